From an optimization exercise on the open Yosys and OpenROAD flow, aimed at small area, a short achievable clock period and few clock cycles; shortcuts taken in it are not production practice.
At most, simulation tests tie the RTL to the original design; equivalence was not proved.
Order is by start time. A run may have started before the one above it ended, and the first run may already hold edits.
Not every run is shown, and edits may drop behaviour that the tests do not exercise.
For run 2, only the layout was checked, not whether the RTL still works.

$ cat design/flow/run.sh
#!/bin/bash
# synth_recipe.tcl (not shown) runs the flow's synth.tcl, then flattens the netlist and writes it again
# the make line also repeats each setting of config.mk as NAME=value (left out here)
make -C /OpenROAD-flow-scripts/flow DESIGN_CONFIG=/design/flow/config.mk WORK_HOME=/design/flow/orfs CLKGATE_MAP_FILE= SYNTH_SCRIPT=/design/flow/synth_recipe.tcl finish
$ cat design/flow/config.mk
export PLATFORM = sky130hd
export DESIGN_NAME = via_block
export DESIGN_NICKNAME = via_block
export VERILOG_FILES = /design/flow/design.v
export SDC_FILE = /design/flow/constraint.sdc
export NUM_CORES = 4
export LEC_CHECK = 0
export CAP_MARGIN = 20
export CORE_MARGIN = 2
export CORE_UTILIZATION = 40
export PLACE_DENSITY = 0.6
export SLEW_MARGIN = 20
$ cat design/flow/constraint.sdc
create_clock -name core_clock -period 10.0 [get_ports {clk}]
set_input_delay 2.0000 -clock core_clock [delete_from_list [all_inputs] [get_ports {clk}]]
set_output_delay 2.0000 -clock core_clock [all_outputs]
set_load 0.01 [all_outputs]
$ cat design/flow/design.v
module seq_div (
    input  wire        clk,
    input  wire        start,
    input  wire [31:0] dividend,
    input  wire [16:0] divisor,
    output wire        busy,
    output wire [16:0] rem,
    output wire        q_lsb
);
    reg [31:0] num;      
    reg [17:0] part;     
    reg [16:0] div;
    reg [5:0]  count;
    reg        qbit;
    wire [17:0] shifted = {part[16:0], num[31]};
    wire        fits    = shifted >= {1'b0, div};
    assign busy  = count != 6'd0;
    assign rem   = part[16:0];
    assign q_lsb = qbit;
    always @(posedge clk) begin
        if (start) begin
            num   <= dividend;
            div   <= divisor;
            part  <= 18'd0;
            count <= 6'd32;
            qbit  <= 1'b0;
        end else if (busy) begin
            num   <= {num[30:0], 1'b0};
            part  <= fits ? shifted - {1'b0, div} : shifted;
            qbit  <= fits;
            count <= count - 6'd1;
        end
    end
endmodule
module via_unit (
    input  wire        clk,
    input  wire        rst,         
    input  wire        rd,          
    input  wire        wr,          
    input  wire        debug,       
    input  wire [3:0]  reg_idx,
    input  wire [7:0]  wdata,
    input  wire        mreset,      
    input  wire        pulse,       
    input  wire        step_apply,
    input  wire [16:0] step_t1,
    input  wire        step_t1_run,
    input  wire        step_pb7,
    input  wire        step_ifr6,
    input  wire [16:0] step_t2,
    input  wire        step_t2_run,
    input  wire        step_ifr5,
    output reg  [7:0]  orb,
    output reg  [7:0]  ora,
    output reg  [7:0]  ddrb,
    output reg  [7:0]  ddra,
    output reg  [7:0]  acr,
    output reg  [15:0] t1_latch,
    output reg  [16:0] t1,          
    output reg  [16:0] t2,
    output reg         t1_run,
    output reg         t2_run,
    output reg         pb7,
    output reg  [31:0] pulses,
    output reg  [7:0]  rdata,
    output wire        irq
);
    reg [15:0] t2_latch;
    reg [7:0]  sr;
    reg [7:0]  pcr;
    reg [6:0]  ifr;
    reg [6:0]  ier;
    assign irq = |(ifr & ier);
    wire keep_cb2 = ~pcr[7] & pcr[5];
    wire keep_ca2 = ~pcr[3] & pcr[1];
    always @(*) begin
        case (reg_idx)
            4'd0:  rdata = orb;
            4'd1:  rdata = ora;
            4'd2:  rdata = ddrb;
            4'd3:  rdata = ddra;
            4'd4:  rdata = t1[7:0];
            4'd5:  rdata = t1[15:8];
            4'd6:  rdata = t1_latch[7:0];
            4'd7:  rdata = t1_latch[15:8];
            4'd8:  rdata = t2[7:0];
            4'd9:  rdata = t2[15:8];
            4'd10: rdata = sr;
            4'd11: rdata = acr;
            4'd12: rdata = pcr;
            4'd13: rdata = {irq, ifr};
            4'd14: rdata = {1'b1, ier};
            default: rdata = ora;
        endcase
    end
    always @(posedge clk) begin
        if (rst) begin
            orb <= 8'd0; ora <= 8'd0; ddrb <= 8'd0; ddra <= 8'd0;
            acr <= 8'd0; pcr <= 8'd0; sr <= 8'd0;
            ifr <= 7'd0; ier <= 7'd0;
            t1_latch <= 16'd0; t2_latch <= 16'd0;
            t1 <= 17'd0; t2 <= 17'd0;
            t1_run <= 1'b0; t2_run <= 1'b0; pb7 <= 1'b0;
            pulses <= 32'd0;
        end else if (mreset) begin
            orb <= 8'd0; ora <= 8'd0; ddrb <= 8'd0; ddra <= 8'd0;
            acr <= 8'd0; pcr <= 8'd0;
            ifr <= 7'd0; ier <= 7'd0;
            t1_run <= 1'b0; t2_run <= 1'b0; pb7 <= 1'b0;
            pulses <= 32'd0;
        end else if (pulse) begin
            pulses <= pulses + 32'd1;
        end else if (step_apply) begin
            t1     <= step_t1;
            t1_run <= step_t1_run;
            pb7    <= step_pb7;
            t2     <= step_t2;
            t2_run <= step_t2_run;
            if (step_ifr6) ifr[6] <= 1'b1;
            if (step_ifr5) ifr[5] <= 1'b1;
            pulses <= 32'd0;
        end else if (rd && !debug) begin
            case (reg_idx)
                4'd0: begin
                    ifr[4] <= 1'b0;
                    if (!keep_cb2) ifr[3] <= 1'b0;
                end
                4'd1, 4'd15: begin
                    ifr[1] <= 1'b0;
                    if (!keep_ca2) ifr[0] <= 1'b0;
                end
                4'd4:  ifr[6] <= 1'b0;
                4'd8:  ifr[5] <= 1'b0;
                4'd10: ifr[2] <= 1'b0;
                default: ;
            endcase
        end else if (wr) begin
            case (reg_idx)
                4'd0: begin
                    ifr[4] <= 1'b0;
                    if (!keep_cb2) ifr[3] <= 1'b0;
                    orb <= wdata;
                end
                4'd1, 4'd15: begin
                    ifr[1] <= 1'b0;
                    if (!keep_ca2) ifr[0] <= 1'b0;
                    ora <= wdata;
                end
                4'd2:  ddrb <= wdata;
                4'd3:  ddra <= wdata;
                4'd4, 4'd6: t1_latch[7:0] <= wdata;
                4'd5: begin
                    t1_latch[15:8] <= wdata;
                    ifr[6] <= 1'b0;
                    t1     <= {1'b0, wdata, t1_latch[7:0]};
                    t1_run <= 1'b1;
                    pb7    <= 1'b0;
                end
                4'd7: begin
                    t1_latch[15:8] <= wdata;
                    ifr[6] <= 1'b0;
                end
                4'd8:  t2_latch[7:0] <= wdata;
                4'd9: begin
                    t2_latch[15:8] <= wdata;
                    ifr[5] <= 1'b0;
                    t2     <= {1'b0, wdata, t2_latch[7:0]};
                    t2_run <= 1'b1;
                end
                4'd10: begin
                    ifr[2] <= 1'b0;
                    sr <= wdata;
                end
                4'd11: acr <= wdata;
                4'd12: pcr <= wdata;
                4'd13: ifr <= ifr & ~wdata[6:0];
                4'd14: begin
                    if (wdata[7]) ier <= ier | wdata[6:0];
                    else          ier <= ier & ~wdata[6:0];
                end
                default: ;
            endcase
        end
    end
endmodule
module via_block (
    input  wire        clk,
    input  wire        rst,
    input  wire        cmd_valid,
    output wire        cmd_ready,
    input  wire [2:0]  cmd_op,       
    input  wire        cmd_unit,     
    input  wire        cmd_debug,    
    input  wire [3:0]  cmd_reg,
    input  wire [31:0] cmd_data,     
    input  wire        i2c_sda_in,   
    input  wire        ser_atn,
    input  wire        ser_clk,
    input  wire        ser_data,
    input  wire [3:0]  joy_data,     
    output reg         rsp_valid,
    output reg  [7:0]  rsp_rdata,
    output reg         rsp_i2c_step,
    output wire        irq1,
    output wire        irq2,
    output wire        pb7_1,
    output wire        pb7_2,
    output reg         i2c_sda_out,
    output reg         i2c_scl_out,
    output reg         joy_latch,
    output reg         joy_clk
);
    localparam OP_READ  = 3'd0;
    localparam OP_WRITE = 3'd1;
    localparam OP_STEP  = 3'd2;
    localparam OP_PULSE = 3'd3;
    localparam OP_RESET = 3'd4;
    localparam S_IDLE = 2'd0;
    localparam S_DIV  = 2'd1;
    localparam S_FIN  = 2'd2;
    localparam I2C_DATA_BIT = 0;
    localparam I2C_CLK_BIT  = 1;
    localparam JOY_LATCH_BIT = 2;
    localparam JOY_CLK_BIT  = 3;
    localparam SER_ATN_BIT  = 5;
    localparam SER_CLK_BIT  = 6;
    localparam SER_DATA_BIT = 7;
    reg [1:0] state;
    wire accept = cmd_valid && cmd_ready;
    assign cmd_ready = (state == S_IDLE);
    wire is_rd    = accept && cmd_op == OP_READ;
    wire is_wr    = accept && cmd_op == OP_WRITE;
    wire is_step  = accept && cmd_op == OP_STEP;
    wire is_pulse = accept && cmd_op == OP_PULSE;
    wire is_reset = accept && cmd_op == OP_RESET;
    wire [7:0]  orb     [0:1];
    wire [7:0]  ora     [0:1];
    wire [7:0]  ddrb    [0:1];
    wire [7:0]  ddra    [0:1];
    wire [7:0]  acr     [0:1];
    wire [15:0] t1_latch[0:1];
    wire [16:0] t1      [0:1];
    wire [16:0] t2      [0:1];
    wire        t1_run  [0:1];
    wire        t2_run  [0:1];
    wire        pb7     [0:1];
    wire [31:0] pulses  [0:1];
    wire [7:0]  rdata   [0:1];
    wire        irq     [0:1];
    reg         step_unit;
    reg         step_apply;
    reg  [16:0] res_t1, res_t2;
    reg         res_t1_run, res_t2_run, res_pb7, res_ifr6, res_ifr5;
    genvar g;
    generate
        for (g = 0; g < 2; g = g + 1) begin : unit
            via_unit u (
                .clk        (clk),
                .rst        (rst),
                .rd         (is_rd    && cmd_unit == g),
                .wr         (is_wr    && cmd_unit == g),
                .debug      (cmd_debug),
                .reg_idx    (cmd_reg),
                .wdata      (cmd_data[7:0]),
                .mreset     (is_reset),
                .pulse      (is_pulse && cmd_unit == g),
                .step_apply (step_apply && step_unit == g),
                .step_t1    (res_t1),
                .step_t1_run(res_t1_run),
                .step_pb7   (res_pb7),
                .step_ifr6  (res_ifr6),
                .step_t2    (res_t2),
                .step_t2_run(res_t2_run),
                .step_ifr5  (res_ifr5),
                .orb        (orb[g]),
                .ora        (ora[g]),
                .ddrb       (ddrb[g]),
                .ddra       (ddra[g]),
                .acr        (acr[g]),
                .t1_latch   (t1_latch[g]),
                .t1         (t1[g]),
                .t2         (t2[g]),
                .t1_run     (t1_run[g]),
                .t2_run     (t2_run[g]),
                .pb7        (pb7[g]),
                .pulses     (pulses[g]),
                .rdata      (rdata[g]),
                .irq        (irq[g])
            );
        end
    endgenerate
    assign irq1  = irq[0];
    assign irq2  = irq[1];
    assign pb7_1 = pb7[0];
    assign pb7_2 = pb7[1];
    wire [7:0] pa_ext;
    assign pa_ext[7:4] = joy_data;
    assign pa_ext[3:2] = 2'b00;
    assign pa_ext[I2C_CLK_BIT]  = i2c_scl_out;
    assign pa_ext[I2C_DATA_BIT] = i2c_sda_in;
    wire [7:0] pb_ext;
    assign pb_ext[SER_DATA_BIT] = ser_data;
    assign pb_ext[SER_CLK_BIT]  = ser_clk;
    assign pb_ext[SER_ATN_BIT]  = ser_atn;
    assign pb_ext[4:0] = 5'd0;
    wire [7:0] pa_read1 = (ora[0] & ddra[0]) | (pa_ext & ~ddra[0]);
    wire [7:0] pb_read1 = acr[0][1] ? 8'd0 : ((orb[0] & ddrb[0]) | (pb_ext & ~ddrb[0]));
    reg [7:0] read_value;
    always @(*) begin
        read_value = rdata[cmd_unit];
        if (cmd_unit == 1'b0) begin
            if (cmd_reg == 4'd0)
                read_value = pb_read1;
            else if (cmd_reg == 4'd1 || cmd_reg == 4'd15)
                read_value = pa_read1;
        end
    end
    wire porta_reg = (cmd_reg == 4'd1) || (cmd_reg == 4'd15);
    wire i2c_step_now = accept && cmd_unit == 1'b0 && porta_reg &&
                        ((cmd_op == OP_READ && !cmd_debug) || cmd_op == OP_WRITE);
    wire bridge_wr = is_wr && cmd_unit == 1'b0;
    wire push_reg  = cmd_reg <= 4'd3 || cmd_reg == 4'd15;
    wire [7:0] new_ora  = (porta_reg)       ? cmd_data[7:0] : ora[0];
    wire [7:0] new_ddra = (cmd_reg == 4'd3) ? cmd_data[7:0] : ddra[0];
    always @(posedge clk) begin
        if (rst) begin
            i2c_sda_out <= 1'b1;
            i2c_scl_out <= 1'b1;
            joy_latch   <= 1'b0;
            joy_clk     <= 1'b0;
        end else if (bridge_wr) begin
            if (push_reg) begin
                i2c_sda_out <= ~new_ddra[I2C_DATA_BIT] | new_ora[I2C_DATA_BIT];
                i2c_scl_out <= ~new_ddra[I2C_CLK_BIT]  | new_ora[I2C_CLK_BIT];
                joy_latch   <= new_ora[JOY_LATCH_BIT];
                joy_clk     <= new_ora[JOY_CLK_BIT];
            end else if (cmd_reg == 4'd12) begin
                if (cmd_data[7:5] == 3'b110) i2c_scl_out <= 1'b0;
                if (cmd_data[7:5] == 3'b111) i2c_scl_out <= 1'b1;
            end
        end
    end
    wire [31:0] k     = cmd_data;
    wire [16:0] c1    = t1[cmd_unit] + 17'd1;                  
    wire        und1  = k > {15'd0, c1};
    wire [31:0] r1    = k - {15'd0, c1} - 32'd1;
    wire [16:0] p1    = {1'b0, t1_latch[cmd_unit]} + 17'd2;    
    wire [31:0] e     = acr[cmd_unit][5] ? pulses[cmd_unit] : k;
    wire [16:0] c2    = t2[cmd_unit] + 17'd1;
    wire        und2  = e > {15'd0, c2};
    wire [31:0] r2    = e - {15'd0, c2} - 32'd1;
    reg         s_und1, s_und2;
    reg  [16:0] s_t1_dec, s_t2_dec;    
    reg  [15:0] s_reload;
    reg         s_cont, s_t1_run, s_t2_run, s_pb7;
    always @(posedge clk) begin
        if (is_step) begin
            step_unit <= cmd_unit;
            s_und1    <= und1;
            s_und2    <= und2;
            s_t1_dec  <= t1[cmd_unit] - k[16:0];
            s_t2_dec  <= t2[cmd_unit] - e[16:0];
            s_reload  <= t1_latch[cmd_unit];
            s_cont    <= acr[cmd_unit][6];
            s_t1_run  <= t1_run[cmd_unit];
            s_t2_run  <= t2_run[cmd_unit];
            s_pb7     <= pb7[cmd_unit];
        end
    end
    wire        div1_busy, div2_busy;
    wire [16:0] rem1, rem2;
    wire        q1_lsb, q2_lsb;
    seq_div div_t1 (
        .clk(clk), .start(is_step), .dividend(r1), .divisor(p1),
        .busy(div1_busy), .rem(rem1), .q_lsb(q1_lsb)
    );
    seq_div div_t2 (
        .clk(clk), .start(is_step), .dividend(r2), .divisor(17'h10001),
        .busy(div2_busy), .rem(rem2), .q_lsb(q2_lsb)
    );
    always @(*) begin
        res_t1     = s_t1_dec;
        res_t1_run = s_t1_run;
        res_pb7    = s_pb7;
        res_ifr6   = 1'b0;
        if (s_und1) begin
            res_t1 = {1'b0, s_reload} - rem1;
            if (s_t1_run) begin
                res_ifr6 = 1'b1;
                if (s_cont) begin
                    res_pb7 = s_pb7 ^ ~q1_lsb;
                end else begin
                    res_pb7    = ~s_pb7;
                    res_t1_run = 1'b0;
                end
            end
        end
        res_t2     = s_t2_dec;
        res_t2_run = s_t2_run;
        res_ifr5   = 1'b0;
        if (s_und2) begin
            res_t2 = 17'h0FFFF - rem2;
            if (s_t2_run) begin
                res_ifr5   = 1'b1;
                res_t2_run = 1'b0;
            end
        end
    end
    always @(posedge clk) begin
        if (rst) begin
            state        <= S_IDLE;
            step_apply   <= 1'b0;
            rsp_valid    <= 1'b0;
            rsp_rdata    <= 8'd0;
            rsp_i2c_step <= 1'b0;
        end else begin
            rsp_valid    <= 1'b0;
            rsp_i2c_step <= 1'b0;
            step_apply   <= 1'b0;
            case (state)
                S_IDLE: begin
                    if (accept) begin
                        if (cmd_op == OP_STEP) begin
                            state <= S_DIV;
                        end else begin
                            rsp_valid    <= 1'b1;
                            rsp_rdata    <= (cmd_op == OP_READ) ? read_value : 8'd0;
                            rsp_i2c_step <= i2c_step_now;
                        end
                    end
                end
                S_DIV: begin
                    if (!div1_busy && !div2_busy) begin
                        state      <= S_FIN;
                        step_apply <= 1'b1;
                    end
                end
                default: begin
                    state     <= S_IDLE;
                    rsp_valid <= 1'b1;
                    rsp_rdata <= 8'd0;
                end
            endcase
        end
    end
endmodule
==> results of run 1 <==
synthesized netlist by cell type (39+ instances only):
cell                       instances  share of area [%]
sky130_fd_sc_hd__nand3_1         180                2.9
sky130_fd_sc_hd__a21oi_1         365                5.9
sky130_fd_sc_hd__clkbuf_1        174                2.1
sky130_fd_sc_hd__nor2_1          390                4.8
sky130_fd_sc_hd__o21a_1           39               0.95
sky130_fd_sc_hd__ha_1            110                4.5
sky130_fd_sc_hd__a22oi_1          43                1.0
sky130_fd_sc_hd__nor3_1           76                1.2
sky130_fd_sc_hd__xnor2_1         126                3.6
sky130_fd_sc_hd__mux2i_1         178                5.8
sky130_fd_sc_hd__edfxtp_1        137                 13
sky130_fd_sc_hd__inv_1           155                1.9
sky130_fd_sc_hd__nand2_1         418                5.1
sky130_fd_sc_hd__dfxtp_1         390                 25
sky130_fd_sc_hd__xor2_1           46                1.3
sky130_fd_sc_hd__a211oi_1         86                2.1
sky130_fd_sc_hd__o21ai_0         182                3.0
routing by layer:
layer	up-vias	share of wire [%]	GRT usage [%]
li1	13223	-	-
met1	13141	43	35.86
met2	1141	43	41.23
met3	251	8.7	5.279
met4	0	4.7	11.44
met5	-	0	0
stage by stage:
stage               util (%)  hold WS (ns)  setup WS (ns)
floorplan                  -        0.4329          3.087
global placement       42.62        0.4422          3.037
detailed placement     42.62        0.4472          2.956
CTS                    45.04        0.4568          3.633
global route           45.10        0.4669          3.200
finish                 45.11        0.4540          3.570
worst max-delay path by stage:
stage             start             end  slack (ns)  cells after the start
6_report       cmd_unit  div_t1.num[20]        3.57                     18
3_5_place_dp   cmd_unit  div_t1.num[20]        2.96                     18
5_1_grt        cmd_unit  div_t1.num[20]        3.20                     18
2_1_floorplan  cmd_unit  div_t2.num[27]        3.09                     23
4_1_cts        cmd_unit  div_t1.num[20]        3.63                     18
3_3_place_gp   cmd_unit  div_t1.num[20]        3.04                     18
cells by family (layout without fill, tap and decap cells):
family,after synthesis,in the layout
compound gates,967,967
xor+xnor,172,172
fa+ha+maj,116,116
buf+inv,374,394
flops,527,527
mux,212,212
other cells,0,2
simple gates,1330,1330
worst register-to-register path: stages, from the launching register on:
cell	delay [ns]
sky130_fd_sc_hd__dfxtp_1	0.59
sky130_fd_sc_hd__a31oi_1	0.20
sky130_fd_sc_hd__or3_1	0.43
sky130_fd_sc_hd__nor4_1	0.28
sky130_fd_sc_hd__nand2_1	0.12
sky130_fd_sc_hd__nor2_1	0.14
sky130_fd_sc_hd__nand2_1	0.10
sky130_fd_sc_hd__nor3_1	0.23
sky130_fd_sc_hd__xnor2_1	0.10
sky130_fd_sc_hd__ha_1	0.37
sky130_fd_sc_hd__nand4_1	0.13
sky130_fd_sc_hd__nor2_1	0.16
sky130_fd_sc_hd__inv_1	0.07
sky130_fd_sc_hd__o221a_2	0.25
sky130_fd_sc_hd__o21ai_0	0.59
sky130_fd_sc_hd__nor2_1	0.18
sky130_fd_sc_hd__nand3_1	0.13
sky130_fd_sc_hd__xnor2_1	0.12
sky130_fd_sc_hd__o21ai_0	0.10
cell type report:
type | count | share of cell area [%]
clock buffers | 85 | 4.846
inverters | 157 | 1.725
clock inverters | 20 | 0.5287
multi-input cells | 2797 | 50.93
flip-flops and latches | 527 | 34.74
diodes | 2 | 0.01458
well taps | 1030 | 3.756
repair buffers | 132 | 3.460
==> impl_metrics.prom, run 1 <==
# TYPE chip_impl_metric gauge
chip_impl_metric{name="synthToLayoutAreaGrowth",unit="%"} 11.56
chip_impl_metric{name="worst-path-max-fanout",unit=""} 60
chip_impl_metric{name="clk_transition_reported_paths",unit="ns"} 0.06
chip_impl_metric{name="cts_inserted_buffers",unit=""} 57
chip_impl_metric{name="grt_start_max_net_pins",unit=""} 98
chip_impl_metric{name="period_needed",unit="ns"} 6.430
chip_impl_metric{name="worst-endpoint-required",unit="ns"} 10.34
chip_impl_metric{name="hold_depth",unit=""} 2
chip_impl_info{name="slowest_stage",value="sky130_fd_sc_hd__buf_4"} 1
chip_impl_metric{name="ios",unit=""} 71
chip_impl_metric{name="postRouteWirelength",unit="um"} 107100
chip_impl_metric{name="finalMaxSlewViolations",unit=""} 0
chip_impl_metric{name="critPathBufInv",unit=""} 4
chip_impl_info{name="mostFrequentLayoutCells",value="417 x sky130_fd_sc_hd__nand2_1, 390 x sky130_fd_sc_hd__dfxtp_1, 385 x sky130_fd_sc_hd__nor2_1, 364 x sky130_fd_sc_hd__a21oi_1, 181 x sky130_fd_sc_hd__o21ai_0"} 1
chip_impl_metric{name="cap_viol_max_count",unit=""} 0
chip_impl_metric{name="avgViaCountPerCell",unit=""} 5.843
chip_impl_metric{name="finalNonFillerCells",unit=""} 4750
chip_impl_metric{name="postSynthNetCount",unit=""} 3866
chip_impl_metric{name="synth-simple-area-share",unit="%"} 20.05
chip_impl_metric{name="multi_input_combinational_cell_area",unit="um2"} 17480
chip_impl_info{name="rsz0062_at_grt",value="false"} 1
chip_impl_info{name="largest_register",value="unit.u.pulses"} 1
chip_impl_info{name="r2r-end",value="div_t2.num[30]"} 1
chip_impl_info{name="synth_top_flop_cell",value="sky130_fd_sc_hd__dfxtp_1"} 1
chip_impl_metric{name="gp_congestion",unit=""} 0.9723
chip_impl_metric{name="slew-limit-headroom",unit="%"} 24.97
chip_impl_info{name="hold_path_startpoint",value="unit[0].u.orb[4]"} 1
chip_impl_metric{name="mean_instance_size_in_the_synthesized_netlist",unit="um2"} 8.318
chip_impl_metric{name="drt-wirelength-per-cell",unit="um"} 22.55
chip_impl_metric{name="ys.warnings.count",unit=""} 3
chip_impl_metric{name="vias_in_the_first_global_route",unit=""} 25779
chip_impl_metric{name="drtPass1Iterations",unit=""} 6
chip_impl_metric{name="global_route_wire_length_before_repair",unit="um"} 160500
chip_impl_metric{name="post-dp-hpwl",unit="um"} 76240
chip_impl_metric{name="finish.instance_area",unit="um2"} 34320
chip_impl_metric{name="post_cts.resized_instances",unit=""} 0
chip_impl_info{name="r2r_start",value="unit[1].u.t2[4]"} 1
chip_impl_metric{name="clkSinkCount",unit=""} 527
chip_impl_metric{name="sequential_cell_area",unit="um2"} 11920
chip_impl_metric{name="insertion_delay",unit="ns"} 0.66
chip_impl_metric{name="synth_compound_area_share",unit="%"} 19.73
chip_impl_info{name="holdCritPathClass",value="reg2reg"} 1
chip_impl_metric{name="initial_core_util",unit="%"} 40.43
chip_impl_metric{name="finish.net_count",unit=""} 3840
chip_impl_info{name="cp-start-kind",value="primary input"} 1
chip_impl_info{name="cts_tree",value="built"} 1
chip_impl_metric{name="cts_h_tree_lvls",unit=""} 2
chip_impl_metric{name="via_count",unit=""} 27756
chip_impl_metric{name="asyncSetResetFlopFracSynth",unit="%"} 0
chip_impl_metric{name="r2r.worst_path.cells",unit=""} 18
chip_impl_metric{name="cts.path.max_buffers",unit=""} 3
chip_impl_metric{name="cts-hold-fix-buffers",unit=""} 0
chip_impl_metric{name="chipHeight",unit="um"} 281.3
chip_impl_metric{name="finalSetupViolations",unit=""} 0
chip_impl_metric{name="worst_ep_arrival_time",unit="ns"} 6.77
chip_impl_metric{name="synth_sequential_area_ratio",unit="%"} 38.76
chip_impl_metric{name="r2r_setup_slack",unit="ns"} 5.40
chip_impl_metric{name="dp.cells",unit=""} 4641
chip_impl_metric{name="critPathMaxStageDelay",unit="ns"} 0.71
chip_impl_metric{name="fin_tns_setup",unit="ns"} 0
chip_impl_info{name="layout_top_registers",value="unit.u.pulses: 64 flops, unit.u.t1: 34 flops, unit.u.t2: 34 flops"} 1
chip_impl_metric{name="grt_util_all_layers",unit="%"} 26.57
chip_impl_metric{name="timing.clock.skew",unit="ns"} 0.03826
chip_impl_info{name="crit_path_frequent_cell",value="sky130_fd_sc_hd__o21ai_0"} 1
chip_impl_info{name="run_status",value="complete, no violations"} 1
chip_impl_metric{name="synth_fa_ha_area_share",unit="%"} 4.865
chip_impl_info{name="synth_comb_area_leader",value="simple AND/OR/NAND/NOR gates"} 1
chip_impl_metric{name="initial_antenna_violation_count",unit=""} 4
chip_impl_metric{name="area_inside_the_core_boundary",unit="um2"} 76080
chip_impl_metric{name="detailed_place.area",unit="um2"} 32420
chip_impl_metric{name="antenna_left",unit=""} 0
chip_impl_metric{name="cts_setup_buffers",unit=""} 0
chip_impl_metric{name="synth-edff-count",unit=""} 137
chip_impl_metric{name="hold_viol_final",unit=""} 0
chip_impl_metric{name="yosys_register_bits",unit=""} 527
chip_impl_metric{name="synth_area",unit="um2"} 30760
chip_impl_info{name="layout.cells.most_common",value="sky130_fd_sc_hd__nand2_1"} 1
chip_impl_info{name="clockRootBuffer",value="sky130_fd_sc_hd__clkbuf_16"} 1
chip_impl_metric{name="fp.dieArea",unit="um2"} 79130
chip_impl_metric{name="gr-total-overflow",unit=""} 0
chip_impl_info{name="worst-setup-path-type",value="in2reg"} 1
chip_impl_info{name="hold_critical_path_endpoint",value="unit[0].u.orb[4]"} 1
chip_impl_metric{name="max_reg_flops",unit=""} 64
chip_impl_info{name="cpLargestDelayFamily",value="compound AO/OA/AOI/OAI gates"} 1
chip_impl_metric{name="synth.mux.area_fraction",unit="%"} 7.037
chip_impl_metric{name="nFillCells",unit=""} 7569
chip_impl_metric{name="worst_pin_slew",unit="ns"} 1.117
chip_impl_metric{name="drt_iter0_drc",unit=""} 2816
chip_impl_metric{name="post-route-drc-count",unit=""} 0
chip_impl_metric{name="die-width",unit="um"} 281.3
chip_impl_metric{name="yosysUniqueCellTypes",unit=""} 85
chip_impl_info{name="timing.critical_path.cells",value="buf_6 -> buf_4 -> mux2i_1 -> inv_1 -> ha_1 -> nand2_1 -> inv_1 -> and3_1 -> xnor2_1 -> ha_1 -> a21o_1 -> a21oi_1 -> o21ai_0 -> a221oi_1 -> o21ai_0 -> a2111oi_0 -> xnor2_1 -> o21ai_0"} 1
chip_impl_info{name="cp_endpoint_kind",value="flop"} 1
chip_impl_metric{name="post_synth_xor_area_fraction",unit="%"} 4.897
chip_impl_metric{name="count_of_mapped_cells_out_of_synthesis",unit=""} 3698
chip_impl_metric{name="place.port_buffers",unit=""} 70
chip_impl_metric{name="timing.fmax",unit="MHz"} 155.5
chip_impl_metric{name="period_share",unit="%"} 64.30
chip_impl_metric{name="share_of_final_layout_standard_cells_stronger_than_drive_strength_1",unit="%"} 6.563
chip_impl_metric{name="floorplan.rows",unit=""} 101
Testbench counts, summed over its fixed seeds: cycles 396,050.
Power of run 1 is not shown: the default activity estimate is doubtful for this run.
==> run 2, diff against run 1 <==
--- a/design/flow/design.v
+++ b/design/flow/design.v
@@ -2,6 +2,8 @@
     input  wire        clk,
+    input  wire        rst,
     input  wire        start,
     input  wire [31:0] dividend,
-    input  wire [16:0] divisor,
+    input  wire [16:0] divisor,    
     output wire        busy,
+    output wire        done,
     output wire [16:0] rem,
@@ -10,23 +12,34 @@
     reg [31:0] num;      
-    reg [17:0] part;     
-    reg [16:0] div;
+    reg [16:0] part;     
     reg [5:0]  count;
-    reg        qbit;
-    wire [17:0] shifted = {part[16:0], num[31]};
-    wire        fits    = shifted >= {1'b0, div};
+    wire [20:0] ge;
+    genvar i;
+    generate
+        for (i = 0; i < 21; i = i + 1) begin : g_ge
+            if (i < 16) assign ge[i] = ~|divisor[16:i+1];
+            else        assign ge[i] = 1'b1;
+        end
+    endgenerate
+    wire [20:0] wide  = {part, num[31:28]};
+    wire        skip  = (count >= 6'd4) && ~|(wide & ge);
+    wire [17:0] shifted = {part, num[31]};
+    wire [17:0] diff    = shifted - {1'b0, divisor};
+    wire        fits    = ~diff[17];
+    wire [16:0] part_n = skip ? wide[16:0] : (fits ? diff[16:0] : shifted[16:0]);
+    wire [5:0]  count_n = skip ? count - 6'd4 : count - 6'd1;
     assign busy  = count != 6'd0;
-    assign rem   = part[16:0];
-    assign q_lsb = qbit;
+    assign done  = busy && count_n == 6'd0;
+    assign rem   = part_n;
+    assign q_lsb = ~skip & fits;
     always @(posedge clk) begin
-        if (start) begin
+        if (rst) begin
+            count <= 6'd0;
+        end else if (start) begin
             num   <= dividend;
-            div   <= divisor;
-            part  <= 18'd0;
+            part  <= 17'd0;
             count <= 6'd32;
-            qbit  <= 1'b0;
         end else if (busy) begin
-            num   <= {num[30:0], 1'b0};
-            part  <= fits ? shifted - {1'b0, div} : shifted;
-            qbit  <= fits;
-            count <= count - 6'd1;
+            num   <= skip ? {num[27:0], 4'd0} : {num[30:0], 1'b0};
+            part  <= part_n;
+            count <= count_n;
         end
@@ -44,3 +57,3 @@
     input  wire        pulse,       
-    input  wire        step_apply,
+    input  wire        t1_we,
     input  wire [16:0] step_t1,
@@ -49,2 +62,3 @@
     input  wire        step_ifr6,
+    input  wire        t2_we,
     input  wire [16:0] step_t2,
@@ -112,11 +126,15 @@
             pulses <= pulses + 32'd1;
-        end else if (step_apply) begin
-            t1     <= step_t1;
-            t1_run <= step_t1_run;
-            pb7    <= step_pb7;
-            t2     <= step_t2;
-            t2_run <= step_t2_run;
-            if (step_ifr6) ifr[6] <= 1'b1;
-            if (step_ifr5) ifr[5] <= 1'b1;
-            pulses <= 32'd0;
+        end else if (t1_we || t2_we) begin
+            if (t1_we) begin
+                t1     <= step_t1;
+                t1_run <= step_t1_run;
+                pb7    <= step_pb7;
+                if (step_ifr6) ifr[6] <= 1'b1;
+            end
+            if (t2_we) begin
+                t2     <= step_t2;
+                t2_run <= step_t2_run;
+                if (step_ifr5) ifr[5] <= 1'b1;
+                pulses <= 32'd0;
+            end
         end else if (rd && !debug) begin
@@ -217,5 +235,2 @@
     localparam OP_RESET = 3'd4;
-    localparam S_IDLE = 2'd0;
-    localparam S_DIV  = 2'd1;
-    localparam S_FIN  = 2'd2;
     localparam I2C_DATA_BIT = 0;
@@ -227,10 +242,42 @@
     localparam SER_DATA_BIT = 7;
-    reg [1:0] state;
-    wire accept = cmd_valid && cmd_ready;
-    assign cmd_ready = (state == S_IDLE);
-    wire is_rd    = accept && cmd_op == OP_READ;
-    wire is_wr    = accept && cmd_op == OP_WRITE;
-    wire is_step  = accept && cmd_op == OP_STEP;
-    wire is_pulse = accept && cmd_op == OP_PULSE;
-    wire is_reset = accept && cmd_op == OP_RESET;
+    reg         e_valid;
+    reg  [2:0]  e_op;
+    reg         e_unit;
+    reg         e_debug;
+    reg  [3:0]  e_reg;
+    reg  [31:0] e_data;
+    reg         e_sda, e_atn, e_sclk, e_sdata;
+    reg  [3:0]  e_joy;
+    wire div_busy, div_done;
+    assign cmd_ready = ~(e_valid & div_busy);
+    wire accept = cmd_valid & cmd_ready;
+    wire go     = e_valid & ~div_busy;
+    always @(posedge clk) begin
+        if (rst) begin
+            e_valid <= 1'b0;
+        end else if (accept) begin
+            e_valid <= 1'b1;
+        end else if (go) begin
+            e_valid <= 1'b0;
+        end
+    end
+    always @(posedge clk) begin
+        if (accept) begin
+            e_op    <= cmd_op;
+            e_unit  <= cmd_unit;
+            e_debug <= cmd_debug;
+            e_reg   <= cmd_reg;
+            e_data  <= cmd_data;
+            e_sda   <= i2c_sda_in;
+            e_atn   <= ser_atn;
+            e_sclk  <= ser_clk;
+            e_sdata <= ser_data;
+            e_joy   <= joy_data;
+        end
+    end
+    wire is_rd    = go && e_op == OP_READ;
+    wire is_wr    = go && e_op == OP_WRITE;
+    wire is_step  = go && e_op == OP_STEP;
+    wire is_pulse = go && e_op == OP_PULSE;
+    wire is_reset = go && e_op == OP_RESET;
     wire [7:0]  orb     [0:1];
@@ -249,6 +296,10 @@
     wire        irq     [0:1];
-    reg         step_unit;
-    reg         step_apply;
-    reg  [16:0] res_t1, res_t2;
-    reg         res_t1_run, res_t2_run, res_pb7, res_ifr6, res_ifr5;
+    reg         d_unit;          
+    wire        t1_we_fast, t2_we;
+    reg  [16:0] res_t1;
+    reg         res_t1_run, res_pb7, res_ifr6;
+    reg  [16:0] res_t2;
+    reg         res_t2_run, res_ifr5;
+    wire [16:0] div_t1;
+    wire        div_t1_run, div_pb7;
     genvar g;
@@ -259,14 +310,15 @@
                 .rst        (rst),
-                .rd         (is_rd    && cmd_unit == g),
-                .wr         (is_wr    && cmd_unit == g),
-                .debug      (cmd_debug),
-                .reg_idx    (cmd_reg),
-                .wdata      (cmd_data[7:0]),
+                .rd         (is_rd    && e_unit == g),
+                .wr         (is_wr    && e_unit == g),
+                .debug      (e_debug),
+                .reg_idx    (e_reg),
+                .wdata      (e_data[7:0]),
                 .mreset     (is_reset),
-                .pulse      (is_pulse && cmd_unit == g),
-                .step_apply (step_apply && step_unit == g),
-                .step_t1    (res_t1),
-                .step_t1_run(res_t1_run),
-                .step_pb7   (res_pb7),
-                .step_ifr6  (res_ifr6),
+                .pulse      (is_pulse && e_unit == g),
+                .t1_we      ((t1_we_fast && e_unit == g) || (div_done && d_unit == g)),
+                .step_t1    (div_done ? div_t1     : res_t1),
+                .step_t1_run(div_done ? div_t1_run : res_t1_run),
+                .step_pb7   (div_done ? div_pb7    : res_pb7),
+                .step_ifr6  (div_done ? d_run      : res_ifr6),
+                .t2_we      (t2_we && e_unit == g),
                 .step_t2    (res_t2),
@@ -296,10 +348,10 @@
     wire [7:0] pa_ext;
-    assign pa_ext[7:4] = joy_data;
+    assign pa_ext[7:4] = e_joy;
     assign pa_ext[3:2] = 2'b00;
     assign pa_ext[I2C_CLK_BIT]  = i2c_scl_out;
-    assign pa_ext[I2C_DATA_BIT] = i2c_sda_in;
+    assign pa_ext[I2C_DATA_BIT] = e_sda;
     wire [7:0] pb_ext;
-    assign pb_ext[SER_DATA_BIT] = ser_data;
-    assign pb_ext[SER_CLK_BIT]  = ser_clk;
-    assign pb_ext[SER_ATN_BIT]  = ser_atn;
+    assign pb_ext[SER_DATA_BIT] = e_sdata;
+    assign pb_ext[SER_CLK_BIT]  = e_sclk;
+    assign pb_ext[SER_ATN_BIT]  = e_atn;
     assign pb_ext[4:0] = 5'd0;
@@ -307,9 +359,10 @@
     wire [7:0] pb_read1 = acr[0][1] ? 8'd0 : ((orb[0] & ddrb[0]) | (pb_ext & ~ddrb[0]));
+    wire porta_reg = (e_reg == 4'd1) || (e_reg == 4'd15);
     reg [7:0] read_value;
     always @(*) begin
-        read_value = rdata[cmd_unit];
-        if (cmd_unit == 1'b0) begin
-            if (cmd_reg == 4'd0)
+        read_value = rdata[e_unit];
+        if (e_unit == 1'b0) begin
+            if (e_reg == 4'd0)
                 read_value = pb_read1;
-            else if (cmd_reg == 4'd1 || cmd_reg == 4'd15)
+            else if (porta_reg)
                 read_value = pa_read1;
@@ -317,9 +370,8 @@
     end
-    wire porta_reg = (cmd_reg == 4'd1) || (cmd_reg == 4'd15);
-    wire i2c_step_now = accept && cmd_unit == 1'b0 && porta_reg &&
-                        ((cmd_op == OP_READ && !cmd_debug) || cmd_op == OP_WRITE);
-    wire bridge_wr = is_wr && cmd_unit == 1'b0;
-    wire push_reg  = cmd_reg <= 4'd3 || cmd_reg == 4'd15;
-    wire [7:0] new_ora  = (porta_reg)       ? cmd_data[7:0] : ora[0];
-    wire [7:0] new_ddra = (cmd_reg == 4'd3) ? cmd_data[7:0] : ddra[0];
+    wire i2c_step_now = go && e_unit == 1'b0 && porta_reg &&
+                        ((e_op == OP_READ && !e_debug) || e_op == OP_WRITE);
+    wire bridge_wr = is_wr && e_unit == 1'b0;
+    wire push_reg  = e_reg <= 4'd3 || e_reg == 4'd15;
+    wire [7:0] new_ora  = (porta_reg)     ? e_data[7:0] : ora[0];
+    wire [7:0] new_ddra = (e_reg == 4'd3) ? e_data[7:0] : ddra[0];
     always @(posedge clk) begin
@@ -336,5 +388,5 @@
                 joy_clk     <= new_ora[JOY_CLK_BIT];
-            end else if (cmd_reg == 4'd12) begin
-                if (cmd_data[7:5] == 3'b110) i2c_scl_out <= 1'b0;
-                if (cmd_data[7:5] == 3'b111) i2c_scl_out <= 1'b1;
+            end else if (e_reg == 4'd12) begin
+                if (e_data[7:5] == 3'b110) i2c_scl_out <= 1'b0;
+                if (e_data[7:5] == 3'b111) i2c_scl_out <= 1'b1;
             end
@@ -342,63 +394,42 @@
     end
-    wire [31:0] k     = cmd_data;
-    wire [16:0] c1    = t1[cmd_unit] + 17'd1;                  
+    wire [31:0] k     = e_data;
+    wire [16:0] t1m   = t1[e_unit];
+    wire [15:0] l1m   = t1_latch[e_unit];
+    wire [7:0]  acrm  = acr[e_unit];
+    wire        run1m = t1_run[e_unit];
+    wire        pb7m  = pb7[e_unit];
+    wire [16:0] c1    = t1m + 17'd1;                       
     wire        und1  = k > {15'd0, c1};
-    wire [31:0] r1    = k - {15'd0, c1} - 32'd1;
-    wire [16:0] p1    = {1'b0, t1_latch[cmd_unit]} + 17'd2;    
-    wire [31:0] e     = acr[cmd_unit][5] ? pulses[cmd_unit] : k;
-    wire [16:0] c2    = t2[cmd_unit] + 17'd1;
-    wire        und2  = e > {15'd0, c2};
-    wire [31:0] r2    = e - {15'd0, c2} - 32'd1;
-    reg         s_und1, s_und2;
-    reg  [16:0] s_t1_dec, s_t2_dec;    
-    reg  [15:0] s_reload;
-    reg         s_cont, s_t1_run, s_t2_run, s_pb7;
-    always @(posedge clk) begin
-        if (is_step) begin
-            step_unit <= cmd_unit;
-            s_und1    <= und1;
-            s_und2    <= und2;
-            s_t1_dec  <= t1[cmd_unit] - k[16:0];
-            s_t2_dec  <= t2[cmd_unit] - e[16:0];
-            s_reload  <= t1_latch[cmd_unit];
-            s_cont    <= acr[cmd_unit][6];
-            s_t1_run  <= t1_run[cmd_unit];
-            s_t2_run  <= t2_run[cmd_unit];
-            s_pb7     <= pb7[cmd_unit];
-        end
-    end
-    wire        div1_busy, div2_busy;
-    wire [16:0] rem1, rem2;
-    wire        q1_lsb, q2_lsb;
-    seq_div div_t1 (
-        .clk(clk), .start(is_step), .dividend(r1), .divisor(p1),
-        .busy(div1_busy), .rem(rem1), .q_lsb(q1_lsb)
-    );
-    seq_div div_t2 (
-        .clk(clk), .start(is_step), .dividend(r2), .divisor(17'h10001),
-        .busy(div2_busy), .rem(rem2), .q_lsb(q2_lsb)
-    );
+    wire [31:0] r1    = k - {15'd0, c1} - 32'd1;           
+    wire [19:0] x1    = {4'd0, l1m} - r1[19:0];            
+    wire        once1 = (r1[31:19] == 13'd0) && (x1[19] == 1'b0 || x1 == 20'hFFFFF);
+    wire        slow  = und1 && !once1;
     always @(*) begin
-        res_t1     = s_t1_dec;
-        res_t1_run = s_t1_run;
-        res_pb7    = s_pb7;
+        res_t1     = t1m - k[16:0];
+        res_t1_run = run1m;
+        res_pb7    = pb7m;
         res_ifr6   = 1'b0;
-        if (s_und1) begin
-            res_t1 = {1'b0, s_reload} - rem1;
-            if (s_t1_run) begin
-                res_ifr6 = 1'b1;
-                if (s_cont) begin
-                    res_pb7 = s_pb7 ^ ~q1_lsb;
-                end else begin
-                    res_pb7    = ~s_pb7;
-                    res_t1_run = 1'b0;
-                end
+        if (und1) begin
+            res_t1 = x1[16:0];
+            if (run1m) begin
+                res_ifr6   = 1'b1;
+                res_pb7    = ~pb7m;
+                res_t1_run = acrm[6];
             end
         end
-        res_t2     = s_t2_dec;
-        res_t2_run = s_t2_run;
+    end
+    wire [16:0] t2m   = t2[e_unit];
+    wire [31:0] e2    = acrm[5] ? pulses[e_unit] : k;
+    wire [16:0] c2    = t2m + 17'd1;
+    wire        und2  = e2 > {15'd0, c2};
+    wire [31:0] r2    = e2 - {15'd0, c2} - 32'd1;
+    wire [16:0] y2    = {1'b0, r2[15:0]} - {1'b0, r2[31:16]};    
+    wire [16:0] t2u   = y2[16] ? (17'h1FFFE - y2) : (17'h0FFFF - y2);
+    always @(*) begin
+        res_t2     = t2m - e2[16:0];
+        res_t2_run = t2_run[e_unit];
         res_ifr5   = 1'b0;
-        if (s_und2) begin
-            res_t2 = 17'h0FFFF - rem2;
-            if (s_t2_run) begin
+        if (und2) begin
+            res_t2 = t2u;
+            if (t2_run[e_unit]) begin
                 res_ifr5   = 1'b1;
@@ -408,39 +439,36 @@
     end
+    assign t2_we      = is_step;
+    assign t1_we_fast = is_step && !slow;
+    reg  d_run, d_cont, d_pb7;
+    wire [16:0] div_rem;
+    wire        div_q_lsb;
+    wire [15:0] l1d = t1_latch[d_unit];
+    always @(posedge clk) begin
+        if (is_step && slow) begin
+            d_unit <= e_unit;
+            d_run  <= run1m;
+            d_cont <= acrm[6];
+            d_pb7  <= pb7m;
+        end
+    end
+    seq_div divider (
+        .clk(clk), .rst(rst), .start(is_step && slow),
+        .dividend(r1), .divisor({1'b0, l1d} + 17'd2),
+        .busy(div_busy), .done(div_done), .rem(div_rem), .q_lsb(div_q_lsb)
+    );
+    assign div_t1     = {1'b0, l1d} - div_rem;
+    assign div_t1_run = d_run & d_cont;
+    assign div_pb7    = d_pb7 ^ (d_run & (d_cont ? ~div_q_lsb : 1'b1));
     always @(posedge clk) begin
         if (rst) begin
-            state        <= S_IDLE;
-            step_apply   <= 1'b0;
             rsp_valid    <= 1'b0;
-            rsp_rdata    <= 8'd0;
             rsp_i2c_step <= 1'b0;
         end else begin
-            rsp_valid    <= 1'b0;
-            rsp_i2c_step <= 1'b0;
-            step_apply   <= 1'b0;
-            case (state)
-                S_IDLE: begin
-                    if (accept) begin
-                        if (cmd_op == OP_STEP) begin
-                            state <= S_DIV;
-                        end else begin
-                            rsp_valid    <= 1'b1;
-                            rsp_rdata    <= (cmd_op == OP_READ) ? read_value : 8'd0;
-                            rsp_i2c_step <= i2c_step_now;
-                        end
-                    end
-                end
-                S_DIV: begin
-                    if (!div1_busy && !div2_busy) begin
-                        state      <= S_FIN;
-                        step_apply <= 1'b1;
-                    end
-                end
-                default: begin
-                    state     <= S_IDLE;
-                    rsp_valid <= 1'b1;
-                    rsp_rdata <= 8'd0;
-                end
-            endcase
+            rsp_valid    <= (go && !(e_op == OP_STEP && slow)) || div_done;
+            rsp_i2c_step <= i2c_step_now;
         end
     end
+    always @(posedge clk) begin
+        rsp_rdata <= read_value;
+    end
 endmodule
==> impl_metrics.prom, run 2 <==
# TYPE chip_impl_metric gauge
chip_impl_info{name="run_status",value="complete, no violations"} 1
chip_impl_metric{name="chipHeight",unit="um"} 282.8
chip_impl_metric{name="yosysUniqueCellTypes",unit=""} 99
chip_impl_metric{name="asyncSetResetFlopFracSynth",unit="%"} 0
chip_impl_metric{name="timing.fmax",unit="MHz"} 116.4
chip_impl_metric{name="vias_in_the_first_global_route",unit=""} 27965
chip_impl_info{name="r2r-end",value="unit[0].u.t2[15]"} 1
chip_impl_metric{name="worst-endpoint-required",unit="ns"} 10.55
chip_impl_info{name="slowest_stage",value="sky130_fd_sc_hd__a2111oi_1"} 1
chip_impl_metric{name="share_of_final_layout_standard_cells_stronger_than_drive_strength_1",unit="%"} 6.760
chip_impl_metric{name="area_inside_the_core_boundary",unit="um2"} 77210
chip_impl_metric{name="critPathMaxStageDelay",unit="ns"} 0.81
chip_impl_metric{name="max_reg_flops",unit=""} 64
chip_impl_metric{name="postSynthNetCount",unit=""} 4180
chip_impl_metric{name="drt_iter0_drc",unit=""} 3905
chip_impl_metric{name="antenna_cells_inserted",unit=""} 0
chip_impl_metric{name="finalSetupViolations",unit=""} 0
chip_impl_metric{name="initial_antenna_violation_count",unit=""} 2
chip_impl_metric{name="worst_pin_slew",unit="ns"} 1.113
chip_impl_metric{name="fin_tns_setup",unit="ns"} 0
chip_impl_info{name="yosysMostFrequentCell",value="sky130_fd_sc_hd__nand2_1"} 1
chip_impl_metric{name="post-dp-hpwl",unit="um"} 88330
chip_impl_metric{name="post-route-drc-count",unit=""} 0
chip_impl_info{name="synth_top_flop_cell",value="sky130_fd_sc_hd__dfxtp_1"} 1
chip_impl_metric{name="gp_congestion",unit=""} 0.9705
chip_impl_info{name="cts_tree",value="built"} 1
chip_impl_metric{name="detailed_place.area",unit="um2"} 32790
chip_impl_info{name="mostFrequentLayoutCells",value="667 x sky130_fd_sc_hd__nand2_1, 405 x sky130_fd_sc_hd__a21oi_1, 381 x sky130_fd_sc_hd__nor2_1, 347 x sky130_fd_sc_hd__dfxtp_1, 183 x sky130_fd_sc_hd__o21ai_0"} 1
chip_impl_metric{name="cts.path.max_buffers",unit=""} 3
chip_impl_metric{name="post_cts.resized_instances",unit=""} 0
chip_impl_metric{name="floorplan.rows",unit=""} 102
chip_impl_metric{name="period_share",unit="%"} 85.88
chip_impl_metric{name="synth-edff-count",unit=""} 102
chip_impl_metric{name="finish.net_count",unit=""} 4155
chip_impl_metric{name="drtPass1Iterations",unit=""} 8
chip_impl_info{name="ys_top_cells_by_area",value="sky130_fd_sc_hd__dfxtp_1 22%, sky130_fd_sc_hd__edfxtp_1 9.8%, sky130_fd_sc_hd__nand2_1 8.1%"} 1
chip_impl_info{name="largest_register",value="unit.u.pulses"} 1
chip_impl_info{name="crit_path_frequent_cell",value="sky130_fd_sc_hd__a21o_1"} 1
chip_impl_info{name="cp-start-kind",value="flop"} 1
chip_impl_info{name="layout.cells.most_common",value="sky130_fd_sc_hd__nand2_1"} 1
chip_impl_info{name="holdCritPathClass",value="reg2reg"} 1
chip_impl_metric{name="clkSinkCount",unit=""} 449
chip_impl_metric{name="hold_viol_final",unit=""} 0
chip_impl_metric{name="cap_viol_max_count",unit=""} 0
chip_impl_metric{name="grt_start_max_net_pins",unit=""} 91
chip_impl_metric{name="worst_ep_arrival_time",unit="ns"} 9.14
chip_impl_metric{name="cts_inserted_buffers",unit=""} 53
chip_impl_metric{name="worst-path-max-fanout",unit=""} 32
chip_impl_metric{name="antenna_left",unit=""} 0
chip_impl_metric{name="fp.dieArea",unit="um2"} 80000
chip_impl_metric{name="insertion_delay",unit="ns"} 0.64
chip_impl_metric{name="cts_setup_buffers",unit=""} 0
chip_impl_info{name="cp-endpoint",value="unit[0].u.t2[15]"} 1
chip_impl_info{name="cp_endpoint_kind",value="flop"} 1
chip_impl_info{name="netlist_top_cells_count",value="668 x sky130_fd_sc_hd__nand2_1, 406 x sky130_fd_sc_hd__a21oi_1, 384 x sky130_fd_sc_hd__nor2_1"} 1
chip_impl_metric{name="gr-total-overflow",unit=""} 0
chip_impl_metric{name="initial_core_util",unit="%"} 40.28
chip_impl_metric{name="die-width",unit="um"} 282.8
chip_impl_metric{name="ios",unit=""} 71
chip_impl_metric{name="ys.warnings.count",unit=""} 3
chip_impl_metric{name="drt-wirelength-per-cell",unit="um"} 23.80
chip_impl_metric{name="period_needed",unit="ns"} 8.588
chip_impl_metric{name="synth_area",unit="um2"} 31100
chip_impl_metric{name="count_of_mapped_cells_out_of_synthesis",unit=""} 3976
chip_impl_info{name="setup.worst_path.start",value="e_unit"} 1
chip_impl_metric{name="synth_sequential_area_ratio",unit="%"} 32.18
chip_impl_metric{name="synthToLayoutAreaGrowth",unit="%"} 11.17
chip_impl_metric{name="finalMaxSlewViolations",unit=""} 0
chip_impl_metric{name="yosys_register_bits",unit=""} 449
chip_impl_metric{name="cts_h_tree_lvls",unit=""} 2
chip_impl_info{name="layout_top_registers",value="unit.u.pulses: 64 flops, unit.u.t1: 34 flops, unit.u.t2: 34 flops"} 1
chip_impl_metric{name="avgViaCountPerCell",unit=""} 6.073
chip_impl_metric{name="global_route_wire_length_before_repair",unit="um"} 177400
chip_impl_metric{name="slew-limit-headroom",unit="%"} 25.82
chip_impl_metric{name="via_count",unit=""} 30573
chip_impl_metric{name="place.port_buffers",unit=""} 70
chip_impl_metric{name="r2r_setup_slack",unit="ns"} 1.41
chip_impl_metric{name="timing.clock.skew",unit="ns"} 0.05346
chip_impl_metric{name="mean_instance_size_in_the_synthesized_netlist",unit="um2"} 7.823
chip_impl_info{name="r2r_start",value="e_unit"} 1
chip_impl_metric{name="postRouteWirelength",unit="um"} 119800
chip_impl_info{name="synth_area_leader_cell",value="sky130_fd_sc_hd__dfxtp_1"} 1
chip_impl_metric{name="finish.instance_area",unit="um2"} 34580
chip_impl_metric{name="grt_util_all_layers",unit="%"} 29.23
chip_impl_metric{name="r2r.worst_path.cells",unit=""} 29
chip_impl_info{name="worst-setup-path-type",value="reg2reg"} 1
chip_impl_metric{name="area_fraction_of_the_dominant_cell_type_after_synthesis",unit="%"} 22.33
chip_impl_info{name="rsz0062_at_grt",value="false"} 1
chip_impl_metric{name="cts-hold-fix-buffers",unit=""} 0
chip_impl_info{name="clockRootBuffer",value="sky130_fd_sc_hd__clkbuf_16"} 1
chip_impl_metric{name="clk_transition_reported_paths",unit="ns"} 0.06
==> run 2: cell count changes after synthesis, sizes merged, moves of 35 or more <==
cell	delta
a211oi	-43
a21oi	+42
mux2i	-54
edfxtp	-35
dfxtp	-43
nand2	+251
mux2	+35
nand3	-63
a311oi	+38
==> run 2: layer usage <==
metal / track usage (%) / vias up / share of wire, %
met4: 12.09 / 4 / 4.7
met5: 0 / - / 0.023
met3: 5.903 / 286 / 10
li1: - / 14301 / -
met2: 44.41 / 1457 / 42
met1: 40.31 / 14525 / 43
==> run 2: worst max-delay path, delay by kind of cell, from the launching register on <==
kind,cells,cell delay [ns]
multiplexers,1,0.40
AO/OA/AOI/OAI,11,3.22
XOR/XNOR,3,0.74
buffers and inverters,2,0.58
flip-flops,1,0.45
AND/OR/NAND/NOR,10,2.51
adder cells (fa/ha/maj),2,0.59
==> run 2: layout make-up <==
| type | instances | area [um2] |
|---|---|---|
| clock buffer | 62 | 1421 |
| clock inverter | 36 | 359.1 |
| multi-input combinational | 3190 | 19860 |
| fill | 7793 | 42630 |
| timing repair buffer | 131 | 1156 |
| tap | 1040 | 1301 |
| inverter | 126 | 473.0 |
| sequential | 449 | 10010 |
==> run 2: how the worst min path moves through the flow <==
| stage | from | end | cells past startpoint |
|---|---|---|---|
| 6_report | unit[0].u.orb[6] | unit[0].u.orb[6] | 2 |
| 2_1_floorplan | unit[0].u.t2_latch[1] | unit[0].u.t2_latch[1] | 2 |
| 3_5_place_dp | unit[0].u.t2_latch[2] | unit[0].u.t2_latch[2] | 2 |
| 3_3_place_gp | unit[0].u.t2_latch[2] | unit[0].u.t2_latch[2] | 2 |
| 5_1_grt | unit[0].u.acr[3] | unit[0].u.acr[3] | 2 |
| 4_1_cts | unit[0].u.t2_latch[2] | unit[0].u.t2_latch[2] | 2 |
==> run 2: per-stage QoR <==
step / hold WS, ns / cells / utilization [%] / setup WS [ns]
3_3_place_gp: 0.4373 / 4936 / 42.46 / 1.392
6_report: 0.4524 / 5034 / 44.78 / 1.412
4_1_cts: 0.4511 / 5034 / 44.77 / 1.269
3_5_place_dp: 0.4423 / 4936 / 42.46 / 1.310
5_1_grt: 0.4675 / 5034 / 44.78 / 0.7266
2_1_floorplan: 0.4320 / 3976 / - / 0.07619
==> run 2: kinds of logic after synthesis <==
group	after synthesis	synth area share, %
mux	193	6.489
fa+ha+maj	152	6.308
buf+inv	337	4.337
simple gates	1561	22.49
flops	449	32.18
xor+xnor	201	5.660
compound gates	1083	22.54
Power of run 2 is not shown: the default activity estimate is doubtful for this run.
==> run 3, diff against run 2 <==
==> design/flow/design.v (replaced) <==
module seq_div (
    input  wire        clk,
    input  wire        rst,
    input  wire        start,
    input  wire        abort,
    input  wire [31:0] dividend,
    input  wire [16:0] divisor,    
    output wire        busy,
    output wire        done,
    output reg  [16:0] rem,
    output reg         q_lsb,
    output reg  [31:0] num         
);
    reg [5:0]  count;
    wire [20:0] ge;
    genvar i;
    generate
        for (i = 0; i < 21; i = i + 1) begin : g_ge
            if (i < 16) assign ge[i] = ~|divisor[16:i+1];
            else        assign ge[i] = 1'b1;
        end
    endgenerate
    wire        skip16 = (count >= 6'd16) && ~|rem && ~|num[31:16];
    wire [20:0] wide   = {rem, num[31:28]};
    wire        skip4  = (count >= 6'd4) && ~|(wide & ge);
    wire [17:0] shifted = {rem, num[31]};
    wire [17:0] diff    = shifted - {1'b0, divisor};
    wire        fits    = ~diff[17];
    reg  [31:0] num_n;
    reg  [16:0] rem_n;
    reg  [5:0]  count_n;
    reg         q_n;
    always @(*) begin
        if (skip16) begin
            num_n = {num[15:0], 16'd0}; rem_n = rem;        count_n = count - 6'd16; q_n = 1'b0;
        end else if (skip4) begin
            num_n = {num[27:0], 4'd0};  rem_n = wide[16:0]; count_n = count - 6'd4;  q_n = 1'b0;
        end else begin
            num_n = {num[30:0], 1'b0};
            rem_n = fits ? diff[16:0] : shifted[16:0];
            count_n = count - 6'd1;
            q_n = fits;
        end
    end
    assign busy = count != 6'd0;
    assign done = busy && !abort && count_n == 6'd0;
    always @(posedge clk) begin
        if (rst) begin
            count <= 6'd0;
        end else if (start) begin
            num   <= dividend;
            rem   <= 17'd0;
            count <= 6'd32;
        end else if (busy) begin
            num   <= num_n;
            rem   <= rem_n;
            count <= abort ? 6'd0 : count_n;
            q_lsb <= q_n;
        end
    end
endmodule
module via_unit (
    input  wire        clk,
    input  wire        rst,         
    input  wire        rd,          
    input  wire        wr,          
    input  wire        debug,       
    input  wire [3:0]  reg_idx,
    input  wire [7:0]  wdata,
    input  wire        mreset,      
    input  wire        pulse,       
    input  wire        step_clr,    
    input  wire        dec_t1_we,
    input  wire        dec_t2_we,
    input  wire [16:0] dec_t1,
    input  wire [16:0] dec_t2,
    input  wire        eng_t1_we,
    input  wire [16:0] eng_t1,
    input  wire        eng_t1_run,
    input  wire        eng_pb7,
    input  wire        eng_ifr6,
    input  wire        eng_t2_we,
    input  wire [16:0] eng_t2,
    input  wire        eng_ifr5,
    output reg  [7:0]  orb,
    output reg  [7:0]  ora,
    output reg  [7:0]  ddrb,
    output reg  [7:0]  ddra,
    output reg  [7:0]  acr,
    output reg  [15:0] t1_latch,
    output reg  [16:0] t1,          
    output reg  [16:0] t2,
    output reg         t1_run,
    output reg         t2_run,
    output reg         pb7,
    output reg  [31:0] pulses,
    output reg  [7:0]  rdata,
    output wire        irq
);
    reg [15:0] t2_latch;
    reg [7:0]  sr;
    reg [7:0]  pcr;
    reg [6:5]  ifr_t;       
    reg [6:0]  ier;
    wire [6:0] ifr = {ifr_t, 5'd0};
    assign irq = |(ifr & ier);
    always @(*) begin
        case (reg_idx)
            4'd0:  rdata = orb;
            4'd1:  rdata = ora;
            4'd2:  rdata = ddrb;
            4'd3:  rdata = ddra;
            4'd4:  rdata = t1[7:0];
            4'd5:  rdata = t1[15:8];
            4'd6:  rdata = t1_latch[7:0];
            4'd7:  rdata = t1_latch[15:8];
            4'd8:  rdata = t2[7:0];
            4'd9:  rdata = t2[15:8];
            4'd10: rdata = sr;
            4'd11: rdata = acr;
            4'd12: rdata = pcr;
            4'd13: rdata = {irq, ifr};
            4'd14: rdata = {1'b1, ier};
            default: rdata = ora;
        endcase
    end
    wire rd_se = rd & ~debug;     
    wire [15:0] wsel = wr ? (16'd1 << reg_idx) : 16'd0;
    always @(posedge clk) begin
        if (rst | mreset) begin
            orb <= 8'd0; ora <= 8'd0; ddrb <= 8'd0; ddra <= 8'd0;
            acr <= 8'd0; pcr <= 8'd0; ier <= 7'd0;
        end else begin
            if (wsel[0])              orb  <= wdata;
            if (wsel[1] | wsel[15])   ora  <= wdata;
            if (wsel[2])              ddrb <= wdata;
            if (wsel[3])              ddra <= wdata;
            if (wsel[11])             acr  <= wdata;
            if (wsel[12])             pcr  <= wdata;
            if (wsel[14]) begin
                if (wdata[7]) ier <= ier | wdata[6:0];
                else          ier <= ier & ~wdata[6:0];
            end
        end
    end
    always @(posedge clk) begin
        if (rst) begin
            sr <= 8'd0; t1_latch <= 16'd0; t2_latch <= 16'd0;
        end else begin
            if (wsel[10])             sr <= wdata;
            if (wsel[4] | wsel[6])    t1_latch[7:0]  <= wdata;
            if (wsel[5] | wsel[7])    t1_latch[15:8] <= wdata;
            if (wsel[8])              t2_latch[7:0]  <= wdata;
            if (wsel[9])              t2_latch[15:8] <= wdata;
        end
    end
    always @(posedge clk) begin
        if (rst) begin
            t1 <= 17'd0;
        end else if (dec_t1_we) begin
            t1 <= dec_t1;
        end else if (eng_t1_we) begin
            t1 <= eng_t1;
        end else if (wsel[5]) begin
            t1 <= {1'b0, wdata, t1_latch[7:0]};
        end
    end
    always @(posedge clk) begin
        if (rst) begin
            t2 <= 17'd0;
        end else if (dec_t2_we) begin
            t2 <= dec_t2;
        end else if (eng_t2_we) begin
            t2 <= eng_t2;
        end else if (wsel[9]) begin
            t2 <= {1'b0, wdata, t2_latch[7:0]};
        end
    end
    always @(posedge clk) begin
        if (rst | mreset) begin
            t1_run <= 1'b0; pb7 <= 1'b0;
        end else if (eng_t1_we) begin
            t1_run <= eng_t1_run; pb7 <= eng_pb7;
        end else if (wsel[5]) begin
            t1_run <= 1'b1; pb7 <= 1'b0;
        end
    end
    always @(posedge clk) begin
        if (rst | mreset)
            t2_run <= 1'b0;
        else if (eng_t2_we)
            t2_run <= 1'b0;
        else if (wsel[9])
            t2_run <= 1'b1;
    end
    always @(posedge clk) begin
        if (rst | mreset | step_clr)
            pulses <= 32'd0;
        else if (pulse)
            pulses <= pulses + 32'd1;
    end
    always @(posedge clk) begin
        if (rst | mreset) begin
            ifr_t <= 2'b00;
        end else begin
            if ((eng_t1_we & eng_ifr6))
                ifr_t[6] <= 1'b1;
            else if ((rd_se & reg_idx == 4'd4) | wsel[5] | wsel[7] | (wsel[13] & wdata[6]))
                ifr_t[6] <= 1'b0;
            if ((eng_t2_we & eng_ifr5))
                ifr_t[5] <= 1'b1;
            else if ((rd_se & reg_idx == 4'd8) | wsel[9] | (wsel[13] & wdata[5]))
                ifr_t[5] <= 1'b0;
        end
    end
endmodule
module via_block (
    input  wire        clk,
    input  wire        rst,
    input  wire        cmd_valid,
    output wire        cmd_ready,
    input  wire [2:0]  cmd_op,       
    input  wire        cmd_unit,     
    input  wire        cmd_debug,    
    input  wire [3:0]  cmd_reg,
    input  wire [31:0] cmd_data,     
    input  wire        i2c_sda_in,   
    input  wire        ser_atn,
    input  wire        ser_clk,
    input  wire        ser_data,
    input  wire [3:0]  joy_data,     
    output reg         rsp_valid,
    output reg  [7:0]  rsp_rdata,
    output reg         rsp_i2c_step,
    output wire        irq1,
    output wire        irq2,
    output wire        pb7_1,
    output wire        pb7_2,
    output reg         i2c_sda_out,
    output reg         i2c_scl_out,
    output reg         joy_latch,
    output reg         joy_clk
);
    localparam OP_READ  = 3'd0;
    localparam OP_WRITE = 3'd1;
    localparam OP_STEP  = 3'd2;
    localparam OP_PULSE = 3'd3;
    localparam OP_RESET = 3'd4;
    localparam I2C_DATA_BIT = 0;
    localparam I2C_CLK_BIT  = 1;
    localparam JOY_LATCH_BIT = 2;
    localparam JOY_CLK_BIT  = 3;
    localparam SER_ATN_BIT  = 5;
    localparam SER_CLK_BIT  = 6;
    localparam SER_DATA_BIT = 7;
    reg         e_valid;
    reg  [2:0]  e_op;
    reg         e_unit;
    reg         e_sunit;         
    reg         e_debug;
    reg  [3:0]  e_reg;
    reg  [31:0] e_data;
    reg         e_sda, e_atn, e_sclk, e_sdata;
    reg  [3:0]  e_joy;
    wire eng_busy;
    assign cmd_ready = ~(e_valid & eng_busy);
    wire accept = cmd_valid & cmd_ready;
    wire go     = e_valid & ~eng_busy;
    always @(posedge clk) begin
        if (rst) begin
            e_valid <= 1'b0;
        end else if (accept) begin
            e_valid <= 1'b1;
        end else if (go) begin
            e_valid <= 1'b0;
        end
    end
    always @(posedge clk) begin
        if (accept) begin
            e_op    <= cmd_op;
            e_unit  <= cmd_unit;
            if (cmd_op == OP_STEP) e_sunit <= cmd_unit;
            e_debug <= cmd_debug;
            e_reg   <= cmd_reg;
            e_data  <= cmd_data;
            e_sda   <= i2c_sda_in;
            e_atn   <= ser_atn;
            e_sclk  <= ser_clk;
            e_sdata <= ser_data;
            e_joy   <= joy_data;
        end
    end
    wire is_rd    = go && e_op == OP_READ;
    wire is_wr    = go && e_op == OP_WRITE;
    wire is_step  = go && e_op == OP_STEP;
    wire is_pulse = go && e_op == OP_PULSE;
    wire is_reset = go && e_op == OP_RESET;
    wire [7:0]  orb     [0:1];
    wire [7:0]  ora     [0:1];
    wire [7:0]  ddrb    [0:1];
    wire [7:0]  ddra    [0:1];
    wire [7:0]  acr     [0:1];
    wire [15:0] t1_latch[0:1];
    wire [16:0] t1      [0:1];
    wire [16:0] t2      [0:1];
    wire        t1_run  [0:1];
    wire        t2_run  [0:1];
    wire        pb7     [0:1];
    wire [31:0] pulses  [0:1];
    wire [7:0]  rdata   [0:1];
    wire        irq     [0:1];
    reg         d_unit;          
    wire        und1, und2;
    wire [18:0] a1, a2;
    wire        eng_t1_we, eng_t2_we;
    wire [16:0] eng_t1, eng_t2;
    wire        eng_t1_run, eng_pb7, eng_ifr6;
    wire        eng_ifr5;
    genvar g;
    generate
        for (g = 0; g < 2; g = g + 1) begin : unit
            via_unit u (
                .clk        (clk),
                .rst        (rst),
                .rd         (is_rd    && e_unit == g),
                .wr         (is_wr    && e_unit == g),
                .debug      (e_debug),
                .reg_idx    (e_reg),
                .wdata      (e_data[7:0]),
                .mreset     (is_reset),
                .pulse      (is_pulse && e_unit == g),
                .step_clr   (is_step && e_unit == g),
                .dec_t1_we  (is_step && e_unit == g && !und1),
                .dec_t2_we  (is_step && e_unit == g && !und2),
                .dec_t1     (~a1[16:0]),
                .dec_t2     (~a2[16:0]),
                .eng_t1_we  (eng_t1_we && d_unit == g),
                .eng_t1     (eng_t1),
                .eng_t1_run (eng_t1_run),
                .eng_pb7    (eng_pb7),
                .eng_ifr6   (eng_ifr6),
                .eng_t2_we  (eng_t2_we && d_unit == g),
                .eng_t2     (eng_t2),
                .eng_ifr5   (eng_ifr5),
                .orb        (orb[g]),
                .ora        (ora[g]),
                .ddrb       (ddrb[g]),
                .ddra       (ddra[g]),
                .acr        (acr[g]),
                .t1_latch   (t1_latch[g]),
                .t1         (t1[g]),
                .t2         (t2[g]),
                .t1_run     (t1_run[g]),
                .t2_run     (t2_run[g]),
                .pb7        (pb7[g]),
                .pulses     (pulses[g]),
                .rdata      (rdata[g]),
                .irq        (irq[g])
            );
        end
    endgenerate
    assign irq1  = irq[0];
    assign irq2  = irq[1];
    assign pb7_1 = pb7[0];
    assign pb7_2 = pb7[1];
    wire [7:0] pa_ext;
    assign pa_ext[7:4] = e_joy;
    assign pa_ext[3:2] = 2'b00;
    assign pa_ext[I2C_CLK_BIT]  = i2c_scl_out;
    assign pa_ext[I2C_DATA_BIT] = e_sda;
    wire [7:0] pb_ext;
    assign pb_ext[SER_DATA_BIT] = e_sdata;
    assign pb_ext[SER_CLK_BIT]  = e_sclk;
    assign pb_ext[SER_ATN_BIT]  = e_atn;
    assign pb_ext[4:0] = 5'd0;
    wire [7:0] pa_read1 = (ora[0] & ddra[0]) | (pa_ext & ~ddra[0]);
    wire [7:0] pb_read1 = acr[0][1] ? 8'd0 : ((orb[0] & ddrb[0]) | (pb_ext & ~ddrb[0]));
    wire porta_reg = (e_reg == 4'd1) || (e_reg == 4'd15);
    reg [7:0] read_value;
    always @(*) begin
        read_value = rdata[e_unit];
        if (e_unit == 1'b0) begin
            if (e_reg == 4'd0)
                read_value = pb_read1;
            else if (porta_reg)
                read_value = pa_read1;
        end
    end
    wire i2c_step_now = go && e_unit == 1'b0 && porta_reg &&
                        ((e_op == OP_READ && !e_debug) || e_op == OP_WRITE);
    wire bridge_wr = is_wr && e_unit == 1'b0;
    wire push_reg  = e_reg <= 4'd3 || e_reg == 4'd15;
    wire [7:0] new_ora  = (porta_reg)     ? e_data[7:0] : ora[0];
    wire [7:0] new_ddra = (e_reg == 4'd3) ? e_data[7:0] : ddra[0];
    always @(posedge clk) begin
        if (rst) begin
            i2c_sda_out <= 1'b1;
            i2c_scl_out <= 1'b1;
            joy_latch   <= 1'b0;
            joy_clk     <= 1'b0;
        end else if (bridge_wr) begin
            if (push_reg) begin
                i2c_sda_out <= ~new_ddra[I2C_DATA_BIT] | new_ora[I2C_DATA_BIT];
                i2c_scl_out <= ~new_ddra[I2C_CLK_BIT]  | new_ora[I2C_CLK_BIT];
                joy_latch   <= new_ora[JOY_LATCH_BIT];
                joy_clk     <= new_ora[JOY_CLK_BIT];
            end else if (e_reg == 4'd12) begin
                if (e_data[7:5] == 3'b110) i2c_scl_out <= 1'b0;
                if (e_data[7:5] == 3'b111) i2c_scl_out <= 1'b1;
            end
        end
    end
    wire [31:0] k     = e_data;
    wire [16:0] t1m   = t1[e_sunit];
    wire [16:0] t2m   = t2[e_sunit];
    wire [31:0] e2    = acr[e_sunit][5] ? pulses[e_sunit] : k;
    assign a1 = {2'b00, k[16:0]}  + {{2{~t1m[16]}}, ~t1m};
    assign a2 = {2'b00, e2[16:0]} + {{2{~t2m[16]}}, ~t2m};
    wire [16:0] k_m1  = k[16:0] - 17'd1;
    wire [16:0] e2_m1 = e2[16:0] - 17'd1;
    assign und1 = (|k[31:17])  | ((|k[16:0])  & (t1m[16] | (k_m1  > {1'b0, t1m[15:0]})));
    assign und2 = (|e2[31:17]) | ((|e2[16:0]) & (t2m[16] | (e2_m1 > {1'b0, t2m[15:0]})));
    wire start = is_step && (und1 || und2);
    wire [31:0] d1 = {a1[18] ? k[31:17] - 15'd1 : k[31:17], a1[16:0]};
    reg         s_t2a;           
    reg         s_t2;            
    reg  [18:0] s2;
    reg         s_first;         
    reg         s_fin;           
    always @(posedge clk) begin
        if (start) begin
            d_unit <= e_sunit;
            s2     <= {3'd0, e2[31:16]} - {3'd0, e2[15:0]};
        end else if (s_t2a) begin
            s2     <= s2 + {{2{t2[d_unit][16]}}, t2[d_unit]} + 19'd2;
        end
    end
    wire [15:0] ld   = t1_latch[d_unit];
    wire        div_busy, div_done;
    wire [16:0] div_rem;
    wire        div_q_lsb;
    wire [31:0] div_num;
    wire [16:0] x_in = s_first ? div_num[16:0] : div_rem;
    wire [18:0] x    = {3'd0, ld} + 19'd1 - {2'd0, x_in};
    wire        once = s_first && ~|div_num[31:17] && (~x[18] || &x);
    seq_div divider (
        .clk(clk), .rst(rst), .start(start && und1), .abort(once),
        .dividend(d1), .divisor({1'b0, ld} + 17'd2),
        .busy(div_busy), .done(div_done), .rem(div_rem), .q_lsb(div_q_lsb),
        .num(div_num)
    );
    always @(posedge clk) begin
        if (rst) begin
            s_t2a   <= 1'b0;
            s_t2    <= 1'b0;
            s_first <= 1'b0;
            s_fin   <= 1'b0;
        end else begin
            s_t2a   <= start && und2;
            s_t2    <= s_t2a;
            s_first <= start && und1;
            s_fin   <= div_done;
        end
    end
    assign eng_busy = s_t2a | s_t2 | div_busy | s_fin;
    wire   eng_end  = eng_busy & ~s_t2a & ~(div_busy & ~once);
    wire rem_zero = s_fin & ~|div_rem;
    wire q_odd    = s_fin & (div_q_lsb ^ rem_zero);    
    wire run1d    = t1_run[d_unit];
    wire cont1d   = acr[d_unit][6];
    assign eng_t1_we  = once | s_fin;
    assign eng_t1     = rem_zero ? 17'h1FFFF : x[16:0];
    assign eng_ifr6   = run1d;
    assign eng_t1_run = run1d & cont1d;
    assign eng_pb7    = pb7[d_unit] ^ (run1d & (cont1d ? ~q_odd : 1'b1));
    wire s2_le0 = s2[18] | ~|s2;
    wire s2_big = ~s2[18] & (s2[17:0] >= 18'h10002);
    wire [18:0] s2_adj = s2_le0 ? 19'h0FFFF : (s2_big ? 19'h6FFFD : 19'h7FFFE);
    wire [18:0] t2u    = s2 + s2_adj;
    assign eng_t2_we  = s_t2;
    assign eng_t2     = t2u[16:0];
    assign eng_ifr5   = t2_run[d_unit];
    always @(posedge clk) begin
        if (rst) begin
            rsp_valid    <= 1'b0;
            rsp_i2c_step <= 1'b0;
        end else begin
            rsp_valid    <= (go && !start) || eng_end;
            rsp_i2c_step <= i2c_step_now;
        end
    end
    always @(posedge clk) begin
        rsp_rdata <= read_value;
    end
endmodule
--- a/design/flow/config.mk
+++ b/design/flow/config.mk
@@ -11,2 +11,3 @@
 export PLACE_DENSITY = 0.6
+export SETUP_SLACK_MARGIN = 5
 export SLEW_MARGIN = 20
==> impl_metrics.prom, run 3 <==
# TYPE chip_impl_metric gauge
chip_impl_metric{name="timing.clock.skew",unit="ns"} 0.04104
chip_impl_metric{name="cap_viol_max_count",unit=""} 0
chip_impl_metric{name="worst-endpoint-required",unit="ns"} 10.49
chip_impl_metric{name="antenna_cells_inserted",unit=""} 0
chip_impl_metric{name="max_reg_flops",unit=""} 64
chip_impl_metric{name="place.port_buffers",unit=""} 70
chip_impl_metric{name="multi_input_combinational_cell_area",unit="um2"} 19750
chip_impl_metric{name="post-route-drc-count",unit=""} 0
chip_impl_metric{name="vias_in_the_first_global_route",unit=""} 26551
chip_impl_metric{name="share_of_final_layout_standard_cells_stronger_than_drive_strength_1",unit="%"} 9.684
chip_impl_metric{name="finish.utilization",unit="%"} 46.38
chip_impl_metric{name="postRouteWirelength",unit="um"} 113600
chip_impl_info{name="synth_area_leader_cell",value="sky130_fd_sc_hd__dfxtp_1"} 1
chip_impl_metric{name="postSynthNetCount",unit=""} 3863
chip_impl_metric{name="cts_inserted_buffers",unit=""} 54
chip_impl_info{name="cts_tree",value="built"} 1
chip_impl_metric{name="mean_instance_size_in_the_synthesized_netlist",unit="um2"} 8.518
chip_impl_metric{name="ys.warnings.count",unit=""} 3
chip_impl_metric{name="nFillCells",unit=""} 7408
chip_impl_metric{name="worst_ep_arrival_time",unit="ns"} 5.39
chip_impl_metric{name="use_met3",unit="%"} 3.853
chip_impl_metric{name="global_route_wire_length_before_repair",unit="um"} 168400
chip_impl_metric{name="routing_usage_on_met2",unit="%"} 43.46
chip_impl_info{name="ys_top_cells_by_area",value="sky130_fd_sc_hd__dfxtp_1 22%, sky130_fd_sc_hd__edfxtp_1 12%, sky130_fd_sc_hd__mux2i_1 8.4%"} 1
chip_impl_metric{name="clk_transition_reported_paths",unit="ns"} 0.06
chip_impl_metric{name="finalSetupViolations",unit=""} 0
chip_impl_info{name="holdCritPathClass",value="reg2reg"} 1
chip_impl_metric{name="finalMaxSlewViolations",unit=""} 0
chip_impl_info{name="run_status",value="complete, no violations"} 1
chip_impl_metric{name="avgViaCountPerCell",unit=""} 6.065
chip_impl_metric{name="synthToLayoutAreaGrowth",unit="%"} 14.48
chip_impl_info{name="synth_top_flop_cell",value="sky130_fd_sc_hd__dfxtp_1"} 1
chip_impl_metric{name="die-width",unit="um"} 281.8
chip_impl_metric{name="drt-wirelength-per-cell",unit="um"} 24.02
chip_impl_info{name="layout.cells.most_common",value="sky130_fd_sc_hd__nand2_1"} 1
chip_impl_metric{name="worst_pin_slew",unit="ns"} 1.195
chip_impl_info{name="yosysMostFrequentCell",value="sky130_fd_sc_hd__nand2_1"} 1
chip_impl_metric{name="cts_h_tree_lvls",unit=""} 2
chip_impl_metric{name="gr-total-overflow",unit=""} 0
chip_impl_metric{name="via_count",unit=""} 28669
chip_impl_metric{name="sequential_cell_area",unit="um2"} 10440
chip_impl_metric{name="insertion_delay",unit="ns"} 0.63
chip_impl_metric{name="drt_iter0_drc",unit=""} 3448
chip_impl_metric{name="synth_area",unit="um2"} 30870
chip_impl_metric{name="count_of_mapped_cells_out_of_synthesis",unit=""} 3624
chip_impl_metric{name="fp.dieArea",unit="um2"} 79410
chip_impl_metric{name="hold_depth",unit=""} 2
chip_impl_metric{name="grt_util_all_layers",unit="%"} 27.76
chip_impl_metric{name="synth-edff-count",unit=""} 120
chip_impl_info{name="globalRoute.busiestLayer",value="met2"} 1
chip_impl_metric{name="period_share",unit="%"} 49.05
chip_impl_info{name="largest_register",value="unit.u.pulses"} 1
chip_impl_metric{name="global_route.usage.met1",unit="%"} 38.70
chip_impl_info{name="rsz0062_at_grt",value="false"} 1
chip_impl_info{name="mostFrequentLayoutCells",value="436 x sky130_fd_sc_hd__nand2_1, 338 x sky130_fd_sc_hd__dfxtp_1, 301 x sky130_fd_sc_hd__nor2_1, 255 x sky130_fd_sc_hd__mux2i_1, 246 x sky130_fd_sc_hd__a21oi_1"} 1
chip_impl_metric{name="clkSinkCount",unit=""} 461
chip_impl_metric{name="grt_start_max_net_pins",unit=""} 72
chip_impl_metric{name="r2r.worst_path.cells",unit=""} 22
chip_impl_metric{name="initial_core_util",unit="%"} 40.51
chip_impl_metric{name="post-dp-hpwl",unit="um"} 81460
chip_impl_metric{name="cts.path.max_buffers",unit=""} 3
chip_impl_metric{name="floorplan.rows",unit=""} 101
chip_impl_info{name="netlist_top_cells_count",value="440 x sky130_fd_sc_hd__nand2_1, 341 x sky130_fd_sc_hd__dfxtp_1, 305 x sky130_fd_sc_hd__nor2_1"} 1
chip_impl_metric{name="worst-path-max-fanout",unit=""} 20
chip_impl_info{name="clockRootBuffer",value="sky130_fd_sc_hd__clkbuf_16"} 1
chip_impl_metric{name="gp_congestion",unit=""} 1.000
chip_impl_metric{name="yosysUniqueCellTypes",unit=""} 100
chip_impl_metric{name="synth_sequential_area_ratio",unit="%"} 33.79
chip_impl_metric{name="period_needed",unit="ns"} 4.905
chip_impl_metric{name="initial_antenna_violation_count",unit=""} 2
chip_impl_metric{name="asyncSetResetFlopFracSynth",unit="%"} 0
chip_impl_info{name="cp_endpoint_kind",value="flop"} 1
chip_impl_metric{name="cts-hold-fix-buffers",unit=""} 0
chip_impl_metric{name="finish.net_count",unit=""} 3891
chip_impl_metric{name="slew-limit-headroom",unit="%"} 20.24
chip_impl_metric{name="hold_viol_final",unit=""} 0
chip_impl_metric{name="antenna_left",unit=""} 0
chip_impl_info{name="worst-setup-path-type",value="reg2reg"} 1
chip_impl_metric{name="area_inside_the_core_boundary",unit="um2"} 76200
chip_impl_metric{name="ios",unit=""} 71
chip_impl_metric{name="drtPass1Iterations",unit=""} 8
chip_impl_metric{name="area_fraction_of_the_dominant_cell_type_after_synthesis",unit="%"} 22.11
chip_impl_metric{name="timing.fmax",unit="MHz"} 203.9
chip_impl_metric{name="yosys_register_bits",unit=""} 461
chip_impl_metric{name="chipHeight",unit="um"} 281.8
chip_impl_metric{name="fin_tns_setup",unit="ns"} 0
chip_impl_info{name="cp-start-kind",value="flop"} 1
chip_impl_info{name="layout_top_registers",value="unit.u.pulses: 64 flops, unit.u.t1: 34 flops, unit.u.t2: 34 flops"} 1
-- run 3: changes by cell type after synthesis, moves of 36 or more --
| cell | change |
|---|---|
| sky130_fd_sc_hd__a21oi_1 | -155 |
| sky130_fd_sc_hd__ha_1 | +36 |
| sky130_fd_sc_hd__mux2i_1 | +135 |
| sky130_fd_sc_hd__nand2_1 | -228 |
| sky130_fd_sc_hd__nand3_1 | +54 |
| sky130_fd_sc_hd__nor2_1 | -79 |
| sky130_fd_sc_hd__o21ai_0 | -40 |
-- run 3: worst max-delay path: stages (launching register included) --
cell and delay (ns):
sky130_fd_sc_hd__edfxtp_1 0.44, sky130_fd_sc_hd__buf_12 0.19, sky130_fd_sc_hd__buf_16 0.18, sky130_fd_sc_hd__a32o_1 0.30, sky130_fd_sc_hd__a21oi_4 0.21, sky130_fd_sc_hd__ha_4 0.18, sky130_fd_sc_hd__nand2_1 0.10, sky130_fd_sc_hd__or3_4 0.36
sky130_fd_sc_hd__nor2_2 0.11, sky130_fd_sc_hd__nand4_1 0.10, sky130_fd_sc_hd__xnor2_1 0.15, sky130_fd_sc_hd__ha_1 0.34, sky130_fd_sc_hd__a21o_1 0.17, sky130_fd_sc_hd__a21o_1 0.17, sky130_fd_sc_hd__a21o_1 0.18, sky130_fd_sc_hd__a211oi_2 0.21
sky130_fd_sc_hd__o211a_1 0.17, sky130_fd_sc_hd__o221a_2 0.22, sky130_fd_sc_hd__o21ai_4 0.09, sky130_fd_sc_hd__buf_4 0.15, sky130_fd_sc_hd__or2_4 0.25, sky130_fd_sc_hd__and3_1 0.19, sky130_fd_sc_hd__o31a_1 0.27
-- run 3: kinds of logic after synthesis --
family | share of synthesized area, %
simple gates | 20.06
flops | 33.79
buf+inv | 4.029
compound gates | 18.18
xor+xnor | 5.561
fa+ha+maj | 7.750
mux | 10.63
-- run 3: metal layers --
layer  part of all wire, %  routed length [um]  up-vias
met5                     0                   0        -
met4                   4.1                4644        0
li1                      -                   -    13345
met1                    44               49430    13829
met3                   7.8                8877      255
met2                    45               50600     1240
-- run 3: final cells by class --
type,instances,share of cell area [%]
clock buffer,77,4.284
clock inverter,24,0.6585
inverter,112,1.190
multi-input combinational,2855,55.88
sequential,461,29.53
tap,1030,3.647
timing repair buffer,168,4.808
-- run 3: worst paths after layout --
check	to	slack (ns)	from
worst max-delay path	unit[1].u.t2[11]	5.09	e_sunit
worst min-delay path	unit[0].u.ifr_t[5]	0.45	unit[0].u.t2_run
worst min register to register	unit[0].u.ifr_t[5]	0.45	unit[0].u.t2_run
worst max register to register	unit[1].u.t2[11]	5.09	e_sunit
-- run 3: per-stage QoR --
step	instance area, um2	instances	hold WS (ns)	setup slack (ns)
finish	35340	4727	0.4502	5.095
global route	35340	4727	0.4655	4.931
floorplan	30930	3624	0.4277	5.001
detailed placement	32570	4579	0.4454	3.686
global placement	32570	4579	0.4396	3.822
CTS	34830	4700	0.4538	5.009
-- run 3: timing repair --
action / in CTS / in global routing
endpoints found under the setup margin: 219 / 180
setup buffers: 15 / 23
gates cloned: 5 / 4
pin swaps: 9 / 15
resized for setup: 58 / 48
Testbench counts for the RTL of run 3, summed over its fixed seeds: cycles 21,627.
Power of run 3 is not shown: the default activity estimate is doubtful for this run.
==> run 4, diff against run 3 <==
--- a/design/flow/design.v
+++ b/design/flow/design.v
@@ -2,10 +2,9 @@
     input  wire        clk,
-    input  wire        rst,
-    input  wire        start,
-    input  wire        abort,
+    input  wire        load,
+    input  wire        run,
     input  wire [31:0] dividend,
-    input  wire [16:0] divisor,    
-    output wire        busy,
+    input  wire [16:0] divisor,
     output wire        done,
     output reg  [16:0] rem,
+    output reg  [16:0] p,
     output reg         q_lsb,
@@ -13,3 +12,4 @@
 );
-    reg [5:0]  count;
+    reg [5:0]  count;    
+    wire [16:0] r = rem;
     wire [20:0] ge;
@@ -18,3 +18,3 @@
         for (i = 0; i < 21; i = i + 1) begin : g_ge
-            if (i < 16) assign ge[i] = ~|divisor[16:i+1];
+            if (i < 16) assign ge[i] = ~|p[16:i+1];
             else        assign ge[i] = 1'b1;
@@ -22,8 +22,13 @@
     endgenerate
-    wire        skip16 = (count >= 6'd16) && ~|rem && ~|num[31:16];
-    wire [20:0] wide   = {rem, num[31:28]};
+    wire        skip16 = count[5] && ~|r && ~|num[31:16];
+    wire [20:0] wide   = {r, num[31:28]};
     wire        skip4  = (count >= 6'd4) && ~|(wide & ge);
-    wire [17:0] shifted = {rem, num[31]};
-    wire [17:0] diff    = shifted - {1'b0, divisor};
-    wire        fits    = ~diff[17];
+    wire [17:0] sh1  = {r, num[31]};
+    wire [17:0] df1  = sh1 - {1'b0, p};
+    wire        f1   = ~df1[17];
+    wire [16:0] r1   = f1 ? df1[16:0] : sh1[16:0];
+    wire [17:0] sh2  = {r1, num[30]};
+    wire [17:0] df2  = sh2 - {1'b0, p};
+    wire        f2   = ~df2[17];
+    wire [16:0] r2   = f2 ? df2[16:0] : sh2[16:0];
     reg  [31:0] num_n;
@@ -34,3 +39,3 @@
         if (skip16) begin
-            num_n = {num[15:0], 16'd0}; rem_n = rem;        count_n = count - 6'd16; q_n = 1'b0;
+            num_n = {num[15:0], 16'd0}; rem_n = r;          count_n = count - 6'd16; q_n = 1'b0;
         end else if (skip4) begin
@@ -38,21 +43,16 @@
         end else begin
-            num_n = {num[30:0], 1'b0};
-            rem_n = fits ? diff[16:0] : shifted[16:0];
-            count_n = count - 6'd1;
-            q_n = fits;
+            num_n = {num[29:0], 2'b00}; rem_n = r2;         count_n = count - 6'd2;  q_n = f2;
         end
     end
-    assign busy = count != 6'd0;
-    assign done = busy && !abort && count_n == 6'd0;
+    assign done = run && count_n == 6'd0;
     always @(posedge clk) begin
-        if (rst) begin
-            count <= 6'd0;
-        end else if (start) begin
+        if (load) begin
             num   <= dividend;
             rem   <= 17'd0;
+            p     <= divisor;
             count <= 6'd32;
-        end else if (busy) begin
+        end else if (run) begin
             num   <= num_n;
             rem   <= rem_n;
-            count <= abort ? 6'd0 : count_n;
+            count <= count_n;
             q_lsb <= q_n;
@@ -74,6 +74,6 @@
     input  wire        dec_t2_we,
-    input  wire [16:0] dec_t1,
-    input  wire [16:0] dec_t2,
+    input  wire [16:0] dec_c1,
+    input  wire [16:0] dec_c2,
     input  wire        eng_t1_we,
-    input  wire [16:0] eng_t1,
+    input  wire [16:0] eng_c1,
     input  wire        eng_t1_run,
@@ -82,3 +82,3 @@
     input  wire        eng_t2_we,
-    input  wire [16:0] eng_t2,
+    input  wire [16:0] eng_c2,
     input  wire        eng_ifr5,
@@ -90,4 +90,4 @@
     output reg  [15:0] t1_latch,
-    output reg  [16:0] t1,          
-    output reg  [16:0] t2,
+    output reg  [16:0] c1,          
+    output reg  [16:0] c2,
     output reg         t1_run,
@@ -112,8 +112,8 @@
             4'd3:  rdata = ddra;
-            4'd4:  rdata = t1[7:0];
-            4'd5:  rdata = t1[15:8];
+            4'd4:  rdata = 8'd0;           
+            4'd5:  rdata = 8'd0;
             4'd6:  rdata = t1_latch[7:0];
             4'd7:  rdata = t1_latch[15:8];
-            4'd8:  rdata = t2[7:0];
-            4'd9:  rdata = t2[15:8];
+            4'd8:  rdata = 8'd0;
+            4'd9:  rdata = 8'd0;
             4'd10: rdata = sr;
@@ -158,9 +158,9 @@
         if (rst) begin
-            t1 <= 17'd0;
+            c1 <= 17'd1;
         end else if (dec_t1_we) begin
-            t1 <= dec_t1;
+            c1 <= dec_c1;
         end else if (eng_t1_we) begin
-            t1 <= eng_t1;
+            c1 <= eng_c1;
         end else if (wsel[5]) begin
-            t1 <= {1'b0, wdata, t1_latch[7:0]};
+            c1 <= {1'b0, wdata, t1_latch[7:0]} + 17'd1;
         end
@@ -169,9 +169,9 @@
         if (rst) begin
-            t2 <= 17'd0;
+            c2 <= 17'd1;
         end else if (dec_t2_we) begin
-            t2 <= dec_t2;
+            c2 <= dec_c2;
         end else if (eng_t2_we) begin
-            t2 <= eng_t2;
+            c2 <= eng_c2;
         end else if (wsel[9]) begin
-            t2 <= {1'b0, wdata, t2_latch[7:0]};
+            c2 <= {1'b0, wdata, t2_latch[7:0]} + 17'd1;
         end
@@ -220,3 +220,3 @@
     input  wire        cmd_valid,
-    output wire        cmd_ready,
+    output reg         cmd_ready,
     input  wire [2:0]  cmd_op,       
@@ -265,3 +265,3 @@
     wire eng_busy;
-    assign cmd_ready = ~(e_valid & eng_busy);
+    wire eng_busy_n;
     wire accept = cmd_valid & cmd_ready;
@@ -269,2 +269,8 @@
     always @(posedge clk) begin
+        if (rst)
+            cmd_ready <= 1'b1;
+        else
+            cmd_ready <= ~((accept | (e_valid & eng_busy)) & eng_busy_n);
+    end
+    always @(posedge clk) begin
         if (rst) begin
@@ -303,4 +309,4 @@
     wire [15:0] t1_latch[0:1];
-    wire [16:0] t1      [0:1];
-    wire [16:0] t2      [0:1];
+    wire [16:0] c1      [0:1];     
+    wire [16:0] c2      [0:1];
     wire        t1_run  [0:1];
@@ -313,5 +319,5 @@
     wire        und1, und2;
-    wire [18:0] a1, a2;
+    wire [17:0] a1, a2;
     wire        eng_t1_we, eng_t2_we;
-    wire [16:0] eng_t1, eng_t2;
+    wire [16:0] eng_c1, eng_c2;
     wire        eng_t1_run, eng_pb7, eng_ifr6;
@@ -334,6 +340,6 @@
                 .dec_t2_we  (is_step && e_unit == g && !und2),
-                .dec_t1     (~a1[16:0]),
-                .dec_t2     (~a2[16:0]),
+                .dec_c1     (a1[16:0]),
+                .dec_c2     (a2[16:0]),
                 .eng_t1_we  (eng_t1_we && d_unit == g),
-                .eng_t1     (eng_t1),
+                .eng_c1     (eng_c1),
                 .eng_t1_run (eng_t1_run),
@@ -342,3 +348,3 @@
                 .eng_t2_we  (eng_t2_we && d_unit == g),
-                .eng_t2     (eng_t2),
+                .eng_c2     (eng_c2),
                 .eng_ifr5   (eng_ifr5),
@@ -350,4 +356,4 @@
                 .t1_latch   (t1_latch[g]),
-                .t1         (t1[g]),
-                .t2         (t2[g]),
+                .c1         (c1[g]),
+                .c2         (c2[g]),
                 .t1_run     (t1_run[g]),
@@ -378,2 +384,3 @@
     wire porta_reg = (e_reg == 4'd1) || (e_reg == 4'd15);
+    wire [15:0] t_read = (e_reg[3] ? c2[e_unit][15:0] : c1[e_unit][15:0]) - 16'd1;
     reg [7:0] read_value;
@@ -381,2 +388,4 @@
         read_value = rdata[e_unit];
+        if (e_reg == 4'd4 || e_reg == 4'd8) read_value = t_read[7:0];
+        if (e_reg == 4'd5 || e_reg == 4'd9) read_value = t_read[15:8];
         if (e_unit == 1'b0) begin
@@ -413,40 +422,41 @@
     wire [31:0] k     = e_data;
-    wire [16:0] t1m   = t1[e_sunit];
-    wire [16:0] t2m   = t2[e_sunit];
+    wire [16:0] c1m   = c1[e_sunit];
+    wire [16:0] c2m   = c2[e_sunit];
+    wire [15:0] l1m   = t1_latch[e_sunit];
     wire [31:0] e2    = acr[e_sunit][5] ? pulses[e_sunit] : k;
-    assign a1 = {2'b00, k[16:0]}  + {{2{~t1m[16]}}, ~t1m};
-    assign a2 = {2'b00, e2[16:0]} + {{2{~t2m[16]}}, ~t2m};
-    wire [16:0] k_m1  = k[16:0] - 17'd1;
-    wire [16:0] e2_m1 = e2[16:0] - 17'd1;
-    assign und1 = (|k[31:17])  | ((|k[16:0])  & (t1m[16] | (k_m1  > {1'b0, t1m[15:0]})));
-    assign und2 = (|e2[31:17]) | ((|e2[16:0]) & (t2m[16] | (e2_m1 > {1'b0, t2m[15:0]})));
-    wire start = is_step && (und1 || und2);
-    wire [31:0] d1 = {a1[18] ? k[31:17] - 15'd1 : k[31:17], a1[16:0]};
+    assign a1 = {1'b0, c1m} - {1'b0, k[16:0]};
+    assign a2 = {1'b0, c2m} - {1'b0, e2[16:0]};
+    assign und1 = (|k[31:17])  | a1[17];
+    assign und2 = (|e2[31:17]) | a2[17];
+    wire [31:0] r1 = {a1[17] ? k[31:17] : k[31:17] - 15'd1, ~a1[16:0]};
     reg         s_t2a;           
     reg         s_t2;            
-    reg  [18:0] s2;
     reg         s_first;         
+    reg         s_run;           
     reg         s_fin;           
+    reg  [18:0] s2;
+    assign eng_busy = s_t2a | s_t2 | s_run | s_fin;
     always @(posedge clk) begin
-        if (start) begin
-            d_unit <= e_sunit;
-            s2     <= {3'd0, e2[31:16]} - {3'd0, e2[15:0]};
+        if (!eng_busy) begin
+            d_unit  <= e_sunit;
+            s2      <= {3'd0, e2[31:16]} - {3'd0, e2[15:0]};
         end else if (s_t2a) begin
-            s2     <= s2 + {{2{t2[d_unit][16]}}, t2[d_unit]} + 19'd2;
+            s2      <= s2 + {2'd0, c2[d_unit]};
         end
     end
-    wire [15:0] ld   = t1_latch[d_unit];
-    wire        div_busy, div_done;
-    wire [16:0] div_rem;
+    wire        div_done;
+    wire [16:0] div_rem, div_p;
     wire        div_q_lsb;
     wire [31:0] div_num;
-    wire [16:0] x_in = s_first ? div_num[16:0] : div_rem;
-    wire [18:0] x    = {3'd0, ld} + 19'd1 - {2'd0, x_in};
-    wire        once = s_first && ~|div_num[31:17] && (~x[18] || &x);
     seq_div divider (
-        .clk(clk), .rst(rst), .start(start && und1), .abort(once),
-        .dividend(d1), .divisor({1'b0, ld} + 17'd2),
-        .busy(div_busy), .done(div_done), .rem(div_rem), .q_lsb(div_q_lsb),
+        .clk(clk), .load(!eng_busy), .run(s_run),
+        .dividend(r1), .divisor({1'b0, l1m} + 17'd2),
+        .done(div_done), .rem(div_rem), .p(div_p), .q_lsb(div_q_lsb),
         .num(div_num)
     );
+    wire [16:0] x_in = s_first ? div_num[16:0] : div_rem;
+    wire [17:0] x    = {1'b0, div_p} + {1'b1, ~x_in};
+    wire        once = s_first && ~|div_num[31:17] && ~x[17];
+    wire start1 = is_step && und1;
+    wire start2 = is_step && und2;
     always @(posedge clk) begin
@@ -456,18 +466,19 @@
             s_first <= 1'b0;
+            s_run   <= 1'b0;
             s_fin   <= 1'b0;
         end else begin
-            s_t2a   <= start && und2;
+            s_t2a   <= start2;
             s_t2    <= s_t2a;
-            s_first <= start && und1;
-            s_fin   <= div_done;
+            s_first <= start1;
+            s_run   <= start1 || (s_run && !once && !div_done);
+            s_fin   <= div_done && !once;
         end
     end
-    assign eng_busy = s_t2a | s_t2 | div_busy | s_fin;
-    wire   eng_end  = eng_busy & ~s_t2a & ~(div_busy & ~once);
-    wire rem_zero = s_fin & ~|div_rem;
-    wire q_odd    = s_fin & (div_q_lsb ^ rem_zero);    
-    wire run1d    = t1_run[d_unit];
-    wire cont1d   = acr[d_unit][6];
+    wire eng_end = eng_busy & ~s_t2a & ~(s_run & ~once);
+    assign eng_busy_n = start1 | start2 | s_t2a | (s_run & ~once);
+    wire q_odd  = s_fin & div_q_lsb;     
+    wire run1d  = t1_run[d_unit];
+    wire cont1d = acr[d_unit][6];
     assign eng_t1_we  = once | s_fin;
-    assign eng_t1     = rem_zero ? 17'h1FFFF : x[16:0];
+    assign eng_c1     = x[16:0];
     assign eng_ifr6   = run1d;
@@ -475,8 +486,7 @@
     assign eng_pb7    = pb7[d_unit] ^ (run1d & (cont1d ? ~q_odd : 1'b1));
-    wire s2_le0 = s2[18] | ~|s2;
-    wire s2_big = ~s2[18] & (s2[17:0] >= 18'h10002);
-    wire [18:0] s2_adj = s2_le0 ? 19'h0FFFF : (s2_big ? 19'h6FFFD : 19'h7FFFE);
-    wire [18:0] t2u    = s2 + s2_adj;
+    wire        s2_neg = s2[18];
+    wire        s2_big = ~s2[18] & (s2[17:0] >= 18'h10001);
+    wire [18:0] c2u    = s2 + (s2_neg ? 19'h10001 : (s2_big ? 19'h6FFFF : 19'h0));
     assign eng_t2_we  = s_t2;
-    assign eng_t2     = t2u[16:0];
+    assign eng_c2     = c2u[16:0];
     assign eng_ifr5   = t2_run[d_unit];
@@ -487,3 +497,3 @@
         end else begin
-            rsp_valid    <= (go && !start) || eng_end;
+            rsp_valid    <= (go && !(start1 || start2)) || eng_end;
             rsp_i2c_step <= i2c_step_now;
==> impl_metrics.prom, run 4 <==
# TYPE chip_impl_metric gauge
chip_impl_info{name="netlist_top_cells_count",value="572 x sky130_fd_sc_hd__nand2_1, 372 x sky130_fd_sc_hd__a21oi_1, 359 x sky130_fd_sc_hd__dfxtp_1"} 1
chip_impl_metric{name="fin_tns_setup",unit="ns"} 0
chip_impl_metric{name="post-place-ws",unit="ns"} 3.871
chip_impl_metric{name="asyncSetResetFlopFracSynth",unit="%"} 0
chip_impl_metric{name="finish.net_count",unit=""} 4088
chip_impl_metric{name="initial_antenna_violation_count",unit=""} 1
chip_impl_metric{name="finish.utilization",unit="%"} 46.43
chip_impl_metric{name="max_reg_flops",unit=""} 64
chip_impl_metric{name="postRouteWirelength",unit="um"} 115300
chip_impl_metric{name="worst-endpoint-required",unit="ns"} 10.48
chip_impl_metric{name="chipHeight",unit="um"} 284.9
chip_impl_metric{name="cts.path.max_buffers",unit=""} 3
chip_impl_metric{name="finalNonFillerCells",unit=""} 4965
chip_impl_info{name="mostFrequentLayoutCells",value="569 x sky130_fd_sc_hd__nand2_1, 366 x sky130_fd_sc_hd__a21oi_1, 350 x sky130_fd_sc_hd__dfxtp_1, 342 x sky130_fd_sc_hd__nor2_1, 148 x sky130_fd_sc_hd__o21ai_0"} 1
chip_impl_metric{name="cts_inserted_buffers",unit=""} 55
chip_impl_info{name="cp-start-kind",value="flop"} 1
chip_impl_metric{name="gp_congestion",unit=""} 0.9683
chip_impl_metric{name="place.port_buffers",unit=""} 70
chip_impl_metric{name="synth-edff-count",unit=""} 120
chip_impl_metric{name="mean_instance_size_in_the_synthesized_netlist",unit="um2"} 8.166
chip_impl_metric{name="yosys_register_bits",unit=""} 479
chip_impl_info{name="worst-setup-path-type",value="reg2reg"} 1
chip_impl_metric{name="floorplan.rows",unit=""} 102
chip_impl_metric{name="cts-hold-fix-buffers",unit=""} 0
chip_impl_metric{name="area_inside_the_core_boundary",unit="um2"} 77720
chip_impl_metric{name="ios",unit=""} 71
chip_impl_metric{name="area_fraction_of_the_dominant_cell_type_after_synthesis",unit="%"} 22.78
chip_impl_metric{name="gr-total-overflow",unit=""} 0
chip_impl_metric{name="avgViaCountPerCell",unit=""} 6.030
chip_impl_info{name="layout_top_registers",value="unit.u.pulses: 64 flops, unit.u.c1: 34 flops, unit.u.c2: 34 flops"} 1
chip_impl_metric{name="hold_viol_final",unit=""} 0
chip_impl_info{name="slowest_stage",value="sky130_fd_sc_hd__edfxtp_1"} 1
chip_impl_metric{name="die-width",unit="um"} 284.9
chip_impl_metric{name="timing.clock.skew",unit="ns"} 0.03495
chip_impl_info{name="largest_register",value="unit.u.pulses"} 1
chip_impl_metric{name="worst-path-max-fanout",unit=""} 7
chip_impl_metric{name="drt-wirelength-per-cell",unit="um"} 23.22
chip_impl_metric{name="synth_sequential_area_ratio",unit="%"} 34.20
chip_impl_metric{name="cap_viol_max_count",unit=""} 0
chip_impl_metric{name="antenna_left",unit=""} 0
chip_impl_metric{name="period_needed",unit="ns"} 4.958
chip_impl_metric{name="clk_transition_reported_paths",unit="ns"} 0.06
chip_impl_metric{name="yosysUniqueCellTypes",unit=""} 84
chip_impl_metric{name="drt_iter0_drc",unit=""} 3138
chip_impl_metric{name="layout_setup_ws",unit="ns"} 5.042
chip_impl_info{name="holdCritPathClass",value="reg2reg"} 1
chip_impl_metric{name="synthToLayoutAreaGrowth",unit="%"} 14.38
chip_impl_info{name="rsz0062_at_grt",value="true"} 1
chip_impl_metric{name="antenna_cells_inserted",unit=""} 0
chip_impl_info{name="yosysMostFrequentCell",value="sky130_fd_sc_hd__nand2_1"} 1
chip_impl_metric{name="via_count",unit=""} 29940
chip_impl_info{name="synth_top_flop_cell",value="sky130_fd_sc_hd__dfxtp_1"} 1
chip_impl_metric{name="period_share",unit="%"} 49.58
chip_impl_metric{name="post-dp-hpwl",unit="um"} 83170
chip_impl_metric{name="grt_start_max_net_pins",unit=""} 78
chip_impl_metric{name="postSynthNetCount",unit=""} 4073
chip_impl_metric{name="finalSetupViolations",unit=""} 0
chip_impl_metric{name="ys.warnings.count",unit=""} 3
chip_impl_metric{name="slew-limit-headroom",unit="%"} 25.35
chip_impl_metric{name="drtPass1Iterations",unit=""} 8
chip_impl_info{name="run_status",value="complete, no violations"} 1
chip_impl_info{name="cp_endpoint_kind",value="flop"} 1
chip_impl_info{name="synth_area_leader_cell",value="sky130_fd_sc_hd__dfxtp_1"} 1
chip_impl_metric{name="initial_core_util",unit="%"} 40.60
chip_impl_metric{name="share_of_final_layout_standard_cells_stronger_than_drive_strength_1",unit="%"} 10.42
chip_impl_info{name="timing.critical_path.cells",value="inv_2 -> ha_4 -> nor2b_4 -> o31a_1 -> o21ai_4 -> o21ai_4 -> buf_6 -> a311oi_4 -> o2bb2ai_2 -> buf_6 -> mux2_4 -> ha_4 -> o21a_1 -> o31a_1 -> a21oi_2 -> nor3_2 -> or3_4 -> o31a_4 -> xor2_4 -> buf_4 -> buf_4 -> nor3_1 -> o41ai_2"} 1
chip_impl_info{name="clockRootBuffer",value="sky130_fd_sc_hd__clkbuf_16"} 1
chip_impl_metric{name="timing.fmax",unit="MHz"} 201.7
chip_impl_metric{name="clkSinkCount",unit=""} 479
chip_impl_info{name="layout.cells.most_common",value="sky130_fd_sc_hd__nand2_1"} 1
chip_impl_info{name="cts_tree",value="built"} 1
chip_impl_metric{name="vias_in_the_first_global_route",unit=""} 27279
chip_impl_metric{name="post-route-drc-count",unit=""} 0
chip_impl_metric{name="insertion_delay",unit="ns"} 0.64
chip_impl_metric{name="critPathMaxStageDelay",unit="ns"} 0.40
chip_impl_metric{name="dp.cells",unit=""} 4810
chip_impl_metric{name="fp.dieArea",unit="um2"} 81140
chip_impl_metric{name="worst_pin_slew",unit="ns"} 1.120
chip_impl_metric{name="grt_util_all_layers",unit="%"} 27.19
chip_impl_info{name="ys_top_cells_by_area",value="sky130_fd_sc_hd__dfxtp_1 23%, sky130_fd_sc_hd__edfxtp_1 11%, sky130_fd_sc_hd__nand2_1 6.8%"} 1
chip_impl_metric{name="count_of_mapped_cells_out_of_synthesis",unit=""} 3864
chip_impl_metric{name="synth_area",unit="um2"} 31550
chip_impl_metric{name="finalMaxSlewViolations",unit=""} 0
chip_impl_metric{name="global_route_wire_length_before_repair",unit="um"} 171700
chip_impl_metric{name="cts_h_tree_lvls",unit=""} 2
chip_impl_metric{name="worst_ep_arrival_time",unit="ns"} 5.44
-- run 4: layer usage --
layer	vias to the layer above	track usage (%)	share of wire [%]	wire (um)
li1	13980	-	-	-
met1	14387	38.83	44	50870
met2	1378	41.67	44	50440
met3	195	3.944	8.5	9744
met4	0	9.671	3.7	4226
met5	-	0	0	0
-- run 4: layout make-up --
class,instances,area [um2]
fill,7576,41630
inverter,100,380.4
timing repair buffer,180,1562
sequential,479,10800
clock buffer,82,1694
tap,1040,1301
clock inverter,21,236.5
multi-input combinational,3063,20110
-- run 4: kinds of logic after synthesis --
group	after synthesis	synth area share, %
muxes	218	7.792
adders and majority gates	157	6.416
buffers and inverters	323	3.954
and+or+nand+nor	1432	20.54
xor gates and xnor gates	253	7.023
AOI/OAI and AO/OA	1002	20.07
DFF	479	34.20
-- run 4: metrics by stage --
stage | cell area (um2) | hold slack [ns]
finish | 36090 | 0.4541
global route | 36090 | 0.4657
CTS | 35530 | 0.4530
detailed placement | 33220 | 0.4445
global placement | 33220 | 0.4388
floorplan | 31580 | 0.4312
-- run 4: path summary, 6_finish.rpt --
path | to | cells past startpoint | startpoint | slack [ns]
setup reg to reg | divider.rem[5] | 23 | divider.p[1] | 5.04
hold / removal | unit[1].u.orb[3] | 2 | unit[1].u.orb[3] | 0.45
setup / recovery | divider.rem[5] | 23 | divider.p[1] | 5.04
hold reg to reg | unit[1].u.orb[3] | 2 | unit[1].u.orb[3] | 0.45
-- run 4: critical path: cells and delay by family, from the launching register on --
family | cells | cell delay (ns)
AOI/OAI and AO/OA | 10 | 1.97
and+or+nand+nor | 4 | 0.79
adders and majority gates | 2 | 0.46
DFF | 1 | 0.40
muxes | 1 | 0.32
buffers and inverters | 5 | 0.66
xor gates and xnor gates | 1 | 0.20
-- run 4: repair_timing --
action                                 4_1_cts  5_1_grt
setup endpoints to repair                   76       81
gates resized for setup                     50       64
endpoints found under the hold margin        0        0
gates cloned                                 2        1
pin swaps                                   15       34
setup buffers                               19       28
Testbench counts for the RTL of run 4, summed over its fixed seeds: cycles 19,275.
Power of run 4 is not shown: the default activity estimate is doubtful for this run.
==> run 5, diff against run 4 <==
--- a/design/flow/design.v
+++ b/design/flow/design.v
@@ -14,6 +14,6 @@
     wire [16:0] r = rem;
-    wire [20:0] ge;
+    wire [28:0] ge;
     genvar i;
     generate
-        for (i = 0; i < 21; i = i + 1) begin : g_ge
+        for (i = 0; i < 29; i = i + 1) begin : g_ge
             if (i < 16) assign ge[i] = ~|p[16:i+1];
@@ -23,4 +23,6 @@
     wire        skip16 = count[5] && ~|r && ~|num[31:16];
+    wire [28:0] wide12 = {r, num[31:20]};
+    wire        skip12 = (count >= 6'd12) && ~|(wide12 & ge);
     wire [20:0] wide   = {r, num[31:28]};
-    wire        skip4  = (count >= 6'd4) && ~|(wide & ge);
+    wire        skip4  = (count >= 6'd4) && ~|(wide & ge[20:0]);
     wire [17:0] sh1  = {r, num[31]};
@@ -40,2 +42,4 @@
             num_n = {num[15:0], 16'd0}; rem_n = r;          count_n = count - 6'd16; q_n = 1'b0;
+        end else if (skip12) begin
+            num_n = {num[19:0], 12'd0}; rem_n = wide12[16:0]; count_n = count - 6'd12; q_n = 1'b0;
         end else if (skip4) begin
@@ -437,3 +441,8 @@
     reg  [18:0] s2;
-    assign eng_busy = s_t2a | s_t2 | s_run | s_fin;
+    reg eng_busy_r;
+    always @(posedge clk) begin
+        if (rst) eng_busy_r <= 1'b0;
+        else     eng_busy_r <= eng_busy_n;
+    end
+    assign eng_busy = eng_busy_r;
     always @(posedge clk) begin
--- a/design/flow/config.mk
+++ b/design/flow/config.mk
@@ -9,4 +9,4 @@
 export CORE_MARGIN = 2
-export CORE_UTILIZATION = 40
-export PLACE_DENSITY = 0.6
+export CORE_UTILIZATION = 55
+export PLACE_DENSITY = 0.7
 export SETUP_SLACK_MARGIN = 5
==> impl_metrics.prom, run 5 <==
# TYPE chip_impl_metric gauge
chip_impl_info{name="holdCritPathClass",value="reg2reg"} 1
chip_impl_metric{name="period_needed",unit="ns"} 5.113
chip_impl_info{name="cp_endpoint_kind",value="flop"} 1
chip_impl_metric{name="worst_ep_arrival_time",unit="ns"} 5.65
chip_impl_metric{name="finalNonFillerCells",unit=""} 4776
chip_impl_info{name="cts_tree",value="built"} 1
chip_impl_metric{name="drt_iter0_drc",unit=""} 3686
chip_impl_metric{name="ios",unit=""} 71
chip_impl_info{name="r2r_start",value="divider.p[1]"} 1
chip_impl_metric{name="cts_h_tree_lvls",unit=""} 2
chip_impl_metric{name="gr-total-overflow",unit=""} 0
chip_impl_metric{name="synthToLayoutAreaGrowth",unit="%"} 11.80
chip_impl_metric{name="grt_util_all_layers",unit="%"} 36.31
chip_impl_metric{name="yosys_register_bits",unit=""} 480
chip_impl_metric{name="r2r.worst_path.cells",unit=""} 23
chip_impl_metric{name="grt_start_max_net_pins",unit=""} 81
chip_impl_info{name="cpLargestDelayFamily",value="compound AO/OA/AOI/OAI gates"} 1
chip_impl_metric{name="initial_antenna_violation_count",unit=""} 1
chip_impl_metric{name="area_inside_the_core_boundary",unit="um2"} 57920
chip_impl_info{name="crit_path_frequent_cell",value="sky130_fd_sc_hd__buf_6"} 1
chip_impl_metric{name="finalMaxSlewViolations",unit=""} 0
chip_impl_metric{name="cts_inserted_buffers",unit=""} 54
chip_impl_info{name="mostFrequentLayoutCells",value="453 x sky130_fd_sc_hd__nand2_1, 412 x sky130_fd_sc_hd__a21oi_1, 353 x sky130_fd_sc_hd__dfxtp_1, 349 x sky130_fd_sc_hd__nor2_1, 248 x sky130_fd_sc_hd__nand3_1"} 1
chip_impl_metric{name="dp.cells",unit=""} 4633
chip_impl_metric{name="vias_in_the_first_global_route",unit=""} 28591
chip_impl_info{name="timing.critical_path.cells",value="inv_2 -> ha_4 -> nor2b_4 -> o31a_1 -> o211ai_1 -> a41oi_2 -> nor2_2 -> xnor2_2 -> buf_6 -> buf_6 -> a21oi_4 -> ha_1 -> nor2b_4 -> o31a_1 -> o21ai_4 -> a31oi_4 -> a211oi_4 -> a21oi_2 -> nor3_4 -> buf_6 -> nor2_4 -> a221o_1 -> o22ai_1"} 1
chip_impl_metric{name="yosysUniqueCellTypes",unit=""} 84
chip_impl_metric{name="post-dp-hpwl",unit="um"} 81430
chip_impl_metric{name="antenna_cells_inserted",unit=""} 0
chip_impl_metric{name="floorplan.rows",unit=""} 88
chip_impl_metric{name="asyncSetResetFlopFracSynth",unit="%"} 0
chip_impl_metric{name="cap_viol_max_count",unit=""} 0
chip_impl_metric{name="chipHeight",unit="um"} 246.4
chip_impl_metric{name="share_of_final_layout_standard_cells_stronger_than_drive_strength_1",unit="%"} 9.948
chip_impl_info{name="cp-endpoint",value="divider.rem[2]"} 1
chip_impl_metric{name="post-route-drc-count",unit=""} 0
chip_impl_metric{name="multi_input_combinational_cell_area",unit="um2"} 20650
chip_impl_info{name="synth_top_flop_cell",value="sky130_fd_sc_hd__dfxtp_1"} 1
chip_impl_metric{name="fp.dieArea",unit="um2"} 60710
chip_impl_metric{name="finish.net_count",unit=""} 4175
chip_impl_metric{name="worst-path-max-fanout",unit=""} 8
chip_impl_metric{name="synth_area",unit="um2"} 32320
chip_impl_info{name="run_status",value="complete, no violations"} 1
chip_impl_metric{name="timing.fmax",unit="MHz"} 195.6
chip_impl_metric{name="place.port_buffers",unit=""} 70
chip_impl_metric{name="synth-edff-count",unit=""} 120
chip_impl_info{name="setup.worst_path.start",value="divider.p[1]"} 1
chip_impl_metric{name="r2r_setup_slack",unit="ns"} 4.89
chip_impl_metric{name="fin_tns_setup",unit="ns"} 0
chip_impl_metric{name="worst_pin_slew",unit="ns"} 1.142
chip_impl_metric{name="postSynthNetCount",unit=""} 4200
chip_impl_metric{name="gp_congestion",unit=""} 0.9957
chip_impl_metric{name="critPathMaxStageDelay",unit="ns"} 0.41
chip_impl_metric{name="insertion_delay",unit="ns"} 0.64
chip_impl_metric{name="nFillCells",unit=""} 5171
chip_impl_metric{name="clkSinkCount",unit=""} 480
chip_impl_info{name="r2r-end",value="divider.rem[2]"} 1
chip_impl_info{name="worst-setup-path-type",value="reg2reg"} 1
chip_impl_metric{name="worst-endpoint-required",unit="ns"} 10.54
chip_impl_metric{name="finalSetupViolations",unit=""} 0
chip_impl_metric{name="count_of_mapped_cells_out_of_synthesis",unit=""} 3990
chip_impl_metric{name="clk_transition_reported_paths",unit="ns"} 0.06
chip_impl_metric{name="period_share",unit="%"} 51.13
chip_impl_metric{name="avgViaCountPerCell",unit=""} 6.538
chip_impl_metric{name="die-width",unit="um"} 246.4
chip_impl_info{name="ys_top_cells_by_area",value="sky130_fd_sc_hd__dfxtp_1 22%, sky130_fd_sc_hd__edfxtp_1 11%, sky130_fd_sc_hd__a21oi_1 6.5%"} 1
chip_impl_info{name="rsz0062_at_grt",value="true"} 1
chip_impl_metric{name="area_fraction_of_the_dominant_cell_type_after_synthesis",unit="%"} 22.30
chip_impl_info{name="layout_top_registers",value="unit.u.pulses: 64 flops, unit.u.c1: 34 flops, unit.u.c2: 34 flops"} 1
chip_impl_metric{name="sequential_cell_area",unit="um2"} 10820
chip_impl_metric{name="ys.warnings.count",unit=""} 3
chip_impl_metric{name="slew-limit-headroom",unit="%"} 23.89
chip_impl_info{name="yosysMostFrequentCell",value="sky130_fd_sc_hd__nand2_1"} 1
chip_impl_metric{name="critical_path_cell_count",unit=""} 23
chip_impl_metric{name="synth_sequential_area_ratio",unit="%"} 33.45
chip_impl_metric{name="antenna_left",unit=""} 0
chip_impl_metric{name="timing.clock.skew",unit="ns"} 0.02146
chip_impl_metric{name="mean_instance_size_in_the_synthesized_netlist",unit="um2"} 8.100
chip_impl_info{name="slowest_stage",value="sky130_fd_sc_hd__edfxtp_1"} 1
chip_impl_metric{name="max_reg_flops",unit=""} 64
chip_impl_metric{name="cts.path.max_buffers",unit=""} 3
chip_impl_info{name="synth_area_leader_cell",value="sky130_fd_sc_hd__dfxtp_1"} 1
chip_impl_metric{name="critPathBufInv",unit=""} 4
chip_impl_metric{name="via_count",unit=""} 31226
chip_impl_info{name="clockRootBuffer",value="sky130_fd_sc_hd__clkbuf_16"} 1
chip_impl_metric{name="hold_viol_final",unit=""} 0
chip_impl_metric{name="drt-wirelength-per-cell",unit="um"} 23.67
chip_impl_metric{name="drtPass1Iterations",unit=""} 6
chip_impl_metric{name="global_route_wire_length_before_repair",unit="um"} 170500
chip_impl_metric{name="postRouteWirelength",unit="um"} 113000
chip_impl_info{name="cp-start-kind",value="flop"} 1
chip_impl_info{name="layout.cells.most_common",value="sky130_fd_sc_hd__nand2_1"} 1
chip_impl_info{name="largest_register",value="unit.u.pulses"} 1
chip_impl_metric{name="initial_core_util",unit="%"} 55.80
chip_impl_info{name="netlist_top_cells_count",value="462 x sky130_fd_sc_hd__nand2_1, 419 x sky130_fd_sc_hd__a21oi_1, 360 x sky130_fd_sc_hd__dfxtp_1"} 1
-- run 5: changes by cell type in the layout (fill, tap and decap cells not counted), moves of 10 or more --
cell,previous run,this run
sky130_fd_sc_hd__buf_4,99,88
sky130_fd_sc_hd__inv_1,88,100
sky130_fd_sc_hd__nand2_1,569,453
sky130_fd_sc_hd__o21bai_1,16,6
sky130_fd_sc_hd__a22o_1,7,18
sky130_fd_sc_hd__or3_1,29,42
sky130_fd_sc_hd__o22ai_1,21,32
sky130_fd_sc_hd__nand3_1,124,248
sky130_fd_sc_hd__o211ai_1,31,41
sky130_fd_sc_hd__a32oi_1,3,13
sky130_fd_sc_hd__mux2i_1,139,105
sky130_fd_sc_hd__and3_1,48,38
sky130_fd_sc_hd__a21oi_1,366,412
-- run 5: worst reg2reg max path, cell delays in order, from the launching register on --
cell                       delay [ns]
sky130_fd_sc_hd__edfxtp_1        0.41
sky130_fd_sc_hd__inv_2           0.12
sky130_fd_sc_hd__ha_4            0.20
sky130_fd_sc_hd__nor2b_4         0.12
sky130_fd_sc_hd__o31a_1          0.35
sky130_fd_sc_hd__o211ai_1        0.41
sky130_fd_sc_hd__a41oi_2         0.21
sky130_fd_sc_hd__nor2_2          0.21
sky130_fd_sc_hd__xnor2_2         0.15
sky130_fd_sc_hd__buf_6           0.19
sky130_fd_sc_hd__buf_6           0.13
sky130_fd_sc_hd__a21oi_4         0.05
sky130_fd_sc_hd__ha_1            0.30
sky130_fd_sc_hd__nor2b_4         0.13
sky130_fd_sc_hd__o31a_1          0.37
sky130_fd_sc_hd__o21ai_4         0.19
sky130_fd_sc_hd__a31oi_4         0.13
sky130_fd_sc_hd__a211oi_4        0.34
sky130_fd_sc_hd__a21oi_2         0.13
sky130_fd_sc_hd__nor3_4          0.23
sky130_fd_sc_hd__buf_6           0.15
sky130_fd_sc_hd__nor2_4          0.06
sky130_fd_sc_hd__a221o_1         0.31
sky130_fd_sc_hd__o22ai_1         0.15
-- run 5: area by class of cell --
type	instances	area share, %
tap	765	2.649
sequential	480	29.96
inverter	108	1.125
clock buffer	64	3.899
timing repair buffer	167	4.069
multi-input combinational	3154	57.17
clock inverter	38	1.132
-- run 5: worst min-delay path by stage --
stage	cells past startpoint	end	start
6_report	2	unit[0].u.orb[5]	unit[0].u.orb[5]
5_1_grt	2	flop	flop
4_1_cts	2	unit[1].u.orb[5]	unit[1].u.orb[5]
3_5_place_dp	2	unit[1].u.orb[5]	unit[1].u.orb[5]
3_3_place_gp	2	unit[0].u.sr[1]	unit[0].u.sr[1]
2_1_floorplan	2	unit[0].u.orb[2]	unit[0].u.orb[2]
-- run 5: cells by family after synthesis --
logic type,Yosys count,share of synthesized area (%)
AND/OR/NAND/NOR,1446,20.72
flip-flops,480,33.45
AO/OA/AOI/OAI,1104,21.58
buffers and inverters,359,4.263
XOR/XNOR,245,6.640
adder cells (fa/ha/maj),158,6.303
multiplexers,198,7.046
-- run 5: through the flow --
stage,area [um2],util [%],hold WS (ns),setup slack [ns]
final,36130,62.39,0.4512,4.887
after global routing,36130,62.39,0.4718,4.723
after CTS,35590,61.46,0.4539,5.022
after detailed placement,33570,57.97,0.4461,4.173
after global placement,33560,57.94,0.4411,4.306
after floorplan,32350,-,0.4319,4.940
-- run 5: timing repair --
action	4_1_cts	5_1_grt
setup buffers	16	21
endpoints found under the setup margin	94	92
gates cloned	2	2
pin swaps	8	39
hold buffers	0	0
resized for setup	27	75
-- run 5: per-layer routing --
metal,share of wire [%],track usage [%],vias up
li1,-,-,14520
met1,40,48.49,14873
met2,44,56.50,1536
met3,9.9,6.765,295
met4,5.3,17.56,2
met5,0.012,0,-
Testbench counts for the RTL of run 5, summed over its fixed seeds: cycles 18,703.
Power of run 5 is not shown: the default activity estimate is doubtful for this run.
==> run 6, diff against run 5 <==
--- a/design/flow/config.mk
+++ b/design/flow/config.mk
@@ -10,2 +10,4 @@
 export CORE_UTILIZATION = 55
+export CTS_CLUSTER_DIAMETER = 100
+export CTS_CLUSTER_SIZE = 20
 export PLACE_DENSITY = 0.7
==> impl_metrics.prom, run 6 <==
# TYPE chip_impl_metric gauge
chip_impl_metric{name="timing.clock.skew",unit="ns"} 0.05233
chip_impl_info{name="ys_top_cells_by_area",value="sky130_fd_sc_hd__dfxtp_1 22%, sky130_fd_sc_hd__edfxtp_1 11%, sky130_fd_sc_hd__a21oi_1 6.5%"} 1
chip_impl_metric{name="global_route_wire_length_before_repair",unit="um"} 168600
chip_impl_metric{name="drt-wirelength-per-cell",unit="um"} 23.65
chip_impl_metric{name="ys.warnings.count",unit=""} 3
chip_impl_metric{name="cap_viol_max_count",unit=""} 0
chip_impl_metric{name="synthToLayoutAreaGrowth",unit="%"} 8.258
chip_impl_metric{name="cts.path.max_buffers",unit=""} 3
chip_impl_metric{name="clk_transition_reported_paths",unit="ns"} 0.09
chip_impl_metric{name="initial_antenna_violation_count",unit=""} 1
chip_impl_metric{name="synth-edff-count",unit=""} 120
chip_impl_metric{name="count_of_mapped_cells_out_of_synthesis",unit=""} 3990
chip_impl_metric{name="post-route-drc-count",unit=""} 0
chip_impl_info{name="layout.cells.most_common",value="sky130_fd_sc_hd__nand2_1"} 1
chip_impl_metric{name="area_fraction_of_the_dominant_cell_type_after_synthesis",unit="%"} 22.30
chip_impl_metric{name="fp.dieArea",unit="um2"} 60710
chip_impl_info{name="slowest_stage",value="sky130_fd_sc_hd__edfxtp_1"} 1
chip_impl_metric{name="antenna_cells_inserted",unit=""} 0
chip_impl_metric{name="asyncSetResetFlopFracSynth",unit="%"} 0
chip_impl_metric{name="grt_start_max_net_pins",unit=""} 81
chip_impl_info{name="yosysMostFrequentCell",value="sky130_fd_sc_hd__nand2_1"} 1
chip_impl_metric{name="cts-hold-fix-buffers",unit=""} 0
chip_impl_metric{name="vias_in_the_first_global_route",unit=""} 28178
chip_impl_metric{name="finalMaxSlewViolations",unit=""} 0
chip_impl_metric{name="share_of_final_layout_standard_cells_stronger_than_drive_strength_1",unit="%"} 8.131
chip_impl_metric{name="multi_input_combinational_cell_area",unit="um2"} 20570
chip_impl_metric{name="synth_sequential_area_ratio",unit="%"} 33.45
chip_impl_info{name="rsz0062_at_grt",value="true"} 1
chip_impl_metric{name="gp_congestion",unit=""} 0.9957
chip_impl_info{name="r2r-end",value="divider.rem[0]"} 1
chip_impl_metric{name="finish.net_count",unit=""} 4139
chip_impl_info{name="worst-setup-path-type",value="reg2reg"} 1
chip_impl_metric{name="postSynthNetCount",unit=""} 4200
chip_impl_metric{name="period_share",unit="%"} 50.13
chip_impl_metric{name="synth_area",unit="um2"} 32320
chip_impl_metric{name="post-dp-hpwl",unit="um"} 81430
chip_impl_metric{name="hold_viol_final",unit=""} 0
chip_impl_metric{name="chipHeight",unit="um"} 246.4
chip_impl_info{name="synth_top_flop_cell",value="sky130_fd_sc_hd__dfxtp_1"} 1
chip_impl_info{name="synth_area_leader_cell",value="sky130_fd_sc_hd__dfxtp_1"} 1
chip_impl_metric{name="critPathMaxStageDelay",unit="ns"} 0.42
chip_impl_info{name="largest_register",value="unit.u.pulses"} 1
chip_impl_metric{name="area_inside_the_core_boundary",unit="um2"} 57920
chip_impl_metric{name="place.port_buffers",unit=""} 70
chip_impl_metric{name="finalSetupViolations",unit=""} 0
chip_impl_info{name="mostFrequentLayoutCells",value="459 x sky130_fd_sc_hd__nand2_1, 412 x sky130_fd_sc_hd__a21oi_1, 354 x sky130_fd_sc_hd__dfxtp_1, 349 x sky130_fd_sc_hd__nor2_1, 249 x sky130_fd_sc_hd__nand3_1"} 1
chip_impl_metric{name="worst-path-max-fanout",unit=""} 8
chip_impl_info{name="cp-start-kind",value="flop"} 1
chip_impl_info{name="run_status",value="complete, no violations"} 1
chip_impl_info{name="r2r_start",value="divider.p[1]"} 1
chip_impl_metric{name="hold_depth",unit=""} 2
chip_impl_info{name="cp_endpoint_kind",value="flop"} 1
chip_impl_metric{name="insertion_delay",unit="ns"} 0.64
chip_impl_metric{name="period_needed",unit="ns"} 5.013
chip_impl_metric{name="avgViaCountPerCell",unit=""} 6.537
chip_impl_metric{name="clkSinkCount",unit=""} 480
chip_impl_metric{name="gr-total-overflow",unit=""} 0
chip_impl_metric{name="floorplan.rows",unit=""} 88
chip_impl_metric{name="slew-limit-headroom",unit="%"} 23.29
chip_impl_metric{name="die-width",unit="um"} 246.4
chip_impl_metric{name="initial_core_util",unit="%"} 55.80
chip_impl_info{name="clockRootBuffer",value="sky130_fd_sc_hd__clkbuf_16"} 1
chip_impl_metric{name="worst-endpoint-required",unit="ns"} 10.54
chip_impl_metric{name="cts_h_tree_lvls",unit=""} 1
chip_impl_metric{name="finish.utilization",unit="%"} 60.41
chip_impl_info{name="hold_critical_path_endpoint",value="unit[0].u.orb[6]"} 1
chip_impl_metric{name="mean_instance_size_in_the_synthesized_netlist",unit="um2"} 8.100
chip_impl_info{name="hold_path_startpoint",value="unit[0].u.orb[6]"} 1
chip_impl_info{name="netlist_top_cells_count",value="462 x sky130_fd_sc_hd__nand2_1, 419 x sky130_fd_sc_hd__a21oi_1, 360 x sky130_fd_sc_hd__dfxtp_1"} 1
chip_impl_metric{name="cts_inserted_buffers",unit=""} 29
chip_impl_info{name="holdCritPathClass",value="reg2reg"} 1
chip_impl_metric{name="yosys_register_bits",unit=""} 480
chip_impl_info{name="cts_tree",value="built"} 1
chip_impl_metric{name="yosysUniqueCellTypes",unit=""} 84
chip_impl_metric{name="postRouteWirelength",unit="um"} 111500
chip_impl_info{name="layout_top_registers",value="unit.u.pulses: 64 flops, unit.u.c1: 34 flops, unit.u.c2: 34 flops"} 1
chip_impl_metric{name="via_count",unit=""} 30811
chip_impl_metric{name="timing.fmax",unit="MHz"} 199.5
chip_impl_metric{name="drtPass1Iterations",unit=""} 6
chip_impl_metric{name="drt_iter0_drc",unit=""} 3586
chip_impl_metric{name="worst_pin_slew",unit="ns"} 1.151
chip_impl_metric{name="max_reg_flops",unit=""} 64
chip_impl_metric{name="r2r.worst_path.cells",unit=""} 22
chip_impl_metric{name="nFillCells",unit=""} 5308
chip_impl_metric{name="r2r_setup_slack",unit="ns"} 4.99
chip_impl_metric{name="fin_tns_setup",unit="ns"} 0
chip_impl_metric{name="grt_util_all_layers",unit="%"} 35.74
chip_impl_metric{name="ios",unit=""} 71
chip_impl_info{name="timing.critical_path.cells",value="inv_2 -> ha_4 -> nor2b_4 -> o31a_1 -> o211ai_1 -> a41oi_2 -> nor2_4 -> xnor2_2 -> buf_6 -> buf_6 -> a21oi_4 -> ha_1 -> nor2b_4 -> o31a_1 -> o21ai_4 -> a31oi_4 -> a211oi_4 -> a21oi_2 -> nor3_4 -> nor2_4 -> mux2_4 -> a21oi_2"} 1
chip_impl_metric{name="worst_ep_arrival_time",unit="ns"} 5.56
chip_impl_metric{name="sequential_cell_area",unit="um2"} 10820
chip_impl_metric{name="antenna_left",unit=""} 0
## run 6: cells by family (layout without fill, tap and decap cells)
family,count (synthesis),after routing,share of synthesized area [%]
buf+inv,359,316,4.263
compound gates,1104,1104,21.58
fa+ha+maj,158,158,6.303
xor+xnor,245,245,6.640
flops,480,480,33.45
mux,198,198,7.046
simple gates,1446,1447,20.72
## run 6: worst max path at each step
| stage | slack, ns | end | from | depth (start not counted) |
|---|---|---|---|---|
| floorplan | 4.94 | divider.rem[2] | divider.p[1] | 23 |
| global placement | 4.31 | divider.rem[5] | divider.rem[0] | 20 |
| detailed placement | 4.17 | divider.rem[7] | divider.rem[0] | 20 |
| CTS | 5.01 | divider.rem[2] | divider.p[2] | 21 |
| global route | 4.81 | divider.rem[0] | divider.p[1] | 22 |
| finish | 4.99 | divider.rem[0] | divider.p[1] | 22 |
## run 6: cell type report
cell class                 count  share of cell area [%]
multi-input combinational   3152                   58.80
sequential                   480                   30.93
timing repair buffer         158                   3.955
tap                          765                   2.736
clock buffer                  45                   2.246
inverter                     108                   1.162
clock inverter                 5                  0.1609
## run 6: worst max-delay path, delay by kind of cell, from the launching register on
family	cells	cell delay, ns
XOR/XNOR	1	0.14
adder cells (fa/ha/maj)	2	0.50
buffers and inverters	3	0.43
AND/OR/NAND/NOR	5	0.95
multiplexers	1	0.33
AO/OA/AOI/OAI	10	2.14
flip-flops	1	0.42
## run 6: timing repair
item / CTS / global route
pin swaps: 8 / 20
setup buffers: 15 / 13
setup endpoints to repair: 95 / 89
gates cloned: 2 / 0
gates resized for setup: 28 / 50
## run 6: metal layers
metal,global-route usage (%),vias to the layer above,wire [um]
met5,0,-,0
met4,15.31,0,5341
met3,6.471,244,10890
met2,56.21,1488,49700
met1,48.14,14651,45550
li1,-,14428,-
## run 6: per-stage QoR
step                      hold slack, ns  worst slack, ns  cells  cell area (um2)
after CTS                         0.4580            5.014   4700            34630
after floorplan                   0.4319            4.940   3990            32350
after detailed placement          0.4461            4.173   4633            33570
final                             0.4559            4.987   4713            34990
after global placement            0.4411            4.306   4633            33560
after global routing              0.4767            4.807   4713            34990
Power of run 6 is not shown: the default activity estimate is doubtful for this run.
==> run 7, diff against run 6 <==
--- a/design/flow/config.mk
+++ b/design/flow/config.mk
@@ -9,6 +9,6 @@
 export CORE_MARGIN = 2
-export CORE_UTILIZATION = 55
+export CORE_UTILIZATION = 40
 export CTS_CLUSTER_DIAMETER = 100
 export CTS_CLUSTER_SIZE = 20
-export PLACE_DENSITY = 0.7
+export PLACE_DENSITY = 0.6
 export SETUP_SLACK_MARGIN = 5
==> impl_metrics.prom, run 7 <==
# TYPE chip_impl_metric gauge
chip_impl_info{name="layout_top_registers",value="unit.u.pulses: 64 flops, unit.u.c1: 34 flops, unit.u.c2: 34 flops"} 1
chip_impl_metric{name="finalSetupViolations",unit=""} 0
chip_impl_metric{name="place.port_buffers",unit=""} 70
chip_impl_metric{name="fp.dieArea",unit="um2"} 83080
chip_impl_metric{name="ios",unit=""} 71
chip_impl_info{name="cts_tree",value="built"} 1
chip_impl_metric{name="yosysUniqueCellTypes",unit=""} 84
chip_impl_metric{name="worst_ep_arrival_time",unit="ns"} 5.61
chip_impl_info{name="synth_area_leader_cell",value="sky130_fd_sc_hd__dfxtp_1"} 1
chip_impl_info{name="worst-setup-path-type",value="reg2reg"} 1
chip_impl_metric{name="finish.instance_area",unit="um2"} 35790
chip_impl_metric{name="via_count",unit=""} 30552
chip_impl_metric{name="fin_tns_setup",unit="ns"} 0
chip_impl_metric{name="timing.clock.skew",unit="ns"} 0.03630
chip_impl_metric{name="synth.mux.area_fraction",unit="%"} 7.046
chip_impl_metric{name="hold_viol_final",unit=""} 0
chip_impl_metric{name="initial_antenna_violation_count",unit=""} 1
chip_impl_metric{name="timing.fmax",unit="MHz"} 198.5
chip_impl_info{name="rsz0062_at_grt",value="true"} 1
chip_impl_metric{name="slew-limit-headroom",unit="%"} 26.69
chip_impl_metric{name="cap_viol_max_count",unit=""} 0
chip_impl_metric{name="clk_transition_reported_paths",unit="ns"} 0.10
chip_impl_info{name="holdCritPathClass",value="reg2reg"} 1
chip_impl_info{name="clockRootBuffer",value="sky130_fd_sc_hd__clkbuf_16"} 1
chip_impl_info{name="layout.cells.most_common",value="sky130_fd_sc_hd__nand2_1"} 1
chip_impl_metric{name="global_route_wire_length_before_repair",unit="um"} 176800
chip_impl_metric{name="postRouteWirelength",unit="um"} 117200
chip_impl_metric{name="mean_instance_size_in_the_synthesized_netlist",unit="um2"} 8.100
chip_impl_info{name="cp_endpoint_kind",value="flop"} 1
chip_impl_metric{name="synthToLayoutAreaGrowth",unit="%"} 10.76
chip_impl_metric{name="count_of_mapped_cells_out_of_synthesis",unit=""} 3990
chip_impl_metric{name="period_share",unit="%"} 50.38
chip_impl_metric{name="finish.net_count",unit=""} 4157
chip_impl_info{name="ys_top_cells_by_area",value="sky130_fd_sc_hd__dfxtp_1 22%, sky130_fd_sc_hd__edfxtp_1 11%, sky130_fd_sc_hd__a21oi_1 6.5%"} 1
chip_impl_metric{name="avgViaCountPerCell",unit=""} 6.078
chip_impl_metric{name="postSynthNetCount",unit=""} 4200
chip_impl_metric{name="max_reg_flops",unit=""} 64
chip_impl_metric{name="worst-endpoint-required",unit="ns"} 10.58
chip_impl_metric{name="ys.warnings.count",unit=""} 3
chip_impl_metric{name="yosys_register_bits",unit=""} 480
chip_impl_metric{name="synth-edff-count",unit=""} 120
chip_impl_metric{name="drt_iter0_drc",unit=""} 3420
chip_impl_metric{name="die-width",unit="um"} 288.2
chip_impl_metric{name="cts_h_tree_lvls",unit=""} 1
chip_impl_metric{name="synth_sequential_area_ratio",unit="%"} 33.45
chip_impl_metric{name="finalMaxSlewViolations",unit=""} 0
chip_impl_metric{name="synth_compound_area_share",unit="%"} 21.58
chip_impl_info{name="run_status",value="complete, no violations"} 1
chip_impl_metric{name="post_synth_xor_area_fraction",unit="%"} 6.640
chip_impl_info{name="yosysMostFrequentCell",value="sky130_fd_sc_hd__nand2_1"} 1
chip_impl_metric{name="worst-path-max-fanout",unit=""} 8
chip_impl_metric{name="chipHeight",unit="um"} 288.2
chip_impl_metric{name="asyncSetResetFlopFracSynth",unit="%"} 0
chip_impl_metric{name="antenna_left",unit=""} 0
chip_impl_metric{name="detailed_place.area",unit="um2"} 33970
chip_impl_info{name="synth_comb_area_leader",value="compound AO/OA/AOI/OAI gates"} 1
chip_impl_info{name="synth_top_flop_cell",value="sky130_fd_sc_hd__dfxtp_1"} 1
chip_impl_metric{name="synth-simple-area-share",unit="%"} 20.72
chip_impl_metric{name="area_fraction_of_the_dominant_cell_type_after_synthesis",unit="%"} 22.30
chip_impl_metric{name="drtPass1Iterations",unit=""} 6
chip_impl_metric{name="gr-total-overflow",unit=""} 0
chip_impl_metric{name="clkSinkCount",unit=""} 480
chip_impl_metric{name="grt_start_max_net_pins",unit=""} 85
chip_impl_metric{name="synth_area",unit="um2"} 32320
chip_impl_metric{name="vias_in_the_first_global_route",unit=""} 28387
chip_impl_metric{name="synth_fa_ha_area_share",unit="%"} 6.303
chip_impl_metric{name="antenna_cells_inserted",unit=""} 0
chip_impl_metric{name="worst_pin_slew",unit="ns"} 1.096
chip_impl_metric{name="cts_inserted_buffers",unit=""} 30
chip_impl_info{name="largest_register",value="unit.u.pulses"} 1
chip_impl_info{name="cp-start-kind",value="flop"} 1
chip_impl_metric{name="share_of_final_layout_standard_cells_stronger_than_drive_strength_1",unit="%"} 9.075
chip_impl_metric{name="gp_congestion",unit=""} 0.9771
chip_impl_metric{name="cts-hold-fix-buffers",unit=""} 0
chip_impl_metric{name="cts.path.max_buffers",unit=""} 3
chip_impl_metric{name="insertion_delay",unit="ns"} 0.64
chip_impl_metric{name="area_inside_the_core_boundary",unit="um2"} 80290
chip_impl_info{name="mostFrequentLayoutCells",value="461 x sky130_fd_sc_hd__nand2_1, 410 x sky130_fd_sc_hd__a21oi_1, 354 x sky130_fd_sc_hd__dfxtp_1, 346 x sky130_fd_sc_hd__nor2_1, 249 x sky130_fd_sc_hd__nand3_1"} 1
chip_impl_metric{name="post-dp-hpwl",unit="um"} 84360
chip_impl_metric{name="initial_core_util",unit="%"} 40.25
chip_impl_metric{name="period_needed",unit="ns"} 5.038
chip_impl_metric{name="grt_util_all_layers",unit="%"} 27.34
chip_impl_metric{name="post-route-drc-count",unit=""} 0
chip_impl_info{name="netlist_top_cells_count",value="462 x sky130_fd_sc_hd__nand2_1, 419 x sky130_fd_sc_hd__a21oi_1, 360 x sky130_fd_sc_hd__dfxtp_1"} 1
chip_impl_metric{name="floorplan.rows",unit=""} 104
chip_impl_metric{name="drt-wirelength-per-cell",unit="um"} 23.31
## run 7: changes by cell type in the layout (fill, tap and decap cells not counted), sizes merged
| cell | previous run | this run |
|---|---|---|
| buf | 89 | 104 |
| inv | 109 | 111 |
| bufbuf | 0 | 1 |
| bufinv | 0 | 1 |
| clkbuf | 45 | 46 |
| clkinv | 4 | 3 |
## run 7: cell families (layout without fill, tap and decap cells)
kind of cell	Yosys count	count (layout)
buf+inv	359	335
mux	198	198
simple gates	1446	1447
flops	480	480
xor+xnor	245	245
compound gates	1104	1104
fa+ha+maj	158	158
## run 7: critical path: stages, from the launching register on
cell	delay, ns
sky130_fd_sc_hd__edfxtp_1	0.46
sky130_fd_sc_hd__inv_2	0.13
sky130_fd_sc_hd__ha_4	0.20
sky130_fd_sc_hd__nor2b_4	0.12
sky130_fd_sc_hd__o31a_1	0.35
sky130_fd_sc_hd__o211ai_1	0.32
sky130_fd_sc_hd__a41oi_2	0.23
sky130_fd_sc_hd__nor2_4	0.20
sky130_fd_sc_hd__xnor2_4	0.15
sky130_fd_sc_hd__buf_8	0.18
sky130_fd_sc_hd__nor2_4	0.04
sky130_fd_sc_hd__a21oi_2	0.14
sky130_fd_sc_hd__ha_1	0.26
sky130_fd_sc_hd__nor2b_4	0.13
sky130_fd_sc_hd__o31a_1	0.35
sky130_fd_sc_hd__o21ai_4	0.22
sky130_fd_sc_hd__a31oi_4	0.14
sky130_fd_sc_hd__a211oi_4	0.32
sky130_fd_sc_hd__a21oi_2	0.13
sky130_fd_sc_hd__nor3_4	0.15
sky130_fd_sc_hd__buf_6	0.14
sky130_fd_sc_hd__nor2_4	0.05
sky130_fd_sc_hd__buf_12	0.13
sky130_fd_sc_hd__mux2_4	0.30
sky130_fd_sc_hd__a21oi_2	0.12
## run 7: through the flow
stage	utilization (%)	setup WS [ns]	instances	hold slack, ns
finish	44.58	4.962	5027	0.4574
global route	44.58	4.820	5027	0.4735
CTS	43.93	5.002	5004	0.4539
detailed placement	42.31	4.051	4933	0.4420
global placement	42.30	4.108	4933	0.4397
floorplan	-	4.940	3990	0.4319
## run 7: worst paths after layout
check	endpoint	from	slack (ns)	cells after the start
setup / recovery	divider.rem[0]	divider.p[1]	4.96	24
hold / removal	unit[0].u.orb[2]	unit[0].u.orb[2]	0.46	2
setup reg to reg	divider.rem[0]	divider.p[1]	4.96	24
hold reg to reg	unit[0].u.orb[2]	unit[0].u.orb[2]	0.46	2
## run 7: cell type report
class | instances | area (um2)
clock buffer | 45 | 848.3
clock inverter | 7 | 95.09
fill | 7976 | 44490
inverter | 108 | 405.4
multi-input combinational | 3152 | 20680
sequential | 480 | 10820
tap | 1060 | 1326
timing repair buffer | 175 | 1615
## run 7: what timing repair did
item                                    in CTS  in global routing
setup buffers                               17                 21
pin swaps                                   11                 41
gates resized for setup                     41                 61
endpoints found under the setup margin      81                 49
cloned                                       2                  1
## run 7: routing by layer
layer / track usage, % / wire (um) / up-vias / share of wire (%)
met4: 9.430 / 4389 / 2 / 3.7
met3: 3.815 / 9193 / 212 / 7.8
met5: 0 / 13 / - / 0.011
met2: 43.15 / 52240 / 1286 / 45
met1: 38.26 / 51350 / 14602 / 44
li1: - / - / 14450 / -
Power of run 7 is not shown: the default activity estimate is doubtful for this run.
==> run 8, diff against run 7 <==
--- a/design/flow/design.v
+++ b/design/flow/design.v
@@ -22,3 +22,2 @@
     endgenerate
-    wire        skip16 = count[5] && ~|r && ~|num[31:16];
     wire [28:0] wide12 = {r, num[31:20]};
@@ -40,5 +39,3 @@
     always @(*) begin
-        if (skip16) begin
-            num_n = {num[15:0], 16'd0}; rem_n = r;          count_n = count - 6'd16; q_n = 1'b0;
-        end else if (skip12) begin
+        if (skip12) begin
             num_n = {num[19:0], 12'd0}; rem_n = wide12[16:0]; count_n = count - 6'd12; q_n = 1'b0;
--- a/design/flow/config.mk
+++ b/design/flow/config.mk
@@ -9,6 +9,6 @@
 export CORE_MARGIN = 2
-export CORE_UTILIZATION = 40
+export CORE_UTILIZATION = 55
 export CTS_CLUSTER_DIAMETER = 100
 export CTS_CLUSTER_SIZE = 20
-export PLACE_DENSITY = 0.6
+export PLACE_DENSITY = 0.7
 export SETUP_SLACK_MARGIN = 5
==> impl_metrics.prom, run 8 <==
# TYPE chip_impl_metric gauge
chip_impl_info{name="cts_tree",value="built"} 1
chip_impl_metric{name="period_needed",unit="ns"} 5.034
chip_impl_metric{name="worst_ep_arrival_time",unit="ns"} 5.55
chip_impl_metric{name="grt_util_all_layers",unit="%"} 34.86
chip_impl_info{name="layout.cells.most_common",value="sky130_fd_sc_hd__nand2_1"} 1
chip_impl_metric{name="grt_start_max_net_pins",unit=""} 101
chip_impl_info{name="cp-start-kind",value="flop"} 1
chip_impl_metric{name="gp_congestion",unit=""} 0.9961
chip_impl_metric{name="share_of_final_layout_standard_cells_stronger_than_drive_strength_1",unit="%"} 8.615
chip_impl_metric{name="detailed_place.area",unit="um2"} 32860
chip_impl_info{name="holdCritPathClass",value="reg2reg"} 1
chip_impl_metric{name="fp.dieArea",unit="um2"} 59430
chip_impl_metric{name="clkSinkCount",unit=""} 480
chip_impl_metric{name="finish.net_count",unit=""} 4030
chip_impl_metric{name="ios",unit=""} 71
chip_impl_metric{name="die-width",unit="um"} 243.8
chip_impl_metric{name="via_count",unit=""} 29472
chip_impl_metric{name="slew-limit-headroom",unit="%"} 25.11
chip_impl_metric{name="drt_iter0_drc",unit=""} 3770
chip_impl_metric{name="chipHeight",unit="um"} 243.8
chip_impl_metric{name="cap_viol_max_count",unit=""} 0
chip_impl_metric{name="mean_instance_size_in_the_synthesized_netlist",unit="um2"} 8.240
chip_impl_info{name="netlist_top_cells_count",value="548 x sky130_fd_sc_hd__nand2_1, 377 x sky130_fd_sc_hd__nor2_1, 373 x sky130_fd_sc_hd__a21oi_1"} 1
chip_impl_metric{name="cts_h_tree_lvls",unit=""} 1
chip_impl_info{name="synth_area_leader_cell",value="sky130_fd_sc_hd__dfxtp_1"} 1
chip_impl_metric{name="nFillCells",unit=""} 5169
chip_impl_metric{name="initial_antenna_violation_count",unit=""} 1
chip_impl_metric{name="period_share",unit="%"} 50.34
chip_impl_metric{name="vias_in_the_first_global_route",unit=""} 27036
chip_impl_metric{name="ys.warnings.count",unit=""} 3
chip_impl_metric{name="antenna_left",unit=""} 0
chip_impl_info{name="largest_register",value="unit.u.pulses"} 1
chip_impl_info{name="layout_top_registers",value="unit.u.pulses: 64 flops, unit.u.c1: 34 flops, unit.u.c2: 34 flops"} 1
chip_impl_metric{name="asyncSetResetFlopFracSynth",unit="%"} 0
chip_impl_info{name="yosysMostFrequentCell",value="sky130_fd_sc_hd__nand2_1"} 1
chip_impl_metric{name="postSynthNetCount",unit=""} 4047
chip_impl_metric{name="area_inside_the_core_boundary",unit="um2"} 56600
chip_impl_metric{name="hold_viol_final",unit=""} 0
chip_impl_metric{name="finish.instance_area",unit="um2"} 34540
chip_impl_info{name="ys_top_cells_by_area",value="sky130_fd_sc_hd__dfxtp_1 23%, sky130_fd_sc_hd__edfxtp_1 11%, sky130_fd_sc_hd__nand2_1 6.5%"} 1
chip_impl_metric{name="floorplan.rows",unit=""} 87
chip_impl_info{name="cp_endpoint_kind",value="flop"} 1
chip_impl_metric{name="clk_transition_reported_paths",unit="ns"} 0.08
chip_impl_metric{name="cts.path.max_buffers",unit=""} 3
chip_impl_metric{name="place.port_buffers",unit=""} 70
chip_impl_metric{name="worst-endpoint-required",unit="ns"} 10.52
chip_impl_info{name="worst-setup-path-type",value="reg2reg"} 1
chip_impl_metric{name="global_route_wire_length_before_repair",unit="um"} 162600
chip_impl_metric{name="cts_inserted_buffers",unit=""} 30
chip_impl_metric{name="drtPass1Iterations",unit=""} 7
chip_impl_metric{name="gr-total-overflow",unit=""} 0
chip_impl_metric{name="max_reg_flops",unit=""} 64
chip_impl_metric{name="area_fraction_of_the_dominant_cell_type_after_synthesis",unit="%"} 22.79
chip_impl_metric{name="synthToLayoutAreaGrowth",unit="%"} 9.214
chip_impl_metric{name="post-dp-hpwl",unit="um"} 76460
chip_impl_metric{name="postRouteWirelength",unit="um"} 106700
chip_impl_metric{name="synth-edff-count",unit=""} 120
chip_impl_info{name="rsz0062_at_grt",value="true"} 1
chip_impl_metric{name="initial_core_util",unit="%"} 55.87
chip_impl_metric{name="count_of_mapped_cells_out_of_synthesis",unit=""} 3838
chip_impl_metric{name="synth_sequential_area_ratio",unit="%"} 34.18
chip_impl_info{name="mostFrequentLayoutCells",value="543 x sky130_fd_sc_hd__nand2_1, 372 x sky130_fd_sc_hd__nor2_1, 367 x sky130_fd_sc_hd__a21oi_1, 354 x sky130_fd_sc_hd__dfxtp_1, 186 x sky130_fd_sc_hd__o21ai_0"} 1
chip_impl_metric{name="synth_area",unit="um2"} 31630
chip_impl_info{name="run_status",value="complete, no violations"} 1
chip_impl_metric{name="sequential_cell_area",unit="um2"} 10820
chip_impl_info{name="clockRootBuffer",value="sky130_fd_sc_hd__clkbuf_16"} 1
chip_impl_metric{name="timing.fmax",unit="MHz"} 198.6
chip_impl_info{name="synth_top_flop_cell",value="sky130_fd_sc_hd__dfxtp_1"} 1
chip_impl_metric{name="multi_input_combinational_cell_area",unit="um2"} 19960
chip_impl_metric{name="cts-hold-fix-buffers",unit=""} 0
chip_impl_metric{name="yosysUniqueCellTypes",unit=""} 97
chip_impl_metric{name="timing.clock.skew",unit="ns"} 0.02194
chip_impl_metric{name="finalSetupViolations",unit=""} 0
chip_impl_metric{name="finalMaxSlewViolations",unit=""} 0
chip_impl_metric{name="worst_pin_slew",unit="ns"} 1.122
chip_impl_metric{name="drt-wirelength-per-cell",unit="um"} 23.21
chip_impl_metric{name="post-route-drc-count",unit=""} 0
chip_impl_metric{name="insertion_delay",unit="ns"} 0.62
chip_impl_metric{name="yosys_register_bits",unit=""} 480
chip_impl_metric{name="antenna_cells_inserted",unit=""} 0
chip_impl_metric{name="fin_tns_setup",unit="ns"} 0
chip_impl_metric{name="avgViaCountPerCell",unit=""} 6.410
chip_impl_metric{name="finish.utilization",unit="%"} 61.02
chip_impl_metric{name="worst-path-max-fanout",unit=""} 8
[run 8: cell families after synthesis]
| family | synth area share (%) |
|---|---|
| compound gates | 19.67 |
| xor+xnor | 7.030 |
| fa+ha+maj | 6.401 |
| buf+inv | 3.897 |
| flops | 34.18 |
| mux | 8.890 |
| simple gates | 19.93 |
[run 8: path summary, 6_finish.rpt]
check	start	endpoint	slack (ns)	depth (start not counted)
min reg2reg	unit[0].u.orb[7]	unit[0].u.orb[7]	0.46	2
max	divider.p[1]	divider.rem[10]	4.97	25
min	unit[0].u.orb[7]	unit[0].u.orb[7]	0.46	2
max reg2reg	divider.p[1]	divider.rem[10]	4.97	25
[run 8: final cells by class]
class                           instances  share of cell area [%]
Multi-Input combinational cell       3047                   57.78
Sequential cell                       480                   31.33
Timing Repair Buffer                  162                   4.318
Tap cell                              756                   2.739
Clock buffer                           47                   2.539
Inverter                              100                   1.119
Clock inverter                          6                  0.1739
[run 8: critical path, stage by stage, from the launching register on]
cell                       delay (ns)
sky130_fd_sc_hd__edfxtp_1        0.42
sky130_fd_sc_hd__inv_2           0.12
sky130_fd_sc_hd__ha_4            0.20
sky130_fd_sc_hd__nor2b_4         0.12
sky130_fd_sc_hd__o31a_1          0.33
sky130_fd_sc_hd__a21o_4          0.24
sky130_fd_sc_hd__o211ai_4        0.27
sky130_fd_sc_hd__o21ai_4         0.11
sky130_fd_sc_hd__xnor2_2         0.21
sky130_fd_sc_hd__buf_6           0.20
sky130_fd_sc_hd__nand2_2         0.06
sky130_fd_sc_hd__o21ai_2         0.08
sky130_fd_sc_hd__ha_1            0.26
sky130_fd_sc_hd__nor2b_4         0.13
sky130_fd_sc_hd__o21a_4          0.22
sky130_fd_sc_hd__a311oi_4        0.29
sky130_fd_sc_hd__a211o_1         0.25
sky130_fd_sc_hd__a31oi_4         0.11
sky130_fd_sc_hd__nor4_4          0.20
sky130_fd_sc_hd__nor3_4          0.10
sky130_fd_sc_hd__xnor2_4         0.24
sky130_fd_sc_hd__buf_12          0.14
sky130_fd_sc_hd__buf_16          0.13
sky130_fd_sc_hd__mux2i_1         0.19
sky130_fd_sc_hd__nand2_1         0.08
sky130_fd_sc_hd__a22o_1          0.21
[run 8: layer usage]
metal  routed length (um)  GRT usage [%]  vias to the layer above
li1                     -              -                    13689
met3                10280          5.629                      287
met4                 4758          13.61                        2
met2                46900          54.04                     1526
met5                   11              0                        -
met1                44770          48.60                    13968
[run 8: per-stage QoR]
| stage | hold slack, ns | cells | setup WS (ns) |
|---|---|---|---|
| 2_1_floorplan | 0.4206 | 3838 | 5.043 |
| 3_3_place_gp | 0.4400 | 4505 | 4.203 |
| 3_5_place_dp | 0.4457 | 4505 | 4.169 |
| 4_1_cts | 0.4571 | 4577 | 4.989 |
| 5_1_grt | 0.4690 | 4598 | 4.778 |
| 6_report | 0.4559 | 4598 | 4.966 |
[run 8: timing repair]
item / CTS / global route
endpoints found under the setup margin: 87 / 51
cloned: 3 / 0
setup buffers: 16 / 21
endpoints found under the hold margin: 0 / 0
resized for setup: 31 / 67
pin swaps: 14 / 40
Testbench counts for the RTL of run 8, summed over its fixed seeds: cycles 18,760.
Power of run 8 is not shown: the default activity estimate is doubtful for this run.
==> run 9, diff against run 8 <==
--- a/design/flow/design.v
+++ b/design/flow/design.v
@@ -9,2 +9,3 @@
     output reg  [16:0] p,
+    input  wire [17:0] divisor3,   
     output reg         q_lsb,
@@ -13,2 +14,3 @@
     reg [5:0]  count;    
+    reg [17:0] p3;       
     wire [16:0] r = rem;
@@ -26,10 +28,11 @@
     wire        skip4  = (count >= 6'd4) && ~|(wide & ge[20:0]);
-    wire [17:0] sh1  = {r, num[31]};
-    wire [17:0] df1  = sh1 - {1'b0, p};
-    wire        f1   = ~df1[17];
-    wire [16:0] r1   = f1 ? df1[16:0] : sh1[16:0];
-    wire [17:0] sh2  = {r1, num[30]};
-    wire [17:0] df2  = sh2 - {1'b0, p};
-    wire        f2   = ~df2[17];
-    wire [16:0] r2   = f2 ? df2[16:0] : sh2[16:0];
+    wire [18:0] x2   = {r, num[31:30]};
+    wire [19:0] df1  = {1'b0, x2} - {3'd0, p};
+    wire [19:0] df2  = {1'b0, x2} - {2'd0, p, 1'b0};
+    wire [19:0] df3  = {1'b0, x2} - {2'd0, p3};
+    wire        f1   = ~df1[19];
+    wire        f2   = ~df2[19];
+    wire        f3   = ~df3[19];
+    wire [16:0] r2   = f3 ? df3[16:0] : (f2 ? df2[16:0] : (f1 ? df1[16:0] : x2[16:0]));
+    wire        q2   = f3 | (f1 & ~f2);
     reg  [31:0] num_n;
@@ -44,3 +47,3 @@
         end else begin
-            num_n = {num[29:0], 2'b00}; rem_n = r2;         count_n = count - 6'd2;  q_n = f2;
+            num_n = {num[29:0], 2'b00}; rem_n = r2;         count_n = count - 6'd2;  q_n = q2;
         end
@@ -53,2 +56,3 @@
             p     <= divisor;
+            p3    <= divisor3;
             count <= 6'd32;
@@ -459,2 +463,3 @@
         .dividend(r1), .divisor({1'b0, l1m} + 17'd2),
+        .divisor3({1'b0, l1m, 1'b0} + {2'b0, l1m} + 18'd6),
         .done(div_done), .rem(div_rem), .p(div_p), .q_lsb(div_q_lsb),
==> design/flow/flow/run.sh (new file) <==
#!/bin/bash
set -euo pipefail
SETUP_MARGIN=6.5

# standard.sh's make command with the margin added; the DEF is written below
sed -e "s/ \"\\\${@:-finish}\"\$/ SETUP_SLACK_MARGIN=${SETUP_MARGIN} \"\${@:-finish}\"/" \
    -e '/^if \[\[ -f /,/^fi$/d' standard.sh > standard_margin.sh
grep -q "SETUP_SLACK_MARGIN=${SETUP_MARGIN} " standard_margin.sh
! grep -q "write_def" standard_margin.sh

bash standard_margin.sh finish > make.log 2>&1

# final DEF, as standard.sh writes it
RESULTS=orfs/results/${FLOW_PLATFORM}/via_block/base
: # left out here: write the final layout as DEF
==> design/flow/standard.sh (new file) <==
#!/bin/bash
# synth_recipe.tcl (not shown) runs the flow's synth.tcl, then flattens the netlist and writes it again
# the make line also repeats each setting of config.mk as NAME=value (left out here)
make -C /OpenROAD-flow-scripts/flow DESIGN_CONFIG=/design/flow/config.mk WORK_HOME=/design/flow/orfs CLKGATE_MAP_FILE= SYNTH_SCRIPT=/design/flow/synth_recipe.tcl "${@:-finish}"
--- a/design/flow/config.mk
+++ b/design/flow/config.mk
@@ -13,3 +13,2 @@
 export PLACE_DENSITY = 0.7
-export SETUP_SLACK_MARGIN = 5
 export SLEW_MARGIN = 20
removed: design/flow/run.sh
==> impl_metrics.prom, run 9 <==
# TYPE chip_impl_metric gauge
chip_impl_info{name="run_status",value="complete, no violations"} 1
chip_impl_metric{name="gp_congestion",unit=""} 1.022
chip_impl_metric{name="area_inside_the_core_boundary",unit="um2"} 61600
chip_impl_metric{name="chipHeight",unit="um"} 253.3
chip_impl_metric{name="timing.fmax",unit="MHz"} 247.7
chip_impl_metric{name="cts_h_tree_lvls",unit=""} 1
chip_impl_metric{name="die-width",unit="um"} 253.3
chip_impl_metric{name="yosysUniqueCellTypes",unit=""} 109
chip_impl_metric{name="synth_sequential_area_ratio",unit="%"} 33.12
chip_impl_metric{name="synth_area",unit="um2"} 34180
chip_impl_info{name="synth_top_flop_cell",value="sky130_fd_sc_hd__dfxtp_1"} 1
chip_impl_metric{name="area_fraction_of_the_dominant_cell_type_after_synthesis",unit="%"} 21.09
chip_impl_metric{name="fin_tns_setup",unit="ns"} 0
chip_impl_metric{name="cts_inserted_buffers",unit=""} 30
chip_impl_metric{name="grt_start_max_net_pins",unit=""} 84
chip_impl_info{name="ys_top_cells_by_area",value="sky130_fd_sc_hd__dfxtp_1 21%, sky130_fd_sc_hd__edfxtp_1 12%, sky130_fd_sc_hd__ha_1 7.2%"} 1
chip_impl_info{name="layout.cells.most_common",value="sky130_fd_sc_hd__nand2_1"} 1
chip_impl_metric{name="floorplan.rows",unit=""} 91
chip_impl_metric{name="worst-endpoint-required",unit="ns"} 10.50
chip_impl_info{name="largest_register",value="unit.u.pulses"} 1
chip_impl_metric{name="sequential_cell_area",unit="um2"} 11340
chip_impl_info{name="clockRootBuffer",value="sky130_fd_sc_hd__clkbuf_16"} 1
chip_impl_metric{name="synth-edff-count",unit=""} 137
chip_impl_metric{name="clkSinkCount",unit=""} 497
chip_impl_info{name="yosysMostFrequentCell",value="sky130_fd_sc_hd__nand2_1"} 1
chip_impl_metric{name="yosys_register_bits",unit=""} 497
chip_impl_metric{name="period_share",unit="%"} 40.38
chip_impl_metric{name="post-route-drc-count",unit=""} 0
chip_impl_metric{name="insertion_delay",unit="ns"} 0.64
chip_impl_metric{name="cts-hold-fix-buffers",unit=""} 0
chip_impl_metric{name="multi_input_combinational_cell_area",unit="um2"} 23410
chip_impl_metric{name="asyncSetResetFlopFracSynth",unit="%"} 0
chip_impl_metric{name="finalMaxSlewViolations",unit=""} 0
chip_impl_info{name="mostFrequentLayoutCells",value="448 x sky130_fd_sc_hd__nand2_1, 432 x sky130_fd_sc_hd__nor2_1, 346 x sky130_fd_sc_hd__dfxtp_1, 274 x sky130_fd_sc_hd__a21oi_1, 158 x sky130_fd_sc_hd__mux2i_1"} 1
chip_impl_metric{name="worst_ep_arrival_time",unit="ns"} 4.54
chip_impl_metric{name="ys.warnings.count",unit=""} 3
chip_impl_metric{name="mean_instance_size_in_the_synthesized_netlist",unit="um2"} 8.475
chip_impl_metric{name="antenna_cells_inserted",unit=""} 0
chip_impl_metric{name="drtPass1Iterations",unit=""} 9
chip_impl_metric{name="drt-wirelength-per-cell",unit="um"} 24.40
chip_impl_info{name="synth_area_leader_cell",value="sky130_fd_sc_hd__dfxtp_1"} 1
chip_impl_info{name="cp_endpoint_kind",value="flop"} 1
chip_impl_metric{name="post-dp-hpwl",unit="um"} 82330
chip_impl_info{name="holdCritPathClass",value="reg2reg"} 1
chip_impl_metric{name="global_route_wire_length_before_repair",unit="um"} 175100
chip_impl_metric{name="worst_pin_slew",unit="ns"} 1.019
chip_impl_metric{name="count_of_mapped_cells_out_of_synthesis",unit=""} 4033
chip_impl_metric{name="synthToLayoutAreaGrowth",unit="%"} 16.97
chip_impl_info{name="netlist_top_cells_count",value="458 x sky130_fd_sc_hd__nand2_1, 457 x sky130_fd_sc_hd__nor2_1, 360 x sky130_fd_sc_hd__dfxtp_1"} 1
chip_impl_metric{name="vias_in_the_first_global_route",unit=""} 29539
chip_impl_metric{name="share_of_final_layout_standard_cells_stronger_than_drive_strength_1",unit="%"} 16.11
chip_impl_metric{name="hold_viol_final",unit=""} 0
chip_impl_metric{name="cts.path.max_buffers",unit=""} 3
chip_impl_metric{name="gr-total-overflow",unit=""} 0
chip_impl_metric{name="cap_viol_max_count",unit=""} 0
chip_impl_metric{name="finish.utilization",unit="%"} 64.90
chip_impl_metric{name="postRouteWirelength",unit="um"} 122200
chip_impl_metric{name="ios",unit=""} 71
chip_impl_metric{name="nFillCells",unit=""} 5043
chip_impl_info{name="rsz0062_at_grt",value="true"} 1
chip_impl_metric{name="via_count",unit=""} 32944
chip_impl_info{name="layout_top_registers",value="unit.u.pulses: 64 flops, unit.u.c1: 34 flops, unit.u.c2: 34 flops"} 1
chip_impl_metric{name="layout_setup_ws",unit="ns"} 5.962
chip_impl_metric{name="finalSetupViolations",unit=""} 0
chip_impl_info{name="worst-setup-path-type",value="reg2reg"} 1
chip_impl_metric{name="worst-path-max-fanout",unit=""} 5
chip_impl_metric{name="fp.dieArea",unit="um2"} 64150
chip_impl_metric{name="avgViaCountPerCell",unit=""} 6.578
chip_impl_info{name="cts_tree",value="built"} 1
chip_impl_metric{name="postSynthNetCount",unit=""} 4291
chip_impl_metric{name="max_reg_flops",unit=""} 64
chip_impl_info{name="cp-start-kind",value="flop"} 1
chip_impl_metric{name="finish.net_count",unit=""} 4406
chip_impl_metric{name="drt_iter0_drc",unit=""} 4450
chip_impl_metric{name="clk_transition_reported_paths",unit="ns"} 0.09
chip_impl_metric{name="timing.clock.skew",unit="ns"} 0.02882
chip_impl_metric{name="antenna_left",unit=""} 0
chip_impl_metric{name="slew-limit-headroom",unit="%"} 32.04
chip_impl_metric{name="period_needed",unit="ns"} 4.038
chip_impl_metric{name="initial_antenna_violation_count",unit=""} 0
chip_impl_metric{name="post-place-ws",unit="ns"} 5.296
chip_impl_metric{name="initial_core_util",unit="%"} 55.49
chip_impl_metric{name="place.port_buffers",unit=""} 70
chip_impl_metric{name="grt_util_all_layers",unit="%"} 35.36
## run 9: changes by cell type after synthesis, sizes merged, moves of 14 or more
cell / delta
nor2: +88
a211oi: +27
nand2: -90
a21oi: -74
a311o: +14
edfxtp: +17
inv: +22
ha: +47
nand3: +23
clkbuf: -19
## run 9: kinds of logic after synthesis
kind of cell    count (synthesis)  share of synthesized area [%]
buf+inv                       324                          3.866
flops                         497                          33.12
mux                           272                          8.929
compound gates               1011                          19.43
fa+ha+maj                     206                          7.761
simple gates                 1454                          20.00
xor+xnor                      269                          6.893
## run 9: per-stage QoR
step | cells | hold slack [ns] | area, um2
3_5_place_dp | 4788 | 0.4472 | 35570
5_1_grt | 5008 | 0.4773 | 39980
4_1_cts | 4906 | 0.4591 | 37640
2_1_floorplan | 4033 | 0.4329 | 34300
3_3_place_gp | 4788 | 0.4409 | 35570
6_report | 5008 | 0.4596 | 39980
## run 9: path summary, 6_finish.rpt
check | slack [ns] | start | cells after the start | endpoint
setup / recovery | 5.96 | s2[15] | 16 | unit[1].u.c2[16]
hold / removal | 0.46 | unit[0].u.pcr[6] | 2 | unit[0].u.pcr[6]
setup reg to reg | 5.96 | s2[15] | 16 | unit[1].u.c2[16]
hold reg to reg | 0.46 | unit[0].u.pcr[6] | 2 | unit[0].u.pcr[6]
## run 9: cell type report
| cell class | instances | share of cell area (%) |
|---|---|---|
| clock buffers | 48 | 2.047 |
| clock inverters | 7 | 0.2441 |
| inverters | 120 | 1.158 |
| multi-input cells | 3217 | 58.56 |
| flip-flops and latches | 497 | 28.37 |
| well taps | 837 | 2.620 |
| repair buffers | 282 | 7.004 |
## run 9: repair_timing
| action | CTS | global route |
|---|---|---|
| setup buffers | 54 | 97 |
| pin swaps | 39 | 120 |
| gates cloned | 9 | 5 |
| resized for setup | 133 | 321 |
| endpoints found under the setup margin | 233 | 266 |
## run 9: per-layer routing
layer | vias up | global-route usage, % | wire (um) | part of all wire (%)
met3 | 436 | 5.942 | 13310 | 11
met5 | - | 0 | 0 | 0
met4 | 0 | 18.11 | 7634 | 6.2
li1 | 14896 | - | - | -
met2 | 1966 | 54.12 | 53080 | 43
met1 | 15646 | 48.02 | 48160 | 39
## run 9: critical path, cell delays in order, from the launching register on
cell	delay, ns
sky130_fd_sc_hd__edfxtp_1	0.48
sky130_fd_sc_hd__nor4_4	0.41
sky130_fd_sc_hd__nand4_1	0.17
sky130_fd_sc_hd__a21oi_2	0.22
sky130_fd_sc_hd__or2_4	0.16
sky130_fd_sc_hd__clkinvlp_4	0.16
sky130_fd_sc_hd__buf_6	0.17
sky130_fd_sc_hd__ha_4	0.23
sky130_fd_sc_hd__o21a_1	0.17
sky130_fd_sc_hd__o31a_1	0.13
sky130_fd_sc_hd__o211ai_1	0.37
sky130_fd_sc_hd__a31oi_2	0.18
sky130_fd_sc_hd__a31oi_2	0.24
sky130_fd_sc_hd__nor2b_1	0.08
sky130_fd_sc_hd__o41a_1	0.45
sky130_fd_sc_hd__a21oi_2	0.19
sky130_fd_sc_hd__o41ai_2	0.08
Testbench counts for the RTL of run 9, summed over its fixed seeds: cycles 18,760.
Power of run 9 is not shown: the default activity estimate is doubtful for this run.
==> run 10, diff against run 9 <==
--- a/design/flow/design.v
+++ b/design/flow/design.v
@@ -497,5 +497,5 @@
     assign eng_pb7    = pb7[d_unit] ^ (run1d & (cont1d ? ~q_odd : 1'b1));
-    wire        s2_neg = s2[18];
-    wire        s2_big = ~s2[18] & (s2[17:0] >= 18'h10001);
-    wire [18:0] c2u    = s2 + (s2_neg ? 19'h10001 : (s2_big ? 19'h6FFFF : 19'h0));
+    wire [18:0] s2_up = s2 + 19'h10001;
+    wire [18:0] s2_dn = s2 - 19'h10001;
+    wire [18:0] c2u   = s2[18] ? s2_up : (s2_dn[18] ? s2 : s2_dn);
     assign eng_t2_we  = s_t2;
--- a/design/flow/flow/run.sh
+++ b/design/flow/flow/run.sh
@@ -2,3 +2,3 @@
 set -euo pipefail
-SETUP_MARGIN=6.5
+SETUP_MARGIN=6.0
 
--- a/design/flow/config.mk
+++ b/design/flow/config.mk
@@ -9,6 +9,6 @@
 export CORE_MARGIN = 2
-export CORE_UTILIZATION = 55
+export CORE_UTILIZATION = 65
 export CTS_CLUSTER_DIAMETER = 100
 export CTS_CLUSTER_SIZE = 20
-export PLACE_DENSITY = 0.7
+export PLACE_DENSITY = 0.75
 export SLEW_MARGIN = 20
==> impl_metrics.prom, run 10 <==
# TYPE chip_impl_metric gauge
chip_impl_info{name="cts_tree",value="built"} 1
chip_impl_metric{name="hold_depth",unit=""} 2
chip_impl_metric{name="share_of_final_layout_standard_cells_stronger_than_drive_strength_1",unit="%"} 8.111
chip_impl_metric{name="grt_util_all_layers",unit="%"} 42.13
chip_impl_metric{name="slew-limit-headroom",unit="%"} 19.46
chip_impl_metric{name="detailed_place.area",unit="um2"} 35340
chip_impl_info{name="r2r-end",value="unit[0].u.c2[16]"} 1
chip_impl_info{name="layout_top_registers",value="unit.u.pulses: 64 flops, unit.u.c1: 34 flops, unit.u.c2: 34 flops"} 1
chip_impl_metric{name="drt-wirelength-per-cell",unit="um"} 24.62
chip_impl_metric{name="synth_area",unit="um2"} 34210
chip_impl_metric{name="worst_ep_arrival_time",unit="ns"} 4.53
chip_impl_metric{name="r2r.worst_path.cells",unit=""} 7
chip_impl_info{name="hold_critical_path_endpoint",value="unit[0].u.orb[5]"} 1
chip_impl_metric{name="post-route-drc-count",unit=""} 0
chip_impl_metric{name="timing.fmax",unit="MHz"} 252.3
chip_impl_metric{name="initial_antenna_violation_count",unit=""} 2
chip_impl_metric{name="asyncSetResetFlopFracSynth",unit="%"} 0
chip_impl_metric{name="ios",unit=""} 71
chip_impl_metric{name="clk_transition_reported_paths",unit="ns"} 0.10
chip_impl_info{name="rsz0062_at_grt",value="true"} 1
chip_impl_metric{name="antenna_left",unit=""} 0
chip_impl_info{name="netlist_top_cells_count",value="527 x sky130_fd_sc_hd__nand2_1, 459 x sky130_fd_sc_hd__nor2_1, 360 x sky130_fd_sc_hd__dfxtp_1"} 1
chip_impl_metric{name="hold_viol_final",unit=""} 0
chip_impl_metric{name="chipHeight",unit="um"} 233.4
chip_impl_info{name="largest_register",value="unit.u.pulses"} 1
chip_impl_metric{name="yosys_register_bits",unit=""} 497
chip_impl_info{name="clockRootBuffer",value="sky130_fd_sc_hd__clkbuf_16"} 1
chip_impl_metric{name="drtPass1Iterations",unit=""} 7
chip_impl_metric{name="r2r_setup_slack",unit="ns"} 6.04
chip_impl_metric{name="worst-path-max-fanout",unit=""} 14
chip_impl_metric{name="fp.dieArea",unit="um2"} 54490
chip_impl_metric{name="drt_iter0_drc",unit=""} 4344
chip_impl_metric{name="timing.clock.skew",unit="ns"} 0.04120
chip_impl_metric{name="postRouteWirelength",unit="um"} 118400
chip_impl_info{name="holdCritPathClass",value="reg2reg"} 1
chip_impl_info{name="synth_top_flop_cell",value="sky130_fd_sc_hd__dfxtp_1"} 1
chip_impl_info{name="layout.cells.most_common",value="sky130_fd_sc_hd__nand2_1"} 1
chip_impl_info{name="synth_area_leader_cell",value="sky130_fd_sc_hd__dfxtp_1"} 1
chip_impl_info{name="worst-setup-path-type",value="reg2reg"} 1
chip_impl_info{name="ys_top_cells_by_area",value="sky130_fd_sc_hd__dfxtp_1 21%, sky130_fd_sc_hd__edfxtp_1 12%, sky130_fd_sc_hd__ha_1 6.7%"} 1
chip_impl_metric{name="gp_congestion",unit=""} 1.016
chip_impl_metric{name="synth-edff-count",unit=""} 137
chip_impl_metric{name="vias_in_the_first_global_route",unit=""} 29714
chip_impl_metric{name="initial_core_util",unit="%"} 65.37
chip_impl_metric{name="cts_h_tree_lvls",unit=""} 1
chip_impl_metric{name="cap_viol_max_count",unit=""} 0
chip_impl_metric{name="gr-total-overflow",unit=""} 0
chip_impl_metric{name="layout_setup_ws",unit="ns"} 6.036
chip_impl_info{name="cp_endpoint_kind",value="flop"} 1
chip_impl_metric{name="avgViaCountPerCell",unit=""} 6.796
chip_impl_metric{name="post-dp-hpwl",unit="um"} 85510
chip_impl_metric{name="place.port_buffers",unit=""} 70
chip_impl_metric{name="via_count",unit=""} 32696
chip_impl_metric{name="worst_pin_slew",unit="ns"} 1.199
chip_impl_metric{name="post-place-ws",unit="ns"} 4.969
chip_impl_metric{name="cts.path.max_buffers",unit=""} 3
chip_impl_metric{name="finalMaxSlewViolations",unit=""} 0
chip_impl_metric{name="postSynthNetCount",unit=""} 4362
chip_impl_info{name="hold_path_startpoint",value="unit[0].u.orb[5]"} 1
chip_impl_metric{name="floorplan.rows",unit=""} 84
chip_impl_info{name="run_status",value="complete, no violations"} 1
chip_impl_metric{name="cts_inserted_buffers",unit=""} 29
chip_impl_metric{name="mean_instance_size_in_the_synthesized_netlist",unit="um2"} 8.306
chip_impl_metric{name="area_inside_the_core_boundary",unit="um2"} 52340
chip_impl_metric{name="nFillCells",unit=""} 4409
chip_impl_metric{name="yosysUniqueCellTypes",unit=""} 98
chip_impl_metric{name="fin_tns_setup",unit="ns"} 0
chip_impl_metric{name="die-width",unit="um"} 233.4
chip_impl_info{name="yosysMostFrequentCell",value="sky130_fd_sc_hd__nand2_1"} 1
chip_impl_metric{name="finalSetupViolations",unit=""} 0
chip_impl_metric{name="finish.net_count",unit=""} 4341
chip_impl_info{name="cp-start-kind",value="flop"} 1
chip_impl_metric{name="ys.warnings.count",unit=""} 3
chip_impl_metric{name="synth_sequential_area_ratio",unit="%"} 33.09
chip_impl_metric{name="insertion_delay",unit="ns"} 0.65
chip_impl_metric{name="global_route_wire_length_before_repair",unit="um"} 176800
chip_impl_metric{name="clkSinkCount",unit=""} 497
chip_impl_metric{name="area_fraction_of_the_dominant_cell_type_after_synthesis",unit="%"} 21.06
chip_impl_metric{name="finish.instance_area",unit="um2"} 36840
chip_impl_metric{name="synthToLayoutAreaGrowth",unit="%"} 7.669
chip_impl_metric{name="grt_start_max_net_pins",unit=""} 98
chip_impl_metric{name="period_needed",unit="ns"} 3.964
chip_impl_metric{name="worst-endpoint-required",unit="ns"} 10.57
chip_impl_metric{name="max_reg_flops",unit=""} 64
chip_impl_metric{name="count_of_mapped_cells_out_of_synthesis",unit=""} 4119
chip_impl_info{name="r2r_start",value="e_op[2]"} 1
chip_impl_metric{name="period_share",unit="%"} 39.64
chip_impl_info{name="mostFrequentLayoutCells",value="523 x sky130_fd_sc_hd__nand2_1, 455 x sky130_fd_sc_hd__nor2_1, 355 x sky130_fd_sc_hd__dfxtp_1, 349 x sky130_fd_sc_hd__a21oi_1, 182 x sky130_fd_sc_hd__ha_1"} 1
run 10: what timing repair did:
action,in CTS,in global routing
setup buffers,10,21
gates resized for setup,28,41
setup endpoints to repair,121,89
hold buffers,0,0
gates cloned,3,1
pin swaps,1,7
run 10: routing by layer:
metal | share of wire (%) | global-route usage [%] | vias up
met5 | 0.0084 | 0 | -
li1 | - | - | 14873
met3 | 12 | 10.02 | 433
met2 | 43 | 64.67 | 1939
met4 | 5.9 | 20.19 | 2
met1 | 40 | 55.88 | 15449
run 10: layout make-up:
type                    count  area (um2)  share of cell area, %
multi-input cells        3281       21770                  59.09
flip-flops and latches    497       11330                  30.76
repair buffers            157        1504                  4.083
well taps                 688       860.8                  2.337
clock buffers              48       807.0                  2.191
inverters                 132       506.7                  1.376
clock inverters             3       47.55                 0.1291
diodes                      5       12.51                0.03397
run 10: worst max path at each step:
stage | startpoint | end | slack (ns) | depth (start not counted)
2_1_floorplan | e_sunit | unit[1].u.c1[6] | 6.11 | 16
3_3_place_gp | e_sunit | divider.num[30] | 5.03 | 13
3_5_place_dp | e_sunit | unit[1].u.c1[0] | 4.97 | 13
4_1_cts | s_first | unit[0].u.c1[16] | 6.00 | 11
5_1_grt | e_sunit | s2[15] | 5.95 | 16
6_report | e_op[2] | unit[0].u.c2[16] | 6.04 | 7
run 10: kinds of logic (layout without fill, tap and decap cells):
kind of cell / Yosys count / after routing / synth area share (%)
simple gates: 1512 / 1512 / 20.31
compound gates: 1033 / 1033 / 19.54
flops: 497 / 497 / 33.09
buf+inv: 342 / 340 / 4.045
xor+xnor: 272 / 272 / 6.963
mux: 272 / 273 / 8.876
fa+ha+maj: 191 / 191 / 7.183
other cells: 0 / 5 / 0
run 10: stage by stage:
stage	hold slack, ns	std cells	util [%]
after CTS	0.4582	4783	69.66
after global placement	0.4379	4719	67.52
final	0.4548	4811	70.38
after global routing	0.4743	4806	70.36
after floorplan	0.4319	4119	-
after detailed placement	0.4460	4719	67.52
run 10: worst max-delay path: stages, from the launching register on:
cell and delay, ns:
sky130_fd_sc_hd__edfxtp_1 0.43, sky130_fd_sc_hd__or3b_1 0.57, sky130_fd_sc_hd__nor3b_4 0.47, sky130_fd_sc_hd__nor2b_2 0.93
sky130_fd_sc_hd__nand3_1 0.70, sky130_fd_sc_hd__o311ai_0 0.53, sky130_fd_sc_hd__nand3_1 0.12, sky130_fd_sc_hd__a21oi_1 0.15
Testbench counts for the RTL of run 10, summed over its fixed seeds: cycles 18,760.
Power of run 10 is not shown: the default activity estimate is doubtful for this run.
==> run 11, diff against run 10 <==
==> design/flow/flow/run.sh (replaced) <==
#!/bin/bash
set -euo pipefail

sed -e 's/ "\${@:-finish}"$/ SETUP_SLACK_MARGIN=6.1 '"'"'BUFFER_PORTS_ARGS=-buffer_cell sky130_fd_sc_hd__buf_2'"'"' "${@:-finish}"/' \
    -e '/^if \[\[ -f /,/^fi$/d' standard.sh > standard_margin.sh
grep -q "SETUP_SLACK_MARGIN=6.1 'BUFFER_PORTS_ARGS=-buffer_cell sky130_fd_sc_hd__buf_2' " standard_margin.sh
! grep -q "write_def" standard_margin.sh

# ORFS (yosys, openroad, klayout) via make; each step also logs under orfs/logs
bash standard_margin.sh finish > make.log 2>&1

# final DEF, as standard.sh writes it
RESULTS=orfs/results/${FLOW_PLATFORM}/via_block/base
: # left out here: write the final layout as DEF
==> impl_metrics.prom, run 11 <==
# TYPE chip_impl_metric gauge
chip_impl_metric{name="dp.cells",unit=""} 4719
chip_impl_metric{name="route.layer.met1.wl",unit="um"} 46200
chip_impl_metric{name="synth.mux.area_fraction",unit="%"} 8.876
chip_impl_metric{name="synth-simple-area-share",unit="%"} 20.31
chip_impl_metric{name="yosys_register_bits",unit=""} 497
chip_impl_metric{name="worst_ep_arrival_time",unit="ns"} 4.16
chip_impl_metric{name="asyncSetResetFlopFracSynth",unit="%"} 0
chip_impl_metric{name="fin_tns_setup",unit="ns"} 0
chip_impl_metric{name="ys.warnings.count",unit=""} 3
chip_impl_info{name="rsz0062_at_grt",value="false"} 1
chip_impl_metric{name="fp.dieArea",unit="um2"} 54490
chip_impl_metric{name="postSynthNetCount",unit=""} 4362
chip_impl_metric{name="place.port_buffers",unit=""} 70
chip_impl_metric{name="vias_in_the_first_global_route",unit=""} 30119
chip_impl_metric{name="postRouteWirelength",unit="um"} 119000
chip_impl_metric{name="chipHeight",unit="um"} 233.4
chip_impl_metric{name="finalNonFillerCells",unit=""} 4817
chip_impl_metric{name="finish.net_count",unit=""} 4352
chip_impl_info{name="synth_comb_area_leader",value="simple AND/OR/NAND/NOR gates"} 1
chip_impl_metric{name="grt_start_max_net_pins",unit=""} 88
chip_impl_metric{name="global_route_wire_length_before_repair",unit="um"} 178600
chip_impl_metric{name="mean_instance_size_in_the_synthesized_netlist",unit="um2"} 8.306
chip_impl_metric{name="hold_viol_final",unit=""} 0
chip_impl_info{name="largest_register",value="unit.u.pulses"} 1
chip_impl_metric{name="area_fraction_of_the_dominant_cell_type_after_synthesis",unit="%"} 21.06
chip_impl_metric{name="post-route-drc-count",unit=""} 0
chip_impl_metric{name="grt_util_all_layers",unit="%"} 42.61
chip_impl_metric{name="worst_pin_slew",unit="ns"} 1.089
chip_impl_metric{name="initial_antenna_violation_count",unit=""} 3
chip_impl_metric{name="synth_sequential_area_ratio",unit="%"} 33.09
chip_impl_metric{name="post-place-ws",unit="ns"} 4.944
chip_impl_metric{name="drtPass1Iterations",unit=""} 6
chip_impl_metric{name="finalSetupViolations",unit=""} 0
chip_impl_info{name="holdCritPathClass",value="reg2reg"} 1
chip_impl_metric{name="initial_core_util",unit="%"} 65.37
chip_impl_metric{name="routed_length_on_met2",unit="um"} 51640
chip_impl_info{name="layout.cells.most_common",value="sky130_fd_sc_hd__nand2_1"} 1
chip_impl_info{name="yosysMostFrequentCell",value="sky130_fd_sc_hd__nand2_1"} 1
chip_impl_metric{name="gp_congestion",unit=""} 1.049
chip_impl_info{name="mostFrequentLayoutCells",value="522 x sky130_fd_sc_hd__nand2_1, 454 x sky130_fd_sc_hd__nor2_1, 358 x sky130_fd_sc_hd__dfxtp_1, 350 x sky130_fd_sc_hd__a21oi_1, 181 x sky130_fd_sc_hd__ha_1"} 1
chip_impl_metric{name="period_share",unit="%"} 38.09
chip_impl_info{name="cp-start-kind",value="flop"} 1
chip_impl_info{name="ys_top_cells_by_area",value="sky130_fd_sc_hd__dfxtp_1 21%, sky130_fd_sc_hd__edfxtp_1 12%, sky130_fd_sc_hd__ha_1 6.7%"} 1
chip_impl_metric{name="ios",unit=""} 71
chip_impl_metric{name="gr-total-overflow",unit=""} 0
chip_impl_metric{name="die-width",unit="um"} 233.4
chip_impl_metric{name="drt_iter0_drc",unit=""} 4541
chip_impl_metric{name="yosysUniqueCellTypes",unit=""} 98
chip_impl_metric{name="finalMaxSlewViolations",unit=""} 0
chip_impl_metric{name="worst-path-max-fanout",unit=""} 13
chip_impl_metric{name="synthToLayoutAreaGrowth",unit="%"} 7.098
chip_impl_info{name="netlist_top_cells_count",value="527 x sky130_fd_sc_hd__nand2_1, 459 x sky130_fd_sc_hd__nor2_1, 360 x sky130_fd_sc_hd__dfxtp_1"} 1
chip_impl_metric{name="share_of_final_layout_standard_cells_stronger_than_drive_strength_1",unit="%"} 10.34
chip_impl_metric{name="slew-limit-headroom",unit="%"} 26.82
chip_impl_metric{name="antenna_cells_inserted",unit=""} 0
chip_impl_metric{name="worst-endpoint-required",unit="ns"} 10.36
chip_impl_metric{name="floorplan.rows",unit=""} 84
chip_impl_metric{name="synth_area",unit="um2"} 34210
chip_impl_metric{name="synth_compound_area_share",unit="%"} 19.54
chip_impl_info{name="cts_tree",value="built"} 1
chip_impl_metric{name="timing.clock.skew",unit="ns"} 0.03545
chip_impl_metric{name="avgViaCountPerCell",unit=""} 6.816
chip_impl_metric{name="drt-wirelength-per-cell",unit="um"} 24.71
chip_impl_info{name="layout_top_registers",value="unit.u.pulses: 64 flops, unit.u.c1: 34 flops, unit.u.c2: 34 flops"} 1
chip_impl_info{name="run_status",value="complete, no violations"} 1
chip_impl_metric{name="antenna_left",unit=""} 0
chip_impl_info{name="dr.max_layer_used",value="met5"} 1
chip_impl_metric{name="max_reg_flops",unit=""} 64
chip_impl_metric{name="layout_setup_ws",unit="ns"} 6.191
chip_impl_metric{name="period_needed",unit="ns"} 3.809
chip_impl_metric{name="cts.path.max_buffers",unit=""} 3
chip_impl_metric{name="area_inside_the_core_boundary",unit="um2"} 52340
chip_impl_metric{name="cts_inserted_buffers",unit=""} 29
chip_impl_info{name="synth_area_leader_cell",value="sky130_fd_sc_hd__dfxtp_1"} 1
chip_impl_metric{name="via_count",unit=""} 32833
chip_impl_metric{name="clkSinkCount",unit=""} 497
chip_impl_metric{name="synth_fa_ha_area_share",unit="%"} 7.183
chip_impl_info{name="worst-setup-path-type",value="reg2reg"} 1
chip_impl_metric{name="cts_h_tree_lvls",unit=""} 1
chip_impl_info{name="clockRootBuffer",value="sky130_fd_sc_hd__clkbuf_16"} 1
chip_impl_metric{name="insertion_delay",unit="ns"} 0.65
chip_impl_info{name="cp_endpoint_kind",value="flop"} 1
chip_impl_metric{name="clk_transition_reported_paths",unit="ns"} 0.09
chip_impl_metric{name="synth-edff-count",unit=""} 137
chip_impl_metric{name="post-dp-hpwl",unit="um"} 85320
chip_impl_metric{name="cap_viol_max_count",unit=""} 0
chip_impl_metric{name="post_synth_xor_area_fraction",unit="%"} 6.963
chip_impl_metric{name="wl_met3",unit="um"} 13900
chip_impl_metric{name="timing.fmax",unit="MHz"} 262.5
chip_impl_info{name="synth_top_flop_cell",value="sky130_fd_sc_hd__dfxtp_1"} 1
chip_impl_metric{name="count_of_mapped_cells_out_of_synthesis",unit=""} 4119
[run 11: cell count changes in the layout (fill, tap and decap cells not counted), moves of 3 or more]
cell,change
sky130_fd_sc_hd__mux2i_2,+3
sky130_fd_sc_hd__diode_2,-5
sky130_fd_sc_hd__clkdlybuf4s50_1,-69
sky130_fd_sc_hd__mux2i_1,-3
sky130_fd_sc_hd__dfxtp_1,+3
sky130_fd_sc_hd__buf_2,+69
sky130_fd_sc_hd__clkinv_2,+3
sky130_fd_sc_hd__o21ai_2,+3
sky130_fd_sc_hd__buf_4,+11
[run 11: area by class of cell]
type,count,area [um2]
Clock buffer,46,810.8
Timing Repair Buffer,167,1235
Tap cell,688,860.8
Sequential cell,497,11320
Clock inverter,5,35.03
Multi-Input combinational cell,3282,21880
Inverter,132,498.0
Fill cell,4392,15700
[run 11: path summary, 6_finish.rpt]
check | start | to | slack, ns | cells after the start
max | e_sunit | s2[14] | 6.19 | 17
min | unit[0].u.orb[7] | unit[0].u.orb[7] | 0.46 | 2
max reg2reg | e_sunit | s2[14] | 6.19 | 17
min reg2reg | unit[0].u.orb[7] | unit[0].u.orb[7] | 0.46 | 2
[run 11: cells by family (layout without fill, tap and decap cells)]
| group | Yosys count | in the layout |
|---|---|---|
| flip-flops | 497 | 497 |
| multiplexers | 272 | 273 |
| buffers and inverters | 342 | 350 |
| XOR/XNOR | 272 | 272 |
| AO/OA/AOI/OAI | 1033 | 1033 |
| AND/OR/NAND/NOR | 1512 | 1513 |
| adder cells (fa/ha/maj) | 191 | 191 |
[run 11: worst max-delay path: stages (launching register included)]
cell and delay [ns]:
sky130_fd_sc_hd__edfxtp_1 0.40, sky130_fd_sc_hd__buf_4 0.17, sky130_fd_sc_hd__buf_4 0.14, sky130_fd_sc_hd__bufbuf_16 0.29, sky130_fd_sc_hd__mux2i_1 0.19, sky130_fd_sc_hd__nor2_1 0.07, sky130_fd_sc_hd__a21oi_2 0.23, sky130_fd_sc_hd__ha_1 0.24
sky130_fd_sc_hd__fa_1 0.22, sky130_fd_sc_hd__nor2b_1 0.05, sky130_fd_sc_hd__o21ai_0 0.23, sky130_fd_sc_hd__a21boi_1 0.17, sky130_fd_sc_hd__o2111ai_2 0.23, sky130_fd_sc_hd__nand3_1 0.14, sky130_fd_sc_hd__nand3_1 0.12, sky130_fd_sc_hd__nor3b_2 0.25
sky130_fd_sc_hd__xor2_2 0.26, sky130_fd_sc_hd__mux2i_1 0.11
[run 11: stage by stage]
stage          instance area, um2  hold slack [ns]  utilization [%]
2_1_floorplan               34220           0.4319                -
3_3_place_gp                34990           0.4420            66.86
3_5_place_dp                35000           0.4482            66.87
4_1_cts                     36260           0.4607            69.28
5_1_grt                     36640           0.4738            70.01
6_report                    36640           0.4556            70.01
[run 11: repair_timing]
action,CTS,global route
endpoints found under the setup margin,229,194
endpoints found under the hold margin,0,0
pin swaps,3,15
setup buffers,21,21
resized for setup,38,55
hold buffers,0,0
cloned,4,1
[run 11: routing by layer]
metal / vias to the layer above / GRT usage (%)
li1: 14858 / -
met1: 15474 / 56.49
met2: 2039 / 65.60
met3: 458 / 9.229
met4: 4 / 21.50
met5: - / 0
Power of run 11 is not shown: the default activity estimate is doubtful for this run.
==> run 12, diff against run 11 <==
--- a/design/flow/design.v
+++ b/design/flow/design.v
@@ -102,3 +102,3 @@
     output reg  [7:0]  rdata,
-    output wire        irq
+    output reg         irq
 );
@@ -110,3 +110,2 @@
     wire [6:0] ifr = {ifr_t, 5'd0};
-    assign irq = |(ifr & ier);
     always @(*) begin
@@ -136,3 +135,3 @@
             orb <= 8'd0; ora <= 8'd0; ddrb <= 8'd0; ddra <= 8'd0;
-            acr <= 8'd0; pcr <= 8'd0; ier <= 7'd0;
+            acr <= 8'd0; pcr <= 8'd0;
         end else begin
@@ -144,6 +143,2 @@
             if (wsel[12])             pcr  <= wdata;
-            if (wsel[14]) begin
-                if (wdata[7]) ier <= ier | wdata[6:0];
-                else          ier <= ier & ~wdata[6:0];
-            end
         end
@@ -206,15 +201,16 @@
     end
-    always @(posedge clk) begin
-        if (rst | mreset) begin
-            ifr_t <= 2'b00;
-        end else begin
-            if ((eng_t1_we & eng_ifr6))
-                ifr_t[6] <= 1'b1;
-            else if ((rd_se & reg_idx == 4'd4) | wsel[5] | wsel[7] | (wsel[13] & wdata[6]))
-                ifr_t[6] <= 1'b0;
-            if ((eng_t2_we & eng_ifr5))
-                ifr_t[5] <= 1'b1;
-            else if ((rd_se & reg_idx == 4'd8) | wsel[9] | (wsel[13] & wdata[5]))
-                ifr_t[5] <= 1'b0;
-        end
+    wire [6:0] ier_n = (rst | mreset) ? 7'd0 :
+                       wsel[14] ? (wdata[7] ? (ier | wdata[6:0]) : (ier & ~wdata[6:0])) : ier;
+    wire ifr6_n = (rst | mreset)                 ? 1'b0 :
+                  (eng_t1_we & eng_ifr6)         ? 1'b1 :
+                  ((rd_se & reg_idx == 4'd4) | wsel[5] | wsel[7] | (wsel[13] & wdata[6])) ? 1'b0 :
+                  ifr_t[6];
+    wire ifr5_n = (rst | mreset)                 ? 1'b0 :
+                  (eng_t2_we & eng_ifr5)         ? 1'b1 :
+                  ((rd_se & reg_idx == 4'd8) | wsel[9] | (wsel[13] & wdata[5])) ? 1'b0 :
+                  ifr_t[5];
+    always @(posedge clk) begin
+        ier   <= ier_n;
+        ifr_t <= {ifr6_n, ifr5_n};
+        irq   <= (ifr6_n & ier_n[6]) | (ifr5_n & ier_n[5]);
     end
@@ -289,3 +285,3 @@
     always @(posedge clk) begin
-        if (accept) begin
+        if (cmd_ready) begin
             e_op    <= cmd_op;
==> impl_metrics.prom, run 12 <==
# TYPE chip_impl_metric gauge
chip_impl_info{name="run_status",value="complete, no violations"} 1
chip_impl_metric{name="area_fraction_of_the_dominant_cell_type_after_synthesis",unit="%"} 21.42
chip_impl_metric{name="cts_inserted_buffers",unit=""} 29
chip_impl_metric{name="cap_viol_max_count",unit=""} 0
chip_impl_metric{name="gr-total-overflow",unit=""} 0
chip_impl_metric{name="avgViaCountPerCell",unit=""} 6.777
chip_impl_info{name="cts_tree",value="built"} 1
chip_impl_info{name="cp-endpoint",value="rsp_rdata[4]"} 1
chip_impl_metric{name="synth_area",unit="um2"} 33830
chip_impl_metric{name="worst_ep_arrival_time",unit="ns"} 4.42
chip_impl_info{name="synth_top_flop_cell",value="sky130_fd_sc_hd__dfxtp_1"} 1
chip_impl_info{name="cp_endpoint_kind",value="flop"} 1
chip_impl_metric{name="cts_h_tree_lvls",unit=""} 1
chip_impl_info{name="cp-start-kind",value="flop"} 1
chip_impl_info{name="largest_register",value="unit.u.pulses"} 1
chip_impl_metric{name="period_needed",unit="ns"} 3.936
chip_impl_metric{name="drt_iter0_drc",unit=""} 4349
chip_impl_metric{name="worst-path-max-fanout",unit=""} 54
chip_impl_info{name="holdCritPathClass",value="reg2reg"} 1
chip_impl_metric{name="count_of_mapped_cells_out_of_synthesis",unit=""} 4087
chip_impl_info{name="worst-setup-path-type",value="reg2reg"} 1
chip_impl_metric{name="clkSinkCount",unit=""} 499
chip_impl_metric{name="postSynthNetCount",unit=""} 4331
chip_impl_metric{name="multi_input_combinational_cell_area",unit="um2"} 21450
chip_impl_metric{name="grt_start_max_net_pins",unit=""} 87
chip_impl_metric{name="finish.utilization",unit="%"} 70.27
chip_impl_metric{name="period_share",unit="%"} 39.36
chip_impl_metric{name="r2r_setup_slack",unit="ns"} 6.06
chip_impl_metric{name="area_inside_the_core_boundary",unit="um2"} 51410
chip_impl_metric{name="finalSetupViolations",unit=""} 0
chip_impl_metric{name="yosysUniqueCellTypes",unit=""} 95
chip_impl_info{name="layout.cells.most_common",value="sky130_fd_sc_hd__nand2_1"} 1
chip_impl_metric{name="asyncSetResetFlopFracSynth",unit="%"} 0
chip_impl_info{name="synth_area_leader_cell",value="sky130_fd_sc_hd__dfxtp_1"} 1
chip_impl_metric{name="synth-edff-count",unit=""} 137
chip_impl_metric{name="ios",unit=""} 71
chip_impl_metric{name="initial_core_util",unit="%"} 65.81
chip_impl_metric{name="slew-limit-headroom",unit="%"} 16.83
chip_impl_metric{name="synthToLayoutAreaGrowth",unit="%"} 6.775
chip_impl_metric{name="initial_antenna_violation_count",unit=""} 3
chip_impl_metric{name="worst_pin_slew",unit="ns"} 1.238
chip_impl_metric{name="hold_ws",unit="ns"} 0.4475
chip_impl_metric{name="fp.dieArea",unit="um2"} 53890
chip_impl_metric{name="floorplan.rows",unit=""} 83
chip_impl_metric{name="sequential_cell_area",unit="um2"} 11370
chip_impl_metric{name="yosys_register_bits",unit=""} 499
chip_impl_metric{name="timing.clock.skew",unit="ns"} 0.03458
chip_impl_metric{name="worst-endpoint-required",unit="ns"} 10.48
chip_impl_metric{name="ys.warnings.count",unit=""} 3
chip_impl_metric{name="clk_transition_reported_paths",unit="ns"} 0.10
chip_impl_metric{name="grt_util_all_layers",unit="%"} 41.42
chip_impl_metric{name="postRouteWirelength",unit="um"} 115500
chip_impl_metric{name="via_count",unit=""} 32212
chip_impl_info{name="ys_top_cells_by_area",value="sky130_fd_sc_hd__dfxtp_1 21%, sky130_fd_sc_hd__edfxtp_1 12%, sky130_fd_sc_hd__ha_1 6.8%"} 1
chip_impl_metric{name="place.port_buffers",unit=""} 70
chip_impl_metric{name="r2r.worst_path.cells",unit=""} 10
chip_impl_metric{name="global_route_wire_length_before_repair",unit="um"} 172100
chip_impl_metric{name="antenna_left",unit=""} 0
chip_impl_info{name="r2r_start",value="e_unit"} 1
chip_impl_metric{name="layout_setup_ws",unit="ns"} 6.064
chip_impl_metric{name="chipHeight",unit="um"} 232.1
chip_impl_metric{name="synth_sequential_area_ratio",unit="%"} 33.58
chip_impl_info{name="clockRootBuffer",value="sky130_fd_sc_hd__clkbuf_16"} 1
chip_impl_metric{name="timing.fmax",unit="MHz"} 254.0
chip_impl_info{name="rsz0062_at_grt",value="true"} 1
chip_impl_metric{name="share_of_final_layout_standard_cells_stronger_than_drive_strength_1",unit="%"} 9.654
chip_impl_metric{name="fin_tns_setup",unit="ns"} 0
chip_impl_metric{name="mean_instance_size_in_the_synthesized_netlist",unit="um2"} 8.278
chip_impl_metric{name="finalMaxSlewViolations",unit=""} 0
chip_impl_metric{name="hold_viol_final",unit=""} 0
chip_impl_metric{name="post-place-ws",unit="ns"} 5.006
chip_impl_metric{name="gp_congestion",unit=""} 1.039
chip_impl_info{name="mostFrequentLayoutCells",value="562 x sky130_fd_sc_hd__nand2_1, 406 x sky130_fd_sc_hd__nor2_1, 357 x sky130_fd_sc_hd__dfxtp_1, 354 x sky130_fd_sc_hd__a21oi_1, 185 x sky130_fd_sc_hd__o21ai_0"} 1
chip_impl_info{name="netlist_top_cells_count",value="564 x sky130_fd_sc_hd__nand2_1, 410 x sky130_fd_sc_hd__nor2_1, 362 x sky130_fd_sc_hd__dfxtp_1"} 1
chip_impl_metric{name="vias_in_the_first_global_route",unit=""} 28908
chip_impl_metric{name="die-width",unit="um"} 232.1
chip_impl_metric{name="finish.net_count",unit=""} 4297
chip_impl_metric{name="drt-wirelength-per-cell",unit="um"} 24.30
chip_impl_metric{name="drtPass1Iterations",unit=""} 9
chip_impl_info{name="hold_path_startpoint",value="s_t2a"} 1
chip_impl_info{name="yosysMostFrequentCell",value="sky130_fd_sc_hd__nand2_1"} 1
chip_impl_info{name="layout_top_registers",value="unit.u.pulses: 64 flops, unit.u.c1: 34 flops, unit.u.c2: 34 flops"} 1
chip_impl_metric{name="max_reg_flops",unit=""} 64
chip_impl_info{name="setup.worst_path.start",value="e_unit"} 1
chip_impl_metric{name="nFillCells",unit=""} 4294
chip_impl_info{name="r2r-end",value="rsp_rdata[4]"} 1
chip_impl_metric{name="insertion_delay",unit="ns"} 0.64
chip_impl_metric{name="cts.path.max_buffers",unit=""} 3
chip_impl_metric{name="post-route-drc-count",unit=""} 0
chip_impl_metric{name="post-dp-hpwl",unit="um"} 83650
run 12: cell families (layout without fill, tap and decap cells):
group,Yosys count,in the layout,synth area share (%)
AOI/OAI and AO/OA,1050,1050,19.96
xor gates and xnor gates,264,264,6.835
adders and majority gates,192,192,7.301
buffers and inverters,347,329,4.002
DFF,499,499,33.58
muxes,249,250,8.258
other,0,2,0
and+or+nand+nor,1486,1487,20.07
run 12: worst min-delay path by stage:
stage,endpoint,slack (ns),depth (start not counted)
after global routing,unit[0].u.acr[4],0.47,2
after CTS,cmd_ready,0.43,1
after detailed placement,cmd_ready,0.43,1
after floorplan,cmd_ready,0.42,1
after global placement,cmd_ready,0.42,1
final,cmd_ready,0.45,1
run 12: worst max-delay path: stages (launching register included):
cell and delay, ns:
sky130_fd_sc_hd__edfxtp_1 0.33, sky130_fd_sc_hd__buf_4 0.59, sky130_fd_sc_hd__mux4_2 0.44, sky130_fd_sc_hd__inv_1 0.14, sky130_fd_sc_hd__ha_1 0.22, sky130_fd_sc_hd__nor3b_1 0.39
sky130_fd_sc_hd__nand2_1 0.21, sky130_fd_sc_hd__nor4_1 0.36, sky130_fd_sc_hd__xor2_1 0.16, sky130_fd_sc_hd__a221oi_1 0.78, sky130_fd_sc_hd__a21oi_1 0.11
run 12: layout make-up:
type | instances | share of cell area [%]
clock buffers | 46 | 2.213
repair buffers | 152 | 3.107
flip-flops and latches | 499 | 31.47
clock inverters | 3 | 0.1247
inverters | 128 | 1.351
multi-input cells | 3243 | 59.37
well taps | 680 | 2.355
diodes | 2 | 0.01385
run 12: timing repair:
action                     in CTS  in global routing
gates resized for setup        17                 49
setup endpoints to repair     121                108
pin swaps                       2                  2
hold buffers                    0                  0
cloned                          3                  2
setup buffers                   5                 11
run 12: per-layer routing:
metal | vias to the layer above | wire, um | track usage [%] | share of wire, %
met4 | 4 | 6833 | 20.35 | 5.9
met2 | 1956 | 49750 | 63.27 | 43
met5 | - | 32 | 0 | 0.028
met1 | 15169 | 46110 | 56.49 | 40
met3 | 349 | 12790 | 7.331 | 11
li1 | 14734 | - | - | -
run 12: stage by stage:
step / instances / area (um2)
after floorplan: 4087 / 33870
after global placement: 4681 / 34730
after detailed placement: 4681 / 34730
after CTS: 4738 / 35780
after global routing: 4751 / 36120
final: 4753 / 36120
Testbench counts for the RTL of run 12, summed over its fixed seeds: cycles 18,760.
Power of run 12 is not shown: the default activity estimate is doubtful for this run.

[static timing again, ports no longer ideal]
In the flow no input, the clock included, has a driving cell. The finished layouts below were timed again as built, in two steps.
Step 1: set_driving_cell puts a clkbuf_16 on clk and a buf_2 on each other input, an assumption about the parent block.
Step 2 also shifts input and output timing later by t, the mid clock arrival at the registers, as if the neighbouring blocks saw the same clock.
Slacks: ideal ports / drivers / drivers and shift; pairs: ideal ports / drivers.
run | t, ns | setup WS [ns] | worst setup path at the end | worst data-port slew with drivers (ns) | pins driven straight from the clock port
run 1 | 0.703 | 3.570 / 3.577 / 2.875 | input to register | 0.11 | 1
run 2 | 0.685 | 1.412 / 1.412 / 1.412 | register to register | 0.06 | 1
run 3 | 0.681 | 5.095 / 5.095 / 5.095 | register to register | 0.04 | 1
run 4 | 0.687 | 5.042 / 5.042 / 5.042 | register to register | 0.07 | 1
run 5 | 0.688 | 4.887 / 4.887 / 4.887 | register to register | 0.05 | 1
run 6 | 0.677 | 4.987 / 4.987 / 4.987 | register to register | 0.05 | 1
run 7 | 0.693 | 4.962 / 4.962 / 4.874 | input to register | 0.08 | 1
run 8 | 0.679 | 4.966 / 4.966 / 4.966 | register to register | 0.06 | 1
run 9 | 0.693 | 5.962 / 5.962 / 5.919 | input to register | 0.06 | 1
run 10 | 0.695 | 6.036 / 5.982 / 5.646 | input to register | 0.05 | 1
run 11 | 0.690 | 6.191 / 6.191 / 5.673 | input to register | 0.04 | 1
run 12 | 0.684 | 6.064 / 6.064 / 5.742 | input to register | 0.04 | 1
After both steps every run listed still meets setup and hold. For run 1, which loses most, drivers alone change the setup slack by +0.007 ns; drivers and shift together by -0.695 ns.
